Source: an optimization exercise on an open RTL-to-GDS flow (aim: small area, a short achievable clock period and few clock cycles). Production flows keep margins and buffers that such runs may drop. RTL that was checked went through simulation tests only; none was proved equivalent to the original. Order is by start time. A run may have started before the one above it ended, and the first run may already hold edits. Not every run is shown, and edits may drop behaviour that the tests do not exercise. Only the layout flow was run in runs 2 to 10, 15, 16, 18, 27, 30 and 33; the RTL was not checked for function there. In runs 15 to 18 and 23 the design's own scripts or RTL, not TritonCTS, make the clock network. The clock port is modelled as an ideal driver, which makes a skipped or thinned clock tree look cheaper than it is; a real chip needs a root buffer or a tree.

`flow/config.mk`:
```
export PLATFORM = sky130hd
export DESIGN_NAME = vhil_gateway
export DESIGN_NICKNAME = vhil_gateway
export VERILOG_FILES = /design/flow/design.v
export SDC_FILE = /design/flow/constraint.sdc
export NUM_CORES = 4
export LEC_CHECK = 0
export CAP_MARGIN = 20
export CORE_AREA = 5 5 105 105
export DIE_AREA = 0 0 110 110
export SLEW_MARGIN = 20
```
`flow/constraint.sdc`:
```
create_clock -name core_clock -period 5.0 [get_ports {clk}]
set_input_delay 1.0000 -clock core_clock [delete_from_list [all_inputs] [get_ports {clk}]]
set_output_delay 1.0000 -clock core_clock [all_outputs]
set_load 0.01 [all_outputs]
```
`flow/design.v`:
```
module pkt_decoder (
    input  wire [39:0] pkt,             
    output wire        ok,
    output wire [1:0]  err,             
    output wire [15:0] voltage_mv,
    output wire [7:0]  temp_c
);
    localparam [7:0] SYNC = 8'hAA;
    wire [7:0] b0 = pkt[39:32];
    wire [7:0] b1 = pkt[31:24];
    wire [7:0] b2 = pkt[23:16];
    wire [7:0] b3 = pkt[15:8];
    wire [7:0] b4 = pkt[7:0];
    wire [7:0] checksum = b0 + b1 + b2 + b3;
    wire sync_bad = (b0 != SYNC);
    wire sum_bad  = (checksum != b4);
    assign err        = sync_bad ? 2'd1 : (sum_bad ? 2'd2 : 2'd0);
    assign ok         = !sync_bad && !sum_bad;
    assign voltage_mv = {b1, b2};
    assign temp_c     = b3;
endmodule
module safety_classifier (
    input  wire [15:0] voltage_mv,
    input  wire [7:0]  temp_c,
    output reg  [7:0]  status
);
    localparam [7:0]  TEMP_CRIT = 8'd60;
    localparam [15:0] VOLT_WARN = 16'd3100;
    localparam [7:0] TAG_OK            = 8'h00;
    localparam [7:0] TAG_WARN_LOW_VOLT = 8'h01;
    localparam [7:0] TAG_CRIT_TEMP     = 8'h02;
    always @(*) begin
        if (temp_c > TEMP_CRIT)
            status = TAG_CRIT_TEMP;
        else if (voltage_mv < VOLT_WARN)
            status = TAG_WARN_LOW_VOLT;
        else
            status = TAG_OK;
    end
endmodule
module payload_marshaller (
    input  wire [15:0] voltage_mv,
    input  wire [7:0]  temp_c,
    input  wire [7:0]  status,
    output wire [31:0] id,
    output wire [7:0]  len,
    output wire [63:0] payload          
);
    localparam [31:0] EGRESS_ID  = 32'h0000_0100;
    localparam [7:0]  EGRESS_LEN = 8'h08;
    assign id      = EGRESS_ID;
    assign len     = EGRESS_LEN;
    assign payload = {voltage_mv[15:8], voltage_mv[7:0], temp_c, status, 32'h0};
endmodule
module frame_serializer (
    input  wire [31:0]  id,
    input  wire [7:0]   len,
    input  wire [63:0]  payload,
    output wire [103:0] bytes
);
    assign bytes = {id[31:24], id[23:16], id[15:8], id[7:0], len, payload};
endmodule
module vhil_gateway (
    input  wire        clk,
    input  wire        rst,             
    input  wire        rx_valid,
    input  wire [7:0]  rx_data,
    input  wire        rx_eos,
    input  wire        rx_err,
    output wire        rx_ready,
    output wire        tx_valid,
    input  wire        tx_ready,
    output wire [7:0]  tx_data,
    output wire        tx_last,
    output wire        ev_valid,
    output wire [2:0]  ev_kind,
    output wire [15:0] ev_voltage_mv,
    output wire [7:0]  ev_temp_c,
    output wire [1:0]  halt_cause
);
    localparam [7:0] SYNC = 8'hAA;
    localparam [2:0] S_AWAIT_SYNC = 3'd0;
    localparam [2:0] S_ACCUMULATE = 3'd1;
    localparam [2:0] S_VALIDATE   = 3'd2;
    localparam [2:0] S_HALTED     = 3'd3;
    localparam [2:0] S_EMIT       = 3'd4;
    localparam [3:0] FRAME_LEN    = 4'd13;
    localparam [2:0] EV_NONE            = 3'd0;
    localparam [2:0] EV_READING         = 3'd1;
    localparam [2:0] EV_CHECKSUM_DROP   = 3'd2;
    localparam [2:0] EV_STREAM_CLOSED   = 3'd3;
    localparam [2:0] EV_TRANSPORT_ERROR = 3'd4;
    localparam [1:0] HC_NONE            = 2'd0;
    localparam [1:0] HC_STREAM_CLOSED   = 2'd1;
    localparam [1:0] HC_TRANSPORT_ERROR = 2'd2;
    reg [2:0] st;
    reg [2:0] cnt;
    reg [7:0] buf_q [0:4];
    reg [1:0] halt_q;
    reg         tx_valid_q;
    reg [103:0] frame_q;        
    reg [3:0]   tx_idx;         
    reg        ev_valid_q;
    reg [2:0]  ev_kind_q;
    reg [15:0] ev_voltage_q;
    reg [7:0]  ev_temp_q;
    wire rx_accepting = (st == S_AWAIT_SYNC) || (st == S_ACCUMULATE);
    assign rx_ready   = rx_accepting;
    wire rx_fire   = rx_ready && (rx_valid || rx_eos || rx_err);
    wire ev_err    = rx_fire && rx_err;
    wire ev_eos    = rx_fire && !rx_err && rx_eos;
    wire ev_byte   = rx_fire && !rx_err && !rx_eos;
    wire [39:0] window = {buf_q[0], buf_q[1], buf_q[2], buf_q[3], buf_q[4]};
    wire        dec_ok;
    wire [1:0]  dec_err;
    wire [15:0] dec_voltage;
    wire [7:0]  dec_temp;
    wire [7:0]  cls_status;
    wire [31:0] frm_id;
    wire [7:0]  frm_len;
    wire [63:0] frm_payload;
    wire [103:0] frm_bytes;
    pkt_decoder u_dec (
        .pkt        (window),
        .ok         (dec_ok),
        .err        (dec_err),
        .voltage_mv (dec_voltage),
        .temp_c     (dec_temp)
    );
    safety_classifier u_cls (
        .voltage_mv (dec_voltage),
        .temp_c     (dec_temp),
        .status     (cls_status)
    );
    payload_marshaller u_bld (
        .voltage_mv (dec_voltage),
        .temp_c     (dec_temp),
        .status     (cls_status),
        .id         (frm_id),
        .len        (frm_len),
        .payload    (frm_payload)
    );
    frame_serializer u_ser (
        .id         (frm_id),
        .len        (frm_len),
        .payload    (frm_payload),
        .bytes      (frm_bytes)
    );
    always @(posedge clk) begin
        if (rst) begin
            st         <= S_AWAIT_SYNC;
            cnt        <= 3'd0;
            halt_q     <= HC_NONE;
            tx_valid_q <= 1'b0;
            ev_valid_q <= 1'b0;
            ev_kind_q  <= EV_NONE;
        end else begin
            ev_valid_q <= 1'b0;
            ev_kind_q  <= EV_NONE;
            case (st)
                S_AWAIT_SYNC, S_ACCUMULATE: begin
                    if (ev_err) begin
                        halt_q     <= HC_TRANSPORT_ERROR;
                        cnt        <= 3'd0;
                        st         <= S_HALTED;
                        ev_valid_q <= 1'b1;
                        ev_kind_q  <= EV_TRANSPORT_ERROR;
                    end else if (ev_eos) begin
                        halt_q     <= HC_STREAM_CLOSED;
                        cnt        <= 3'd0;
                        st         <= S_HALTED;
                        ev_valid_q <= 1'b1;
                        ev_kind_q  <= EV_STREAM_CLOSED;
                    end else if (ev_byte) begin
                        if (st == S_AWAIT_SYNC) begin
                            if (rx_data == SYNC) begin
                                buf_q[0] <= rx_data;
                                cnt      <= 3'd1;
                                st       <= S_ACCUMULATE;
                            end
                        end else begin
                            buf_q[cnt] <= rx_data;
                            cnt        <= cnt + 3'd1;
                            if (cnt == 3'd4)
                                st <= S_VALIDATE;
                        end
                    end
                end
                S_VALIDATE: begin
                    cnt        <= 3'd0;
                    ev_valid_q <= 1'b1;
                    if (dec_ok) begin
                        ev_kind_q    <= EV_READING;
                        ev_voltage_q <= dec_voltage;
                        ev_temp_q    <= dec_temp;
                        tx_valid_q   <= 1'b1;
                        frame_q      <= frm_bytes;
                        tx_idx       <= 4'd0;
                        st           <= S_EMIT;
                    end else begin
                        ev_kind_q <= EV_CHECKSUM_DROP;
                        st        <= S_AWAIT_SYNC;
                    end
                end
                S_EMIT: begin
                    if (tx_ready) begin
                        if (tx_idx == FRAME_LEN - 4'd1) begin
                            tx_valid_q <= 1'b0;
                            st         <= S_AWAIT_SYNC;
                        end else begin
                            tx_idx <= tx_idx + 4'd1;
                        end
                    end
                end
                default: ;   
            endcase
        end
    end
    assign tx_valid      = tx_valid_q;
    assign tx_data       = frame_q[8 * (FRAME_LEN - 4'd1 - tx_idx) +: 8];
    assign tx_last       = (tx_idx == FRAME_LEN - 4'd1);
    assign ev_valid      = ev_valid_q;
    assign ev_kind       = ev_kind_q;
    assign ev_voltage_mv = ev_voltage_q;
    assign ev_temp_c     = ev_temp_q;
    assign halt_cause    = halt_q;
endmodule
```
`flow/run.sh`:
```
#!/bin/bash
# synth_recipe.tcl (not shown) runs the flow's synth.tcl, then flattens the netlist and writes it again
# the make line also repeats each setting of config.mk as NAME=value (left out here)
make -C /OpenROAD-flow-scripts/flow DESIGN_CONFIG=/design/flow/config.mk WORK_HOME=/design/flow/orfs CLKGATE_MAP_FILE= SYNTH_SCRIPT=/design/flow/synth_recipe.tcl finish
```
==> results.py, run 1 <==
metrics = {
    "setup_path": {
        "worstSetupEndpoint": "tx_data[3]",
        "r2r-start": "buf_q[3][1]",
        "worstPathArrival_ns": 3.39,
        "r2r_end": "tx_idx[1]",
        "criticalPathCategory": "flip-flop to output pin",
        "r2r_slack_ns": 0.92,
        "end_kind": "output pin",
        "crit_start": "tx_idx[0]",
        "path_max_fanout": 12,
        "rr_worst_depth": 13,
        "worst_ep_required_time_ns": 4.00,
        "cp-start-kind": "flip-flop",
    },
    "timing": {
        "max-slew-margin-rel_pct": 50.3,
        "drv_slew": 0,
        "setup_viol": 0,
        "min_period_over_period_pct": 87.8,
        "fin_skew_ns": 0.00832,
        "fmax_ghz": 0.228,
        "min_period_ns": 4.39,
        "hold_viol": 0,
        "rsz0062_at_grt": "no",
        "tightest_slew_ns": 0.746,
        "setup_tns_ns": 0,
        "worst_slack_ns": 0.609,
    },
    "finish": {
        "layout-drive-gt1-share_pct": 8.42,
        "area_growth_pct": 17.2,
        "antennaDiodeCount": 0,
        "fillers": 888,
        "multiInputGateArea_um2": 1510,
        "nets": 402,
        "seqCellArea_um2": 2360,
    },
    "synthesis": {
        "ys.flop_type": "edfxtp_1",
        "yosys.cell_types.count": 52,
        "synth_top_area_cell": "edfxtp_1",
        "synth_top_area_share_pct": 50.5,
        "synth_common_cells": "70 x edfxtp_1, 32 x nor2_1, 25 x buf_4, 18 x a21oi_1, 16 x inv_1",
        "syn-instance-count": 325,
        "syn-num-nets": 364,
        "async_reset_ff_share_pct": 0,
        "ys_ff_latch": 83,
        "ys_warn_count": 2,
        "ys_top_cells_by_area": "edfxtp_1 51%, fa_1 6.7%, dfxtp_1 6.3%",
        "synth_edf_count": 70,
        "syn_area_um2": 4160,
        "yosysSeqAreaShare_pct": 56.8,
        "synth_most_common_cell": "edfxtp_1",
        "syn_avg_cell_area_um2": 12.8,
    },
    "clock_tree": {
        "hold_buffers": 0,
        "cts_tree": "built",
        "cts_max_level": 3,
        "cts_made_buffers": 9,
        "post_cts_resized": 0,
        "cts-root-buf": "clkbuf_8",
        "clkTransAtPathRegs_ns": 0.09,
        "clock-sinks": 83,
        "clockBufferDepth": 2,
        "postCtsSetupRepairBufs": 0,
        "clock_latency_ns": 0.35,
    },
    "floorplan": {
        "die_h_um": 110,
        "die_area_um2": 12100,
        "rows": 36,
        "ios": 55,
        "die_w_um": 110,
        "initial_utilization_pct": 42.5,
        "core-area_um2": 9770,
    },
    "global_route": {
        "grt_usage_pct": 14.4,
        "grt_remaining_overflow": 0,
        "grt_pass1_vias": 2472,
        "grt_max_degree": 30,
        "grt_pass1_wl_mm": 13.0,
        "antenna_found_initial": 0,
    },
    "detailed_routing": {
        "via_per_inst": 5.07,
        "dr.pass1.iters": 4,
        "route.detailed.drc": 0,
        "wl_per_cell_um": 15.8,
        "vias": 2538,
        "routed_wl_mm": 7.93,
        "initialDrtViolationCount": 91,
        "ant_nets": 0,
    },
    "worst_hold_path": {
        "hold_path.class": "flip-flop to flip-flop",
    },
    "placed_design": {
        "io_buffers": 54,
        "routabilityCongestion": 0.927,
        "dpl.hpwl_mm": 6.20,
        "dp_worst_setup_slack_ns": 0.939,
    },
    "status": {
        "status": "timing/DRC/antenna clean",
    },
    "run": {
        "maxCapViolCount": 0,
    },
}
==> final cells by class <==
cell class | instances | share of cell area [%]
flip-flops and latches | 83 | 48.5
multi-input cells | 193 | 31.1
repair buffers | 59 | 11.9
well taps | 133 | 3.41
clock buffers | 9 | 2.54
clock inverters | 7 | 1.34
inverters | 17 | 1.31
==> layer usage <==
layer / wire length [um] / GRT usage, %
met3: 476 / 2.97
met4: 157 / 6.06
met2: 3770 / 22.6
met5: 0 / 0
met1: 3530 / 19.6
==> worst max-delay path, stage by stage (launching register included) <==
cell	delay, ns
edfxtp_1	0.60
clkinv_1	0.36
ha_1	0.76
nor2b_1	0.45
a21oi_1	0.13
o32ai_1	0.14
clkdlybuf4s50_1	0.58
==> logic make-up (layout without fill, tap and decap cells) <==
group                      after synthesis  in the layout  synth area share (%)
buffers and inverters                   49             92                  6.80
and+or+nand+nor                         90             90                  11.5
adders and majority gates               25             25                  10.0
DFF                                     83             83                  56.8
AOI/OAI and AO/OA                       47             47                  7.73
xor gates and xnor gates                21             21                  4.42
muxes                                   10             10                  2.71
==> registers in the layout, indices dropped and copies added (netlist names) <==
signal,count
halt_q,2
buf_q,40
ev_kind_q,3
st,3
ev_temp_q,7
cnt,3
frame_q,3
ev_voltage_q,16
tx_idx,4
tx_valid_q,1
ev_valid_q,1
==> metrics by stage <==
step | util (%) | std cells | hold WS, ns | cell area, um2
2_1_floorplan | - | 325 | 0.426 | 4160
3_3_place_gp | 47.9 | 485 | 0.439 | 4680
3_5_place_dp | 47.9 | 485 | 0.439 | 4680
4_1_cts | 49.9 | 501 | 0.461 | 4870
5_1_grt | 49.9 | 501 | 0.481 | 4870
6_report | 49.9 | 501 | 0.458 | 4870
==> how the worst min path moves through the flow <==
stage,end,slack [ns],from,cells after the start
2_1_floorplan,ev_voltage_q[6],0.43,buf_q[2][6],0
3_3_place_gp,ev_voltage_q[6],0.44,buf_q[2][6],0
3_5_place_dp,ev_voltage_q[6],0.44,buf_q[2][6],0
4_1_cts,ev_voltage_q[6],0.46,buf_q[2][6],0
5_1_grt,ev_voltage_q[6],0.48,buf_q[2][6],0
6_report,ev_voltage_q[6],0.46,buf_q[2][6],0
==> layout by cell type, fill, tap and decap left out, drive strengths merged, types with 6 or more instances in the layout <==
master         instances
edfxtp                70
clkdlybuf4s50         54
nor2                  33
a21oi                 18
inv                   17
nand2                 14
fa                    14
xnor2                 13
dfxtp                 13
ha                    11
mux2i                  9
clkbuf                 9
xor2                   8
o21ai                  7
nor3                   7
nand4                  6
Testbench counts, summed over its fixed seeds: cycles 43,722.
Power of run 1 is not shown: the default activity estimate is doubtful for this run.
==> run 2, diff against run 1 <==
==> flow/design.v (replaced) <==
module vhil_gateway (
    input  wire        clk,
    input  wire        rst,             
    input  wire        rx_valid,
    input  wire [7:0]  rx_data,
    input  wire        rx_eos,
    input  wire        rx_err,
    output wire        rx_ready,
    output wire        tx_valid,
    input  wire        tx_ready,
    output reg  [7:0]  tx_data,
    output wire        tx_last,
    output wire        ev_valid,
    output reg  [2:0]  ev_kind,
    output wire [15:0] ev_voltage_mv,
    output wire [7:0]  ev_temp_c,
    output wire [1:0]  halt_cause
);
    localparam [7:0] SYNC = 8'hAA;
    reg [1:0] halt_q;       
    reg [2:0] cnt;          
    reg [7:0] d1, d2, d3;   
    reg [1:0] stat_q;       
    reg       pend;         
    reg       tx_valid_q;
    reg [3:0] tx_idx;       
    reg       ev_valid_q;
    reg       ev_ok_q;      
    wire need5 = pend || (tx_valid_q && tx_idx <= 4'd5);
    wire need6 = pend || (tx_valid_q && tx_idx <= 4'd6);
    wire need7 = pend || (tx_valid_q && tx_idx <= 4'd7);
    wire need8 = pend || (tx_valid_q && tx_idx <= 4'd8);
    reg slot_free;
    always @(*) begin
        case (cnt)
            3'd1:    slot_free = !need5;
            3'd2:    slot_free = !need6;
            3'd3:    slot_free = !need7;
            3'd4:    slot_free = !need8;
            default: slot_free = 1'b1;
        endcase
    end
    assign rx_ready = (halt_q == 2'd0) && slot_free;
    wire rx_fire = rx_ready && (rx_valid || rx_eos || rx_err);
    wire ev_term = rx_fire && (rx_err || rx_eos);
    wire ev_byte = rx_fire && !rx_err && !rx_eos;
    wire [7:0] csum   = SYNC + d1 + d2 + d3;
    wire       sum_ok = (rx_data == csum);
    wire       win_end = ev_byte && (cnt == 3'd4);
    wire       win_ok  = win_end && sum_ok;
    wire [1:0] status = (d3 > 8'd60) ? 2'd2 : (({d1, d2} < 16'd3100) ? 2'd1 : 2'd0);
    wire tx_done = tx_valid_q && tx_ready && (tx_idx == 4'd12);
    wire start   = (win_ok || pend) && (!tx_valid_q || tx_done);
    always @(posedge clk) begin
        if (cnt == 3'd1 && !need5) d1 <= rx_data;
        if (cnt == 3'd2 && !need6) d2 <= rx_data;
        if (cnt == 3'd3 && !need7) d3 <= rx_data;
        if (win_ok)                stat_q  <= status;
        if (win_end)               ev_ok_q <= sum_ok;
        if (start)                 tx_idx  <= 4'd0;
        else if (tx_valid_q && tx_ready) tx_idx <= tx_idx + 4'd1;
        if (rst) begin
            halt_q     <= 2'd0;
            cnt        <= 3'd0;
            pend       <= 1'b0;
            tx_valid_q <= 1'b0;
            ev_valid_q <= 1'b0;
        end else begin
            pend       <= (win_ok || pend) && !start;
            tx_valid_q <= start || (tx_valid_q && !tx_done);
            ev_valid_q <= ev_term || win_end;
            if (ev_term) begin
                halt_q <= rx_err ? 2'd2 : 2'd1;
                cnt    <= 3'd0;
            end else if (ev_byte) begin
                if (cnt == 3'd0)
                    cnt <= (rx_data == SYNC) ? 3'd1 : 3'd0;
                else if (cnt == 3'd4)
                    cnt <= 3'd0;
                else
                    cnt <= cnt + 3'd1;
            end
        end
    end
    always @(*) begin
        case (tx_idx)
            4'd2:    tx_data = 8'h01;
            4'd4:    tx_data = 8'h08;
            4'd5:    tx_data = d1;
            4'd6:    tx_data = d2;
            4'd7:    tx_data = d3;
            4'd8:    tx_data = {6'd0, stat_q};
            default: tx_data = 8'h00;
        endcase
    end
    always @(*) begin
        case (halt_q)
            2'd1:    ev_kind = 3'd3;
            2'd2:    ev_kind = 3'd4;
            default: ev_kind = ev_ok_q ? 3'd1 : 3'd2;
        endcase
    end
    assign tx_valid      = tx_valid_q;
    assign tx_last       = (tx_idx == 4'd12);
    assign ev_valid      = ev_valid_q;
    assign ev_voltage_mv = {d1, d2};
    assign ev_temp_c     = d3;
    assign halt_cause    = halt_q;
endmodule
==> results.py, run 2 <==
metrics = {
    "status": {
        "status": "timing/DRC/antenna clean",
    },
    "run": {
        "maxCapViolCount": 0,
    },
    "floorplan": {
        "ios": 55,
        "die_area_um2": 12100,
        "core-area_um2": 9770,
        "die_w_um": 110,
        "initial_utilization_pct": 25.6,
        "die_h_um": 110,
        "rows": 36,
    },
    "synthesis": {
        "ys_ff_latch": 39,
        "synth_edf_count": 27,
        "synth_most_common_cell": "inv_1",
        "syn_avg_cell_area_um2": 10.2,
        "synth_common_cells": "39 x inv_1, 27 x edfxtp_1, 23 x ha_1, 20 x nand2_1, 17 x xnor2_1",
        "synth_top_area_share_pct": 32.4,
        "async_reset_ff_share_pct": 0,
        "ys.flop_type": "edfxtp_1",
        "syn_area_um2": 2500,
        "yosysSeqAreaShare_pct": 42.0,
        "ys_warn_count": 1,
        "syn-instance-count": 246,
        "ys_top_cells_by_area": "edfxtp_1 32%, ha_1 12%, dfxtp_1 9.6%",
        "synth_top_area_cell": "edfxtp_1",
        "yosys.cell_types.count": 42,
        "syn-num-nets": 291,
    },
    "setup_path": {
        "criticalPathCategory": "flip-flop to output pin",
        "crit_path_cell_trace": "inv_1 > ha_1 > and3b_1 > o21ai_1 > a211oi_2 > o21ai_2 > inv_2 > clkdlybuf4s50_1",
        "path_max_fanout": 8,
        "crit_cells": 8,
        "rr_worst_depth": 12,
        "r2r_slack_ns": 1.49,
        "worstSetupEndpoint": "rx_ready",
        "r2r_end": "stat_q[1]",
        "crit_buf_inv": 3,
        "worstPathArrival_ns": 2.59,
        "end_kind": "output pin",
        "cpPeakStageDelay_ns": 0.51,
        "crit_family": "buffers and inverters",
        "r2r-start": "d2[2]",
        "crit_start": "tx_idx[0]",
        "cp-start-kind": "flip-flop",
        "critPathSlowestCell": "clkdlybuf4s50_1",
        "worst_ep_required_time_ns": 4.00,
    },
    "clock_tree": {
        "clock-sinks": 39,
        "cts_max_level": 2,
        "postCtsSetupRepairBufs": 0,
        "clock_latency_ns": 0.29,
        "cts_tree": "built",
        "cts_made_buffers": 5,
        "post_cts_resized": 0,
        "hold_buffers": 0,
        "clkTransAtPathRegs_ns": 0.08,
        "clockBufferDepth": 2,
        "cts-root-buf": "clkbuf_8",
    },
    "timing": {
        "max-slew-margin-rel_pct": 45.9,
        "min_period_over_period_pct": 71.7,
        "rsz0062_at_grt": "no",
        "min_period_ns": 3.59,
        "tightest_slew_ns": 0.806,
        "drv_slew": 0,
        "fin_skew_ns": 0.0114,
        "fmax_ghz": 0.279,
        "hold_viol": 0,
        "worst_slack_ns": 1.41,
        "setup_viol": 0,
        "setup_tns_ns": 0,
    },
    "global_route": {
        "grt_usage_pct": 11.2,
        "grt_remaining_overflow": 0,
        "antenna_found_initial": 0,
        "grt_pass1_vias": 1972,
        "grt_pass1_wl_mm": 10.2,
        "grt_max_degree": 13,
    },
    "placed_design": {
        "dpl.hpwl_mm": 5.07,
        "routabilityCongestion": 0.825,
        "dp_worst_setup_slack_ns": 1.50,
        "io_buffers": 54,
    },
    "finish": {
        "final_common_cell": "clkdlybuf4s50_1",
        "nets": 348,
        "fillers": 1015,
        "reg.largest.list": "d1: 8 flops, d2: 8 flops, d3: 8 flops",
        "layout-drive-gt1-share_pct": 5.26,
        "final_cell_mix": "54 x clkdlybuf4s50_1, 39 x inv_1, 27 x edfxtp_1",
        "area_growth_pct": 31.2,
        "antennaDiodeCount": 0,
    },
    "worst_hold_path": {
        "worstHoldStart": "cnt[1]",
        "hold_path.class": "flip-flop to flip-flop",
    },
    "detailed_routing": {
        "wl_per_cell_um": 14.6,
        "dr.pass1.iters": 4,
        "via_per_inst": 4.54,
        "initialDrtViolationCount": 76,
        "ant_nets": 0,
        "routed_wl_mm": 6.36,
        "route.detailed.drc": 0,
        "vias": 1982,
    },
}
## run 2: worst min-delay path by stage
stage / depth (start not counted) / slack (ns) / to
6_report: 2 / 0.52 / cnt[1]
5_1_grt: 2 / 0.56 / cnt[1]
4_1_cts: 2 / 0.52 / cnt[1]
3_5_place_dp: 2 / 0.51 / cnt[1]
3_3_place_gp: 2 / 0.51 / cnt[1]
2_1_floorplan: 2 / 0.48 / cnt[1]
## run 2: area by class of cell
| cell class | instances | area [um2] | area share (%) |
|---|---|---|---|
| clock inverters | 2 | 8.76 | 0.267 |
| repair buffers | 55 | 548 | 16.7 |
| flip-flops and latches | 39 | 1050 | 32.0 |
| multi-input cells | 162 | 1280 | 39.2 |
| inverters | 40 | 150 | 4.57 |
| well taps | 133 | 166 | 5.07 |
| clock buffers | 6 | 72.6 | 2.21 |
## run 2: routing by layer
metal / GRT usage, % / vias up / share of wire [%]
met3: 2.74 / 10 / 6.3
met1: 15.3 / 953 / 48
met2: 17.2 / 55 / 43
met4: 3.92 / 0 / 1.8
li1: - / 964 / -
met5: 0 / - / 0
## run 2: worst register-to-register path: cells and delay by family, from the launching register on
family | cells | cell delay (ns)
adder cells (fa/ha/maj) | 4 | 1.46
AND/OR/NAND/NOR | 2 | 0.63
buffers and inverters | 3 | 0.22
XOR/XNOR | 1 | 0.16
AO/OA/AOI/OAI | 2 | 0.35
flip-flops | 1 | 0.41
## run 2: through the flow
| stage | cells | hold WS (ns) | utilization [%] | cell area, um2 |
|---|---|---|---|---|
| 2_1_floorplan | 246 | 0.483 | - | 2500 |
| 3_5_place_dp | 429 | 0.511 | 32.7 | 3200 |
| 5_1_grt | 437 | 0.563 | 33.6 | 3280 |
| 3_3_place_gp | 429 | 0.510 | 32.7 | 3200 |
| 6_report | 437 | 0.520 | 33.6 | 3280 |
| 4_1_cts | 437 | 0.522 | 33.6 | 3280 |
## run 2: kinds of logic (layout without fill, tap and decap cells)
group | Yosys count | count (layout) | share of synthesized area [%]
xor+xnor | 19 | 19 | 6.65
compound gates | 45 | 45 | 12.2
buf+inv | 45 | 103 | 6.80
flops | 39 | 39 | 42.0
fa+ha+maj | 31 | 31 | 17.9
simple gates | 67 | 67 | 14.5
Power of run 2 is not shown: the default activity estimate is doubtful for this run.
==> run 3, diff against run 2 <==
==> flow/design.v (replaced) <==
module vhil_gateway (
    input  wire        clk,
    input  wire        rst,             
    input  wire        rx_valid,
    input  wire [7:0]  rx_data,
    input  wire        rx_eos,
    input  wire        rx_err,
    output wire        rx_ready,
    output wire        tx_valid,
    input  wire        tx_ready,
    output wire [7:0]  tx_data,
    output wire        tx_last,
    output wire        ev_valid,
    output wire [2:0]  ev_kind,
    output wire [15:0] ev_voltage_mv,
    output wire [7:0]  ev_temp_c,
    output wire [1:0]  halt_cause
);
    localparam [7:0] SYNC = 8'hAA;
    reg [1:0] halt_q;       
    reg [2:0] cnt;          
    reg       rdy_q;        
    reg [7:0] d1, d2, d3;   
    reg [7:0] acc;          
    reg [1:0] stat_q;       
    reg       pend;         
    reg       tx_valid_q;
    reg [3:0] tx_idx;       
    reg [7:0] tx_data_q;
    reg       tx_last_q;
    reg       ev_valid_q;
    reg [1:0] ev_k;         
    assign rx_ready = rdy_q;
    wire rx_fire = rdy_q && (rx_valid || rx_eos || rx_err);
    wire ev_term = rx_fire && (rx_err || rx_eos);
    wire ev_byte = rx_fire && !rx_err && !rx_eos;
    wire       sum_ok  = (rx_data == acc);
    wire       win_end = ev_byte && (cnt == 3'd4);
    wire       win_ok  = win_end && sum_ok;
    wire [1:0] status = (d3 > 8'd60) ? 2'd2 : (({d1, d2} < 16'd3100) ? 2'd1 : 2'd0);
    wire adv     = tx_valid_q && tx_ready;
    wire tx_done = adv && tx_last_q;
    wire start   = (win_ok || pend) && (!tx_valid_q || tx_done);
    reg  [1:0] halt_n;
    reg  [2:0] cnt_n;
    wire       pend_n  = (win_ok || pend) && !start;
    wire       txv_n   = start || (tx_valid_q && !tx_done);
    wire [3:0] idx_n   = start ? 4'd0 : (adv ? tx_idx + 4'd1 : tx_idx);
    always @(*) begin
        halt_n = halt_q;
        cnt_n  = cnt;
        if (ev_term) begin
            halt_n = rx_err ? 2'd2 : 2'd1;
            cnt_n  = 3'd0;
        end else if (ev_byte) begin
            if (cnt == 3'd0)
                cnt_n = (rx_data == SYNC) ? 3'd1 : 3'd0;
            else if (cnt == 3'd4)
                cnt_n = 3'd0;
            else
                cnt_n = cnt + 3'd1;
        end
    end
    reg slot_free_n;
    always @(*) begin
        case (cnt_n)
            3'd1:    slot_free_n = !pend_n && !(txv_n && idx_n <= 4'd4);
            3'd2:    slot_free_n = !pend_n && !(txv_n && idx_n <= 4'd5);
            3'd3:    slot_free_n = !pend_n && !(txv_n && idx_n <= 4'd6);
            3'd4:    slot_free_n = !pend_n && !(txv_n && idx_n <= 4'd7);
            default: slot_free_n = 1'b1;
        endcase
    end
    reg [7:0] next_byte;
    always @(*) begin
        case (tx_idx)
            4'd1:    next_byte = 8'h01;
            4'd3:    next_byte = 8'h08;
            4'd4:    next_byte = d1;
            4'd5:    next_byte = d2;
            4'd6:    next_byte = d3;
            4'd7:    next_byte = {6'd0, stat_q};
            default: next_byte = 8'h00;
        endcase
    end
    always @(posedge clk) begin
        if (rdy_q && cnt == 3'd1) d1 <= rx_data;
        if (rdy_q && cnt == 3'd2) d2 <= rx_data;
        if (rdy_q && cnt == 3'd3) d3 <= rx_data;
        if (rdy_q && cnt == 3'd4) stat_q <= status;
        if (cnt == 3'd0)
            acc <= SYNC;
        else if (rdy_q && rx_valid && cnt != 3'd4)
            acc <= acc + rx_data;
        if (start) begin
            tx_data_q <= 8'h00;
            tx_last_q <= 1'b0;
        end else if (adv) begin
            tx_data_q <= next_byte;
            tx_last_q <= (tx_idx == 4'd11);
        end
        tx_idx <= idx_n;
        ev_k   <= {(win_end && !sum_ok) || (ev_term && !rx_err),
                   win_ok || (ev_term && !rx_err)};
        if (rst) begin
            halt_q     <= 2'd0;
            cnt        <= 3'd0;
            rdy_q      <= 1'b1;
            pend       <= 1'b0;
            tx_valid_q <= 1'b0;
            ev_valid_q <= 1'b0;
        end else begin
            halt_q     <= halt_n;
            cnt        <= cnt_n;
            rdy_q      <= (halt_n == 2'd0) && slot_free_n;
            pend       <= pend_n;
            tx_valid_q <= txv_n;
            ev_valid_q <= ev_term || win_end;
        end
    end
    assign tx_valid      = tx_valid_q;
    assign tx_data       = tx_data_q;
    assign tx_last       = tx_last_q;
    assign ev_valid      = ev_valid_q;
    assign ev_kind       = {halt_q[1], ev_k};
    assign ev_voltage_mv = {d1, d2};
    assign ev_temp_c     = d3;
    assign halt_cause    = halt_q;
endmodule
==> results.py, run 3 <==
metrics = {
    "setup_path": {
        "crit_buf_inv": 1,
        "crit_cells": 7,
        "crit_path_cell_trace": "clkdlybuf4s50_1 > ha_1 > nor4_1 > and3_1 > a21oi_1 > a21oi_1 > nor2_1",
        "critPathSlowestCell": "a21oi_1",
        "cpPeakStageDelay_ns": 0.77,
        "cp-start-kind": "input port",
        "criticalPathCategory": "input port to flip-flop",
        "r2r-start": "rdy_q",
        "worstPathArrival_ns": 3.48,
        "end_kind": "flip-flop",
        "rr_worst_depth": 5,
        "r2r_slack_ns": 2.42,
        "path_max_fanout": 13,
        "crit_start": "rx_data[0]",
        "crit_family": "compound AO/OA/AOI/OAI gates",
        "worstSetupEndpoint": "tx_data_q[4]",
        "r2r_end": "tx_data_q[4]",
        "worst_ep_required_time_ns": 5.19,
        "crit_top_cell": "a21oi_1",
    },
    "synthesis": {
        "syn-num-nets": 310,
        "ys_ff_latch": 58,
        "yosysSeqAreaShare_pct": 49.4,
        "synth_most_common_cell": "dfxtp_1",
        "syn_avg_cell_area_um2": 10.3,
        "ys_top_cells_by_area": "edfxtp_1 27%, dfxtp_1 22%, ha_1 7.0%",
        "synth_common_cells": "32 x dfxtp_1, 27 x nor2_1, 26 x edfxtp_1, 21 x nand2_1",
        "async_reset_ff_share_pct": 0,
        "syn-instance-count": 279,
        "yosys.cell_types.count": 58,
        "syn_area_um2": 2880,
        "ys_warn_count": 1,
        "ys.flop_type": "dfxtp_1",
        "synth_top_area_cell": "edfxtp_1",
        "synth_edf_count": 26,
        "synth_top_area_share_pct": 27.1,
    },
    "finish": {
        "layout-drive-gt1-share_pct": 8.31,
        "fillers": 938,
        "final_common_cell": "clkdlybuf4s50_1",
        "area_growth_pct": 30.3,
        "nets": 363,
        "antennaDiodeCount": 0,
        "final_util_pct": 38.4,
        "final_cell_mix": "54 x clkdlybuf4s50_1, 32 x dfxtp_1, 27 x nor2_1",
    },
    "detailed_routing": {
        "wl_per_cell_um": 15.1,
        "initialDrtViolationCount": 106,
        "vias": 2353,
        "routed_wl_mm": 7.10,
        "ant_nets": 0,
        "dr.pass1.iters": 4,
        "route.detailed.drc": 0,
        "via_per_inst": 5.01,
    },
    "global_route": {
        "busiest_layer": "met2",
        "grt_remaining_overflow": 0,
        "grt_usage_pct": 12.1,
        "use_met1_pct": 15.3,
        "antenna_found_initial": 0,
        "grtUsageMet2_pct": 19.6,
        "grt_max_degree": 16,
        "use_met3_pct": 2.74,
        "grt_pass1_vias": 2169,
        "grt_pass1_wl_mm": 11.3,
    },
    "clock_tree": {
        "postCtsSetupRepairBufs": 0,
        "cts_tree": "built",
        "hold_buffers": 0,
        "clock-sinks": 58,
        "post_cts_resized": 0,
        "clock_latency_ns": 0.34,
        "clkTransAtPathRegs_ns": 0.07,
        "cts_max_level": 3,
        "clockBufferDepth": 2,
        "cts_made_buffers": 9,
        "cts-root-buf": "clkbuf_8",
    },
    "placed_design": {
        "dpl.hpwl_mm": 5.53,
        "io_buffers": 54,
        "routabilityCongestion": 0.877,
        "dp_worst_setup_slack_ns": 1.31,
    },
    "timing": {
        "max-slew-margin-rel_pct": 36.3,
        "drv_slew": 0,
        "hold_viol": 0,
        "rsz0062_at_grt": "no",
        "fmax_ghz": 0.304,
        "worst_slack_ns": 1.71,
        "setup_tns_ns": 0,
        "setup_viol": 0,
        "min_period_ns": 3.29,
        "tightest_slew_ns": 0.955,
        "min_period_over_period_pct": 65.7,
        "fin_skew_ns": 0.00674,
    },
    "floorplan": {
        "initial_utilization_pct": 29.5,
        "die_area_um2": 12100,
        "rows": 36,
        "die_w_um": 110,
        "ios": 55,
        "core-area_um2": 9770,
        "die_h_um": 110,
    },
    "worst_hold_path": {
        "worstHoldStart": "acc[0]",
        "hold_path.class": "flip-flop to flip-flop",
    },
    "status": {
        "status": "timing/DRC/antenna clean",
    },
    "run": {
        "maxCapViolCount": 0,
    },
}
## run 3: cell count changes after synthesis, moves of 9 or more
| cell | delta |
|---|---|
| inv_1 | -26 |
| dfxtp_1 | +20 |
| nor2_1 | +15 |
| xnor2_1 | -14 |
| and3_1 | +9 |
## run 3: how the worst min path moves through the flow
stage                         to  cells after the start
floorplan                 acc[0]                      2
global placement    tx_data_q[3]                      2
detailed placement        acc[0]                      2
CTS                       acc[0]                      2
global route              acc[0]                      2
finish                    acc[0]                      2
## run 3: metrics by stage
step                      instances  area (um2)  hold slack [ns]
after CTS                       470        3750            0.465
after global placement          454        3530            0.444
after global routing            470        3750            0.496
final                           470        3750            0.464
after floorplan                 279        2880            0.440
after detailed placement        454        3530            0.455
## run 3: final cells by class
cell class              count  area, um2  area share (%)
clock buffers               9        124            3.30
clock inverters             7        101            2.70
inverters                  13       48.8            1.30
multi-input cells         196       1350            36.0
flip-flops and latches     58       1420            37.9
well taps                 133        166            4.43
repair buffers             54        541            14.4
## run 3: cells by family (layout without fill, tap and decap cells)
logic type / Yosys count / count (layout) / synth area share, %
flip-flops: 58 / 58 / 49.4
multiplexers: 2 / 2 / 0.695
buffers and inverters: 25 / 83 / 3.74
AO/OA/AOI/OAI: 68 / 68 / 17.2
AND/OR/NAND/NOR: 103 / 103 / 19.5
XOR/XNOR: 6 / 6 / 1.83
adder cells (fa/ha/maj): 17 / 17 / 7.65
## run 3: routing by layer
layer  up-vias  routed length, um
met2        74               3450
met3        15                439
met1      1111               3070
met4         0                136
li1       1153                  -
met5         -                  0
## run 3: worst register-to-register path: cells and delay by family (launching register included)
| kind | cells | cell delay, ns |
|---|---|---|
| AND/OR/NAND/NOR | 3 | 0.91 |
| AO/OA/AOI/OAI | 2 | 0.91 |
| flip-flops | 1 | 0.62 |
Power of run 3 is not shown: the default activity estimate is doubtful for this run.
==> run 4, diff against run 3 <==
==> flow/flow/run.sh (new file) <==
#!/bin/bash
# Standard ORFS layout (standard.sh), with the port buffers made
# from sky130_fd_sc_hd__buf_1 instead of the default delay buffer.
set -euo pipefail
export BUFFER_PORTS_ARGS="-buffer_cell sky130_fd_sc_hd__buf_1"
bash standard.sh > standard.log 2>&1
==> flow/standard.sh (new file) <==
#!/bin/bash
# synth_recipe.tcl (not shown) runs the flow's synth.tcl, then flattens the netlist and writes it again
# the make line also repeats each setting of config.mk as NAME=value (left out here)
make -C /OpenROAD-flow-scripts/flow DESIGN_CONFIG=/design/flow/config.mk WORK_HOME=/design/flow/orfs CLKGATE_MAP_FILE= SYNTH_SCRIPT=/design/flow/synth_recipe.tcl "${@:-finish}"
removed: flow/run.sh
==> results.py, run 4 <==
metrics = {
    "clock_tree": {
        "clockBufferDepth": 2,
        "post_cts_resized": 0,
        "hold_buffers": 0,
        "cts-root-buf": "clkbuf_8",
        "clock-sinks": 58,
        "clock_latency_ns": 0.33,
        "clkTransAtPathRegs_ns": 0.07,
        "cts_max_level": 3,
        "cts_made_buffers": 9,
        "postCtsSetupRepairBufs": 0,
        "cts_tree": "built",
    },
    "floorplan": {
        "rows": 36,
        "die_w_um": 110,
        "die_h_um": 110,
        "initial_utilization_pct": 29.5,
        "ios": 55,
        "die_area_um2": 12100,
        "core-area_um2": 9770,
    },
    "status": {
        "status": "timing/DRC/antenna clean",
    },
    "worst_hold_path": {
        "hold_path.class": "flip-flop to flip-flop",
    },
    "detailed_routing": {
        "ant_nets": 0,
        "routed_wl_mm": 7.29,
        "initialDrtViolationCount": 206,
        "route.detailed.drc": 0,
        "via_per_inst": 5.05,
        "dr.pass1.iters": 4,
        "vias": 2374,
        "wl_per_cell_um": 15.5,
    },
    "synthesis": {
        "ys_top_cells_by_area": "edfxtp_1 27%, dfxtp_1 22%, ha_1 7.0%",
        "synth_top_area_cell": "edfxtp_1",
        "synth_compound_area_share_pct": 17.2,
        "async_reset_ff_share_pct": 0,
        "synth_edf_count": 26,
        "ys_ff_latch": 58,
        "synth_common_cells": "32 x dfxtp_1, 27 x nor2_1, 26 x edfxtp_1, 21 x nand2_1",
        "synth_xor_area_share_pct": 1.83,
        "syn-instance-count": 279,
        "synth_most_common_cell": "dfxtp_1",
        "synthMuxAreaShare_pct": 0.695,
        "ys_warn_count": 1,
        "syn-num-nets": 310,
        "syn_area_um2": 2880,
        "synth_top_area_share_pct": 27.1,
        "yosys.cell_types.count": 58,
        "synth-adder-area-share_pct": 7.65,
        "synth_comb_area_leader": "simple AND/OR/NAND/NOR gates",
        "yosysSeqAreaShare_pct": 49.4,
        "synth_simple_gate_area_share_pct": 19.5,
        "syn_avg_cell_area_um2": 10.3,
        "ys.flop_type": "dfxtp_1",
    },
    "setup_path": {
        "crit_top_cell": "a21oi_1",
        "worstPathArrival_ns": 3.15,
        "crit_path_cell_trace": "buf_1 > ha_1 > nor4_1 > and3_1 > a21oi_1 > a21oi_1 > nor2_1",
        "worst_ep_required_time_ns": 5.17,
        "crit_start": "rx_data[0]",
        "cpPeakStageDelay_ns": 0.76,
        "rr_worst_depth": 5,
        "worstSetupEndpoint": "tx_idx[1]",
        "path_max_fanout": 13,
        "r2r_end": "tx_idx[1]",
        "criticalPathCategory": "input port to flip-flop",
        "end_kind": "flip-flop",
        "r2r-start": "rdy_q",
        "critPathSlowestCell": "a21oi_1",
        "cp-start-kind": "input port",
        "r2r_slack_ns": 2.46,
    },
    "finish": {
        "finalNonFillerCells": 470,
        "antennaDiodeCount": 0,
        "layout-drive-gt1-share_pct": 7.72,
        "area_growth_pct": 18.9,
        "nets": 363,
        "fillers": 1017,
        "multiInputGateArea_um2": 1350,
        "seqCellArea_um2": 1420,
        "final_cell_mix": "54 x buf_1, 32 x dfxtp_1, 27 x nor2_1",
        "final_common_cell": "buf_1",
    },
    "global_route": {
        "grt_remaining_overflow": 0,
        "grt_pass1_wl_mm": 11.7,
        "antenna_found_initial": 0,
        "grt_usage_pct": 12.5,
        "grt_max_degree": 16,
        "grt_pass1_vias": 2331,
    },
    "placed_design": {
        "io_buffers": 54,
        "routabilityCongestion": 0.876,
        "dp_cells": 454,
        "dpl.hpwl_mm": 5.63,
        "dp_worst_setup_slack_ns": 1.66,
    },
    "timing": {
        "tightest_slew_ns": 0.947,
        "fin_skew_ns": 0.00986,
        "max-slew-margin-rel_pct": 36.9,
        "min_period_ns": 2.97,
        "worst_slack_ns": 2.03,
        "min_period_over_period_pct": 59.4,
        "drv_slew": 0,
        "hold_viol": 0,
        "rsz0062_at_grt": "no",
        "setup_tns_ns": 0,
        "setup_viol": 0,
        "fmax_ghz": 0.336,
    },
    "run": {
        "maxCapViolCount": 0,
    },
}
[run 4: cell counts after synthesis]
No cell type changed its count.
[run 4: kinds of logic after synthesis]
logic type               after synthesis
AO/OA/AOI/OAI                         68
XOR/XNOR                               6
adder cells (fa/ha/maj)               17
AND/OR/NAND/NOR                      103
buffers and inverters                 25
flip-flops                            58
multiplexers                           2
[run 4: routing by layer]
layer | vias up | share of wire, % | global-route usage (%)
li1 | 1150 | - | -
met1 | 1147 | 42 | 14.7
met2 | 68 | 50 | 21.1
met3 | 9 | 6.1 | 4.25
met4 | 0 | 1.2 | 4.54
met5 | - | 0 | 0
[run 4: cell type report]
class / count / area share [%]
well taps: 133 / 4.86
clock inverters: 5 / 3.00
clock buffers: 11 / 3.84
repair buffers: 54 / 5.92
inverters: 13 / 1.43
flip-flops and latches: 58 / 41.5
multi-input cells: 196 / 39.4
[run 4: how the worst min path moves through the flow]
stage / from / to / cells past startpoint
3_3_place_gp: tx_data_q[3] / tx_data_q[3] / 2
3_5_place_dp: acc[0] / acc[0] / 2
5_1_grt: tx_data_q[3] / tx_data_q[3] / 2
6_report: acc[0] / acc[0] / 2
2_1_floorplan: acc[0] / acc[0] / 2
4_1_cts: acc[0] / acc[0] / 2
[run 4: per-stage QoR]
stage / hold slack (ns) / cell area [um2] / util [%]
2_1_floorplan: 0.440 / 2880 / -
3_3_place_gp: 0.443 / 3190 / 32.6
3_5_place_dp: 0.459 / 3190 / 32.6
4_1_cts: 0.469 / 3420 / 35.0
5_1_grt: 0.504 / 3420 / 35.0
6_report: 0.468 / 3420 / 35.0
[run 4: critical path: cells and delay by family]
| family | cells | cell delay, ns |
|---|---|---|
| and+or+nand+nor | 3 | 0.66 |
| AOI/OAI and AO/OA | 2 | 0.93 |
| buffers and inverters | 1 | 0.24 |
| adders and majority gates | 1 | 0.31 |
Power of run 4 is not shown: the default activity estimate is doubtful for this run.
==> run 5, diff against run 4 <==
--- a/flow/config.mk
+++ b/flow/config.mk
@@ -6,6 +6,8 @@
 export NUM_CORES = 4
 export LEC_CHECK = 0
+export ABC_AREA = 1
 export CAP_MARGIN = 20
 export CORE_AREA = 5 5 105 105
 export DIE_AREA = 0 0 110 110
+export SETUP_SLACK_MARGIN = 3.2
 export SLEW_MARGIN = 20
==> results.py, run 5 <==
metrics = {
    "status": {
        "status": "timing/DRC/antenna clean",
    },
    "global_route": {
        "use_met3_pct": 4.60,
        "use_met1_pct": 16.2,
        "grt_usage_pct": 13.3,
        "antenna_found_initial": 0,
        "grtUsageMet2_pct": 21.9,
        "grt_pass1_vias": 2595,
        "grt_remaining_overflow": 0,
        "grt_max_degree": 14,
        "busiest_layer": "met2",
        "grt_pass1_wl_mm": 12.3,
    },
    "finish": {
        "nets": 484,
        "final_cell_mix": "80 x nand2_1, 46 x inv_1, 45 x buf_4",
        "area_growth_pct": 51.1,
        "fillers": 951,
        "antennaDiodeCount": 0,
        "finalNonFillerCells": 591,
        "layout-drive-gt1-share_pct": 39.3,
        "final_common_cell": "nand2_1",
    },
    "synthesis": {
        "async_reset_ff_share_pct": 0,
        "syn_area_um2": 2840,
        "syn_avg_cell_area_um2": 8.39,
        "synth_top_area_cell": "edfxtp_1",
        "yosysSeqAreaShare_pct": 50.0,
        "synth_most_common_cell": "nand2_1",
        "ys_top_cells_by_area": "edfxtp_1 27%, dfxtp_1 23%, nand2_1 12%",
        "syn-instance-count": 339,
        "ys_ff_latch": 58,
        "synth_edf_count": 26,
        "yosys.cell_types.count": 34,
        "syn-num-nets": 370,
        "synth_common_cells": "90 x nand2_1, 49 x inv_1, 34 x nor2_1, 32 x dfxtp_1, 26 x edfxtp_1",
        "ys.flop_type": "dfxtp_1",
        "synth_top_area_share_pct": 27.5,
        "ys_warn_count": 1,
    },
    "floorplan": {
        "rows": 36,
        "die_w_um": 110,
        "core-area_um2": 9770,
        "die_h_um": 110,
        "die_area_um2": 12100,
        "ios": 55,
        "initial_utilization_pct": 29.1,
    },
    "setup_path": {
        "crit_path_cell_trace": "buf_8 > ha_4 > nor2_2 > nand2_2 > nor2_4 > nand3_4 > nand2_4 > nand2_8 > clkinv_4 > nor3_4 > nor2_1 > nand2_1 > nand2_1 > nand2_1 > nand2_1 > nand2_1",
        "crit_top_cell": "nand2_1",
        "end_kind": "flip-flop",
        "worstPathArrival_ns": 2.40,
        "r2r-start": "cnt[0]",
        "cpPeakStageDelay_ns": 0.24,
        "worst_ep_required_time_ns": 5.23,
        "r2r_end": "rdy_q",
        "criticalPathCategory": "input port to flip-flop",
        "cp-start-kind": "input port",
        "path_max_fanout": 6,
        "r2r_slack_ns": 3.12,
        "critPathSlowestCell": "ha_4",
        "rr_worst_depth": 16,
    },
    "worst_hold_path": {
        "worstHoldStart": "tx_data_q[5]",
        "hold_path.class": "flip-flop to flip-flop",
        "whs_path_depth": 4,
        "hold_end": "tx_data_q[5]",
    },
    "clock_tree": {
        "clkTransAtPathRegs_ns": 0.07,
        "clockBufferDepth": 2,
        "cts_tree": "built",
        "cts_made_buffers": 9,
        "clock_latency_ns": 0.33,
        "clock-sinks": 58,
        "cts-root-buf": "clkbuf_8",
        "hold_buffers": 0,
        "cts_max_level": 3,
    },
    "detailed_routing": {
        "via_per_inst": 4.47,
        "vias": 2641,
        "initialDrtViolationCount": 78,
        "wl_per_cell_um": 13.3,
        "routed_wl_mm": 7.88,
        "ant_nets": 0,
        "route.detailed.drc": 0,
        "dr.pass1.iters": 4,
    },
    "timing": {
        "min_period_ns": 2.17,
        "min_period_over_period_pct": 43.4,
        "rsz0062_at_grt": "yes",
        "fmax_ghz": 0.461,
        "max-slew-margin-rel_pct": 53.4,
        "fin_skew_ns": 0.00989,
        "setup_viol": 0,
        "tightest_slew_ns": 0.697,
        "drv_slew": 0,
        "setup_tns_ns": 0,
        "hold_viol": 0,
    },
    "run": {
        "maxCapViolCount": 0,
    },
    "placed_design": {
        "dp_cells": 523,
        "io_buffers": 54,
        "dpl.hpwl_mm": 5.48,
        "routabilityCongestion": 0.829,
    },
}
## run 5: cell types whose count changed in the layout (fill, tap and decap cells not counted), moves of 11 or more
cell      change
buf_1        -46
dfxtp_1      -15
inv_1        +33
clkbuf_2     +22
nand2_1      +59
buf_4        +45
and3_1       -11
nand2_2      +11
nand3_1      +11
dfxtp_2      +13
buf_6        +26
## run 5: cell type report
class | instances | area, um2 | share of cell area (%)
flip-flops and latches | 58 | 1450 | 33.6
multi-input cells | 226 | 1440 | 33.6
repair buffers | 106 | 841 | 19.6
inverters | 52 | 203 | 4.72
clock buffers | 13 | 181 | 4.22
well taps | 133 | 166 | 3.87
clock inverters | 3 | 18.8 | 0.437
## run 5: worst max-delay path by stage
stage | from | to | slack [ns]
6_report | rx_data[2] | rdy_q | 2.83
5_1_grt | rx_data[2] | rdy_q | 2.72
4_1_cts | rx_data[5] | rdy_q | 2.85
3_5_place_dp | rx_data[2] | rdy_q | 2.17
3_3_place_gp | rx_data[1] | rdy_q | 2.19
2_1_floorplan | rx_data[1] | rdy_q | 2.65
## run 5: timing repair
| item | in CTS | in global routing |
|---|---|---|
| pin swaps | 19 | 18 |
| resized for setup | 78 | 64 |
| endpoints found under the setup margin | 64 | 64 |
| setup buffers | 38 | 14 |
## run 5: per-stage QoR
step	util, %	hold WS [ns]	area (um2)	setup WS (ns)
floorplan	-	0.470	2950	2.65
global placement	33.7	0.481	3300	2.19
detailed placement	33.7	0.498	3300	2.17
CTS	40.7	0.516	3980	2.85
global route	44.0	0.557	4300	2.72
finish	44.0	0.537	4300	2.83
## run 5: critical path, delay by kind of cell
family / cells / cell delay, ns
buffers and inverters: 2 / 0.16
AND/OR/NAND/NOR: 13 / 0.99
adder cells (fa/ha/maj): 1 / 0.24
## run 5: logic make-up after synthesis
family	after synthesis	share of synthesized area, %
buf+inv	55	7.66
flops	58	50.0
fa+ha+maj	17	7.74
simple gates	159	24.0
xor+xnor	6	1.85
compound gates	44	8.80
## run 5: routing by layer
metal	wire length [um]	part of all wire, %
met5	0	0
met4	104	1.3
met3	598	7.6
met2	3780	48
met1	3400	43
Power of run 5 is not shown: the default activity estimate is doubtful for this run.
==> run 6, diff against run 5 <==
--- a/flow/config.mk
+++ b/flow/config.mk
@@ -6,5 +6,4 @@
 export NUM_CORES = 4
 export LEC_CHECK = 0
-export ABC_AREA = 1
 export CAP_MARGIN = 20
 export CORE_AREA = 5 5 105 105
==> results.py, run 6 <==
metrics = {
    "global_route": {
        "grt_pass1_wl_mm": 12.9,
        "grt_max_degree": 15,
        "grtUsageMet2_pct": 23.1,
        "grt_remaining_overflow": 0,
        "busiest_layer": "met2",
        "grt_pass1_vias": 2574,
        "grt_usage_pct": 13.7,
        "use_met3_pct": 4.19,
        "use_met1_pct": 16.5,
        "antenna_found_initial": 0,
    },
    "synthesis": {
        "synth_common_cells": "32 x dfxtp_1, 27 x nor2_1, 26 x edfxtp_1, 21 x nand2_1",
        "async_reset_ff_share_pct": 0,
        "ys.flop_type": "dfxtp_1",
        "yosys.cell_types.count": 58,
        "syn-instance-count": 279,
        "syn_area_um2": 2880,
        "synth_top_area_share_pct": 27.1,
        "synth_edf_count": 26,
        "ys_ff_latch": 58,
        "syn-num-nets": 310,
        "ys_top_cells_by_area": "edfxtp_1 27%, dfxtp_1 22%, ha_1 7.0%",
        "synth_top_area_cell": "edfxtp_1",
        "ys_warn_count": 1,
        "syn_avg_cell_area_um2": 10.3,
        "synth_most_common_cell": "dfxtp_1",
        "yosysSeqAreaShare_pct": 49.4,
    },
    "finish": {
        "final_area_um2": 4500,
        "area_growth_pct": 56.2,
        "antennaDiodeCount": 0,
        "final_util_pct": 46.0,
        "layout-drive-gt1-share_pct": 48.7,
        "multiInputGateArea_um2": 1650,
        "finalNonFillerCells": 529,
        "final_common_cell": "buf_4",
        "seqCellArea_um2": 1450,
        "nets": 422,
        "final_cell_mix": "50 x buf_4, 26 x nor2_1, 26 x edfxtp_1",
        "fillers": 876,
    },
    "setup_path": {
        "crit_start": "rx_valid",
        "worstPathArrival_ns": 2.42,
        "r2r-start": "cnt[0]",
        "critPathSlowestCell": "or4_4",
        "end_kind": "flip-flop",
        "crit_path_cell_trace": "buf_2 > nor4bb_4 > a221o_1 > or4_4 > a22oi_2 > o221ai_2",
        "cpPeakStageDelay_ns": 0.49,
        "criticalPathCategory": "input port to flip-flop",
        "path_max_fanout": 5,
        "cp-start-kind": "input port",
        "rr_worst_depth": 7,
        "worst_ep_required_time_ns": 5.22,
    },
    "floorplan": {
        "rows": 36,
        "die_w_um": 110,
        "die_h_um": 110,
        "die_area_um2": 12100,
        "ios": 55,
        "initial_utilization_pct": 29.5,
        "core-area_um2": 9770,
    },
    "timing": {
        "fmax_ghz": 0.454,
        "setup_tns_ns": 0,
        "setup_viol": 0,
        "tightest_slew_ns": 0.534,
        "min_period_ns": 2.20,
        "max-slew-margin-rel_pct": 64.3,
        "fin_skew_ns": 0.00849,
        "hold_viol": 0,
        "min_period_over_period_pct": 44.0,
        "rsz0062_at_grt": "yes",
        "drv_slew": 0,
    },
    "worst_hold_path": {
        "worstHoldStart": "tx_data_q[3]",
        "hold_path.class": "flip-flop to flip-flop",
        "whs_path_depth": 2,
    },
    "clock_tree": {
        "hold_buffers": 0,
        "clock_latency_ns": 0.34,
        "clkTransAtPathRegs_ns": 0.07,
        "cts_tree": "built",
        "clockBufferDepth": 2,
        "cts_max_level": 3,
        "cts-root-buf": "clkbuf_8",
        "clock-sinks": 58,
        "cts_made_buffers": 9,
    },
    "run": {
        "maxCapViolCount": 0,
    },
    "detailed_routing": {
        "vias": 2622,
        "routed_wl_mm": 8.30,
        "initialDrtViolationCount": 172,
        "ant_nets": 0,
        "via_per_inst": 4.96,
        "dr.pass1.iters": 4,
        "wl_per_cell_um": 15.7,
        "route.detailed.drc": 0,
    },
    "placed_design": {
        "dpl.hpwl_mm": 5.63,
        "placed_area_um2": 3300,
        "dp_cells": 454,
        "io_buffers": 54,
        "routabilityCongestion": 0.811,
    },
    "status": {
        "status": "timing/DRC/antenna clean",
    },
}
## run 6: cell count changes in the layout (fill, tap and decap cells not counted), moves of 4 or more
cell,previous run,this run
and2_1,0,5
nor2_4,4,0
o211ai_1,1,6
and3_1,0,9
a221o_1,0,6
nor2_2,6,1
nand2_1,80,21
inv_1,46,12
a22oi_1,0,9
buf_4,45,50
o21ai_1,8,2
buf_1,8,2
nand2_2,11,0
nand3_1,16,3
## run 6: what timing repair did
action | 4_1_cts | 5_1_grt
setup endpoints to repair | 68 | 68
setup buffers | 44 | 15
gates resized for setup | 105 | 57
pin swaps | 25 | 19
## run 6: critical path, delay by kind of cell
kind                   cells  cell delay (ns)
AOI/OAI and AO/OA          3             0.61
and+or+nand+nor            2             0.66
buffers and inverters      1             0.14
## run 6: final timing paths
kind / endpoint / slack (ns)
worst max-delay path: rdy_q / 2.80
worst min register to register: tx_data_q[3] / 0.46
worst max register to register: rdy_q / 2.85
worst min-delay path: tx_data_q[3] / 0.46
## run 6: cell families (layout without fill, tap and decap cells)
kind of cell             Yosys count  in the layout  synth area share, %
AND/OR/NAND/NOR                  103            103                 19.5
AO/OA/AOI/OAI                     68             68                 17.2
XOR/XNOR                           6              6                 1.83
multiplexers                       2              2                0.695
flip-flops                        58             58                 49.4
buffers and inverters             25            142                 3.74
adder cells (fa/ha/maj)           17             17                 7.65
## run 6: layer usage
layer | up-vias | routed length, um
met5 | - | 0
li1 | 1269 | -
met1 | 1255 | 3450
met4 | 0 | 170
met2 | 82 | 4200
met3 | 16 | 480
## run 6: through the flow
| step | setup WS [ns] | hold slack [ns] |
|---|---|---|
| after floorplan | 2.63 | 0.470 |
| after global placement | 2.16 | 0.442 |
| after detailed placement | 2.03 | 0.448 |
| after CTS | 2.83 | 0.451 |
| after global routing | 2.74 | 0.496 |
| final | 2.80 | 0.458 |
## run 6: area by class of cell
cell class                      instances  share of cell area, %
Clock buffer                           10                   3.06
Clock inverter                          6                   2.00
Inverter                               13                   1.08
Multi-Input combinational cell        196                   36.7
Sequential cell                        58                   32.3
Tap cell                              133                   3.70
Timing Repair Buffer                  113                   21.2
Power of run 6 is not shown: the default activity estimate is doubtful for this run.
==> run 7, diff against run 6 <==
--- a/flow/design.v
+++ b/flow/design.v
@@ -41,10 +41,11 @@
     wire adv     = tx_valid_q && tx_ready;
     wire tx_done = adv && tx_last_q;
-    wire start   = (win_ok || pend) && (!tx_valid_q || tx_done);
+    wire       busy_n  = tx_valid_q && !tx_done;       
+    wire       pend_n  = (win_ok || pend) && busy_n;
+    wire       txv_n   = win_ok || pend || busy_n;
+    wire [3:0] idx_inc = (tx_idx == 4'd12) ? 4'd0 : tx_idx + 4'd1;
+    wire [3:0] idx_n   = !tx_valid_q ? 4'd0 : (adv ? idx_inc : tx_idx);
     reg  [1:0] halt_n;
     reg  [2:0] cnt_n;
-    wire       pend_n  = (win_ok || pend) && !start;
-    wire       txv_n   = start || (tx_valid_q && !tx_done);
-    wire [3:0] idx_n   = start ? 4'd0 : (adv ? tx_idx + 4'd1 : tx_idx);
     always @(*) begin
         halt_n = halt_q;
@@ -62,11 +63,13 @@
         end
     end
+    wire       pendw_n = pend && busy_n;
+    wire       txvw_n  = pend || busy_n;
     reg slot_free_n;
     always @(*) begin
         case (cnt_n)
-            3'd1:    slot_free_n = !pend_n && !(txv_n && idx_n <= 4'd4);
-            3'd2:    slot_free_n = !pend_n && !(txv_n && idx_n <= 4'd5);
-            3'd3:    slot_free_n = !pend_n && !(txv_n && idx_n <= 4'd6);
-            3'd4:    slot_free_n = !pend_n && !(txv_n && idx_n <= 4'd7);
+            3'd1:    slot_free_n = !pendw_n && !(txvw_n && idx_n <= 4'd4);
+            3'd2:    slot_free_n = !pendw_n && !(txvw_n && idx_n <= 4'd5);
+            3'd3:    slot_free_n = !pendw_n && !(txvw_n && idx_n <= 4'd6);
+            3'd4:    slot_free_n = !pendw_n && !(txvw_n && idx_n <= 4'd7);
             default: slot_free_n = 1'b1;
         endcase
@@ -93,5 +96,5 @@
         else if (rdy_q && rx_valid && cnt != 3'd4)
             acc <= acc + rx_data;
-        if (start) begin
+        if (!tx_valid_q) begin
             tx_data_q <= 8'h00;
             tx_last_q <= 1'b0;
--- a/flow/config.mk
+++ b/flow/config.mk
@@ -6,7 +6,7 @@
 export NUM_CORES = 4
 export LEC_CHECK = 0
+export ABC_AREA = 1
 export CAP_MARGIN = 20
 export CORE_AREA = 5 5 105 105
 export DIE_AREA = 0 0 110 110
-export SETUP_SLACK_MARGIN = 3.2
 export SLEW_MARGIN = 20
==> results.py, run 7 <==
metrics = {
    "status": {
        "status": "timing/DRC/antenna clean",
    },
    "clock_tree": {
        "hold_buffers": 0,
        "cts_tree": "built",
        "clkTransAtPathRegs_ns": 0.07,
        "clock_latency_ns": 0.33,
        "cts-root-buf": "clkbuf_8",
        "clockBufferDepth": 2,
        "cts_max_level": 3,
        "postCtsSetupRepairBufs": 0,
        "clock-sinks": 58,
        "post_cts_resized": 0,
        "cts_made_buffers": 9,
    },
    "floorplan": {
        "rows": 36,
        "die_w_um": 110,
        "ios": 55,
        "initial_utilization_pct": 29.7,
        "die_h_um": 110,
        "die_area_um2": 12100,
        "core-area_um2": 9770,
    },
    "setup_path": {
        "end_kind": "flip-flop",
        "r2r-start": "acc[0]",
        "cp-start-kind": "input port",
        "path_max_fanout": 5,
        "worstPathArrival_ns": 2.67,
        "criticalPathCategory": "input port to flip-flop",
        "worst_ep_required_time_ns": 5.23,
        "crit_start": "rx_data[0]",
    },
    "detailed_routing": {
        "vias": 2456,
        "dr.pass1.iters": 5,
        "via_per_inst": 4.49,
        "wl_per_cell_um": 12.5,
        "ant_nets": 0,
        "routed_wl_mm": 6.86,
        "route.detailed.drc": 0,
        "initialDrtViolationCount": 139,
    },
    "finish": {
        "final_common_cell": "nand2_1",
        "area_growth_pct": 19.0,
        "nets": 440,
        "final_util_pct": 35.4,
        "finalNonFillerCells": 547,
        "fillers": 1042,
        "antennaDiodeCount": 0,
        "layout-drive-gt1-share_pct": 7.73,
        "final_cell_mix": "92 x nand2_1, 54 x buf_1, 41 x inv_1",
    },
    "timing": {
        "rsz0062_at_grt": "no",
        "drv_slew": 0,
        "max-slew-margin-rel_pct": 51.6,
        "min_period_over_period_pct": 48.9,
        "tightest_slew_ns": 0.723,
        "holdWs_ns": 0.467,
        "min_period_ns": 2.45,
        "fin_skew_ns": 0.00814,
        "setup_viol": 0,
        "hold_viol": 0,
        "setup_tns_ns": 0,
        "fmax_ghz": 0.409,
    },
    "worst_hold_path": {
        "worstHoldStart": "tx_data_q[3]",
        "hold_path.class": "flip-flop to flip-flop",
    },
    "global_route": {
        "antenna_found_initial": 0,
        "grt_pass1_wl_mm": 10.9,
        "grt_usage_pct": 11.7,
        "grt_pass1_vias": 2329,
        "grt_remaining_overflow": 0,
        "grt_max_degree": 13,
    },
    "placed_design": {
        "io_buffers": 54,
        "routabilityCongestion": 0.838,
        "dpl.hpwl_mm": 5.46,
        "dp_cells": 531,
    },
    "synthesis": {
        "syn_avg_cell_area_um2": 8.35,
        "yosys.cell_types.count": 38,
        "async_reset_ff_share_pct": 0,
        "synth_edf_count": 26,
        "synth_common_cells": "92 x nand2_1, 41 x inv_1, 36 x nor2_1, 32 x dfxtp_1, 26 x edfxtp_1",
        "synth-adder-area-share_pct": 7.58,
        "synthMuxAreaShare_pct": 0,
        "synth_compound_area_share_pct": 9.00,
        "syn-instance-count": 348,
        "synth_most_common_cell": "nand2_1",
        "synth_top_area_share_pct": 26.9,
        "yosysSeqAreaShare_pct": 48.9,
        "synth_comb_area_leader": "simple AND/OR/NAND/NOR gates",
        "syn_area_um2": 2910,
        "ys_ff_latch": 58,
        "synth_top_area_cell": "edfxtp_1",
        "synth_xor_area_share_pct": 1.81,
        "ys.flop_type": "dfxtp_1",
        "synth_simple_gate_area_share_pct": 25.5,
        "syn-num-nets": 379,
        "ys_top_cells_by_area": "edfxtp_1 27%, dfxtp_1 22%, nand2_1 12%",
        "ys_warn_count": 1,
    },
    "run": {
        "maxCapViolCount": 0,
    },
}
## run 7: worst max-delay path: stages
cell	delay (ns)
buf_1	0.19
ha_1	0.20
inv_1	0.06
fa_1	0.40
nor2_1	0.12
o21ai_0	0.08
nand2_1	0.10
a21oi_1	0.07
o21bai_1	0.16
xor2_1	0.09
o21ai_0	0.16
inv_1	0.05
## run 7: cell families (layout without fill, tap and decap cells)
logic type | Yosys count | count (layout)
AND/OR/NAND/NOR | 168 | 168
adder cells (fa/ha/maj) | 17 | 17
AO/OA/AOI/OAI | 47 | 47
flip-flops | 58 | 58
XOR/XNOR | 6 | 6
buffers and inverters | 52 | 118
## run 7: cell type report
class                      count  area (um2)  share of cell area [%]
sequential                    58        1420                    41.1
multi-input combinational    238        1280                    36.9
timing repair buffer          54         203                    5.86
inverter                      48         181                    5.25
tap                          133         166                    4.81
clock buffer                  10         128                    3.69
clock inverter                 6        82.6                    2.39
## run 7: layer usage
layer  routed length, um  global-route usage [%]
met1                3030                    14.4
met2                3230                    18.4
met3                 474                    3.44
met4                 123                    6.59
met5                   0                       0
## run 7: worst paths after layout
kind	to	slack, ns	cells past startpoint
worst min-delay path	tx_data_q[3]	0.47	2
worst min register to register	tx_data_q[3]	0.47	2
worst max-delay path	acc[6]	2.55	12
worst max register to register	acc[6]	3.13	11
## run 7: through the flow
step                      worst slack [ns]  instance area, um2
after CTS                             2.56                3460
final                                 2.55                3460
after global routing                  2.38                3460
after detailed placement              2.19                3250
after floorplan                       2.62                2910
after global placement                2.28                3250
Power of run 7 is not shown: the default activity estimate is doubtful for this run.
==> run 8, diff against run 7 <==
--- a/flow/config.mk
+++ b/flow/config.mk
@@ -10,3 +10,4 @@
 export CORE_AREA = 5 5 105 105
 export DIE_AREA = 0 0 110 110
+export SETUP_SLACK_MARGIN = 3.0
 export SLEW_MARGIN = 20
==> results.py, run 8 <==
metrics = {
    "synthesis": {
        "synth_top_area_cell": "edfxtp_1",
        "syn-num-nets": 379,
        "async_reset_ff_share_pct": 0,
        "synth_top_area_share_pct": 26.9,
        "ys_ff_latch": 58,
        "syn_area_um2": 2910,
        "synth_edf_count": 26,
        "syn_avg_cell_area_um2": 8.35,
        "yosysSeqAreaShare_pct": 48.9,
        "ys.flop_type": "dfxtp_1",
        "yosys.cell_types.count": 38,
        "ys_top_cells_by_area": "edfxtp_1 27%, dfxtp_1 22%, nand2_1 12%",
        "ys_warn_count": 1,
        "synth_common_cells": "92 x nand2_1, 41 x inv_1, 36 x nor2_1, 32 x dfxtp_1, 26 x edfxtp_1",
        "synth_most_common_cell": "nand2_1",
        "syn-instance-count": 348,
    },
    "finish": {
        "fillers": 1019,
        "final_common_cell": "nand2_1",
        "nets": 445,
        "seqCellArea_um2": 1420,
        "antennaDiodeCount": 0,
        "layout-drive-gt1-share_pct": 14.8,
        "multiInputGateArea_um2": 1360,
        "final_cell_mix": "92 x nand2_1, 44 x buf_1, 38 x inv_1",
        "area_growth_pct": 23.7,
    },
    "detailed_routing": {
        "ant_nets": 0,
        "initialDrtViolationCount": 165,
        "wl_per_cell_um": 12.9,
        "dr.pass1.iters": 4,
        "vias": 2505,
        "routed_wl_mm": 7.13,
        "route.detailed.drc": 0,
        "via_per_inst": 4.54,
    },
    "setup_path": {
        "cpPeakStageDelay_ns": 0.33,
        "criticalPathCategory": "input port to flip-flop",
        "end_kind": "flip-flop",
        "crit_top_cell": "o21ai_1",
        "critPathSlowestCell": "fa_2",
        "r2r_slack_ns": 3.19,
        "crit_path_cell_trace": "buf_8 > ha_4 > inv_2 > fa_2 > nor2_1 > o21ai_1 > nand2_1 > a21oi_2 > o21bai_1 > xor2_1 > o21ai_1 > inv_1",
        "worst_ep_required_time_ns": 5.23,
        "cp-start-kind": "input port",
        "worstPathArrival_ns": 2.31,
        "path_max_fanout": 2,
    },
    "clock_tree": {
        "cts_tree": "built",
        "clkTransAtPathRegs_ns": 0.07,
        "cts_max_level": 3,
        "cts-root-buf": "clkbuf_8",
        "clock_latency_ns": 0.34,
        "clock-sinks": 58,
        "clockBufferDepth": 2,
        "cts_made_buffers": 9,
    },
    "timing": {
        "setup_tns_ns": 0,
        "rsz0062_at_grt": "yes",
        "min_period_ns": 2.07,
        "fin_skew_ns": 0.00674,
        "hold_viol": 0,
        "fmax_ghz": 0.482,
        "setup_viol": 0,
        "drv_slew": 0,
        "min_period_over_period_pct": 41.5,
        "tightest_slew_ns": 0.654,
        "max-slew-margin-rel_pct": 56.3,
    },
    "floorplan": {
        "initial_utilization_pct": 29.7,
        "rows": 36,
        "ios": 55,
        "die_area_um2": 12100,
        "core-area_um2": 9770,
        "die_w_um": 110,
        "die_h_um": 110,
    },
    "global_route": {
        "grt_usage_pct": 12.5,
        "grt_pass1_wl_mm": 11.6,
        "antenna_found_initial": 0,
        "grt_max_degree": 13,
        "grt_pass1_vias": 2448,
        "grt_remaining_overflow": 0,
    },
    "run": {
        "maxCapViolCount": 0,
    },
    "placed_design": {
        "io_buffers": 54,
        "dpl.hpwl_mm": 5.65,
        "routabilityCongestion": 0.845,
    },
    "worst_hold_path": {
        "hold_path.class": "flip-flop to flip-flop",
    },
    "status": {
        "status": "timing/DRC/antenna clean",
    },
}
-- run 8: cell count changes in the layout (fill, tap and decap cells not counted), sizes merged --
cell      previous run  this run
buf                 54        57
bufinv               2         1
clkbuf              10        11
clkinvlp             1         3
-- run 8: cells by family after synthesis --
group                    synth area share [%]
buffers and inverters                    7.19
flip-flops                               48.9
AND/OR/NAND/NOR                          25.5
AO/OA/AOI/OAI                            9.00
adder cells (fa/ha/maj)                  7.58
XOR/XNOR                                 1.81
-- run 8: final cells by class --
type	count	area share, %
clock buffers	9	3.45
inverters	48	5.12
repair buffers	59	7.48
flip-flops and latches	58	39.6
clock inverters	7	1.95
multi-input cells	238	37.8
well taps	133	4.63
-- run 8: timing repair --
action | 4_1_cts | 5_1_grt
hold buffers | 0 | 0
setup endpoints to repair | 8 | 10
setup buffers | 4 | 1
gates resized for setup | 18 | 6
pin swaps | 9 | 1
-- run 8: worst max-delay path, delay by kind of cell --
kind	cells	cell delay (ns)
compound gates	4	0.41
fa+ha+maj	2	0.45
xor+xnor	1	0.08
simple gates	2	0.21
buf+inv	3	0.15
-- run 8: metrics by stage --
stage	hold WS, ns	worst slack (ns)	utilization, %	cell area, um2	instances
floorplan	0.453	2.71	-	2970	348
global placement	0.457	2.33	33.9	3310	531
detailed placement	0.456	2.28	33.9	3310	531
CTS	0.467	2.98	36.5	3570	551
global route	0.498	2.83	36.8	3590	552
finish	0.465	2.93	36.8	3590	552
-- run 8: layer usage --
layer / up-vias / wire length (um) / track usage [%]
li1: 1264 / - / -
met1: 1161 / 3150 / 15.1
met2: 67 / 3430 / 20.5
met3: 13 / 404 / 3.90
met4: 0 / 136 / 5.25
met5: - / 0 / 0
-- run 8: worst paths after layout --
check | startpoint | endpoint | cells past startpoint
max | rx_data[0] | acc[6] | 12
max reg2reg | cnt[0] | rdy_q | 16
min | tx_data_q[0] | tx_data_q[0] | 2
min reg2reg | tx_data_q[0] | tx_data_q[0] | 2
Power of run 8 is not shown: the default activity estimate is doubtful for this run.
==> run 9, diff against run 8 <==
==> flow/design.v (replaced) <==
module vhil_gateway (
    input  wire        clk,
    input  wire        rst,             
    input  wire        rx_valid,
    input  wire [7:0]  rx_data,
    input  wire        rx_eos,
    input  wire        rx_err,
    output wire        rx_ready,
    output wire        tx_valid,
    input  wire        tx_ready,
    output wire [7:0]  tx_data,
    output wire        tx_last,
    output wire        ev_valid,
    output wire [2:0]  ev_kind,
    output wire [15:0] ev_voltage_mv,
    output wire [7:0]  ev_temp_c,
    output wire [1:0]  halt_cause
);
    localparam [7:0] SYNC = 8'hAA;
    reg [1:0] halt_q;       
    reg [2:0] cnt;          
    reg       rdy_q;        
    reg [7:0] d1, d2, d3;   
    reg [7:0] p12;          
    reg [1:0] stat_q;       
    reg       pend;         
    reg       tx_valid_q;
    reg [3:0] tx_idx;       
    reg [7:0] tx_data_q;
    reg       tx_last_q;
    reg       ev_valid_q;
    reg [1:0] ev_k;         
    assign rx_ready = rdy_q;
    wire c0 = (cnt == 3'd0);
    wire c1 = (cnt == 3'd1);
    wire c2 = (cnt == 3'd2);
    wire c3 = (cnt == 3'd3);
    wire c4 = (cnt == 3'd4);
    wire rx_fire = rdy_q && (rx_valid || rx_eos || rx_err);
    wire ev_term = rdy_q && (rx_err || rx_eos);
    wire ev_byte = rx_fire && !rx_err && !rx_eos;
    wire is_sync = (rx_data == SYNC);
    wire [7:0] cx = p12 ^ d3;
    wire [7:0] cg = p12 & d3;
    wire [7:0] co = p12 | d3;
    wire [7:0] need_c = cx ^ rx_data;
    wire [7:0] give_c = {(rx_data[6:0] & cg[6:0]) | (~rx_data[6:0] & co[6:0]), 1'b0};
    wire       sum_ok = (need_c == give_c);
    wire win_end = ev_byte && c4;
    wire win_ok  = win_end && sum_ok;
    wire [1:0] status = (d3 > 8'd60) ? 2'd2 : (({d1, d2} < 16'd3100) ? 2'd1 : 2'd0);
    wire       adv     = tx_valid_q && tx_ready;
    wire       tx_done = adv && tx_last_q;
    wire       busy_n  = tx_valid_q && !tx_done;       
    wire       pend_n  = (win_ok || pend) && busy_n;
    wire       txv_n   = win_ok || pend || busy_n;
    wire [3:0] idx_inc = (tx_idx == 4'd12) ? 4'd0 : tx_idx + 4'd1;
    wire [3:0] idx_n   = !tx_valid_q ? 4'd0 : (adv ? idx_inc : tx_idx);
    reg [7:0] next_byte;
    always @(*) begin
        case (tx_idx)
            4'd1:    next_byte = 8'h01;
            4'd3:    next_byte = 8'h08;
            4'd4:    next_byte = d1;
            4'd5:    next_byte = d2;
            4'd6:    next_byte = d3;
            4'd7:    next_byte = {6'd0, stat_q};
            default: next_byte = 8'h00;
        endcase
    end
    wire [3:0] idx_a = !tx_valid_q ? 4'd0 : idx_inc;   
    wire [3:0] idx_h = !tx_valid_q ? 4'd0 : tx_idx;    
    wire       busy_a = tx_valid_q && !tx_last_q;
    wire       busy_h = tx_valid_q;
    wire [4:1] free_a, free_h;
    genvar k;
    generate
        for (k = 1; k <= 4; k = k + 1) begin : g_free
            assign free_a[k] = !(pend && busy_a) && !((pend || busy_a) && idx_a <= k + 3);
            assign free_h[k] = !(pend && busy_h) && !((pend || busy_h) && idx_h <= k + 3);
        end
    endgenerate
    wire [4:1] free_n = tx_ready ? free_a : free_h;
    wire rdy_take = c0 ? (!is_sync || free_n[1]) :
                    c1 ? free_n[2] :
                    c2 ? free_n[3] :
                    c3 ? free_n[4] : 1'b1;
    wire rdy_keep = c1 ? free_n[1] :
                    c2 ? free_n[2] :
                    c3 ? free_n[3] :
                    c4 ? free_n[4] : 1'b1;
    wire rdy_n = (halt_q == 2'd0) && !ev_term && (rx_fire ? rdy_take : rdy_keep);
    always @(posedge clk) begin
        if (rdy_q && c1) d1 <= rx_data;
        if (rdy_q && c2) d2 <= rx_data;
        if (rdy_q && c3) d3 <= rx_data;
        if (rdy_q && c4) stat_q <= status;
        p12 <= SYNC + d1 + d2;
        if (!tx_valid_q) begin
            tx_data_q <= 8'h00;
            tx_last_q <= 1'b0;
        end else if (tx_ready) begin
            tx_data_q <= next_byte;
            tx_last_q <= (tx_idx == 4'd11);
        end
        tx_idx <= idx_n;
        ev_k   <= {(win_end && !sum_ok) || (ev_term && !rx_err),
                   win_ok || (ev_term && !rx_err)};
        if (rst) begin
            halt_q     <= 2'd0;
            cnt        <= 3'd0;
            rdy_q      <= 1'b1;
            pend       <= 1'b0;
            tx_valid_q <= 1'b0;
            ev_valid_q <= 1'b0;
        end else begin
            if (ev_term) begin
                halt_q <= rx_err ? 2'd2 : 2'd1;
                cnt    <= 3'd0;
            end else if (ev_byte) begin
                if (c0)
                    cnt <= is_sync ? 3'd1 : 3'd0;
                else if (c4)
                    cnt <= 3'd0;
                else
                    cnt <= cnt + 3'd1;
            end
            rdy_q      <= rdy_n;
            pend       <= pend_n;
            tx_valid_q <= txv_n;
            ev_valid_q <= ev_term || win_end;
        end
    end
    assign tx_valid      = tx_valid_q;
    assign tx_data       = tx_data_q;
    assign tx_last       = tx_last_q;
    assign ev_valid      = ev_valid_q;
    assign ev_kind       = {halt_q[1], ev_k};
    assign ev_voltage_mv = {d1, d2};
    assign ev_temp_c     = d3;
    assign halt_cause    = halt_q;
endmodule
==> results.py, run 9 <==
metrics = {
    "status": {
        "status": "timing/DRC/antenna clean",
    },
    "timing": {
        "setup_viol": 0,
        "min_period_over_period_pct": 40.8,
        "fmax_ghz": 0.490,
        "min_period_ns": 2.04,
        "max-slew-margin-rel_pct": 47.0,
        "fin_skew_ns": 0.00927,
        "setup_tns_ns": 0,
        "drv_slew": 0,
        "hold_viol": 0,
        "tightest_slew_ns": 0.793,
        "rsz0062_at_grt": "yes",
        "worst_slack_ns": 2.96,
    },
    "synthesis": {
        "syn_avg_cell_area_um2": 8.31,
        "ys.flop_type": "dfxtp_1",
        "synth_top_area_cell": "edfxtp_1",
        "ys_top_cells_by_area": "edfxtp_1 23%, dfxtp_1 19%, ha_1 13%",
        "yosysSeqAreaShare_pct": 41.2,
        "synth_common_cells": "78 x inv_1, 73 x nand2_1, 36 x ha_1, 32 x dfxtp_1, 28 x nor2_1",
        "syn_area_um2": 3450,
        "ys_ff_latch": 58,
        "syn-num-nets": 466,
        "synth_edf_count": 26,
        "synth_top_area_share_pct": 22.6,
        "synth_most_common_cell": "inv_1",
        "yosys.cell_types.count": 34,
        "syn-instance-count": 415,
        "async_reset_ff_share_pct": 0,
        "ys_warn_count": 1,
    },
    "clock_tree": {
        "cts_max_level": 3,
        "cts_made_buffers": 9,
        "hold_buffers": 0,
        "cts-root-buf": "clkbuf_8",
        "cts_tree": "built",
        "clock_latency_ns": 0.35,
        "clock-sinks": 58,
        "clkTransAtPathRegs_ns": 0.07,
        "clockBufferDepth": 2,
    },
    "detailed_routing": {
        "vias": 2965,
        "route.detailed.drc": 0,
        "ant_nets": 0,
        "routed_wl_mm": 8.63,
        "dr.pass1.iters": 4,
        "initialDrtViolationCount": 135,
        "via_per_inst": 4.67,
        "wl_per_cell_um": 13.6,
    },
    "worst_hold_path": {
        "hold_end": "tx_data_q[1]",
        "hold_path.class": "flip-flop to flip-flop",
        "worstHoldStart": "tx_data_q[1]",
        "whs_path_depth": 2,
    },
    "setup_path": {
        "worst_ep_required_time_ns": 4.00,
        "crit_start": "d1[1]",
        "critPathSlowestCell": "edfxtp_1",
        "cpPeakStageDelay_ns": 0.43,
        "r2r-start": "d1[1]",
        "criticalPathCategory": "flip-flop to output pin",
        "rr_worst_depth": 11,
        "crit_top_cell": "buf_6",
        "r2r_slack_ns": 3.06,
        "cp-start-kind": "flip-flop",
        "crit_path_cell_trace": "buf_6 > buf_6",
        "path_max_fanout": 2,
        "worstPathArrival_ns": 1.04,
        "end_kind": "output pin",
        "r2r_end": "p12[7]",
    },
    "floorplan": {
        "die_w_um": 110,
        "die_h_um": 110,
        "ios": 55,
        "core-area_um2": 9770,
        "initial_utilization_pct": 35.3,
        "rows": 36,
        "die_area_um2": 12100,
    },
    "placed_design": {
        "routabilityCongestion": 0.841,
        "dpl.hpwl_mm": 6.72,
        "io_buffers": 54,
        "dp_worst_setup_slack_ns": 2.54,
    },
    "run": {
        "maxCapViolCount": 0,
    },
    "global_route": {
        "grt_remaining_overflow": 0,
        "grt_max_degree": 20,
        "grt_pass1_vias": 2828,
        "grt_pass1_wl_mm": 13.8,
        "antenna_found_initial": 0,
        "grt_usage_pct": 15.1,
    },
    "finish": {
        "final_common_cell": "nand2_1",
        "fillers": 971,
        "area_growth_pct": 23.2,
        "layout-drive-gt1-share_pct": 17.3,
        "antennaDiodeCount": 0,
        "nets": 548,
        "final_cell_mix": "73 x nand2_1, 70 x inv_1, 41 x buf_1",
        "final_util_pct": 43.5,
    },
}
run 9: cell types whose count changed in the layout (fill, tap and decap cells not counted), sizes merged, moves of 4 or more:
cell	delta
a21oi	-7
buf	+11
clkbuf	+8
ha	+20
inv	+32
nand2	-18
nand3	+9
nor2	-9
o21ai	+10
o22ai	+10
xnor2	+8
xor2	+4
run 9: worst max-delay path: cells and delay by family (launching register included):
family | cells | cell delay, ns
DFF | 1 | 0.43
buffers and inverters | 2 | 0.26
run 9: final cells by class:
class | count | area (um2) | share of cell area [%]
inverters | 79 | 305 | 7.19
clock inverters | 6 | 57.6 | 1.35
well taps | 133 | 166 | 3.92
multi-input cells | 272 | 1750 | 41.1
flip-flops and latches | 58 | 1430 | 33.6
clock buffers | 10 | 128 | 3.00
repair buffers | 77 | 418 | 9.84
run 9: how the worst max path moves through the flow:
stage                                  end  slack, ns  cells past startpoint
after floorplan                     p12[7]       3.01                     11
after global placement          tx_valid_q       2.57                     12
after detailed placement              pend       2.54                     10
after CTS                 ev_voltage_mv[9]       2.95                      2
after global routing      ev_voltage_mv[9]       2.91                      2
final                     ev_voltage_mv[9]       2.96                      2
run 9: repair_timing:
action	in CTS	in global routing
pin swaps	1	6
resized for setup	13	34
endpoints found under the setup margin	18	20
gates cloned	0	0
setup buffers	12	11
hold endpoints to repair	0	0
run 9: cell families (layout without fill, tap and decap cells):
kind of cell | count (synthesis) | count (layout) | share of synthesized area, %
AND/OR/NAND/NOR | 155 | 155 | 20.2
buffers and inverters | 85 | 172 | 10.1
AO/OA/AOI/OAI | 62 | 62 | 10.2
flip-flops | 58 | 58 | 41.2
adder cells (fa/ha/maj) | 37 | 37 | 13.6
XOR/XNOR | 18 | 18 | 4.57
run 9: per-layer routing:
metal / wire (um) / up-vias / track usage, %
li1: - / 1519 / -
met1: 3970 / 1350 / 20.0
met2: 3960 / 81 / 22.9
met3: 463 / 15 / 3.20
met4: 236 / 0 / 8.10
met5: 0 / - / 0
run 9: through the flow:
step                hold WS (ns)  area [um2]  instances
floorplan                  0.490        3450        415
global placement           0.466        3770        596
detailed placement         0.475        3770        596
CTS                        0.491        4090        624
global route               0.512        4250        635
finish                     0.483        4250        635
Power of run 9 is not shown: the default activity estimate is doubtful for this run.
==> run 10, diff against run 9 <==
--- a/flow/config.mk
+++ b/flow/config.mk
@@ -10,4 +10,3 @@
 export CORE_AREA = 5 5 105 105
 export DIE_AREA = 0 0 110 110
-export SETUP_SLACK_MARGIN = 3.0
 export SLEW_MARGIN = 20
==> results.py, run 10 <==
metrics = {
    "worst_hold_path": {
        "worstHoldStart": "tx_data_q[1]",
        "hold_end": "tx_data_q[1]",
        "hold_path.class": "flip-flop to flip-flop",
        "whs_path_depth": 2,
    },
    "finish": {
        "fillers": 988,
        "nets": 525,
        "final_area_um2": 3990,
        "final_common_cell": "inv_1",
        "layout-drive-gt1-share_pct": 6.05,
        "final_cell_mix": "78 x inv_1, 73 x nand2_1, 54 x buf_1",
        "multiInputGateArea_um2": 1680,
        "antennaDiodeCount": 0,
        "area_growth_pct": 15.7,
        "seqCellArea_um2": 1420,
    },
    "clock_tree": {
        "clock_latency_ns": 0.35,
        "clock-sinks": 58,
        "cts_tree": "built",
        "hold_buffers": 0,
        "post_cts_resized": 0,
        "cts-root-buf": "clkbuf_8",
        "postCtsSetupRepairBufs": 0,
        "clockBufferDepth": 2,
        "cts_made_buffers": 9,
        "cts_max_level": 3,
        "clkTransAtPathRegs_ns": 0.07,
    },
    "setup_path": {
        "criticalPathCategory": "flip-flop to flip-flop",
        "r2r_slack_ns": 2.66,
        "cp-start-kind": "flip-flop",
        "worstPathArrival_ns": 2.57,
        "rr_worst_depth": 11,
        "end_kind": "flip-flop",
        "cpPeakStageDelay_ns": 0.48,
        "r2r-start": "d1[1]",
        "crit_top_cell": "inv_1",
        "crit_path_cell_trace": "inv_1 > ha_1 > inv_1 > ha_1 > inv_1 > fa_1 > o21ai_0 > nand2_1 > nand2_1 > a21oi_1 > xor2_1",
        "path_max_fanout": 3,
        "r2r_end": "p12[7]",
        "worst_ep_required_time_ns": 5.23,
        "critPathSlowestCell": "edfxtp_1",
    },
    "placed_design": {
        "dpl.hpwl_mm": 6.81,
        "routabilityCongestion": 0.848,
        "placed_area_um2": 3770,
        "dp_worst_setup_slack_ns": 2.53,
        "io_buffers": 54,
    },
    "timing": {
        "hold_viol": 0,
        "fmax_ghz": 0.428,
        "rsz0062_at_grt": "no",
        "tightest_slew_ns": 0.781,
        "fin_skew_ns": 0.0105,
        "drv_slew": 0,
        "setup_tns_ns": 0,
        "max-slew-margin-rel_pct": 47.7,
        "worst_slack_ns": 2.66,
        "setup_viol": 0,
        "min_period_over_period_pct": 46.8,
        "min_period_ns": 2.34,
    },
    "detailed_routing": {
        "route.detailed.drc": 0,
        "dr.pass1.iters": 4,
        "initialDrtViolationCount": 167,
        "ant_nets": 0,
        "routed_wl_mm": 8.57,
        "wl_per_cell_um": 14.0,
        "vias": 2904,
        "via_per_inst": 4.75,
    },
    "global_route": {
        "grt_remaining_overflow": 0,
        "grt_pass1_wl_mm": 13.8,
        "grt_pass1_vias": 2812,
        "antenna_found_initial": 0,
        "grt_usage_pct": 15.1,
        "grt_max_degree": 20,
    },
    "synthesis": {
        "syn-instance-count": 415,
        "syn_avg_cell_area_um2": 8.31,
        "synth_most_common_cell": "inv_1",
        "ys_warn_count": 1,
        "synth_top_area_cell": "edfxtp_1",
        "syn_area_um2": 3450,
        "synth_common_cells": "78 x inv_1, 73 x nand2_1, 36 x ha_1, 32 x dfxtp_1, 28 x nor2_1",
        "yosys.cell_types.count": 34,
        "synth_edf_count": 26,
        "yosysSeqAreaShare_pct": 41.2,
        "ys.flop_type": "dfxtp_1",
        "ys_top_cells_by_area": "edfxtp_1 23%, dfxtp_1 19%, ha_1 13%",
        "synth_top_area_share_pct": 22.6,
        "ys_ff_latch": 58,
        "syn-num-nets": 466,
        "async_reset_ff_share_pct": 0,
    },
    "floorplan": {
        "die_h_um": 110,
        "ios": 55,
        "die_area_um2": 12100,
        "die_w_um": 110,
        "initial_utilization_pct": 35.3,
        "rows": 36,
        "core-area_um2": 9770,
    },
    "status": {
        "status": "timing/DRC/antenna clean",
    },
    "run": {
        "maxCapViolCount": 0,
    },
}
## run 10: layout make-up
type                    count  share of cell area (%)
repair buffers             54                    5.08
clock inverters             4                    1.88
multi-input cells         272                    42.1
flip-flops and latches     58                    35.6
clock buffers              12                    3.64
well taps                 133                    4.17
inverters                  79                    7.56
## run 10: metrics by stage
| step | instances | util (%) | hold WS [ns] |
|---|---|---|---|
| floorplan | 415 | - | 0.490 |
| global placement | 596 | 38.6 | 0.467 |
| detailed placement | 596 | 38.6 | 0.479 |
| CTS | 612 | 40.8 | 0.496 |
| global route | 612 | 40.8 | 0.512 |
| finish | 612 | 40.8 | 0.489 |
## run 10: how the worst max path moves through the flow
| stage | startpoint | end | cells after the start |
|---|---|---|---|
| after global routing | d1[1] | p12[7] | 11 |
| final | d1[1] | p12[7] | 11 |
| after global placement | rx_data[5] | tx_valid_q | 12 |
| after floorplan | d1[1] | p12[7] | 11 |
| after detailed placement | rx_data[5] | tx_valid_q | 12 |
| after CTS | d1[1] | p12[7] | 11 |
## run 10: worst max-delay path: cells and delay by family, from the launching register on
kind / cells / cell delay, ns
flip-flops: 1 / 0.48
AO/OA/AOI/OAI: 2 / 0.39
XOR/XNOR: 1 / 0.14
buffers and inverters: 3 / 0.24
adder cells (fa/ha/maj): 3 / 0.81
AND/OR/NAND/NOR: 2 / 0.16
## run 10: layer usage
layer,track usage (%),wire [um],vias to the layer above
li1,-,-,1473
met1,19.8,4030,1346
met4,6.41,177,0
met5,0,0,-
met2,23.7,3990,71
met3,3.49,371,14
## run 10: cells by family after synthesis
group,synth area share [%]
AOI/OAI and AO/OA,10.2
xor gates and xnor gates,4.57
adders and majority gates,13.6
buffers and inverters,10.1
DFF,41.2
and+or+nand+nor,20.2
Power of run 10 is not shown: the default activity estimate is doubtful for this run.
==> run 11, diff against run 10 <==
--- a/flow/design.v
+++ b/flow/design.v
@@ -22,5 +22,5 @@
     reg       rdy_q;        
     reg [7:0] d1, d2, d3;   
-    reg [7:0] p12;          
+    reg [7:0] acc;          
     reg [1:0] stat_q;       
     reg       pend;         
@@ -41,13 +41,31 @@
     wire ev_byte = rx_fire && !rx_err && !rx_eos;
     wire is_sync = (rx_data == SYNC);
-    wire [7:0] cx = p12 ^ d3;
-    wire [7:0] cg = p12 & d3;
-    wire [7:0] co = p12 | d3;
-    wire [7:0] need_c = cx ^ rx_data;
-    wire [7:0] give_c = {(rx_data[6:0] & cg[6:0]) | (~rx_data[6:0] & co[6:0]), 1'b0};
-    wire       sum_ok = (need_c == give_c);
+    function [7:0] add8(input [7:0] a, input [7:0] b);
+        reg [7:0] g0, p0, g1, p1, g2, p2, g3;
+        integer i;
+        begin
+            g0 = a & b;
+            p0 = a ^ b;
+            for (i = 0; i < 8; i = i + 1) begin
+                g1[i] = (i >= 1) ? g0[i] | (p0[i] & g0[i-1]) : g0[i];
+                p1[i] = (i >= 1) ? p0[i] & p0[i-1] : p0[i];
+            end
+            for (i = 0; i < 8; i = i + 1) begin
+                g2[i] = (i >= 2) ? g1[i] | (p1[i] & g1[i-2]) : g1[i];
+                p2[i] = (i >= 2) ? p1[i] & p1[i-2] : p1[i];
+            end
+            for (i = 0; i < 8; i = i + 1)
+                g3[i] = (i >= 4) ? g2[i] | (p2[i] & g2[i-4]) : g2[i];
+            add8 = p0 ^ {g3[6:0], 1'b0};
+        end
+    endfunction
+    wire       sum_ok = (rx_data == acc);
     wire win_end = ev_byte && c4;
     wire win_ok  = win_end && sum_ok;
-    wire [1:0] status = (d3 > 8'd60) ? 2'd2 : (({d1, d2} < 16'd3100) ? 2'd1 : 2'd0);
+    wire hot   = d3[7] | d3[6] | (&d3[5:2] & (d3[1] | d3[0]));
+    wire lo_hi = ~|d1[7:4] & ~(d1[3] & d1[2]);                
+    wire lo_lo = ~|d2[7:5] & ~(d2[4] & d2[3] & d2[2]);         
+    wire low_v = lo_hi | ((d1 == 8'h0C) & lo_lo);
+    wire [1:0] status = {hot, ~hot & low_v};
     wire       adv     = tx_valid_q && tx_ready;
     wire       tx_done = adv && tx_last_q;
@@ -55,5 +73,12 @@
     wire       pend_n  = (win_ok || pend) && busy_n;
     wire       txv_n   = win_ok || pend || busy_n;
-    wire [3:0] idx_inc = (tx_idx == 4'd12) ? 4'd0 : tx_idx + 4'd1;
+    wire       last_i  = tx_idx[3] & tx_idx[2];              
+    wire [3:0] idx_inc = last_i ? 4'd0 : tx_idx + 4'd1;
+    wire [8:4] lt_h = {~tx_idx[3],
+                       ~tx_idx[3] & ~(tx_idx[2] & tx_idx[1] & tx_idx[0]),
+                       ~tx_idx[3] & ~(tx_idx[2] & tx_idx[1]),
+                       ~tx_idx[3] & ~(tx_idx[2] & (tx_idx[1] | tx_idx[0])),
+                       ~tx_idx[3] & ~tx_idx[2]};
+    wire [8:5] lt_a = lt_h[7:4] | {4{last_i}};
     wire [3:0] idx_n   = !tx_valid_q ? 4'd0 : (adv ? idx_inc : tx_idx);
     reg [7:0] next_byte;
@@ -69,6 +94,4 @@
         endcase
     end
-    wire [3:0] idx_a = !tx_valid_q ? 4'd0 : idx_inc;   
-    wire [3:0] idx_h = !tx_valid_q ? 4'd0 : tx_idx;    
     wire       busy_a = tx_valid_q && !tx_last_q;
     wire       busy_h = tx_valid_q;
@@ -77,6 +100,8 @@
     generate
         for (k = 1; k <= 4; k = k + 1) begin : g_free
-            assign free_a[k] = !(pend && busy_a) && !((pend || busy_a) && idx_a <= k + 3);
-            assign free_h[k] = !(pend && busy_h) && !((pend || busy_h) && idx_h <= k + 3);
+            assign free_a[k] = !(pend && busy_a) &&
+                               !((pend || busy_a) && (!tx_valid_q || lt_a[k + 4]));
+            assign free_h[k] = !(pend && busy_h) &&
+                               !((pend || busy_h) && (!tx_valid_q || lt_h[k + 4]));
         end
     endgenerate
@@ -96,5 +121,8 @@
         if (rdy_q && c3) d3 <= rx_data;
         if (rdy_q && c4) stat_q <= status;
-        p12 <= SYNC + d1 + d2;
+        if (c0)
+            acc <= SYNC;
+        else if (rdy_q && rx_valid && !c4)
+            acc <= add8(acc, rx_data);
         if (!tx_valid_q) begin
             tx_data_q <= 8'h00;
@@ -124,5 +152,5 @@
                     cnt <= 3'd0;
                 else
-                    cnt <= cnt + 3'd1;
+                    cnt <= {c3, c1 | c2, c2};
             end
             rdy_q      <= rdy_n;
--- a/flow/config.mk
+++ b/flow/config.mk
@@ -10,3 +10,4 @@
 export CORE_AREA = 5 5 105 105
 export DIE_AREA = 0 0 110 110
+export SETUP_SLACK_MARGIN = 3.1
 export SLEW_MARGIN = 20
==> results.py, run 11 <==
metrics = {
    "detailed_routing": {
        "dr.pass1.iters": 4,
        "initialDrtViolationCount": 157,
        "via_per_inst": 4.54,
        "routed_wl_mm": 7.55,
        "route.detailed.drc": 0,
        "wl_per_cell_um": 13.1,
        "vias": 2617,
        "ant_nets": 0,
    },
    "timing": {
        "rsz0062_at_grt": "yes",
        "fin_skew_ns": 0.0132,
        "min_period_ns": 1.95,
        "fmax_ghz": 0.512,
        "tightest_slew_ns": 0.704,
        "max-slew-margin-rel_pct": 52.9,
        "drv_slew": 0,
        "hold_viol": 0,
        "setup_viol": 0,
        "min_period_over_period_pct": 39.1,
        "setup_tns_ns": 0,
    },
    "synthesis": {
        "yosysSeqAreaShare_pct": 48.9,
        "synth_edf_count": 26,
        "syn-num-nets": 368,
        "synth_common_cells": "65 x nand2_1, 40 x inv_1, 32 x dfxtp_1, 29 x nor2_1, 26 x edfxtp_1",
        "ys.flop_type": "dfxtp_1",
        "ys_ff_latch": 58,
        "yosys.cell_types.count": 33,
        "async_reset_ff_share_pct": 0,
        "ys_top_cells_by_area": "edfxtp_1 27%, dfxtp_1 22%, nand2_1 8.4%",
        "synth_most_common_cell": "nand2_1",
        "syn-instance-count": 336,
        "syn_avg_cell_area_um2": 8.66,
        "ys_warn_count": 1,
        "synth_top_area_share_pct": 26.8,
        "synth_top_area_cell": "edfxtp_1",
        "syn_area_um2": 2910,
    },
    "clock_tree": {
        "clock-sinks": 58,
        "hold_buffers": 0,
        "cts-root-buf": "clkbuf_8",
        "clockBufferDepth": 2,
        "clock_latency_ns": 0.33,
        "cts_max_level": 3,
        "cts_tree": "built",
        "cts_made_buffers": 9,
        "clkTransAtPathRegs_ns": 0.07,
    },
    "setup_path": {
        "path_max_fanout": 2,
        "criticalPathCategory": "input port to flip-flop",
        "worst_ep_required_time_ns": 5.22,
        "rr_worst_depth": 4,
        "end_kind": "flip-flop",
        "cp-start-kind": "input port",
        "worstPathArrival_ns": 2.17,
    },
    "status": {
        "status": "timing/DRC/antenna clean",
    },
    "finish": {
        "area_growth_pct": 36.2,
        "nets": 471,
        "final_cell_mix": "62 x nand2_1, 42 x buf_4, 35 x inv_1",
        "final_common_cell": "nand2_1",
        "antennaDiodeCount": 0,
        "layout-drive-gt1-share_pct": 29.8,
    },
    "global_route": {
        "grt_max_degree": 12,
        "antenna_found_initial": 0,
        "grt_pass1_wl_mm": 11.6,
        "grt_remaining_overflow": 0,
        "grt_usage_pct": 12.6,
        "grt_pass1_vias": 2404,
    },
    "placed_design": {
        "io_buffers": 54,
        "dpl.hpwl_mm": 5.57,
        "routabilityCongestion": 0.861,
    },
    "floorplan": {
        "die_w_um": 110,
        "die_h_um": 110,
        "core-area_um2": 9770,
        "die_area_um2": 12100,
        "initial_utilization_pct": 29.8,
        "ios": 55,
        "rows": 36,
    },
    "worst_hold_path": {
        "hold_path.class": "flip-flop to flip-flop",
        "whs_path_depth": 2,
    },
    "run": {
        "maxCapViolCount": 0,
    },
}
[run 11: cell count changes in the layout (fill, tap and decap cells not counted), moves of 7 or more]
cell      before  now
xnor2_1        9    1
inv_2          0   14
o22ai_1       10    2
inv_1         78   35
buf_1         54   20
clkbuf_2       0   25
ha_1          36   11
o21ai_1        0    7
nand2_1       73   62
buf_4          0   42
[run 11: stage by stage]
| stage | utilization, % | cells | cell area, um2 | setup slack [ns] | hold slack [ns] |
|---|---|---|---|---|---|
| after floorplan | - | 336 | 2990 | 2.82 | 0.469 |
| after CTS | 38.7 | 562 | 3780 | 3.03 | 0.464 |
| after detailed placement | 34.3 | 521 | 3350 | 2.42 | 0.447 |
| after global routing | 40.5 | 576 | 3960 | 2.95 | 0.496 |
| final | 40.5 | 576 | 3960 | 3.05 | 0.460 |
| after global placement | 34.3 | 521 | 3350 | 2.47 | 0.443 |
[run 11: worst max-delay path, stage by stage]
cell and delay [ns]:
buf_8 0.08, ha_4 0.12, inv_2 0.03, fa_2 0.35, o21ai_2 0.14, nand2_1 0.07
nand2_1 0.05, nand2_1 0.06, nand3_1 0.07, nand3_1 0.07, o211ai_1 0.10, inv_1 0.05
[run 11: metal layers]
metal  GRT usage (%)  routed length (um)
met1            16.2                3470
met2            20.4                3570
met3            3.38                 423
met4            4.36                  88
met5               0                   0
[run 11: cell type report]
| class | count | area [um2] |
|---|---|---|
| Clock inverter | 4 | 45.0 |
| Tap cell | 133 | 166 |
| Multi-Input combinational cell | 226 | 1410 |
| Sequential cell | 58 | 1430 |
| Timing Repair Buffer | 95 | 597 |
| Fill cell | 1007 | 5810 |
| Clock buffer | 11 | 131 |
| Inverter | 49 | 184 |
[run 11: worst paths after layout]
kind	from	end	slack (ns)
hold reg to reg	tx_data_q[7]	tx_data_q[7]	0.46
setup / recovery	rx_data[0]	acc[6]	3.05
setup reg to reg	cnt[0]	d1[2]	3.28
hold / removal	tx_data_q[7]	tx_data_q[7]	0.46
[run 11: timing repair]
item,4_1_cts,5_1_grt
cloned,0,0
setup buffers,26,14
pin swaps,15,10
gates resized for setup,27,40
setup endpoints to repair,31,53
[run 11: cell families after synthesis]
group / count (synthesis) / synth area share, %
AOI/OAI and AO/OA: 69 / 14.4
xor gates and xnor gates: 5 / 1.51
adders and majority gates: 18 / 8.00
buffers and inverters: 52 / 7.01
DFF: 58 / 48.9
and+or+nand+nor: 134 / 20.3
Testbench counts for the RTL of run 11, summed over its fixed seeds: cycles 29,200.
Power of run 11 is not shown: the default activity estimate is doubtful for this run.
==> run 12, diff against run 11 <==
--- a/flow/config.mk
+++ b/flow/config.mk
@@ -9,5 +9,7 @@
 export CAP_MARGIN = 20
 export CORE_AREA = 5 5 105 105
+export CTS_CLUSTER_DIAMETER = 100
+export CTS_CLUSTER_SIZE = 30
 export DIE_AREA = 0 0 110 110
-export SETUP_SLACK_MARGIN = 3.1
+export SETUP_SLACK_MARGIN = 3.0
 export SLEW_MARGIN = 20
==> results.py, run 12 <==
metrics = {
    "status": {
        "status": "timing/DRC/antenna clean",
    },
    "finish": {
        "nets": 433,
        "final_common_cell": "nand2_1",
        "layout-drive-gt1-share_pct": 14.3,
        "antennaDiodeCount": 0,
        "area_growth_pct": 23.4,
        "final_cell_mix": "65 x nand2_1, 46 x buf_1, 38 x inv_1",
    },
    "floorplan": {
        "die_w_um": 110,
        "rows": 36,
        "die_h_um": 110,
        "core-area_um2": 9770,
        "ios": 55,
        "initial_utilization_pct": 29.8,
        "die_area_um2": 12100,
    },
    "clock_tree": {
        "cts_tree": "built",
        "cts_max_level": 3,
        "clkTransAtPathRegs_ns": 0.07,
        "clock-sinks": 58,
        "clockBufferDepth": 2,
        "clock_latency_ns": 0.33,
        "cts-root-buf": "clkbuf_8",
        "hold_buffers": 0,
        "cts_made_buffers": 9,
    },
    "synthesis": {
        "yosys.cell_types.count": 33,
        "syn_area_um2": 2910,
        "syn-num-nets": 368,
        "async_reset_ff_share_pct": 0,
        "syn-instance-count": 336,
        "ys_top_cells_by_area": "edfxtp_1 27%, dfxtp_1 22%, nand2_1 8.4%",
        "synth_most_common_cell": "nand2_1",
        "ys_ff_latch": 58,
        "synth_common_cells": "65 x nand2_1, 40 x inv_1, 32 x dfxtp_1, 29 x nor2_1, 26 x edfxtp_1",
        "synth_edf_count": 26,
        "ys.flop_type": "dfxtp_1",
        "ys_warn_count": 1,
        "synth_top_area_share_pct": 26.8,
        "synth_top_area_cell": "edfxtp_1",
        "syn_avg_cell_area_um2": 8.66,
        "yosysSeqAreaShare_pct": 48.9,
    },
    "global_route": {
        "grt_usage_pct": 12.4,
        "grt_pass1_wl_mm": 11.6,
        "antenna_found_initial": 0,
        "grt_max_degree": 12,
        "grt_pass1_vias": 2392,
        "grt_remaining_overflow": 0,
    },
    "setup_path": {
        "crit_start": "rx_data[0]",
        "worst_ep_required_time_ns": 5.23,
        "r2r_slack_ns": 3.19,
        "end_kind": "flip-flop",
        "path_max_fanout": 2,
        "r2r_end": "d2[6]",
        "cp-start-kind": "input port",
        "criticalPathCategory": "input port to flip-flop",
        "worstSetupEndpoint": "acc[6]",
        "r2r-start": "cnt[1]",
        "rr_worst_depth": 4,
        "worstPathArrival_ns": 2.25,
    },
    "timing": {
        "hold_viol": 0,
        "fmax_ghz": 0.496,
        "holdWs_ns": 0.462,
        "drv_slew": 0,
        "setup_viol": 0,
        "rsz0062_at_grt": "yes",
        "min_period_over_period_pct": 40.4,
        "fin_skew_ns": 0.00633,
        "setup_tns_ns": 0,
        "min_period_ns": 2.02,
        "tightest_slew_ns": 0.704,
        "max-slew-margin-rel_pct": 52.9,
    },
    "detailed_routing": {
        "wl_per_cell_um": 13.1,
        "via_per_inst": 4.56,
        "dr.pass1.iters": 4,
        "initialDrtViolationCount": 108,
        "routed_wl_mm": 7.08,
        "ant_nets": 0,
        "vias": 2459,
        "route.detailed.drc": 0,
    },
    "placed_design": {
        "io_buffers": 54,
        "routabilityCongestion": 0.886,
        "dpl.hpwl_mm": 5.61,
    },
    "worst_hold_path": {
        "hold_path.class": "flip-flop to flip-flop",
    },
    "run": {
        "maxCapViolCount": 0,
    },
}
run 12: cell type report:
type	count	area, um2
clock buffer	11	141
multi-input combinational	226	1380
timing repair buffer	57	248
clock inverter	5	53.8
sequential	58	1420
inverter	49	184
fill	1034	6180
tap	133	166
run 12: cells by family after synthesis:
family	Yosys count	synth area share [%]
fa+ha+maj	18	8.00
simple gates	134	20.3
flops	58	48.9
compound gates	69	14.4
buf+inv	52	7.01
xor+xnor	5	1.51
run 12: layer usage:
| metal | GRT usage, % | share of wire [%] |
|---|---|---|
| met1 | 16.0 | 48 |
| met2 | 19.4 | 44 |
| met3 | 3.15 | 5.7 |
| met4 | 5.88 | 2.1 |
| met5 | 0 | 0 |
run 12: worst min path at each step:
stage / startpoint / end / slack (ns) / cells after the start
finish: tx_data_q[4] / tx_data_q[4] / 0.46 / 2
global route: tx_data_q[1] / tx_data_q[1] / 0.48 / 2
CTS: tx_data_q[4] / tx_data_q[4] / 0.46 / 2
detailed placement: tx_data_q[4] / tx_data_q[4] / 0.45 / 2
global placement: tx_data_q[1] / tx_data_q[1] / 0.44 / 2
floorplan: acc[3] / acc[3] / 0.45 / 2
run 12: through the flow:
step | std cells | cell area (um2) | worst slack [ns] | util [%]
after global placement | 521 | 3340 | 2.47 | 34.2
after detailed placement | 521 | 3340 | 2.40 | 34.2
after global routing | 539 | 3590 | 2.91 | 36.7
after CTS | 537 | 3550 | 2.93 | 36.3
final | 539 | 3590 | 2.98 | 36.7
after floorplan | 336 | 2980 | 2.82 | -
run 12: critical path, stage by stage:
cell	delay (ns)
buf_8	0.08
ha_4	0.12
inv_2	0.04
fa_2	0.36
o21ai_2	0.18
nand2_1	0.07
nand2_1	0.05
nand2_1	0.06
nand3_1	0.07
nand3_1	0.07
o211ai_1	0.10
inv_1	0.05
run 12: timing repair:
item	4_1_cts	5_1_grt
gates resized for setup	10	10
pin swaps	0	7
setup buffers	0	2
cloned	0	0
endpoints found under the setup margin	7	13
Power of run 12 is not shown: the default activity estimate is doubtful for this run.
==> run 13, diff against run 12 <==
--- a/flow/config.mk
+++ b/flow/config.mk
@@ -9,6 +9,7 @@
 export CAP_MARGIN = 20
 export CORE_AREA = 5 5 105 105
-export CTS_CLUSTER_DIAMETER = 100
-export CTS_CLUSTER_SIZE = 30
+export CTS_BUF_LIST = sky130_fd_sc_hd__clkbuf_16
+export CTS_CLUSTER_DIAMETER = 200
+export CTS_CLUSTER_SIZE = 60
 export DIE_AREA = 0 0 110 110
 export SETUP_SLACK_MARGIN = 3.0
==> results.py, run 13 <==
metrics = {
    "setup_path": {
        "criticalPathCategory": "input port to flip-flop",
        "crit_start": "rx_data[0]",
        "critPathSlowestCell": "fa_2",
        "rr_worst_depth": 4,
        "cpPeakStageDelay_ns": 0.36,
        "r2r_slack_ns": 3.19,
        "cp-start-kind": "input port",
        "worstSetupEndpoint": "acc[6]",
        "path_max_fanout": 2,
        "worst_ep_required_time_ns": 5.22,
        "end_kind": "flip-flop",
        "crit_path_cell_trace": "buf_8 > ha_4 > inv_2 > fa_2 > o21ai_2 > nand2_1 > nand2_1 > nand2_1 > nand3_1 > nand3_1 > o211ai_1 > inv_1",
        "r2r-start": "cnt[1]",
        "worstPathArrival_ns": 2.26,
        "r2r_end": "d2[6]",
        "crit_top_cell": "nand2_1",
    },
    "worst_hold_path": {
        "hold_path.class": "flip-flop to flip-flop",
    },
    "status": {
        "status": "timing/DRC/antenna clean",
    },
    "finish": {
        "nets": 433,
        "seqCellArea_um2": 1420,
        "final_common_cell": "nand2_1",
        "antennaDiodeCount": 0,
        "layout-drive-gt1-share_pct": 14.3,
        "area_growth_pct": 26.8,
        "final_cell_mix": "65 x nand2_1, 46 x buf_1, 39 x inv_1",
        "multiInputGateArea_um2": 1380,
        "fillers": 1017,
    },
    "placed_design": {
        "routabilityCongestion": 0.886,
        "dpl.hpwl_mm": 5.61,
        "dp_worst_setup_slack_ns": 2.40,
        "io_buffers": 54,
    },
    "clock_tree": {
        "clkTransAtPathRegs_ns": 0.05,
        "cts_tree": "built",
        "cts-root-buf": "clkbuf_16",
        "cts_max_level": 3,
        "clockBufferDepth": 2,
        "clock-sinks": 58,
        "clock_latency_ns": 0.32,
        "cts_made_buffers": 9,
    },
    "timing": {
        "fmax_ghz": 0.491,
        "min_period_ns": 2.04,
        "setup_viol": 0,
        "hold_viol": 0,
        "max-slew-margin-rel_pct": 52.9,
        "fin_skew_ns": 0.00553,
        "tightest_slew_ns": 0.704,
        "drv_slew": 0,
        "rsz0062_at_grt": "yes",
        "setup_tns_ns": 0,
        "min_period_over_period_pct": 40.8,
        "worst_slack_ns": 2.96,
    },
    "floorplan": {
        "initial_utilization_pct": 29.8,
        "core-area_um2": 9770,
        "rows": 36,
        "die_h_um": 110,
        "die_area_um2": 12100,
        "ios": 55,
        "die_w_um": 110,
    },
    "global_route": {
        "grt_max_degree": 12,
        "grt_usage_pct": 12.6,
        "grt_pass1_vias": 2408,
        "grt_remaining_overflow": 0,
        "grt_pass1_wl_mm": 11.7,
        "antenna_found_initial": 0,
    },
    "detailed_routing": {
        "via_per_inst": 4.59,
        "route.detailed.drc": 0,
        "routed_wl_mm": 7.19,
        "initialDrtViolationCount": 105,
        "vias": 2476,
        "ant_nets": 0,
        "wl_per_cell_um": 13.3,
        "dr.pass1.iters": 4,
    },
    "run": {
        "maxCapViolCount": 0,
    },
    "synthesis": {
        "synth_common_cells": "65 x nand2_1, 40 x inv_1, 32 x dfxtp_1, 29 x nor2_1, 26 x edfxtp_1",
        "syn-instance-count": 336,
        "ys_ff_latch": 58,
        "synth_most_common_cell": "nand2_1",
        "synth_top_area_cell": "edfxtp_1",
        "ys_warn_count": 1,
        "synth_edf_count": 26,
        "yosysSeqAreaShare_pct": 48.9,
        "ys_top_cells_by_area": "edfxtp_1 27%, dfxtp_1 22%, nand2_1 8.4%",
        "syn_avg_cell_area_um2": 8.66,
        "synth_top_area_share_pct": 26.8,
        "ys.flop_type": "dfxtp_1",
        "async_reset_ff_share_pct": 0,
        "syn_area_um2": 2910,
        "yosys.cell_types.count": 33,
        "syn-num-nets": 368,
    },
}
[run 13: cells by family after synthesis]
group / synth area share [%]
flops: 48.9
buf+inv: 7.01
simple gates: 20.3
compound gates: 14.4
xor+xnor: 1.51
fa+ha+maj: 8.00
[run 13: what timing repair did]
item / 4_1_cts / 5_1_grt
setup buffers: 0 / 2
hold endpoints to repair: 0 / 0
gates resized for setup: 10 / 11
endpoints found under the setup margin: 7 / 15
pin swaps: 0 / 7
hold buffers: 0 / 0
[run 13: worst min path at each step]
stage                              end    startpoint  cells past startpoint  slack [ns]
after CTS                 tx_data_q[4]  tx_data_q[4]                      2        0.46
after global placement    tx_data_q[1]  tx_data_q[1]                      2        0.44
after global routing      tx_data_q[1]  tx_data_q[1]                      2        0.48
after floorplan                 acc[3]        acc[3]                      2        0.45
final                     tx_data_q[4]  tx_data_q[4]                      2        0.46
after detailed placement  tx_data_q[4]  tx_data_q[4]                      2        0.45
[run 13: layout make-up]
class / count / share of cell area [%]
clock inverter: 7 / 1.66
sequential: 58 / 38.6
tap: 133 / 4.51
timing repair buffer: 57 / 6.72
multi-input combinational: 226 / 37.4
inverter: 49 / 4.99
clock buffer: 9 / 6.11
[run 13: critical path: cells and delay by family]
| kind | cells | cell delay, ns |
|---|---|---|
| buffers and inverters | 3 | 0.17 |
| AND/OR/NAND/NOR | 5 | 0.33 |
| AO/OA/AOI/OAI | 2 | 0.29 |
| adder cells (fa/ha/maj) | 2 | 0.48 |
[run 13: through the flow]
step           hold slack (ns)  cell area (um2)  instances  util (%)
2_1_floorplan            0.453             2980        336         -
3_3_place_gp             0.442             3340        521      34.2
3_5_place_dp             0.448             3340        521      34.2
4_1_cts                  0.460             3640        537      37.2
5_1_grt                  0.480             3690        539      37.7
6_report                 0.457             3690        539      37.7
[run 13: metal layers]
layer  GRT usage, %  up-vias  routed length, um
met2           19.9       65               3310
met3           3.32        8                471
li1               -     1271                  -
met5              0        -                  0
met1           15.9     1132               3320
met4           5.97        0                 90
Power of run 13 is not shown: the default activity estimate is doubtful for this run.
==> run 14, diff against run 13 <==
--- a/flow/config.mk
+++ b/flow/config.mk
@@ -9,7 +9,4 @@
 export CAP_MARGIN = 20
 export CORE_AREA = 5 5 105 105
-export CTS_BUF_LIST = sky130_fd_sc_hd__clkbuf_16
-export CTS_CLUSTER_DIAMETER = 200
-export CTS_CLUSTER_SIZE = 60
 export DIE_AREA = 0 0 110 110
 export SETUP_SLACK_MARGIN = 3.0
==> results.py, run 14 <==
metrics = {
    "status": {
        "status": "timing/DRC/antenna clean",
    },
    "finish": {
        "final_common_cell": "nand2_1",
        "fillers": 1034,
        "antennaDiodeCount": 0,
        "final_cell_mix": "65 x nand2_1, 46 x buf_1, 38 x inv_1",
        "layout-drive-gt1-share_pct": 14.3,
        "area_growth_pct": 23.4,
        "nets": 433,
    },
    "setup_path": {
        "critPathSlowestCell": "fa_2",
        "worstPathArrival_ns": 2.25,
        "crit_family": "adder cells",
        "criticalPathCategory": "input port to flip-flop",
        "cp-start-kind": "input port",
        "worst_ep_required_time_ns": 5.23,
        "cpPeakStageDelay_ns": 0.36,
        "path_max_fanout": 2,
        "crit_buf_inv": 3,
        "end_kind": "flip-flop",
        "crit_path_cell_trace": "buf_8 > ha_4 > inv_2 > fa_2 > o21ai_2 > nand2_1 > nand2_1 > nand2_1 > nand3_1 > nand3_1 > o211ai_1 > inv_1",
        "crit_top_cell": "nand2_1",
    },
    "detailed_routing": {
        "via_per_inst": 4.56,
        "wl_per_cell_um": 13.1,
        "routed_wl_mm": 7.08,
        "route.detailed.drc": 0,
        "vias": 2459,
        "ant_nets": 0,
        "initialDrtViolationCount": 108,
        "dr.pass1.iters": 4,
    },
    "floorplan": {
        "core-area_um2": 9770,
        "initial_utilization_pct": 29.8,
        "die_h_um": 110,
        "die_area_um2": 12100,
        "die_w_um": 110,
        "ios": 55,
        "rows": 36,
    },
    "clock_tree": {
        "clockBufferDepth": 2,
        "clkTransAtPathRegs_ns": 0.07,
        "cts_tree": "built",
        "cts_max_level": 3,
        "cts_made_buffers": 9,
        "cts-root-buf": "clkbuf_8",
        "clock_latency_ns": 0.33,
        "clock-sinks": 58,
    },
    "global_route": {
        "grt_max_degree": 12,
        "grt_pass1_vias": 2392,
        "grt_usage_pct": 12.4,
        "grt_remaining_overflow": 0,
        "antenna_found_initial": 0,
        "grt_pass1_wl_mm": 11.6,
    },
    "timing": {
        "min_period_ns": 2.02,
        "max-slew-margin-rel_pct": 52.9,
        "fin_skew_ns": 0.00633,
        "fmax_ghz": 0.496,
        "setup_tns_ns": 0,
        "hold_viol": 0,
        "drv_slew": 0,
        "setup_viol": 0,
        "tightest_slew_ns": 0.704,
        "rsz0062_at_grt": "yes",
        "min_period_over_period_pct": 40.4,
    },
    "placed_design": {
        "io_buffers": 54,
        "routabilityCongestion": 0.886,
        "dpl.hpwl_mm": 5.61,
    },
    "synthesis": {
        "ys_warn_count": 1,
        "async_reset_ff_share_pct": 0,
        "synth_top_area_cell": "edfxtp_1",
        "synth_common_cells": "65 x nand2_1, 40 x inv_1, 32 x dfxtp_1, 29 x nor2_1, 26 x edfxtp_1",
        "syn-num-nets": 368,
        "ys_top_cells_by_area": "edfxtp_1 27%, dfxtp_1 22%, nand2_1 8.4%",
        "synth_top_area_share_pct": 26.8,
        "synth_edf_count": 26,
        "synth_most_common_cell": "nand2_1",
        "ys_ff_latch": 58,
        "ys.flop_type": "dfxtp_1",
        "yosysSeqAreaShare_pct": 48.9,
        "syn-instance-count": 336,
        "syn_avg_cell_area_um2": 8.66,
        "syn_area_um2": 2910,
        "yosys.cell_types.count": 33,
    },
    "run": {
        "maxCapViolCount": 0,
    },
    "worst_hold_path": {
        "hold_path.class": "flip-flop to flip-flop",
    },
}
run 14: changes by cell type in the layout (fill, tap and decap cells not counted):
| cell | before | now |
|---|---|---|
| inv_1 | 39 | 38 |
| nor4_2 | 1 | 0 |
| clkinv_1 | 2 | 1 |
| clkbuf_1 | 0 | 1 |
| nor4_1 | 1 | 2 |
| clkbuf_8 | 0 | 10 |
| clkbuf_16 | 9 | 0 |
run 14: what timing repair did:
action | 4_1_cts | 5_1_grt
hold buffers | 0 | 0
hold endpoints to repair | 0 | 0
pin swaps | 0 | 7
resized for setup | 10 | 10
setup buffers | 0 | 2
endpoints found under the setup margin | 7 | 13
run 14: final cells by class:
class / instances / area (um2) / share of cell area [%]
Clock buffer: 11 / 141 / 3.94
Inverter: 49 / 184 / 5.12
Multi-Input combinational cell: 226 / 1380 / 38.3
Tap cell: 133 / 166 / 4.63
Timing Repair Buffer: 57 / 248 / 6.90
Clock inverter: 5 / 53.8 / 1.50
Sequential cell: 58 / 1420 / 39.6
run 14: metal layers:
metal | vias to the layer above | share of wire [%] | global-route usage (%)
met5 | - | 0 | 0
met4 | 0 | 2.1 | 5.88
met3 | 16 | 5.7 | 3.15
met2 | 57 | 44 | 19.4
met1 | 1116 | 48 | 16.0
li1 | 1270 | - | -
run 14: final timing paths:
path | from | to | slack, ns | cells past startpoint
worst min-delay path | tx_data_q[4] | tx_data_q[4] | 0.46 | 2
worst max-delay path | rx_data[0] | acc[6] | 2.98 | 12
worst min register to register | tx_data_q[4] | tx_data_q[4] | 0.46 | 2
worst max register to register | cnt[1] | d2[6] | 3.19 | 4
run 14: stage by stage:
stage          instances  utilization [%]  hold WS (ns)  cell area [um2]  worst slack (ns)
3_5_place_dp         521             34.2         0.448             3340              2.40
6_report             539             36.7         0.462             3590              2.98
3_3_place_gp         521             34.2         0.442             3340              2.47
5_1_grt              539             36.7         0.484             3590              2.91
4_1_cts              537             36.3         0.464             3550              2.93
2_1_floorplan        336                -         0.453             2980              2.82
run 14: cell families after synthesis:
family	share of synthesized area, %
xor gates and xnor gates	1.51
DFF	48.9
adders and majority gates	8.00
buffers and inverters	7.01
AOI/OAI and AO/OA	14.4
and+or+nand+nor	20.3
run 14: worst register-to-register path, delay by kind of cell (launching register included):
family,cells,cell delay (ns)
buf+inv,2,0.23
simple gates,2,0.77
flops,1,0.44
Power of run 14 is not shown: the default activity estimate is doubtful for this run.
==> run 15, diff against run 14 <==
--- a/flow/design.v
+++ b/flow/design.v
@@ -23,4 +23,5 @@
     reg [7:0] d1, d2, d3;   
     reg [7:0] acc;          
+    reg       apend;        
     reg [1:0] stat_q;       
     reg       pend;         
@@ -60,7 +61,8 @@
         end
     endfunction
-    wire       sum_ok = (rx_data == acc);
-    wire win_end = ev_byte && c4;
-    wire win_ok  = win_end && sum_ok;
+    wire [7:0] dsel   = c2 ? d1 : (c3 ? d2 : d3);
+    wire       sum_ok = (rx_data == acc);         
+    wire       win_end = ev_byte && c4;
+    wire       win_ok  = win_end && sum_ok;
     wire hot   = d3[7] | d3[6] | (&d3[5:2] & (d3[1] | d3[0]));
     wire lo_hi = ~|d1[7:4] & ~(d1[3] & d1[2]);                
@@ -75,4 +77,5 @@
     wire       last_i  = tx_idx[3] & tx_idx[2];              
     wire [3:0] idx_inc = last_i ? 4'd0 : tx_idx + 4'd1;
+    wire [3:0] idx_n   = !tx_valid_q ? 4'd0 : (adv ? idx_inc : tx_idx);
     wire [8:4] lt_h = {~tx_idx[3],
                        ~tx_idx[3] & ~(tx_idx[2] & tx_idx[1] & tx_idx[0]),
@@ -81,5 +84,4 @@
                        ~tx_idx[3] & ~tx_idx[2]};
     wire [8:5] lt_a = lt_h[7:4] | {4{last_i}};
-    wire [3:0] idx_n   = !tx_valid_q ? 4'd0 : (adv ? idx_inc : tx_idx);
     reg [7:0] next_byte;
     always @(*) begin
@@ -110,5 +112,5 @@
                     c1 ? free_n[2] :
                     c2 ? free_n[3] :
-                    c3 ? free_n[4] : 1'b1;
+                    c3 ? 1'b0 : 1'b1;
     wire rdy_keep = c1 ? free_n[1] :
                     c2 ? free_n[2] :
@@ -123,6 +125,7 @@
         if (c0)
             acc <= SYNC;
-        else if (rdy_q && rx_valid && !c4)
-            acc <= add8(acc, rx_data);
+        else if (apend)
+            acc <= add8(acc, dsel);
+        apend <= rdy_q && rx_valid && (c1 || c2 || c3);
         if (!tx_valid_q) begin
             tx_data_q <= 8'h00;
==> flow/flow/run.sh (replaced) <==
#!/bin/bash
# The standard ORFS layout (standard.sh) with two changes:
#  - port buffers are sky130_fd_sc_hd__buf_1 instead of the default delay
#    buffer;
#  - after CTS, the clock tree is replaced by CLK_N clock buffers, each fed
#    straight from the clock port and driving the registers nearest to it
#    (flow/clock_buffers.tcl), followed by the CTS step's timing repair.
set -euo pipefail
here=$(pwd)
export FLOW_DIR_OWN=$here/flow
export BUFFER_PORTS_ARGS="-buffer_cell sky130_fd_sc_hd__buf_1"
export POST_CTS_TCL=$here/flow/post_cts.tcl
export ONE_CLK_PORT=clk
export ONE_CLK_N=4
export ONE_CLK_BUF=sky130_fd_sc_hd__clkbuf_8
bash standard.sh > standard.log 2>&1
==> flow/flow/clock_buffers.tcl (new file) <==
# Replace the clock tree that CTS built with ONE_CLK_N clock buffers of type
# ONE_CLK_BUF, each fed from the clock port ONE_CLK_PORT, that drive
# every register clock pin (one level of buffering for all registers).
set block [ord::get_db_block]
set port_net [$block findNet $::env(ONE_CLK_PORT)]
set master [[ord::get_db] findMaster $::env(ONE_CLK_BUF)]

# the clock tree below the port: buffers and inverters CTS made, and dummy loads
set tree_insts {}
set sinks {}
set todo [list $port_net]
while {[llength $todo]} {
  set net [lindex $todo 0]
  set todo [lrange $todo 1 end]
  foreach it [$net getITerms] {
    if {[$it isOutputSignal]} continue
    set inst [$it getInst]
    set mname [[$inst getMaster] getName]
    if {[regexp {clkbuf|clkinv|clkdlybuf|buf_|inv_} $mname] && ![$inst isDoNotTouch]} {
      lappend tree_insts $inst
      foreach ot [$inst getITerms] {
        if {[$ot isOutputSignal] && [$ot getNet] ne "NULL"} { lappend todo [$ot getNet] }
      }
    } else {
      lappend sinks $it
    }
  }
}
puts "one_clkbuf: [llength $tree_insts] tree cells, [llength $sinks] sinks"

# split the sinks into ONE_CLK_N groups by position (sorted on x, then on
# y within each half), one buffer per group at the group's centre
proc sink_xy {it} {
  set b [[$it getInst] getBBox]
  return [list [expr {([$b xMin] + [$b xMax]) / 2}] [expr {([$b yMin] + [$b yMax]) / 2}]]
}
set items {}
foreach it $sinks { lappend items [concat [list $it] [sink_xy $it]] }
set ngroups $::env(ONE_CLK_N)
proc split_groups {items n axis} {
  if {$n <= 1} { return [list $items] }
  set items [lsort -integer -index $axis $items]
  set half [expr {$n / 2}]
  set cut [expr {[llength $items] * $half / $n}]
  set next [expr {$axis == 1 ? 2 : 1}]
  return [concat [split_groups [lrange $items 0 [expr {$cut - 1}]] $half $next] \
                 [split_groups [lrange $items $cut end] [expr {$n - $half}] $next]]
}
set groups [split_groups $items $ngroups 1]

set old_nets {}
foreach inst $tree_insts {
  foreach ot [$inst getITerms] {
    if {[$ot isOutputSignal] && [$ot getNet] ne "NULL"} { lappend old_nets [$ot getNet] }
  }
}
foreach it $sinks { $it disconnect }
foreach inst $tree_insts { odb::dbInst_destroy $inst }
foreach net [lsort -unique $old_nets] { odb::dbNet_destroy $net }

set gi 0
foreach g $groups {
  set sx 0; set sy 0
  foreach e $g { set sx [expr {$sx + [lindex $e 1]}]; set sy [expr {$sy + [lindex $e 2]}] }
  set n [llength $g]
  set cx [expr {$sx / $n}]
  set cy [expr {$sy / $n}]
  set bnet [odb::dbNet_create $block "clknet_one_$gi"]
  $bnet setSigType CLOCK
  set binst [odb::dbInst_create $block $master "clkbuf_one_$gi"]
  [$binst findITerm A] connect $port_net
  [$binst findITerm X] connect $bnet
  foreach e $g { [lindex $e 0] connect $bnet }
  $binst setLocation $cx $cy
  $binst setPlacementStatus PLACED
  puts "one_clkbuf: $::env(ONE_CLK_BUF) $gi at $cx $cy driving $n sinks"
  incr gi
}
==> flow/flow/post_cts.tcl (new file) <==
# POST_CTS hook: replace the clock tree with a few clock buffers driven
# straight from the clock port (see clock_buffers.tcl), legalise, then run
# the same timing repair and detailed placement as the CTS step.
source $::env(FLOW_DIR_OWN)/clock_buffers.tcl
detailed_placement
estimate_parasitics -placement
report_clock_latency -clock [all_clocks]
if { !$::env(SKIP_CTS_REPAIR_TIMING) } {
  repair_timing_helper
  detailed_placement
}
check_placement -verbose
--- a/flow/config.mk
+++ b/flow/config.mk
@@ -10,4 +10,4 @@
 export CORE_AREA = 5 5 105 105
 export DIE_AREA = 0 0 110 110
-export SETUP_SLACK_MARGIN = 3.0
+export SETUP_SLACK_MARGIN = 3.2
 export SLEW_MARGIN = 20
==> results.py, run 15 <==
metrics = {
    "status": {
        "status": "timing/DRC/antenna clean",
    },
    "timing": {
        "setup_tns_ns": 0,
        "fmax_ghz": 0.449,
        "fin_skew_ns": 0.0120,
        "hold_viol": 0,
        "tightest_slew_ns": 0.576,
        "max-slew-margin-rel_pct": 61.6,
        "setup_viol": 0,
        "rsz0062_at_grt": "yes",
        "min_period_over_period_pct": 44.5,
        "drv_slew": 0,
        "min_period_ns": 2.23,
        "worst_slack_ns": 2.77,
    },
    "setup_path": {
        "worst_ep_required_time_ns": 5.05,
        "crit_path_cell_trace": "inv_2 > nand2_4 > nor2_4 > inv_4 > nor2_1 > nor2_1 > ha_2 > fa_2 > nand3_2 > nand3_2 > buf_4 > buf_6 > xor2_1 > o21ai_1 > inv_1",
        "path_max_fanout": 5,
        "critPathSlowestCell": "dfxtp_2",
        "worstPathArrival_ns": 2.28,
        "cpPeakStageDelay_ns": 0.34,
        "end_kind": "flip-flop",
        "r2r_slack_ns": 2.77,
        "cp-start-kind": "flip-flop",
        "criticalPathCategory": "flip-flop to flip-flop",
    },
    "finish": {
        "antennaDiodeCount": 0,
        "area_growth_pct": 49.7,
        "finalNonFillerCells": 635,
        "final_cell_mix": "70 x nand2_1, 57 x buf_4, 39 x inv_1",
        "layout-drive-gt1-share_pct": 41.0,
        "nets": 535,
        "final_common_cell": "nand2_1",
        "final_util_pct": 48.4,
    },
    "detailed_routing": {
        "vias": 3154,
        "route.detailed.drc": 0,
        "wl_per_cell_um": 15.8,
        "routed_wl_mm": 10.0,
        "initialDrtViolationCount": 276,
        "via_per_inst": 4.97,
        "dr.pass1.iters": 4,
        "ant_nets": 0,
    },
    "placed_design": {
        "io_buffers": 54,
        "routabilityCongestion": 0.860,
        "dpl.hpwl_mm": 6.77,
        "dp_worst_setup_slack_ns": 2.67,
        "dp_cells": 566,
    },
    "floorplan": {
        "initial_utilization_pct": 32.3,
        "rows": 36,
        "die_h_um": 110,
        "die_area_um2": 12100,
        "core-area_um2": 9770,
        "die_w_um": 110,
        "ios": 55,
    },
    "synthesis": {
        "ys.flop_type": "dfxtp_1",
        "yosysSeqAreaShare_pct": 45.6,
        "synth_common_cells": "79 x nand2_1, 49 x nor2_1, 43 x inv_1, 33 x dfxtp_1, 26 x edfxtp_1",
        "ys_top_cells_by_area": "edfxtp_1 25%, dfxtp_1 21%, nand2_1 9.4%",
        "synth_edf_count": 26,
        "synth_top_area_share_pct": 24.7,
        "syn-instance-count": 384,
        "synth_top_area_cell": "edfxtp_1",
        "syn_avg_cell_area_um2": 8.23,
        "syn_area_um2": 3160,
        "async_reset_ff_share_pct": 0,
        "ys_warn_count": 1,
        "syn-num-nets": 415,
        "ys_ff_latch": 59,
        "synth_most_common_cell": "nand2_1",
        "yosys.cell_types.count": 39,
    },
    "clock_tree": {
        "clkTransAtPathRegs_ns": 0.09,
        "clock-sinks": 59,
        "clock_latency_ns": 0.16,
    },
    "global_route": {
        "grt_usage_pct": 16.5,
        "grt_pass1_wl_mm": 15.3,
        "grt_pass1_vias": 3043,
        "grt_remaining_overflow": 0,
        "antenna_found_initial": 0,
        "grt_max_degree": 16,
    },
    "run": {
        "maxCapViolCount": 0,
    },
    "worst_hold_path": {
        "hold_path.class": "flip-flop to flip-flop",
    },
}
==> run 15: cell types whose count changed in the layout (fill, tap and decap cells not counted), moves of 6 or more <==
cell / previous run / this run
dfxtp_1: 31 / 15
clkbuf_8: 10 / 4
buf_4: 4 / 57
nor2_2: 2 / 10
o21ai_0: 19 / 12
buf_1: 46 / 20
nor2_4: 1 / 9
dfxtp_2: 1 / 16
buf_6: 0 / 30
nand2_2: 0 / 9
xnor2_2: 0 / 6
==> run 15: path summary, 6_finish.rpt <==
kind | cells past startpoint | from | end
setup reg to reg | 15 | cnt[2] | acc[4]
hold / removal | 2 | tx_data_q[2] | tx_data_q[2]
hold reg to reg | 2 | tx_data_q[2] | tx_data_q[2]
setup / recovery | 15 | cnt[2] | acc[4]
==> run 15: critical path, delay by kind of cell (launching register included) <==
family	cells	cell delay [ns]
and+or+nand+nor	6	0.57
adders and majority gates	2	0.53
buffers and inverters	5	0.42
DFF	1	0.34
xor gates and xnor gates	1	0.14
AOI/OAI and AO/OA	1	0.12
==> run 15: metrics by stage <==
step | instance area [um2] | hold slack (ns)
after floorplan | 3190 | 0.440
after global routing | 4730 | 0.508
after global placement | 3520 | 0.449
after detailed placement | 3520 | 0.448
final | 4730 | 0.472
==> run 15: final cells by class <==
| type | count | area [um2] |
|---|---|---|
| buffer | 4 | 55.1 |
| fill | 893 | 5040 |
| inverter | 51 | 206 |
| multi-input combinational | 269 | 1890 |
| sequential | 59 | 1470 |
| tap | 133 | 166 |
| timing repair buffer | 119 | 948 |
==> run 15: layer usage <==
metal,part of all wire (%),vias up,track usage [%]
li1,-,1529,-
met1,41,1506,19.7
met2,50,92,29.2
met3,4.8,27,3.38
met4,3.7,0,5.88
met5,0,-,0
==> run 15: logic make-up (layout without fill, tap and decap cells) <==
family          after synthesis  count (layout)  synth area share [%]
simple gates                171             171                  23.0
compound gates               71              71                  14.1
flops                        59              59                  45.6
buf+inv                      56             174                  7.64
fa+ha+maj                    17              17                  6.96
xor+xnor                     10              10                  2.77
Power of run 15 is not shown: the default activity estimate is doubtful for this run.
==> run 16, diff against run 15 <==
--- a/flow/design.v
+++ b/flow/design.v
@@ -70,9 +70,11 @@
     wire low_v = lo_hi | ((d1 == 8'h0C) & lo_lo);
     wire [1:0] status = {hot, ~hot & low_v};
+    wire       vok     = ev_valid_q && (ev_k == 2'b01);        
     wire       adv     = tx_valid_q && tx_ready;
     wire       tx_done = adv && tx_last_q;
     wire       busy_n  = tx_valid_q && !tx_done;       
-    wire       pend_n  = (win_ok || pend) && busy_n;
-    wire       txv_n   = win_ok || pend || busy_n;
+    wire       want    = vok || pend;                   
+    wire       pend_n  = want && busy_n;
+    wire       txv_n   = want || busy_n;
     wire       last_i  = tx_idx[3] & tx_idx[2];              
     wire [3:0] idx_inc = last_i ? 4'd0 : tx_idx + 4'd1;
@@ -102,8 +104,8 @@
     generate
         for (k = 1; k <= 4; k = k + 1) begin : g_free
-            assign free_a[k] = !(pend && busy_a) &&
-                               !((pend || busy_a) && (!tx_valid_q || lt_a[k + 4]));
-            assign free_h[k] = !(pend && busy_h) &&
-                               !((pend || busy_h) && (!tx_valid_q || lt_h[k + 4]));
+            assign free_a[k] = !(want && busy_a) &&
+                               !((want || busy_a) && (!tx_valid_q || lt_a[k + 4]));
+            assign free_h[k] = !(want && busy_h) &&
+                               !((want || busy_h) && (!tx_valid_q || lt_h[k + 4]));
         end
     endgenerate
==> results.py, run 16 <==
metrics = {
    "timing": {
        "worst_slack_ns": 2.67,
        "fin_skew_ns": 0.0168,
        "setup_viol": 0,
        "holdWs_ns": 0.484,
        "min_period_ns": 2.33,
        "max-slew-margin-rel_pct": 55.3,
        "setup_tns_ns": 0,
        "rsz0062_at_grt": "yes",
        "tightest_slew_ns": 0.667,
        "hold_viol": 0,
        "min_period_over_period_pct": 46.6,
        "drv_slew": 0,
        "fmax_ghz": 0.430,
    },
    "run": {
        "maxCapViolCount": 0,
    },
    "global_route": {
        "grt_pass1_wl_mm": 14.2,
        "grt_max_degree": 17,
        "antenna_found_initial": 0,
        "grt_usage_pct": 15.1,
        "grt_pass1_vias": 2802,
        "grt_remaining_overflow": 0,
    },
    "placed_design": {
        "dpl.hpwl_mm": 6.52,
        "placed_area_um2": 3480,
        "io_buffers": 54,
        "routabilityCongestion": 0.849,
        "dp_worst_setup_slack_ns": 2.61,
    },
    "synthesis": {
        "synth_common_cells": "72 x nand2_1, 44 x inv_1, 33 x dfxtp_1, 29 x nor2_1, 28 x a21oi_1",
        "async_reset_ff_share_pct": 0,
        "synth_edf_count": 26,
        "syn_area_um2": 3120,
        "ys_warn_count": 1,
        "ys.flop_type": "dfxtp_1",
        "yosysSeqAreaShare_pct": 46.2,
        "ys_top_cells_by_area": "edfxtp_1 25%, dfxtp_1 21%, nand2_1 8.7%",
        "syn-num-nets": 399,
        "yosys.cell_types.count": 39,
        "syn-instance-count": 368,
        "synth_most_common_cell": "nand2_1",
        "synth_top_area_share_pct": 25.0,
        "syn_avg_cell_area_um2": 8.48,
        "ys_ff_latch": 59,
        "synth_top_area_cell": "edfxtp_1",
    },
    "worst_hold_path": {
        "hold_path.class": "flip-flop to flip-flop",
    },
    "setup_path": {
        "worst_ep_required_time_ns": 5.04,
        "end_kind": "flip-flop",
        "worstSetupEndpoint": "acc[7]",
        "r2r_slack_ns": 2.67,
        "rr_worst_depth": 14,
        "worstPathArrival_ns": 2.37,
        "r2r_end": "acc[7]",
        "cp-start-kind": "flip-flop",
        "criticalPathCategory": "flip-flop to flip-flop",
        "crit_start": "cnt[2]",
        "path_max_fanout": 8,
        "r2r-start": "cnt[2]",
    },
    "finish": {
        "final_area_um2": 4250,
        "area_growth_pct": 36.1,
        "final_cell_mix": "68 x nand2_1, 43 x buf_4, 40 x inv_1",
        "antennaDiodeCount": 0,
        "nets": 501,
        "layout-drive-gt1-share_pct": 32.7,
        "final_common_cell": "nand2_1",
    },
    "detailed_routing": {
        "wl_per_cell_um": 15.4,
        "vias": 2944,
        "dr.pass1.iters": 5,
        "routed_wl_mm": 9.25,
        "top_layer_used": "met4",
        "initialDrtViolationCount": 169,
        "via_per_inst": 4.90,
        "wl_met2_mm": 4.61,
        "route.detailed.drc": 0,
        "ant_nets": 0,
        "route.met3.wl_um": 521,
        "wl_met1_mm": 4.03,
    },
    "floorplan": {
        "die_w_um": 110,
        "ios": 55,
        "die_area_um2": 12100,
        "die_h_um": 110,
        "rows": 36,
        "initial_utilization_pct": 31.9,
        "core-area_um2": 9770,
    },
    "status": {
        "status": "timing/DRC/antenna clean",
    },
    "clock_tree": {
        "clkTransAtPathRegs_ns": 0.11,
        "clock-sinks": 59,
        "clock_latency_ns": 0.16,
    },
}
## run 16: cell count changes after synthesis, moves of 3 or more
| cell | change |
|---|---|
| nand3_1 | +4 |
| xor2_1 | +3 |
| o21ai_1 | -5 |
| o21ai_0 | +3 |
| nand2_1 | -7 |
| nor2_1 | -20 |
| a21oi_1 | +10 |
## run 16: worst max-delay path, stage by stage, from the launching register on
cell,delay (ns)
dfxtp_4,0.37
inv_4,0.05
nand2_8,0.08
clkinvlp_4,0.21
o22ai_2,0.25
a21oi_2,0.06
ha_1,0.33
nand2_2,0.08
nor2_2,0.12
nand2_1,0.08
o211ai_1,0.13
or2_1,0.16
nand3_2,0.08
a21oi_2,0.15
o21ai_1,0.07
## run 16: cell families (layout without fill, tap and decap cells)
family                     count (synthesis)  after routing  synth area share, %
buffers and inverters                     55            155                 7.22
AOI/OAI and AO/OA                         79             79                 15.6
xor gates and xnor gates                  12             12                 3.37
adders and majority gates                 17             17                 7.06
and+or+nand+nor                          146            146                 20.6
DFF                                       59             59                 46.2
## run 16: through the flow
stage	cells	utilization, %
2_1_floorplan	368	-
3_3_place_gp	550	35.6
3_5_place_dp	550	35.6
5_1_grt	601	43.4
6_report	601	43.4
## run 16: layout make-up
| cell class | instances | area [um2] |
|---|---|---|
| Fill cell | 958 | 5530 |
| Multi-Input combinational cell | 254 | 1650 |
| Sequential cell | 59 | 1480 |
| Timing Repair Buffer | 101 | 701 |
| Inverter | 50 | 201 |
| Tap cell | 133 | 166 |
| Buffer | 4 | 55.1 |
## run 16: how the worst min path moves through the flow
stage	endpoint	depth (start not counted)	startpoint
after global placement	tx_data_q[3]	2	tx_data_q[3]
after global routing	tx_data_q[5]	2	tx_data_q[5]
after detailed placement	apend	1	cnt[2]
final	tx_data_q[1]	2	tx_data_q[1]
after floorplan	apend	1	cnt[2]
## run 16: per-layer routing
metal / track usage, % / vias to the layer above
met1: 19.6 / 1398
li1: - / 1457
met3: 3.38 / 9
met4: 3.56 / 0
met5: 0 / -
met2: 25.5 / 80
Power of run 16 is not shown: the default activity estimate is doubtful for this run.
==> run 17, diff against run 16 <==
==> flow/design.v: back to that of run 11 <==
--- a/flow/config.mk
+++ b/flow/config.mk
@@ -10,4 +10,4 @@
 export CORE_AREA = 5 5 105 105
 export DIE_AREA = 0 0 110 110
-export SETUP_SLACK_MARGIN = 3.2
+export SETUP_SLACK_MARGIN = 3.0
 export SLEW_MARGIN = 20
==> results.py, run 17 <==
metrics = {
    "global_route": {
        "antenna_found_initial": 0,
        "grt_remaining_overflow": 0,
        "busiest_layer": "met2",
        "use_met1_pct": 16.2,
        "grt_pass1_wl_mm": 12.2,
        "grtUsageMet2_pct": 21.8,
        "grt_max_degree": 16,
        "use_met3_pct": 3.03,
        "grt_usage_pct": 12.8,
        "grt_pass1_vias": 2509,
    },
    "setup_path": {
        "r2r_slack_ns": 3.17,
        "crit_top_cell": "nand2_1",
        "cp-start-kind": "input port",
        "crit_path_cell_trace": "buf_8 > ha_4 > inv_2 > fa_2 > o21ai_2 > nand2_1 > nand2_1 > nand2_1 > nand3_1 > nand3_1 > o211ai_1 > inv_1",
        "end_kind": "flip-flop",
        "worst_ep_required_time_ns": 5.05,
        "cpPeakStageDelay_ns": 0.35,
        "worstPathArrival_ns": 2.18,
        "criticalPathCategory": "input port to flip-flop",
        "path_max_fanout": 2,
        "critPathSlowestCell": "fa_2",
    },
    "detailed_routing": {
        "dr.pass1.iters": 4,
        "routed_wl_mm": 7.48,
        "vias": 2512,
        "initialDrtViolationCount": 140,
        "ant_nets": 0,
        "via_per_inst": 4.59,
        "wl_per_cell_um": 13.7,
        "route.detailed.drc": 0,
    },
    "finish": {
        "seqCellArea_um2": 1420,
        "nets": 448,
        "final_common_cell": "nand2_1",
        "area_growth_pct": 29.9,
        "final_cell_mix": "60 x nand2_1, 45 x buf_1, 34 x inv_1",
        "antennaDiodeCount": 0,
        "layout-drive-gt1-share_pct": 22.0,
        "multiInputGateArea_um2": 1490,
        "final_area_um2": 3780,
        "fillers": 990,
    },
    "timing": {
        "min_period_ns": 2.13,
        "holdWs_ns": 0.467,
        "setup_viol": 0,
        "tightest_slew_ns": 0.697,
        "fmax_ghz": 0.469,
        "hold_viol": 0,
        "drv_slew": 0,
        "min_period_over_period_pct": 42.6,
        "setup_tns_ns": 0,
        "rsz0062_at_grt": "yes",
        "worst_slack_ns": 2.87,
        "max-slew-margin-rel_pct": 53.3,
        "fin_skew_ns": 0.0151,
    },
    "synthesis": {
        "ys_top_cells_by_area": "edfxtp_1 27%, dfxtp_1 22%, nand2_1 8.4%",
        "yosys.cell_types.count": 33,
        "syn_area_um2": 2910,
        "yosysSeqAreaShare_pct": 48.9,
        "syn-num-nets": 368,
        "ys.flop_type": "dfxtp_1",
        "ys_ff_latch": 58,
        "synth_common_cells": "65 x nand2_1, 40 x inv_1, 32 x dfxtp_1, 29 x nor2_1, 26 x edfxtp_1",
        "syn-instance-count": 336,
        "synth_most_common_cell": "nand2_1",
        "ys_warn_count": 1,
        "async_reset_ff_share_pct": 0,
        "synth_top_area_cell": "edfxtp_1",
        "syn_avg_cell_area_um2": 8.66,
        "synth_edf_count": 26,
        "synth_top_area_share_pct": 26.8,
    },
    "floorplan": {
        "initial_utilization_pct": 29.8,
        "core-area_um2": 9770,
        "die_h_um": 110,
        "ios": 55,
        "die_area_um2": 12100,
        "rows": 36,
        "die_w_um": 110,
    },
    "clock_tree": {
        "clock_latency_ns": 0.16,
        "clock-sinks": 58,
        "clkTransAtPathRegs_ns": 0.10,
    },
    "worst_hold_path": {
        "hold_path.class": "flip-flop to flip-flop",
    },
    "placed_design": {
        "placed_area_um2": 3340,
        "routabilityCongestion": 0.886,
        "dpl.hpwl_mm": 5.61,
        "io_buffers": 54,
        "dp_worst_setup_slack_ns": 2.40,
    },
    "run": {
        "maxCapViolCount": 0,
    },
    "status": {
        "status": "timing/DRC/antenna clean",
    },
}
==> run 17: cell count changes in the layout (fill, tap and decap cells not counted), moves of 5 or more <==
cell     previous run  this run
buf_4              43        19
dfxtp_1            12        31
buf_1              27        45
dfxtp_2            18         1
buf_6              17         8
buf_2               9         1
inv_2               5        13
nand2_1            68        60
ha_4                1         7
inv_1              40        34
o22ai_2             6         0
nand3_1            25        20
==> run 17: cell families after synthesis <==
family	after synthesis	synth area share (%)
adders and majority gates	18	8.00
DFF	58	48.9
buffers and inverters	52	7.01
and+or+nand+nor	134	20.3
AOI/OAI and AO/OA	69	14.4
xor gates and xnor gates	5	1.51
==> run 17: area by class of cell <==
| cell class | instances | area share, % |
|---|---|---|
| plain buffers | 4 | 1.46 |
| inverters | 49 | 5.00 |
| multi-input cells | 226 | 39.4 |
| flip-flops and latches | 58 | 37.6 |
| well taps | 133 | 4.40 |
| repair buffers | 77 | 12.1 |
==> run 17: layer usage <==
metal / vias up / part of all wire (%)
met2: 54 / 48
met1: 1156 / 46
met4: 0 / 1.1
met3: 11 / 5.4
li1: 1291 / -
met5: - / 0
==> run 17: path summary, 6_finish.rpt <==
kind                              startpoint      endpoint  cells after the start
worst max-delay path              rx_data[0]        acc[6]                     12
worst min-delay path            tx_data_q[1]  tx_data_q[1]                      2
worst max register to register        cnt[1]         d2[7]                      4
worst min register to register  tx_data_q[1]  tx_data_q[1]                      2
==> run 17: metrics by stage <==
stage / cells / util, %
after floorplan: 336 / -
after global placement: 521 / 34.2
after detailed placement: 521 / 34.2
after global routing: 547 / 38.7
final: 547 / 38.7
==> run 17: worst max-delay path, delay by kind of cell <==
| family | cells | cell delay (ns) |
|---|---|---|
| simple gates | 5 | 0.32 |
| buf+inv | 3 | 0.16 |
| compound gates | 2 | 0.23 |
| fa+ha+maj | 2 | 0.47 |
Testbench counts for the RTL of run 17, summed over its fixed seeds: cycles 29,200.
Power of run 17 is not shown: the default activity estimate is doubtful for this run.
==> run 18, diff against run 17 <==
--- a/flow/design.v
+++ b/flow/design.v
@@ -19,8 +19,9 @@
     localparam [7:0] SYNC = 8'hAA;
     reg [1:0] halt_q;       
-    reg [2:0] cnt;          
+    reg [4:0] cst;          
     reg       rdy_q;        
     reg [7:0] d1, d2, d3;   
     reg [7:0] acc;          
+    reg       apend;        
     reg [1:0] stat_q;       
     reg       pend;         
@@ -32,9 +33,9 @@
     reg [1:0] ev_k;         
     assign rx_ready = rdy_q;
-    wire c0 = (cnt == 3'd0);
-    wire c1 = (cnt == 3'd1);
-    wire c2 = (cnt == 3'd2);
-    wire c3 = (cnt == 3'd3);
-    wire c4 = (cnt == 3'd4);
+    wire c0 = cst[0];
+    wire c1 = cst[1];
+    wire c2 = cst[2];
+    wire c3 = cst[3];
+    wire c4 = cst[4];
     wire rx_fire = rdy_q && (rx_valid || rx_eos || rx_err);
     wire ev_term = rdy_q && (rx_err || rx_eos);
@@ -60,7 +61,8 @@
         end
     endfunction
-    wire       sum_ok = (rx_data == acc);
-    wire win_end = ev_byte && c4;
-    wire win_ok  = win_end && sum_ok;
+    wire [7:0] dsel   = c2 ? d1 : (c3 ? d2 : d3);
+    wire       sum_ok = (rx_data == acc);         
+    wire       win_end = ev_byte && c4;
+    wire       win_ok  = win_end && sum_ok;
     wire hot   = d3[7] | d3[6] | (&d3[5:2] & (d3[1] | d3[0]));
     wire lo_hi = ~|d1[7:4] & ~(d1[3] & d1[2]);                
@@ -75,4 +77,5 @@
     wire       last_i  = tx_idx[3] & tx_idx[2];              
     wire [3:0] idx_inc = last_i ? 4'd0 : tx_idx + 4'd1;
+    wire [3:0] idx_n   = !tx_valid_q ? 4'd0 : (adv ? idx_inc : tx_idx);
     wire [8:4] lt_h = {~tx_idx[3],
                        ~tx_idx[3] & ~(tx_idx[2] & tx_idx[1] & tx_idx[0]),
@@ -81,5 +84,4 @@
                        ~tx_idx[3] & ~tx_idx[2]};
     wire [8:5] lt_a = lt_h[7:4] | {4{last_i}};
-    wire [3:0] idx_n   = !tx_valid_q ? 4'd0 : (adv ? idx_inc : tx_idx);
     reg [7:0] next_byte;
     always @(*) begin
@@ -110,5 +112,5 @@
                     c1 ? free_n[2] :
                     c2 ? free_n[3] :
-                    c3 ? free_n[4] : 1'b1;
+                    c3 ? 1'b0 : 1'b1;
     wire rdy_keep = c1 ? free_n[1] :
                     c2 ? free_n[2] :
@@ -123,6 +125,7 @@
         if (c0)
             acc <= SYNC;
-        else if (rdy_q && rx_valid && !c4)
-            acc <= add8(acc, rx_data);
+        else if (apend)
+            acc <= add8(acc, dsel);
+        apend <= rdy_q && rx_valid && (c1 || c2 || c3);
         if (!tx_valid_q) begin
             tx_data_q <= 8'h00;
@@ -137,5 +140,5 @@
         if (rst) begin
             halt_q     <= 2'd0;
-            cnt        <= 3'd0;
+            cst        <= 5'b00001;
             rdy_q      <= 1'b1;
             pend       <= 1'b0;
@@ -145,12 +148,7 @@
             if (ev_term) begin
                 halt_q <= rx_err ? 2'd2 : 2'd1;
-                cnt    <= 3'd0;
+                cst    <= 5'b00001;
             end else if (ev_byte) begin
-                if (c0)
-                    cnt <= is_sync ? 3'd1 : 3'd0;
-                else if (c4)
-                    cnt <= 3'd0;
-                else
-                    cnt <= {c3, c1 | c2, c2};
+                cst    <= {c3, c2, c1, c0 & is_sync, (c0 & !is_sync) | c4};
             end
             rdy_q      <= rdy_n;
--- a/flow/config.mk
+++ b/flow/config.mk
@@ -10,4 +10,4 @@
 export CORE_AREA = 5 5 105 105
 export DIE_AREA = 0 0 110 110
-export SETUP_SLACK_MARGIN = 3.0
+export SETUP_SLACK_MARGIN = 3.1
 export SLEW_MARGIN = 20
==> results.py, run 18 <==
metrics = {
    "status": {
        "status": "timing/DRC/antenna clean",
    },
    "worst_hold_path": {
        "hold_path.class": "flip-flop to flip-flop",
        "whs_path_depth": 2,
    },
    "clock_tree": {
        "clock_latency_ns": 0.17,
        "clock-sinks": 61,
        "clkTransAtPathRegs_ns": 0.11,
    },
    "synthesis": {
        "yosys.cell_types.count": 38,
        "synth_compound_area_share_pct": 18.1,
        "ys_warn_count": 1,
        "synth_xor_area_share_pct": 2.18,
        "ys.flop_type": "dfxtp_1",
        "ys_ff_latch": 61,
        "synth-adder-area-share_pct": 6.84,
        "ys_top_cells_by_area": "edfxtp_1 24%, dfxtp_1 22%, nand2_1 7.1%",
        "syn-instance-count": 388,
        "syn-num-nets": 419,
        "syn_avg_cell_area_um2": 8.29,
        "async_reset_ff_share_pct": 0,
        "synth_top_area_cell": "edfxtp_1",
        "synth_top_area_share_pct": 24.3,
        "synth_edf_count": 26,
        "synth_simple_gate_area_share_pct": 18.4,
        "yosysSeqAreaShare_pct": 46.0,
        "syn_area_um2": 3220,
        "synthMuxAreaShare_pct": 0,
        "synth_comb_area_leader": "simple AND/OR/NAND/NOR gates",
        "synth_most_common_cell": "nand2_1",
        "synth_common_cells": "61 x nand2_1, 56 x inv_1, 35 x a21oi_1, 35 x dfxtp_1",
    },
    "global_route": {
        "busiest_layer": "met2",
        "grt_usage_pct": 15.1,
        "grt_pass1_vias": 2952,
        "grt_max_degree": 19,
        "use_met3_pct": 3.38,
        "grtUsageMet2_pct": 25.6,
        "antenna_found_initial": 0,
        "grt_remaining_overflow": 0,
        "grt_pass1_wl_mm": 14.2,
        "use_met1_pct": 18.8,
    },
    "floorplan": {
        "ios": 55,
        "die_h_um": 110,
        "die_area_um2": 12100,
        "initial_utilization_pct": 32.9,
        "die_w_um": 110,
        "rows": 36,
        "core-area_um2": 9770,
    },
    "finish": {
        "final_util_pct": 41.9,
        "fillers": 977,
        "final_common_cell": "nand2_1",
        "multiInputGateArea_um2": 1600,
        "area_growth_pct": 27.3,
        "finalNonFillerCells": 607,
        "nets": 507,
        "final_cell_mix": "59 x nand2_1, 51 x inv_1, 42 x buf_1",
        "layout-drive-gt1-share_pct": 21.5,
        "antennaDiodeCount": 0,
        "seqCellArea_um2": 1500,
    },
    "timing": {
        "setup_viol": 0,
        "min_period_over_period_pct": 41.0,
        "setup_tns_ns": 0,
        "max-slew-margin-rel_pct": 73.0,
        "hold_viol": 0,
        "fmax_ghz": 0.488,
        "rsz0062_at_grt": "yes",
        "fin_skew_ns": 0.0182,
        "min_period_ns": 2.05,
        "tightest_slew_ns": 0.405,
        "drv_slew": 0,
        "holdWs_ns": 0.488,
    },
    "placed_design": {
        "routabilityCongestion": 0.903,
        "dpl.hpwl_mm": 6.68,
        "io_buffers": 54,
        "dp_cells": 567,
    },
    "detailed_routing": {
        "via_per_inst": 5.05,
        "vias": 3067,
        "dr.pass1.iters": 5,
        "ant_nets": 0,
        "routed_wl_mm": 9.13,
        "wl_per_cell_um": 15.0,
        "route.detailed.drc": 0,
        "initialDrtViolationCount": 154,
    },
    "setup_path": {
        "criticalPathCategory": "flip-flop to flip-flop",
        "path_max_fanout": 7,
        "worst_ep_required_time_ns": 5.06,
        "end_kind": "flip-flop",
        "cp-start-kind": "flip-flop",
        "worstPathArrival_ns": 2.11,
        "rr_worst_depth": 13,
    },
    "run": {
        "maxCapViolCount": 0,
    },
}
-- run 18: cell count changes after synthesis, sizes merged, moves of 3 or more --
| cell | before | now |
|---|---|---|
| a21oi | 23 | 37 |
| a22o | 4 | 0 |
| buf | 3 | 6 |
| dfxtp | 32 | 35 |
| inv | 49 | 60 |
| nand3 | 23 | 31 |
| nor2 | 31 | 24 |
| nor3 | 9 | 4 |
| o21ai | 27 | 35 |
| o22ai | 2 | 9 |
| or2 | 0 | 3 |
| xnor2 | 1 | 6 |
-- run 18: logic make-up after synthesis --
logic type,count (synthesis)
xor+xnor,8
simple gates,132
flops,61
compound gates,101
buf+inv,69
fa+ha+maj,17
-- run 18: worst paths after layout --
check / from / end / slack [ns]
worst max-delay path: cst[3] / acc[6] / 2.95
worst min-delay path: tx_data_q[3] / tx_data_q[3] / 0.49
worst max register to register: cst[3] / acc[6] / 2.95
worst min register to register: tx_data_q[3] / tx_data_q[3] / 0.49
-- run 18: stage by stage --
| step | worst slack [ns] | instance area (um2) |
|---|---|---|
| 3_5_place_dp | 2.74 | 3560 |
| 6_report | 2.95 | 4100 |
| 2_1_floorplan | 2.90 | 3260 |
| 3_3_place_gp | 2.76 | 3560 |
| 5_1_grt | 2.82 | 4100 |
-- run 18: area by class of cell --
class                           count  share of cell area, %
Timing Repair Buffer               90                   12.8
Inverter                           61                   6.14
Sequential cell                    61                   36.5
Buffer                              4                   1.34
Multi-Input combinational cell    258                   39.1
Tap cell                          133                   4.06
-- run 18: worst max-delay path, stage by stage, from the launching register on --
cell	delay (ns)
dfxtp_4	0.38
inv_8	0.07
buf_6	0.12
a21oi_2	0.05
a21oi_2	0.12
ha_2	0.20
inv_2	0.04
fa_2	0.34
o21ai_2	0.15
a21oi_1	0.08
o21bai_1	0.17
nor2_1	0.06
o21ai_1	0.11
inv_1	0.05
-- run 18: routing by layer --
| metal | part of all wire (%) | wire length [um] | up-vias |
|---|---|---|---|
| met4 | 2.0 | 185 | 0 |
| met1 | 42 | 3880 | 1462 |
| li1 | - | - | 1487 |
| met2 | 49 | 4440 | 100 |
| met5 | 0 | 0 | - |
| met3 | 6.9 | 630 | 18 |
Power of run 18 is not shown: the default activity estimate is doubtful for this run.
==> run 19, diff against run 18 <==
==> flow/design.v: back to that of run 11 <==
==> flow/flow/run.sh (replaced) <==
#!/bin/bash
# Standard ORFS layout (standard.sh), with the port buffers made
# from sky130_fd_sc_hd__buf_1 instead of the default delay buffer.
set -euo pipefail
export BUFFER_PORTS_ARGS="-buffer_cell sky130_fd_sc_hd__buf_1"
bash standard.sh > standard.log 2>&1
--- a/flow/config.mk
+++ b/flow/config.mk
@@ -8,6 +8,6 @@
 export ABC_AREA = 1
 export CAP_MARGIN = 20
-export CORE_AREA = 5 5 105 105
-export DIE_AREA = 0 0 110 110
-export SETUP_SLACK_MARGIN = 3.1
+export CORE_AREA = 5 5 80 80
+export DIE_AREA = 0 0 85 85
+export SETUP_SLACK_MARGIN = 3.0
 export SLEW_MARGIN = 20
removed: flow/flow/clock_buffers.tcl
removed: flow/flow/post_cts.tcl
==> results.py, run 19 <==
metrics = {
    "status": {
        "status": "timing/DRC/antenna clean",
    },
    "synthesis": {
        "yosysSeqAreaShare_pct": 48.9,
        "yosys.cell_types.count": 33,
        "syn-num-nets": 368,
        "synth_most_common_cell": "nand2_1",
        "async_reset_ff_share_pct": 0,
        "ys_ff_latch": 58,
        "synth_comb_area_leader": "simple AND/OR/NAND/NOR gates",
        "syn_avg_cell_area_um2": 8.66,
        "synth_xor_area_share_pct": 1.51,
        "ys_warn_count": 1,
        "syn_area_um2": 2910,
        "synth-adder-area-share_pct": 8.00,
        "synth_common_cells": "65 x nand2_1, 40 x inv_1, 32 x dfxtp_1, 29 x nor2_1, 26 x edfxtp_1",
        "synth_simple_gate_area_share_pct": 20.3,
        "synth_top_area_share_pct": 26.8,
        "ys_top_cells_by_area": "edfxtp_1 27%, dfxtp_1 22%, nand2_1 8.4%",
        "syn-instance-count": 336,
        "synth_top_area_cell": "edfxtp_1",
        "synthMuxAreaShare_pct": 0,
        "synth_compound_area_share_pct": 14.4,
        "synth_edf_count": 26,
        "ys.flop_type": "dfxtp_1",
    },
    "timing": {
        "setup_tns_ns": 0,
        "fmax_ghz": 0.488,
        "fin_skew_ns": 0.00763,
        "drv_slew": 0,
        "min_period_ns": 2.05,
        "tightest_slew_ns": 0.693,
        "max-slew-margin-rel_pct": 53.6,
        "rsz0062_at_grt": "yes",
        "min_period_over_period_pct": 41.0,
        "setup_viol": 0,
        "holdWs_ns": 0.458,
        "hold_viol": 0,
    },
    "finish": {
        "area_growth_pct": 19.8,
        "nets": 432,
        "fillers": 521,
        "antennaDiodeCount": 0,
        "final_util_pct": 63.7,
        "final_cell_mix": "63 x nand2_1, 46 x buf_1, 37 x inv_1",
        "layout-drive-gt1-share_pct": 14.3,
        "final_common_cell": "nand2_1",
        "finalNonFillerCells": 477,
    },
    "floorplan": {
        "rows": 27,
        "die_w_um": 85,
        "core-area_um2": 5470,
        "die_h_um": 85,
        "die_area_um2": 7230,
        "ios": 55,
        "initial_utilization_pct": 53.2,
    },
    "clock_tree": {
        "hold_buffers": 0,
        "cts_max_level": 3,
        "clkTransAtPathRegs_ns": 0.06,
        "cts-root-buf": "clkbuf_8",
        "clock_latency_ns": 0.33,
        "cts_made_buffers": 9,
        "clock-sinks": 58,
        "clockBufferDepth": 2,
        "cts_tree": "built",
    },
    "setup_path": {
        "worst_ep_required_time_ns": 5.22,
        "r2r_end": "d2[0]",
        "cp-start-kind": "input port",
        "r2r_slack_ns": 3.19,
        "worstPathArrival_ns": 2.27,
        "end_kind": "flip-flop",
        "r2r-start": "cnt[1]",
        "rr_worst_depth": 4,
        "criticalPathCategory": "input port to flip-flop",
        "path_max_fanout": 5,
    },
    "worst_hold_path": {
        "hold_end": "tx_data_q[5]",
        "hold_path.class": "flip-flop to flip-flop",
        "whs_path_depth": 2,
        "worstHoldStart": "tx_data_q[5]",
    },
    "detailed_routing": {
        "initialDrtViolationCount": 120,
        "vias": 2464,
        "wl_per_cell_um": 13.8,
        "route.detailed.drc": 0,
        "ant_nets": 0,
        "routed_wl_mm": 6.59,
        "dr.pass1.iters": 4,
        "via_per_inst": 5.17,
    },
    "placed_design": {
        "dpl.hpwl_mm": 5.07,
        "routabilityCongestion": 0.858,
        "dp_cells": 460,
        "io_buffers": 54,
    },
    "global_route": {
        "grt_remaining_overflow": 0,
        "grt_usage_pct": 19.5,
        "antenna_found_initial": 0,
        "grt_pass1_vias": 2310,
        "grt_pass1_wl_mm": 11.1,
        "grt_max_degree": 12,
    },
    "run": {
        "maxCapViolCount": 0,
    },
}
-- run 19: cell types whose count changed after synthesis, sizes merged, moves of 5 or more --
cell   previous run  this run
nor2             24        31
nand3            31        23
nor3              4         9
o21ai            35        27
a21oi            37        23
o22ai             9         2
xnor2             6         1
inv              60        49
-- run 19: worst max-delay path: stages --
cell	delay (ns)
buf_6	0.10
ha_4	0.13
inv_2	0.03
fa_2	0.36
o21ai_2	0.18
nand2_1	0.07
nand2_1	0.08
nand2_2	0.05
nand3_1	0.06
nand3_1	0.07
o211ai_1	0.10
inv_1	0.05
-- run 19: how the worst max path moves through the flow --
stage                     from     end  slack [ns]  cells past startpoint
floorplan           rx_data[0]  acc[6]        2.82                     11
global placement    rx_data[0]  acc[6]        2.46                     12
detailed placement  rx_data[0]  acc[6]        2.38                     12
CTS                 rx_data[0]  acc[6]        2.88                     12
global route        rx_data[0]  acc[6]        2.88                     12
finish              rx_data[0]  acc[6]        2.95                     12
-- run 19: layer usage --
layer	global-route usage (%)	vias to the layer above	wire length, um
li1	-	1275	-
met1	25.4	1118	3050
met2	30.5	65	3050
met3	5.15	6	430
met4	8.20	0	66
met5	0	-	0
-- run 19: per-stage QoR --
step                area (um2)  setup WS [ns]
finish                    3490           2.95
global route              3490           2.88
CTS                       3440           2.88
detailed placement        3260           2.38
global placement          3260           2.46
floorplan                 2980           2.82
-- run 19: layout make-up --
cell class | count | area [um2] | area share [%]
clock buffer | 13 | 159 | 4.56
clock inverter | 3 | 13.8 | 0.395
inverter | 49 | 184 | 5.28
multi-input combinational | 226 | 1380 | 39.5
sequential | 58 | 1430 | 40.9
tap | 72 | 90.1 | 2.58
timing repair buffer | 56 | 236 | 6.78
-- run 19: cells by family after synthesis --
group / after synthesis
flip-flops: 58
buffers and inverters: 52
AND/OR/NAND/NOR: 134
XOR/XNOR: 5
AO/OA/AOI/OAI: 69
adder cells (fa/ha/maj): 18
-- run 19: timing repair --
action,4_1_cts,5_1_grt
gates resized for setup,6,16
pin swaps,0,4
setup buffers,0,1
endpoints found under the setup margin,6,17
Testbench counts for the RTL of run 19, summed over its fixed seeds: cycles 29,200.
Power of run 19 is not shown: the default activity estimate is doubtful for this run.
==> run 20, diff against run 19 <==
--- a/flow/config.mk
+++ b/flow/config.mk
@@ -6,8 +6,7 @@
 export NUM_CORES = 4
 export LEC_CHECK = 0
-export ABC_AREA = 1
 export CAP_MARGIN = 20
-export CORE_AREA = 5 5 80 80
-export DIE_AREA = 0 0 85 85
+export CORE_AREA = 5 5 105 105
+export DIE_AREA = 0 0 110 110
 export SETUP_SLACK_MARGIN = 3.0
 export SLEW_MARGIN = 20
==> results.py, run 20 <==
metrics = {
    "status": {
        "status": "timing/DRC/antenna clean",
    },
    "finish": {
        "multiInputGateArea_um2": 1650,
        "seqCellArea_um2": 1430,
        "final_util_pct": 40.2,
        "layout-drive-gt1-share_pct": 20.0,
        "antennaDiodeCount": 0,
        "final_cell_mix": "45 x buf_1, 30 x nand2_1, 29 x dfxtp_1",
        "final_common_cell": "buf_1",
        "area_growth_pct": 33.8,
        "nets": 392,
        "fillers": 956,
    },
    "synthesis": {
        "async_reset_ff_share_pct": 0,
        "syn-num-nets": 325,
        "syn-instance-count": 293,
        "synth_edf_count": 26,
        "ys_ff_latch": 58,
        "synth_top_area_cell": "edfxtp_1",
        "synth_compound_area_share_pct": 19.1,
        "synth_common_cells": "32 x dfxtp_1, 30 x nand2_1, 26 x edfxtp_1, 20 x nor2_1",
        "synth_xor_area_share_pct": 0.895,
        "synth_comb_area_leader": "simple AND/OR/NAND/NOR gates",
        "syn_avg_cell_area_um2": 10.0,
        "yosys.cell_types.count": 53,
        "syn_area_um2": 2940,
        "ys_top_cells_by_area": "edfxtp_1 27%, dfxtp_1 22%, ha_1 7.2%",
        "ys_warn_count": 1,
        "synth_simple_gate_area_share_pct": 19.3,
        "ys.flop_type": "dfxtp_1",
        "synth-adder-area-share_pct": 7.93,
        "synthMuxAreaShare_pct": 0.341,
        "synth_top_area_share_pct": 26.6,
        "synth_most_common_cell": "dfxtp_1",
        "yosysSeqAreaShare_pct": 48.4,
    },
    "worst_hold_path": {
        "worstHoldStart": "tx_data_q[7]",
        "hold_path.class": "flip-flop to flip-flop",
    },
    "timing": {
        "setup_viol": 0,
        "max-slew-margin-rel_pct": 36.4,
        "hold_viol": 0,
        "min_period_ns": 2.16,
        "fin_skew_ns": 0.00856,
        "min_period_over_period_pct": 43.3,
        "rsz0062_at_grt": "yes",
        "tightest_slew_ns": 0.947,
        "fmax_ghz": 0.462,
        "drv_slew": 0,
        "setup_tns_ns": 0,
    },
    "global_route": {
        "grt_pass1_wl_mm": 12.7,
        "grt_max_degree": 18,
        "grt_remaining_overflow": 0,
        "antenna_found_initial": 0,
        "grt_usage_pct": 13.5,
        "grt_pass1_vias": 2469,
    },
    "detailed_routing": {
        "via_per_inst": 4.96,
        "ant_nets": 0,
        "routed_wl_mm": 7.93,
        "vias": 2469,
        "initialDrtViolationCount": 139,
        "dr.pass1.iters": 5,
        "wl_per_cell_um": 15.9,
        "route.detailed.drc": 0,
    },
    "placed_design": {
        "io_buffers": 54,
        "routabilityCongestion": 0.798,
        "dpl.hpwl_mm": 5.77,
    },
    "setup_path": {
        "r2r_slack_ns": 3.17,
        "r2r_end": "rdy_q",
        "worst_ep_required_time_ns": 5.21,
        "cpPeakStageDelay_ns": 0.35,
        "worstPathArrival_ns": 2.38,
        "crit_start": "rx_data[1]",
        "critPathSlowestCell": "or3b_1",
        "path_max_fanout": 3,
        "end_kind": "flip-flop",
        "crit_path_cell_trace": "buf_8 > ha_4 > a21oi_4 > o2111ai_4 > and3_4 > o31ai_2 > or3b_1",
        "crit_buf_inv": 1,
        "crit_cells": 7,
        "worstSetupEndpoint": "acc[7]",
        "criticalPathCategory": "input port to flip-flop",
        "r2r-start": "cnt[1]",
        "crit_family": "simple AND/OR/NAND/NOR gates",
        "cp-start-kind": "input port",
        "rr_worst_depth": 4,
    },
    "floorplan": {
        "rows": 36,
        "initial_utilization_pct": 30.0,
        "ios": 55,
        "die_h_um": 110,
        "die_area_um2": 12100,
        "die_w_um": 110,
        "core-area_um2": 9770,
    },
    "clock_tree": {
        "clkTransAtPathRegs_ns": 0.07,
        "cts_max_level": 3,
        "hold_buffers": 0,
        "clock_latency_ns": 0.33,
        "cts_made_buffers": 9,
        "clockBufferDepth": 2,
        "clock-sinks": 58,
        "cts-root-buf": "clkbuf_8",
        "cts_tree": "built",
    },
    "run": {
        "maxCapViolCount": 0,
    },
}
## run 20: changes by cell type after synthesis, sizes merged, moves of 5 or more
cell	change
nand2	-35
inv	-32
nand3	-19
o21ai	-13
nor2	-11
a21oi	-7
a222oi	+7
nand2b	+7
nor2b	+6
o211ai	+6
clkbuf	+5
## run 20: worst min-delay path by stage
stage                   end  slack [ns]  depth (start not counted)
2_1_floorplan        acc[0]        0.47                          2
3_3_place_gp   tx_data_q[6]        0.44                          2
3_5_place_dp   tx_data_q[7]        0.44                          2
4_1_cts        tx_data_q[7]        0.46                          2
5_1_grt        tx_data_q[6]        0.49                          2
6_report       tx_data_q[7]        0.45                          2
## run 20: repair_timing
action,4_1_cts,5_1_grt
pin swaps,18,16
gates resized for setup,38,25
setup buffers,10,3
setup endpoints to repair,14,9
## run 20: kinds of logic (layout without fill, tap and decap cells)
kind of cell	count (synthesis)	after routing
muxes	1	1
adders and majority gates	18	18
and+or+nand+nor	106	106
xor gates and xnor gates	3	3
DFF	58	58
AOI/OAI and AO/OA	79	79
buffers and inverters	28	100
## run 20: final cells by class
class	count	share of cell area, %
tap	133	4.24
timing repair buffer	67	9.88
sequential	58	36.3
multi-input combinational	207	42.0
clock inverter	6	2.71
clock buffer	10	3.25
inverter	17	1.62
## run 20: metrics by stage
| step | std cells | instance area, um2 | worst slack [ns] | hold WS, ns |
|---|---|---|---|---|
| final | 498 | 3930 | 2.84 | 0.455 |
| after CTS | 495 | 3790 | 2.81 | 0.457 |
| after global placement | 469 | 3350 | 2.30 | 0.438 |
| after global routing | 498 | 3930 | 2.80 | 0.488 |
| after detailed placement | 469 | 3350 | 2.23 | 0.441 |
| after floorplan | 293 | 3040 | 2.71 | 0.470 |
## run 20: worst min-delay path, cell delays in order, from the launching register on
cell and delay, ns:
dfxtp_1 0.33, nand2_1 0.04, o21ai_0 0.05
## run 20: routing by layer
metal	wire length [um]	track usage (%)
met5	0	0
met4	54	4.19
met3	366	4.02
met2	3720	21.1
met1	3790	17.8
Power of run 20 is not shown: the default activity estimate is doubtful for this run.
==> run 21, diff against run 20 <==
--- a/flow/design.v
+++ b/flow/design.v
@@ -80,5 +80,4 @@
                        ~tx_idx[3] & ~(tx_idx[2] & (tx_idx[1] | tx_idx[0])),
                        ~tx_idx[3] & ~tx_idx[2]};
-    wire [8:5] lt_a = lt_h[7:4] | {4{last_i}};
     wire [3:0] idx_n   = !tx_valid_q ? 4'd0 : (adv ? idx_inc : tx_idx);
     reg [7:0] next_byte;
@@ -94,17 +93,11 @@
         endcase
     end
-    wire       busy_a = tx_valid_q && !tx_last_q;
-    wire       busy_h = tx_valid_q;
-    wire [4:1] free_a, free_h;
+    wire [4:1] free_n;
     genvar k;
     generate
         for (k = 1; k <= 4; k = k + 1) begin : g_free
-            assign free_a[k] = !(pend && busy_a) &&
-                               !((pend || busy_a) && (!tx_valid_q || lt_a[k + 4]));
-            assign free_h[k] = !(pend && busy_h) &&
-                               !((pend || busy_h) && (!tx_valid_q || lt_h[k + 4]));
+            assign free_n[k] = !pend && !(tx_valid_q && lt_h[k + 4]);
         end
     endgenerate
-    wire [4:1] free_n = tx_ready ? free_a : free_h;
     wire rdy_take = c0 ? (!is_sync || free_n[1]) :
                     c1 ? free_n[2] :
@@ -125,8 +118,5 @@
         else if (rdy_q && rx_valid && !c4)
             acc <= add8(acc, rx_data);
-        if (!tx_valid_q) begin
-            tx_data_q <= 8'h00;
-            tx_last_q <= 1'b0;
-        end else if (tx_ready) begin
+        if (!tx_valid_q || tx_ready) begin
             tx_data_q <= next_byte;
             tx_last_q <= (tx_idx == 4'd11);
--- a/flow/config.mk
+++ b/flow/config.mk
@@ -6,7 +6,8 @@
 export NUM_CORES = 4
 export LEC_CHECK = 0
+export ABC_AREA = 1
 export CAP_MARGIN = 20
 export CORE_AREA = 5 5 105 105
 export DIE_AREA = 0 0 110 110
-export SETUP_SLACK_MARGIN = 3.0
+export SETUP_SLACK_MARGIN = 2.9
 export SLEW_MARGIN = 20
==> results.py, run 21 <==
metrics = {
    "clock_tree": {
        "cts_tree": "built",
        "cts-root-buf": "clkbuf_8",
        "cts_max_level": 3,
        "clkTransAtPathRegs_ns": 0.07,
        "clockBufferDepth": 2,
        "postCtsSetupRepairBufs": 0,
        "cts_made_buffers": 9,
        "clock_latency_ns": 0.33,
        "clock-sinks": 58,
    },
    "setup_path": {
        "cpPeakStageDelay_ns": 0.35,
        "crit_path_cell_trace": "buf_2 > ha_1 > inv_1 > fa_2 > o21ai_2 > nand2_1 > nand3_1 > nand3_1 > nand2_1 > inv_1",
        "worst_ep_required_time_ns": 5.23,
        "rr_worst_depth": 4,
        "criticalPathCategory": "input port to flip-flop",
        "r2r-start": "cnt[1]",
        "worstPathArrival_ns": 2.23,
        "crit_family": "adder cells",
        "r2r_end": "d2[6]",
        "path_max_fanout": 5,
        "crit_buf_inv": 3,
        "cp-start-kind": "input port",
        "critPathSlowestCell": "fa_2",
        "r2r_slack_ns": 3.26,
        "end_kind": "flip-flop",
    },
    "run": {
        "maxCapViolCount": 0,
    },
    "worst_hold_path": {
        "hold_end": "acc[0]",
        "hold_path.class": "flip-flop to flip-flop",
        "whs_path_depth": 2,
        "worstHoldStart": "acc[0]",
    },
    "synthesis": {
        "ys_warn_count": 1,
        "synth_top_area_share_pct": 37.7,
        "syn_area_um2": 2790,
        "ys.flop_type": "edfxtp_1",
        "yosysSeqAreaShare_pct": 54.3,
        "ys_top_cells_by_area": "edfxtp_1 38%, dfxtp_1 17%, nand2_1 8.5%",
        "syn-instance-count": 302,
        "synth_edf_count": 35,
        "async_reset_ff_share_pct": 0,
        "yosys.cell_types.count": 38,
        "syn-num-nets": 329,
        "ys_ff_latch": 58,
        "synth_common_cells": "63 x nand2_1, 35 x edfxtp_1, 30 x nor2_1, 29 x inv_1, 26 x nand3_1",
        "synth_most_common_cell": "nand2_1",
        "syn_avg_cell_area_um2": 9.22,
        "synth_top_area_cell": "edfxtp_1",
    },
    "global_route": {
        "grt_usage_pct": 12.0,
        "grt_max_degree": 14,
        "grt_pass1_vias": 2297,
        "antenna_found_initial": 0,
        "grt_remaining_overflow": 0,
        "grt_pass1_wl_mm": 11.1,
    },
    "timing": {
        "max-slew-margin-rel_pct": 53.8,
        "fin_skew_ns": 0.0114,
        "setup_viol": 0,
        "rsz0062_at_grt": "no",
        "min_period_over_period_pct": 40.0,
        "hold_viol": 0,
        "min_period_ns": 2.00,
        "setup_tns_ns": 0,
        "drv_slew": 0,
        "fmax_ghz": 0.500,
        "tightest_slew_ns": 0.691,
    },
    "detailed_routing": {
        "dr.pass1.iters": 5,
        "wl_per_cell_um": 13.8,
        "via_per_inst": 4.59,
        "initialDrtViolationCount": 124,
        "vias": 2314,
        "routed_wl_mm": 6.96,
        "ant_nets": 0,
        "route.detailed.drc": 0,
    },
    "placed_design": {
        "io_buffers": 54,
        "routabilityCongestion": 0.805,
        "dpl.hpwl_mm": 5.34,
    },
    "floorplan": {
        "initial_utilization_pct": 28.5,
        "die_h_um": 110,
        "die_area_um2": 12100,
        "die_w_um": 110,
        "ios": 55,
        "core-area_um2": 9770,
        "rows": 36,
    },
    "finish": {
        "layout-drive-gt1-share_pct": 12.7,
        "final_cell_mix": "63 x nand2_1, 47 x buf_1, 35 x edfxtp_1",
        "final_common_cell": "nand2_1",
        "antennaDiodeCount": 0,
        "nets": 393,
        "area_growth_pct": 21.6,
    },
    "status": {
        "status": "timing/DRC/antenna clean",
    },
}
## run 21: cell count changes after synthesis, moves of 8 or more
| cell | previous run | this run |
|---|---|---|
| nand2_1 | 30 | 63 |
| nand3_1 | 3 | 26 |
| inv_1 | 17 | 29 |
| nor2_1 | 20 | 30 |
| dfxtp_1 | 32 | 23 |
| edfxtp_1 | 26 | 35 |
| inv_2 | 0 | 8 |
## run 21: metrics by stage
step / instances / setup slack [ns] / area [um2] / utilization (%) / hold WS (ns)
final: 504 / 3.00 / 3390 / 34.7 / 0.494
after global placement: 488 / 2.56 / 3150 / 32.3 / 0.460
after floorplan: 302 / 2.91 / 2790 / - / 0.445
after detailed placement: 488 / 2.51 / 3150 / 32.3 / 0.469
after global routing: 504 / 2.91 / 3390 / 34.7 / 0.525
after CTS: 504 / 2.92 / 3330 / 34.1 / 0.485
## run 21: repair_timing
item | 4_1_cts | 5_1_grt
gates cloned | 0 | 0
endpoints found under the setup margin | 1 | 5
pin swaps | 0 | 3
hold buffers | 0 | 0
gates resized for setup | 1 | 12
## run 21: worst min-delay path, cell delays in order (launching register included)
cell and delay [ns]:
dfxtp_1 0.33, nor2_1 0.05, nor2_1 0.08
## run 21: worst max-delay path by stage
| stage | to | cells after the start | slack, ns | start |
|---|---|---|---|---|
| after detailed placement | acc[6] | 10 | 2.51 | rx_data[0] |
| after global placement | acc[6] | 10 | 2.56 | rx_data[0] |
| after global routing | pend | 6 | 2.91 | rx_data[3] |
| after floorplan | acc[6] | 9 | 2.91 | rx_data[0] |
| after CTS | tx_valid | 1 | 2.92 | tx_valid_q |
| final | acc[6] | 10 | 3.00 | rx_data[0] |
## run 21: final cells by class
type | instances | area (um2)
Fill cell | 1029 | 6390
Multi-Input combinational cell | 204 | 1160
Timing Repair Buffer | 54 | 211
Inverter | 39 | 160
Clock buffer | 12 | 156
Tap cell | 133 | 166
Clock inverter | 4 | 22.5
Sequential cell | 58 | 1510
## run 21: kinds of logic after synthesis
| kind of cell | count (synthesis) | share of synthesized area (%) |
|---|---|---|
| compound gates | 44 | 8.98 |
| xor+xnor | 4 | 1.26 |
| fa+ha+maj | 13 | 6.11 |
| buf+inv | 40 | 6.02 |
| flops | 58 | 54.3 |
| simple gates | 143 | 23.4 |
## run 21: layer usage
metal / part of all wire (%) / vias up / GRT usage [%]
met5: 0 / - / 0
met4: 1.4 / 0 / 3.65
met3: 8.1 / 9 / 4.25
met2: 45 / 81 / 19.2
met1: 46 / 1076 / 15.2
li1: - / 1148 / -
Testbench counts for the RTL of run 21, summed over its fixed seeds: cycles 29,374.
Power of run 21 is not shown: the default activity estimate is doubtful for this run.
==> run 22, diff against run 21 <==
--- a/flow/config.mk
+++ b/flow/config.mk
@@ -10,4 +10,4 @@
 export CORE_AREA = 5 5 105 105
 export DIE_AREA = 0 0 110 110
-export SETUP_SLACK_MARGIN = 2.9
+export SETUP_SLACK_MARGIN = 3.0
 export SLEW_MARGIN = 20
==> results.py, run 22 <==
metrics = {
    "run": {
        "maxCapViolCount": 0,
    },
    "timing": {
        "hold_viol": 0,
        "rsz0062_at_grt": "no",
        "setup_viol": 0,
        "drv_slew": 0,
        "tightest_slew_ns": 0.699,
        "max-slew-margin-rel_pct": 53.3,
        "fin_skew_ns": 0.00928,
        "min_period_over_period_pct": 39.0,
        "setup_tns_ns": 0,
        "min_period_ns": 1.95,
        "fmax_ghz": 0.513,
    },
    "synthesis": {
        "synth_common_cells": "63 x nand2_1, 35 x edfxtp_1, 30 x nor2_1, 29 x inv_1, 26 x nand3_1",
        "yosysSeqAreaShare_pct": 54.3,
        "syn-num-nets": 329,
        "synth_most_common_cell": "nand2_1",
        "syn_avg_cell_area_um2": 9.22,
        "ys_top_cells_by_area": "edfxtp_1 38%, dfxtp_1 17%, nand2_1 8.5%",
        "synth_top_area_share_pct": 37.7,
        "syn_area_um2": 2790,
        "yosys.cell_types.count": 38,
        "ys.flop_type": "edfxtp_1",
        "syn-instance-count": 302,
        "synth_top_area_cell": "edfxtp_1",
        "synth_edf_count": 35,
        "async_reset_ff_share_pct": 0,
        "ys_warn_count": 1,
        "ys_ff_latch": 58,
    },
    "setup_path": {
        "crit_buf_inv": 1,
        "r2r_end": "d2[1]",
        "worstSetupEndpoint": "ev_voltage_mv[8]",
        "rr_worst_depth": 4,
        "criticalPathCategory": "flip-flop to output pin",
        "cpPeakStageDelay_ns": 0.45,
        "worst_ep_required_time_ns": 4.00,
        "cp-start-kind": "flip-flop",
        "crit_cells": 1,
        "r2r-start": "cnt[1]",
        "crit_family": "flip-flops",
        "worstPathArrival_ns": 0.95,
        "path_max_fanout": 3,
        "end_kind": "output pin",
        "critPathSlowestCell": "edfxtp_1",
        "r2r_slack_ns": 3.26,
        "crit_start": "d1[0]",
        "crit_path_cell_trace": "buf_1",
    },
    "floorplan": {
        "ios": 55,
        "initial_utilization_pct": 28.5,
        "die_area_um2": 12100,
        "core-area_um2": 9770,
        "rows": 36,
        "die_h_um": 110,
        "die_w_um": 110,
    },
    "placed_design": {
        "dpl.hpwl_mm": 5.23,
        "io_buffers": 54,
        "routabilityCongestion": 0.887,
    },
    "worst_hold_path": {
        "hold_path.class": "flip-flop to flip-flop",
    },
    "finish": {
        "area_growth_pct": 24.4,
        "layout-drive-gt1-share_pct": 14.8,
        "final_cell_mix": "63 x nand2_1, 47 x buf_1, 35 x edfxtp_1",
        "nets": 394,
        "antennaDiodeCount": 0,
        "final_common_cell": "nand2_1",
    },
    "clock_tree": {
        "cts_made_buffers": 9,
        "cts_tree": "built",
        "cts-root-buf": "clkbuf_8",
        "cts_max_level": 3,
        "clockBufferDepth": 2,
        "clkTransAtPathRegs_ns": 0.08,
        "clock-sinks": 58,
        "clock_latency_ns": 0.33,
    },
    "global_route": {
        "grt_pass1_wl_mm": 10.8,
        "antenna_found_initial": 0,
        "grt_remaining_overflow": 0,
        "grt_max_degree": 14,
        "grt_pass1_vias": 2188,
        "grt_usage_pct": 11.6,
    },
    "detailed_routing": {
        "dr.pass1.iters": 4,
        "via_per_inst": 4.50,
        "route.detailed.drc": 0,
        "routed_wl_mm": 6.74,
        "initialDrtViolationCount": 94,
        "wl_per_cell_um": 13.3,
        "vias": 2275,
        "ant_nets": 0,
    },
    "status": {
        "status": "timing/DRC/antenna clean",
    },
}
[run 22: changes by cell type in the layout (fill, tap and decap cells not counted), moves of 2 or more]
| cell | delta |
|---|---|
| clkbuf_2 | -3 |
| buf_4 | +2 |
| ha_4 | +3 |
| clkbuf_1 | -2 |
| inv_6 | +2 |
| ha_1 | -2 |
| clkinv_4 | +2 |
| inv_4 | -2 |
[run 22: what timing repair did]
action / 4_1_cts / 5_1_grt
pin swaps: 0 / 5
endpoints found under the setup margin: 5 / 8
resized for setup: 4 / 14
setup buffers: 0 / 1
hold buffers: 0 / 0
gates cloned: 0 / 0
[run 22: cell families (layout without fill, tap and decap cells)]
family                     Yosys count  in the layout  synth area share (%)
xor gates and xnor gates             4              4                  1.26
and+or+nand+nor                    143            143                  23.4
buffers and inverters               40            110                  6.02
AOI/OAI and AO/OA                   44             44                  8.98
DFF                                 58             58                  54.3
adders and majority gates           13             13                  6.11
[run 22: worst min-delay path by stage]
stage / start / endpoint / slack (ns) / depth (start not counted)
after floorplan: acc[5] / acc[5] / 0.44 / 2
after global placement: acc[5] / acc[5] / 0.46 / 2
after detailed placement: acc[5] / acc[5] / 0.47 / 2
after CTS: acc[5] / acc[5] / 0.49 / 2
after global routing: halt_q[0] / halt_q[0] / 0.53 / 2
final: halt_q[0] / halt_q[0] / 0.49 / 2
[run 22: area by class of cell]
cell class                      instances  area, um2
Clock buffer                            9        124
Clock inverter                          7       77.6
Fill cell                            1004       6310
Inverter                               39        160
Multi-Input combinational cell        204       1200
Sequential cell                        58       1510
Tap cell                              133        166
Timing Repair Buffer                   55        224
[run 22: worst register-to-register path: stages, from the launching register on]
cell and delay, ns:
dfxtp_1 0.40, inv_2 0.08, nor3_1 0.21, inv_1 0.13, nor2_1 0.55
[run 22: metal layers]
metal  up-vias  share of wire (%)  global-route usage [%]
li1       1152                  -                       -
met1      1053                 47                    15.2
met2        64                 46                    18.4
met3         6                6.6                    3.55
met4         0               0.88                    3.83
met5         -                  0                       0
[run 22: stage by stage]
step | util (%) | cell area, um2 | std cells | setup WS, ns | hold slack, ns
floorplan | - | 2830 | 302 | 2.96 | 0.445
finish | 35.5 | 3470 | 505 | 3.05 | 0.494
detailed placement | 32.6 | 3190 | 488 | 2.58 | 0.472
CTS | 34.8 | 3400 | 504 | 2.96 | 0.490
global route | 35.5 | 3470 | 505 | 3.00 | 0.534
global placement | 32.6 | 3190 | 488 | 2.61 | 0.462
Power of run 22 is not shown: the default activity estimate is doubtful for this run.
==> run 23, diff against run 22 <==
==> flow/flow/run.sh (replaced) <==
#!/bin/bash
# The standard ORFS layout (standard.sh) with two changes:
#  - port buffers are sky130_fd_sc_hd__buf_1 instead of the default delay
#    buffer;
#  - after CTS, the clock tree is replaced by CLK_N clock buffers, each fed
#    straight from the clock port and driving the registers nearest to it
#    (flow/clock_buffers.tcl), followed by the CTS step's timing repair.
set -euo pipefail
here=$(pwd)
export FLOW_DIR_OWN=$here/flow
export BUFFER_PORTS_ARGS="-buffer_cell sky130_fd_sc_hd__buf_1"
export POST_CTS_TCL=$here/flow/post_cts.tcl
export ONE_CLK_PORT=clk
export ONE_CLK_N=4
export ONE_CLK_BUF=sky130_fd_sc_hd__clkbuf_8
bash standard.sh > standard.log 2>&1
==> flow/flow/clock_buffers.tcl: back to that of run 15 <==
==> flow/flow/post_cts.tcl (new file) <==
# POST_CTS hook: replace the clock tree with a few clock buffers driven
# straight from the clock port (see clock_buffers.tcl), legalise, then run
# the same timing repair and detailed placement as the CTS step.
source $::env(FLOW_DIR_OWN)/clock_buffers.tcl
detailed_placement
estimate_parasitics -placement
report_clock_latency -clock [all_clocks]
if { !$::env(SKIP_CTS_REPAIR_TIMING) } {
  repair_timing_helper
  detailed_placement
}
check_placement -verbose
--- a/flow/config.mk
+++ b/flow/config.mk
@@ -10,4 +10,4 @@
 export CORE_AREA = 5 5 105 105
 export DIE_AREA = 0 0 110 110
-export SETUP_SLACK_MARGIN = 3.0
+export SETUP_SLACK_MARGIN = 3.1
 export SLEW_MARGIN = 20
==> results.py, run 23 <==
metrics = {
    "status": {
        "status": "timing/DRC/antenna clean",
    },
    "synthesis": {
        "synth_common_cells": "63 x nand2_1, 35 x edfxtp_1, 30 x nor2_1, 29 x inv_1, 26 x nand3_1",
        "synth_top_area_cell": "edfxtp_1",
        "syn_avg_cell_area_um2": 9.22,
        "syn-instance-count": 302,
        "async_reset_ff_share_pct": 0,
        "ys_warn_count": 1,
        "syn-num-nets": 329,
        "synth_top_area_share_pct": 37.7,
        "ys_top_cells_by_area": "edfxtp_1 38%, dfxtp_1 17%, nand2_1 8.5%",
        "syn_area_um2": 2790,
        "ys.flop_type": "edfxtp_1",
        "ys_ff_latch": 58,
        "yosys.cell_types.count": 38,
        "yosysSeqAreaShare_pct": 54.3,
        "synth_edf_count": 35,
        "synth_most_common_cell": "nand2_1",
    },
    "finish": {
        "area_growth_pct": 30.9,
        "antennaDiodeCount": 0,
        "layout-drive-gt1-share_pct": 22.1,
        "final_cell_mix": "61 x nand2_1, 45 x buf_1, 35 x edfxtp_1",
        "finalNonFillerCells": 518,
        "nets": 414,
        "final_area_um2": 3640,
        "final_common_cell": "nand2_1",
    },
    "setup_path": {
        "end_kind": "flip-flop",
        "path_max_fanout": 2,
        "r2r-start": "cnt[0]",
        "r2r_slack_ns": 3.37,
        "crit_start": "rx_data[0]",
        "worstPathArrival_ns": 2.07,
        "criticalPathCategory": "input port to flip-flop",
        "worstSetupEndpoint": "acc[2]",
        "worst_ep_required_time_ns": 5.05,
        "r2r_end": "d1[7]",
        "cp-start-kind": "input port",
        "rr_worst_depth": 2,
    },
    "floorplan": {
        "ios": 55,
        "core-area_um2": 9770,
        "die_area_um2": 12100,
        "initial_utilization_pct": 28.5,
        "die_h_um": 110,
        "die_w_um": 110,
        "rows": 36,
    },
    "global_route": {
        "grtUsageMet2_pct": 20.0,
        "grt_max_degree": 16,
        "antenna_found_initial": 0,
        "use_met1_pct": 14.8,
        "grt_pass1_wl_mm": 11.1,
        "grt_pass1_vias": 2282,
        "use_met3_pct": 3.20,
        "busiest_layer": "met2",
        "grt_usage_pct": 11.9,
        "grt_remaining_overflow": 0,
    },
    "placed_design": {
        "routabilityCongestion": 0.882,
        "dp_cells": 488,
        "io_buffers": 54,
        "dpl.hpwl_mm": 5.27,
        "placed_area_um2": 3250,
    },
    "timing": {
        "fin_skew_ns": 0.0118,
        "setup_viol": 0,
        "hold_viol": 0,
        "holdWs_ns": 0.495,
        "setup_tns_ns": 0,
        "max-slew-margin-rel_pct": 51.9,
        "fmax_ghz": 0.494,
        "drv_slew": 0,
        "tightest_slew_ns": 0.719,
        "min_period_ns": 2.03,
        "min_period_over_period_pct": 40.5,
        "rsz0062_at_grt": "yes",
    },
    "detailed_routing": {
        "routed_wl_mm": 6.86,
        "route.detailed.drc": 0,
        "initialDrtViolationCount": 93,
        "vias": 2313,
        "dr.pass1.iters": 4,
        "wl_per_cell_um": 13.3,
        "via_per_inst": 4.47,
        "ant_nets": 0,
    },
    "worst_hold_path": {
        "hold_path.class": "flip-flop to flip-flop",
    },
    "clock_tree": {
        "clkTransAtPathRegs_ns": 0.10,
        "clock-sinks": 58,
        "clock_latency_ns": 0.16,
    },
    "run": {
        "maxCapViolCount": 0,
    },
}
run 23: cell counts after synthesis:
Identical to the previous run, type by type.
run 23: layer usage:
layer / wire, um / vias up
li1: - / 1188
met1: 3080 / 1060
met2: 3140 / 55
met3: 518 / 10
met4: 126 / 0
met5: 0 / -
run 23: critical path: stages:
cell and delay (ns):
buf_8 0.08, ha_4 0.13, inv_2 0.04, fa_2 0.36, buf_4 0.14, buf_4 0.12
xor2_1 0.13, a21oi_1 0.08
run 23: logic make-up (layout without fill, tap and decap cells):
family	count (synthesis)	count (layout)	synth area share [%]
AOI/OAI and AO/OA	44	44	8.98
adders and majority gates	13	13	6.11
buffers and inverters	40	123	6.02
and+or+nand+nor	143	143	23.4
DFF	58	58	54.3
xor gates and xnor gates	4	4	1.26
run 23: metrics by stage:
stage	setup slack, ns	utilization (%)
6_report	2.97	37.3
5_1_grt	2.89	37.3
3_5_place_dp	2.57	33.2
3_3_place_gp	2.63	33.2
2_1_floorplan	2.96	-
run 23: worst min-delay path by stage:
stage | start | to | slack (ns) | cells past startpoint
floorplan | acc[7] | acc[7] | 0.47 | 2
global placement | halt_q[0] | halt_q[0] | 0.48 | 2
detailed placement | halt_q[0] | halt_q[0] | 0.48 | 2
global route | halt_q[0] | halt_q[0] | 0.53 | 2
finish | halt_q[0] | halt_q[0] | 0.50 | 2
run 23: layout make-up:
type / instances / area (um2)
sequential: 58 / 1520
buffer: 4 / 55.1
timing repair buffer: 80 / 452
tap: 133 / 166
fill: 990 / 6130
inverter: 39 / 160
multi-input combinational: 204 / 1300
Power of run 23 is not shown: the default activity estimate is doubtful for this run.
==> run 24, diff against run 23 <==
==> flow/flow/run.sh (replaced) <==
#!/bin/bash
# Standard ORFS layout (standard.sh), with the port buffers made
# from sky130_fd_sc_hd__buf_1 instead of the default delay buffer.
set -euo pipefail
export BUFFER_PORTS_ARGS="-buffer_cell sky130_fd_sc_hd__buf_1"
bash standard.sh > standard.log 2>&1
--- a/flow/config.mk
+++ b/flow/config.mk
@@ -10,4 +10,4 @@
 export CORE_AREA = 5 5 105 105
 export DIE_AREA = 0 0 110 110
-export SETUP_SLACK_MARGIN = 3.1
+export SETUP_SLACK_MARGIN = 3.05
 export SLEW_MARGIN = 20
removed: flow/flow/clock_buffers.tcl
removed: flow/flow/post_cts.tcl
==> results.py, run 24 <==
metrics = {
    "synthesis": {
        "synth-adder-area-share_pct": 6.11,
        "synth_edf_count": 35,
        "ys_top_cells_by_area": "edfxtp_1 38%, dfxtp_1 17%, nand2_1 8.5%",
        "synth_common_cells": "63 x nand2_1, 35 x edfxtp_1, 30 x nor2_1, 29 x inv_1, 26 x nand3_1",
        "syn-instance-count": 302,
        "synth_top_area_cell": "edfxtp_1",
        "syn-num-nets": 329,
        "synth_compound_area_share_pct": 8.98,
        "yosysSeqAreaShare_pct": 54.3,
        "syn_avg_cell_area_um2": 9.22,
        "ys_ff_latch": 58,
        "synthMuxAreaShare_pct": 0,
        "synth_comb_area_leader": "simple AND/OR/NAND/NOR gates",
        "yosys.cell_types.count": 38,
        "async_reset_ff_share_pct": 0,
        "synth_xor_area_share_pct": 1.26,
        "syn_area_um2": 2790,
        "synth_top_area_share_pct": 37.7,
        "synth_most_common_cell": "nand2_1",
        "ys_warn_count": 1,
        "synth_simple_gate_area_share_pct": 23.4,
        "ys.flop_type": "edfxtp_1",
    },
    "clock_tree": {
        "cts-root-buf": "clkbuf_8",
        "clock_latency_ns": 0.33,
        "cts_tree": "built",
        "clkTransAtPathRegs_ns": 0.07,
        "cts_max_level": 3,
        "clockBufferDepth": 2,
        "cts_made_buffers": 9,
        "hold_buffers": 0,
        "clock-sinks": 58,
    },
    "worst_hold_path": {
        "whs_path_depth": 2,
        "hold_path.class": "flip-flop to flip-flop",
    },
    "setup_path": {
        "worst_ep_required_time_ns": 4.00,
        "crit_path_cell_trace": "buf_1",
        "cpPeakStageDelay_ns": 0.44,
        "rr_worst_depth": 2,
        "path_max_fanout": 3,
        "worstPathArrival_ns": 0.92,
        "crit_buf_inv": 1,
        "crit_family": "flip-flops",
        "end_kind": "output pin",
        "cp-start-kind": "flip-flop",
        "crit_cells": 1,
        "criticalPathCategory": "flip-flop to output pin",
        "critPathSlowestCell": "edfxtp_1",
    },
    "timing": {
        "max-slew-margin-rel_pct": 51.5,
        "setup_tns_ns": 0,
        "hold_viol": 0,
        "fin_skew_ns": 0.00940,
        "min_period_ns": 1.92,
        "setup_viol": 0,
        "fmax_ghz": 0.521,
        "min_period_over_period_pct": 38.4,
        "rsz0062_at_grt": "yes",
        "tightest_slew_ns": 0.725,
        "holdWs_ns": 0.498,
        "drv_slew": 0,
    },
    "global_route": {
        "grt_usage_pct": 11.6,
        "grt_max_degree": 14,
        "grt_pass1_wl_mm": 10.7,
        "grt_pass1_vias": 2181,
        "grt_remaining_overflow": 0,
        "antenna_found_initial": 0,
    },
    "finish": {
        "final_common_cell": "nand2_1",
        "nets": 410,
        "final_cell_mix": "62 x nand2_1, 42 x buf_1, 35 x edfxtp_1",
        "antennaDiodeCount": 0,
        "fillers": 1024,
        "layout-drive-gt1-share_pct": 19.6,
        "area_growth_pct": 29.7,
    },
    "detailed_routing": {
        "via_per_inst": 4.43,
        "vias": 2310,
        "routed_wl_mm": 6.84,
        "initialDrtViolationCount": 102,
        "wl_per_cell_um": 13.1,
        "ant_nets": 0,
        "dr.pass1.iters": 4,
        "route.detailed.drc": 0,
    },
    "run": {
        "maxCapViolCount": 0,
    },
    "floorplan": {
        "die_area_um2": 12100,
        "initial_utilization_pct": 28.5,
        "core-area_um2": 9770,
        "rows": 36,
        "ios": 55,
        "die_w_um": 110,
        "die_h_um": 110,
    },
    "placed_design": {
        "dpl.hpwl_mm": 5.24,
        "io_buffers": 54,
        "routabilityCongestion": 0.888,
    },
    "status": {
        "status": "timing/DRC/antenna clean",
    },
}
run 24: cell counts after synthesis:
Identical to the previous run, type by type.
run 24: metrics by stage:
stage / area (um2) / setup WS [ns] / utilization, % / instances
2_1_floorplan: 2840 / 2.96 / - / 302
3_3_place_gp: 3200 / 2.62 / 32.8 / 488
3_5_place_dp: 3200 / 2.58 / 32.8 / 488
4_1_cts: 3460 / 3.04 / 35.4 / 509
5_1_grt: 3610 / 3.02 / 37.0 / 521
6_report: 3610 / 3.08 / 37.0 / 521
run 24: what timing repair did:
item	in CTS	in global routing
setup buffers	5	12
gates resized for setup	8	18
setup endpoints to repair	13	28
pin swaps	0	7
run 24: area by class of cell:
class / count / area (um2) / share of cell area (%)
sequential: 58 / 1520 / 41.9
timing repair buffer: 71 / 350 / 9.70
clock buffer: 10 / 128 / 3.53
inverter: 39 / 160 / 4.43
tap: 133 / 166 / 4.61
clock inverter: 6 / 81.3 / 2.25
multi-input combinational: 204 / 1210 / 33.6
run 24: cells by family (layout without fill, tap and decap cells):
| logic type | after synthesis | in the layout |
|---|---|---|
| flip-flops | 58 | 58 |
| buffers and inverters | 40 | 126 |
| AND/OR/NAND/NOR | 143 | 143 |
| adder cells (fa/ha/maj) | 13 | 13 |
| AO/OA/AOI/OAI | 44 | 44 |
| XOR/XNOR | 4 | 4 |
run 24: worst paths after layout:
path | from | endpoint | slack, ns
setup / recovery | d3[2] | ev_temp_c[2] | 3.08
hold / removal | halt_q[0] | halt_q[0] | 0.50
setup reg to reg | cnt[0] | d1[4] | 3.40
hold reg to reg | halt_q[0] | halt_q[0] | 0.50
run 24: layer usage:
metal  vias to the layer above  routed length [um]  track usage [%]
met4                         0                  80             4.01
li1                       1191                   -                -
met1                      1056                3270             15.1
met3                         7                 464             3.55
met2                        56                3030             18.2
met5                         -                   0                0
Power of run 24 is not shown: the default activity estimate is doubtful for this run.
==> run 25, diff against run 24 <==
--- a/flow/config.mk
+++ b/flow/config.mk
@@ -10,4 +10,4 @@
 export CORE_AREA = 5 5 105 105
 export DIE_AREA = 0 0 110 110
-export SETUP_SLACK_MARGIN = 3.05
+export SETUP_SLACK_MARGIN = 2.95
 export SLEW_MARGIN = 20
==> results.py, run 25 <==
metrics = {
    "status": {
        "status": "timing/DRC/antenna clean",
    },
    "synthesis": {
        "ys_top_cells_by_area": "edfxtp_1 38%, dfxtp_1 17%, nand2_1 8.5%",
        "synth_top_area_cell": "edfxtp_1",
        "ys.flop_type": "edfxtp_1",
        "synth_most_common_cell": "nand2_1",
        "syn-num-nets": 329,
        "ys_ff_latch": 58,
        "syn_area_um2": 2790,
        "yosys.cell_types.count": 38,
        "synth_common_cells": "63 x nand2_1, 35 x edfxtp_1, 30 x nor2_1, 29 x inv_1, 26 x nand3_1",
        "async_reset_ff_share_pct": 0,
        "ys_warn_count": 1,
        "syn_avg_cell_area_um2": 9.22,
        "syn-instance-count": 302,
        "yosysSeqAreaShare_pct": 54.3,
        "synth_edf_count": 35,
        "synth_top_area_share_pct": 37.7,
    },
    "timing": {
        "tightest_slew_ns": 0.708,
        "setup_viol": 0,
        "min_period_over_period_pct": 39.4,
        "fin_skew_ns": 0.0104,
        "setup_tns_ns": 0,
        "drv_slew": 0,
        "fmax_ghz": 0.508,
        "min_period_ns": 1.97,
        "worst_slack_ns": 3.03,
        "hold_viol": 0,
        "rsz0062_at_grt": "no",
        "max-slew-margin-rel_pct": 52.6,
    },
    "finish": {
        "final_cell_mix": "63 x nand2_1, 47 x buf_1, 35 x edfxtp_1",
        "final_area_um2": 3430,
        "final_common_cell": "nand2_1",
        "layout-drive-gt1-share_pct": 12.9,
        "area_growth_pct": 23.1,
        "nets": 393,
        "antennaDiodeCount": 0,
    },
    "global_route": {
        "grt_pass1_vias": 2326,
        "antenna_found_initial": 0,
        "grt_usage_pct": 11.9,
        "grt_max_degree": 14,
        "grt_pass1_wl_mm": 11.0,
        "grt_remaining_overflow": 0,
    },
    "clock_tree": {
        "clock_latency_ns": 0.33,
        "cts_made_buffers": 9,
        "cts_tree": "built",
        "clock-sinks": 58,
        "postCtsSetupRepairBufs": 0,
        "clockBufferDepth": 2,
        "cts_max_level": 3,
        "cts-root-buf": "clkbuf_8",
        "clkTransAtPathRegs_ns": 0.07,
    },
    "detailed_routing": {
        "wl_per_cell_um": 13.1,
        "route.detailed.drc": 0,
        "ant_nets": 0,
        "vias": 2279,
        "routed_wl_mm": 6.60,
        "initialDrtViolationCount": 82,
        "dr.pass1.iters": 4,
        "via_per_inst": 4.52,
    },
    "setup_path": {
        "worst_ep_required_time_ns": 5.23,
        "crit_path_cell_trace": "buf_2 > ha_4 > inv_2 > fa_2 > o21ai_2 > nand2_1 > nand3_1 > nand3_1 > nand2_1 > inv_1",
        "worstPathArrival_ns": 2.20,
        "cp-start-kind": "input port",
        "critPathSlowestCell": "fa_2",
        "rr_worst_depth": 4,
        "cpPeakStageDelay_ns": 0.37,
        "end_kind": "flip-flop",
        "path_max_fanout": 5,
        "criticalPathCategory": "input port to flip-flop",
    },
    "floorplan": {
        "initial_utilization_pct": 28.5,
        "rows": 36,
        "die_w_um": 110,
        "die_h_um": 110,
        "core-area_um2": 9770,
        "ios": 55,
        "die_area_um2": 12100,
    },
    "worst_hold_path": {
        "whs_path_depth": 2,
        "hold_path.class": "flip-flop to flip-flop",
    },
    "placed_design": {
        "dp_worst_setup_slack_ns": 2.53,
        "dpl.hpwl_mm": 5.27,
        "placed_area_um2": 3170,
        "routabilityCongestion": 0.821,
        "io_buffers": 54,
    },
    "run": {
        "maxCapViolCount": 0,
    },
}
==> run 25: cell counts after synthesis <==
No cell type changed its count.
==> run 25: metrics by stage <==
stage | cells | hold slack, ns | util (%)
4_1_cts | 504 | 0.484 | 34.6
3_5_place_dp | 488 | 0.470 | 32.4
5_1_grt | 504 | 0.531 | 35.1
2_1_floorplan | 302 | 0.445 | -
6_report | 504 | 0.492 | 35.1
3_3_place_gp | 488 | 0.461 | 32.4
==> run 25: critical path, delay by kind of cell <==
family | cells | cell delay, ns
AND/OR/NAND/NOR | 4 | 0.29
buffers and inverters | 3 | 0.23
adder cells (fa/ha/maj) | 2 | 0.53
AO/OA/AOI/OAI | 1 | 0.16
==> run 25: per-layer routing <==
layer,up-vias,GRT usage (%),wire length (um)
li1,1153,-,-
met1,1064,15.5,3170
met2,57,19.1,3000
met3,5,3.32,356
met4,0,3.56,63
met5,-,0,0
==> run 25: repair_timing <==
item                                   in CTS  in global routing
endpoints found under the hold margin       0                  0
pin swaps                                   0                  1
hold buffers                                0                  0
resized for setup                           2                 11
setup endpoints to repair                   2                  7
==> run 25: path summary, 6_finish.rpt <==
check	end	slack, ns	startpoint
min reg2reg	halt_q[0]	0.49	halt_q[0]
max reg2reg	d2[3]	3.30	cnt[1]
min	halt_q[0]	0.49	halt_q[0]
max	acc[6]	3.03	rx_data[0]
==> run 25: layout make-up <==
| cell class | count | area (um2) |
|---|---|---|
| Fill cell | 1031 | 6350 |
| Sequential cell | 58 | 1510 |
| Multi-Input combinational cell | 204 | 1170 |
| Timing Repair Buffer | 54 | 211 |
| Tap cell | 133 | 166 |
| Inverter | 39 | 160 |
| Clock buffer | 11 | 131 |
| Clock inverter | 5 | 78.8 |
==> run 25: kinds of logic (layout without fill, tap and decap cells) <==
family | count (synthesis) | in the layout | synth area share [%]
buffers and inverters | 40 | 109 | 6.02
XOR/XNOR | 4 | 4 | 1.26
flip-flops | 58 | 58 | 54.3
AO/OA/AOI/OAI | 44 | 44 | 8.98
adder cells (fa/ha/maj) | 13 | 13 | 6.11
AND/OR/NAND/NOR | 143 | 143 | 23.4
Power of run 25 is not shown: the default activity estimate is doubtful for this run.
==> run 26, diff against run 25 <==
--- a/flow/config.mk
+++ b/flow/config.mk
@@ -7,7 +7,7 @@
 export LEC_CHECK = 0
 export ABC_AREA = 1
-export CAP_MARGIN = 20
+export CAP_MARGIN = 0
 export CORE_AREA = 5 5 105 105
 export DIE_AREA = 0 0 110 110
-export SETUP_SLACK_MARGIN = 2.95
-export SLEW_MARGIN = 20
+export SETUP_SLACK_MARGIN = 3.0
+export SLEW_MARGIN = 0
==> results.py, run 26 <==
metrics = {
    "status": {
        "status": "timing/DRC/antenna clean",
    },
    "floorplan": {
        "die_area_um2": 12100,
        "ios": 55,
        "initial_utilization_pct": 28.5,
        "core-area_um2": 9770,
        "rows": 36,
        "die_w_um": 110,
        "die_h_um": 110,
    },
    "global_route": {
        "grt_pass1_vias": 2188,
        "grt_remaining_overflow": 0,
        "grt_usage_pct": 11.6,
        "antenna_found_initial": 0,
        "grt_pass1_wl_mm": 10.8,
        "grt_max_degree": 14,
    },
    "synthesis": {
        "ys_warn_count": 1,
        "yosysSeqAreaShare_pct": 54.3,
        "synth_edf_count": 35,
        "synth_common_cells": "63 x nand2_1, 35 x edfxtp_1, 30 x nor2_1, 29 x inv_1, 26 x nand3_1",
        "synth_top_area_share_pct": 37.7,
        "synth_most_common_cell": "nand2_1",
        "syn_area_um2": 2790,
        "ys.flop_type": "edfxtp_1",
        "synth_top_area_cell": "edfxtp_1",
        "syn-num-nets": 329,
        "ys_top_cells_by_area": "edfxtp_1 38%, dfxtp_1 17%, nand2_1 8.5%",
        "async_reset_ff_share_pct": 0,
        "syn_avg_cell_area_um2": 9.22,
        "syn-instance-count": 302,
        "yosys.cell_types.count": 38,
        "ys_ff_latch": 58,
    },
    "setup_path": {
        "cpPeakStageDelay_ns": 0.45,
        "critPathSlowestCell": "edfxtp_1",
        "crit_start": "d1[0]",
        "worst_ep_required_time_ns": 4.00,
        "worstPathArrival_ns": 0.95,
        "r2r-start": "cnt[1]",
        "rr_worst_depth": 4,
        "crit_buf_inv": 1,
        "crit_family": "flip-flops",
        "crit_cells": 1,
        "end_kind": "output pin",
        "crit_path_cell_trace": "buf_1",
        "cp-start-kind": "flip-flop",
        "path_max_fanout": 3,
        "criticalPathCategory": "flip-flop to output pin",
    },
    "finish": {
        "nets": 394,
        "multiInputGateArea_um2": 1200,
        "fillers": 1004,
        "final_common_cell": "nand2_1",
        "area_growth_pct": 24.4,
        "seqCellArea_um2": 1510,
        "layout-drive-gt1-share_pct": 14.8,
        "final_cell_mix": "63 x nand2_1, 47 x buf_1, 35 x edfxtp_1",
        "antennaDiodeCount": 0,
    },
    "timing": {
        "min_period_over_period_pct": 39.0,
        "max-slew-margin-rel_pct": 53.3,
        "hold_viol": 0,
        "min_period_ns": 1.95,
        "worst_slack_ns": 3.05,
        "drv_slew": 0,
        "setup_tns_ns": 0,
        "tightest_slew_ns": 0.699,
        "setup_viol": 0,
        "rsz0062_at_grt": "no",
        "fmax_ghz": 0.513,
        "fin_skew_ns": 0.00928,
    },
    "clock_tree": {
        "clkTransAtPathRegs_ns": 0.08,
        "clock_latency_ns": 0.33,
        "cts-root-buf": "clkbuf_8",
        "cts_max_level": 3,
        "clockBufferDepth": 2,
        "clock-sinks": 58,
        "cts_made_buffers": 9,
        "cts_tree": "built",
    },
    "placed_design": {
        "routabilityCongestion": 0.887,
        "dp_worst_setup_slack_ns": 2.58,
        "io_buffers": 54,
        "dpl.hpwl_mm": 5.23,
    },
    "detailed_routing": {
        "top_layer_used": "met4",
        "ant_nets": 0,
        "vias": 2275,
        "route.detailed.drc": 0,
        "wl_met2_mm": 3.07,
        "via_per_inst": 4.50,
        "wl_met1_mm": 3.16,
        "dr.pass1.iters": 4,
        "initialDrtViolationCount": 94,
        "route.met3.wl_um": 447,
        "wl_per_cell_um": 13.3,
        "routed_wl_mm": 6.74,
    },
    "worst_hold_path": {
        "hold_path.class": "flip-flop to flip-flop",
        "whs_path_depth": 2,
        "worstHoldStart": "halt_q[0]",
    },
    "run": {
        "maxCapViolCount": 0,
    },
}
[run 26: cell types whose count changed in the layout (fill, tap and decap cells not counted), sizes merged]
cell,before,now
clkbuf,16,13
buf,49,51
clkinv,2,4
inv,37,39
bufinv,3,2
clkinvlp,2,1
[run 26: final cells by class]
cell class / count / share of cell area [%]
sequential: 58 / 43.6
tap: 133 / 4.80
timing repair buffer: 55 / 6.46
inverter: 39 / 4.62
clock inverter: 7 / 2.24
multi-input combinational: 204 / 34.7
clock buffer: 9 / 3.57
[run 26: routing by layer]
layer  vias up  track usage, %
li1       1152               -
met3         6            3.55
met4         0            3.83
met5         -               0
met2        64            18.4
met1      1053            15.2
[run 26: worst paths after layout]
kind              slack [ns]          endpoint
hold / removal          0.49         halt_q[0]
setup reg to reg        3.26             d2[1]
setup / recovery        3.05  ev_voltage_mv[8]
hold reg to reg         0.49         halt_q[0]
[run 26: per-stage QoR]
stage	instance area, um2	cells	hold WS [ns]	util (%)
after floorplan	2830	302	0.445	-
after global placement	3190	488	0.462	32.6
after detailed placement	3190	488	0.472	32.6
after CTS	3400	504	0.490	34.8
after global routing	3470	505	0.534	35.5
final	3470	505	0.494	35.5
[run 26: cell families (layout without fill, tap and decap cells)]
family	Yosys count	in the layout	share of synthesized area, %
simple gates	143	143	23.4
xor+xnor	4	4	1.26
compound gates	44	44	8.98
buf+inv	40	110	6.02
flops	58	58	54.3
fa+ha+maj	13	13	6.11
[run 26: tightest hold or removal path, stage by stage, from the launching register on]
cell and delay (ns):
dfxtp_1 0.35, nand2_1 0.05, o21ai_0 0.06
[run 26: timing repair]
action,CTS,global route
setup endpoints to repair,5,8
hold buffers,0,0
resized for setup,4,14
pin swaps,0,5
setup buffers,0,1
Power of run 26 is not shown: the default activity estimate is doubtful for this run.
==> run 27, diff against run 26 <==
--- a/flow/design.v
+++ b/flow/design.v
@@ -22,5 +22,4 @@
     reg       rdy_q;        
     reg [7:0] d1, d2, d3;   
-    reg [7:0] acc;          
     reg [1:0] stat_q;       
     reg       pend;         
@@ -41,24 +40,12 @@
     wire ev_byte = rx_fire && !rx_err && !rx_eos;
     wire is_sync = (rx_data == SYNC);
-    function [7:0] add8(input [7:0] a, input [7:0] b);
-        reg [7:0] g0, p0, g1, p1, g2, p2, g3;
-        integer i;
-        begin
-            g0 = a & b;
-            p0 = a ^ b;
-            for (i = 0; i < 8; i = i + 1) begin
-                g1[i] = (i >= 1) ? g0[i] | (p0[i] & g0[i-1]) : g0[i];
-                p1[i] = (i >= 1) ? p0[i] & p0[i-1] : p0[i];
-            end
-            for (i = 0; i < 8; i = i + 1) begin
-                g2[i] = (i >= 2) ? g1[i] | (p1[i] & g1[i-2]) : g1[i];
-                p2[i] = (i >= 2) ? p1[i] & p1[i-2] : p1[i];
-            end
-            for (i = 0; i < 8; i = i + 1)
-                g3[i] = (i >= 4) ? g2[i] | (p2[i] & g2[i-4]) : g2[i];
-            add8 = p0 ^ {g3[6:0], 1'b0};
-        end
-    endfunction
-    wire       sum_ok = (rx_data == acc);
+    wire [7:0] s1 = d1 ^ d2 ^ SYNC;
+    wire [7:0] k1 = (d1 & d2) | (d1 & SYNC) | (d2 & SYNC);
+    wire [7:0] x  = s1 ^ {k1[6:0], 1'b0} ^ d3;
+    wire [7:0] y  = {(s1[6:0] & {k1[5:0], 1'b0}) | (s1[6:0] & d3[6:0]) |
+                     ({k1[5:0], 1'b0} & d3[6:0]), 1'b0};
+    wire [7:0] need_c = x ^ y ^ rx_data;
+    wire [7:0] give_c = {(x[6:0] & y[6:0]) | ((x[6:0] | y[6:0]) & ~rx_data[6:0]), 1'b0};
+    wire       sum_ok = (need_c == give_c);
     wire win_end = ev_byte && c4;
     wire win_ok  = win_end && sum_ok;
@@ -114,8 +101,4 @@
         if (rdy_q && c3) d3 <= rx_data;
         if (rdy_q && c4) stat_q <= status;
-        if (c0)
-            acc <= SYNC;
-        else if (rdy_q && rx_valid && !c4)
-            acc <= add8(acc, rx_data);
         if (!tx_valid_q || tx_ready) begin
             tx_data_q <= next_byte;
--- a/flow/config.mk
+++ b/flow/config.mk
@@ -7,7 +7,7 @@
 export LEC_CHECK = 0
 export ABC_AREA = 1
-export CAP_MARGIN = 0
+export CAP_MARGIN = 20
 export CORE_AREA = 5 5 105 105
 export DIE_AREA = 0 0 110 110
 export SETUP_SLACK_MARGIN = 3.0
-export SLEW_MARGIN = 0
+export SLEW_MARGIN = 20
==> results.py, run 27 <==
metrics = {
    "status": {
        "status": "timing/DRC/antenna clean",
    },
    "synthesis": {
        "synth_most_common_cell": "nand2_1",
        "synth_top_area_share_pct": 37.6,
        "ys_top_cells_by_area": "edfxtp_1 38%, dfxtp_1 11%, nand2_1 9.1%",
        "syn-instance-count": 303,
        "syn-num-nets": 343,
        "yosysSeqAreaShare_pct": 48.3,
        "async_reset_ff_share_pct": 0,
        "synth_edf_count": 35,
        "synth_common_cells": "68 x nand2_1, 55 x inv_1, 35 x edfxtp_1, 31 x nor2_1, 22 x nand3_1",
        "syn_avg_cell_area_um2": 9.24,
        "ys.flop_type": "edfxtp_1",
        "yosys.cell_types.count": 32,
        "ys_ff_latch": 50,
        "ys_warn_count": 1,
        "synth_top_area_cell": "edfxtp_1",
        "syn_area_um2": 2800,
    },
    "clock_tree": {
        "clock-sinks": 50,
        "hold_buffers": 0,
        "cts_max_level": 2,
        "clock_latency_ns": 0.31,
        "clkTransAtPathRegs_ns": 0.10,
        "clockBufferDepth": 2,
        "cts_tree": "built",
        "cts_made_buffers": 5,
        "cts-root-buf": "clkbuf_8",
    },
    "setup_path": {
        "path_max_fanout": 3,
        "cp-start-kind": "flip-flop",
        "worst_ep_required_time_ns": 5.23,
        "worstPathArrival_ns": 2.85,
        "end_kind": "flip-flop",
        "criticalPathCategory": "flip-flop to flip-flop",
    },
    "detailed_routing": {
        "route.detailed.drc": 0,
        "ant_nets": 0,
        "dr.pass1.iters": 5,
        "wl_per_cell_um": 14.1,
        "initialDrtViolationCount": 155,
        "vias": 2313,
        "via_per_inst": 4.50,
        "routed_wl_mm": 7.24,
    },
    "finish": {
        "final_cell_mix": "68 x nand2_1, 52 x inv_1, 45 x buf_1",
        "fillers": 1011,
        "final_common_cell": "nand2_1",
        "layout-drive-gt1-share_pct": 16.0,
        "nets": 420,
        "area_growth_pct": 26.5,
        "antennaDiodeCount": 0,
    },
    "global_route": {
        "grt_max_degree": 17,
        "grt_remaining_overflow": 0,
        "grt_usage_pct": 12.8,
        "antenna_found_initial": 0,
        "grt_pass1_vias": 2323,
        "grt_pass1_wl_mm": 11.8,
    },
    "timing": {
        "min_period_over_period_pct": 52.4,
        "hold_viol": 0,
        "fin_skew_ns": 0.0144,
        "setup_viol": 0,
        "drv_slew": 0,
        "min_period_ns": 2.62,
        "setup_tns_ns": 0,
        "max-slew-margin-rel_pct": 36.5,
        "fmax_ghz": 0.381,
        "tightest_slew_ns": 0.949,
        "rsz0062_at_grt": "yes",
    },
    "run": {
        "maxCapViolCount": 0,
    },
    "floorplan": {
        "die_w_um": 110,
        "initial_utilization_pct": 28.6,
        "die_h_um": 110,
        "core-area_um2": 9770,
        "die_area_um2": 12100,
        "ios": 55,
        "rows": 36,
    },
    "placed_design": {
        "routabilityCongestion": 0.895,
        "dpl.hpwl_mm": 5.57,
        "io_buffers": 54,
    },
    "worst_hold_path": {
        "hold_path.class": "flip-flop to flip-flop",
    },
}
## run 27: metrics by stage
step | hold slack, ns | instances | setup WS, ns | area, um2 | util [%]
3_3_place_gp | 0.490 | 488 | 2.39 | 3160 | 32.3
6_report | 0.510 | 514 | 2.38 | 3540 | 36.2
2_1_floorplan | 0.503 | 303 | 2.48 | 2800 | -
5_1_grt | 0.536 | 514 | 2.19 | 3540 | 36.2
3_5_place_dp | 0.492 | 488 | 2.33 | 3160 | 32.3
4_1_cts | 0.511 | 507 | 2.45 | 3390 | 34.7
## run 27: path summary, 6_finish.rpt
path	from	end	slack [ns]	cells past startpoint
worst max-delay path	d1[4]	pend	2.38	12
worst min-delay path	halt_q[0]	halt_q[0]	0.51	2
worst max register to register	d1[4]	pend	2.38	12
worst min register to register	halt_q[0]	halt_q[0]	0.51	2
## run 27: timing repair
item | in CTS | in global routing
endpoints found under the setup margin | 4 | 26
setup buffers | 11 | 7
cloned | 0 | 0
pin swaps | 9 | 5
gates resized for setup | 6 | 32
## run 27: area by class of cell
type | instances | area, um2 | area share [%]
Timing Repair Buffer | 72 | 414 | 11.7
Tap cell | 133 | 166 | 4.70
Inverter | 59 | 221 | 6.26
Multi-Input combinational cell | 192 | 1260 | 35.7
Sequential cell | 50 | 1350 | 38.2
Clock buffer | 6 | 82.6 | 2.33
Clock inverter | 2 | 38.8 | 1.10
## run 27: cells by family after synthesis
group                      count (synthesis)  share of synthesized area (%)
adders and majority gates                 26                           14.8
AOI/OAI and AO/OA                         31                           8.00
buffers and inverters                     61                           8.31
and+or+nand+nor                          134                           20.3
xor gates and xnor gates                   1                          0.313
DFF                                       50                           48.3
## run 27: critical path, cell delays in order (launching register included)
cell,delay (ns)
edfxtp_1,0.45
ha_4,0.29
inv_2,0.03
fa_1,0.45
fa_1,0.51
inv_1,0.04
nand2_1,0.05
nand2_1,0.05
nor2_1,0.12
nand2_1,0.07
nor2_2,0.13
nand4_1,0.15
a21oi_1,0.18
## run 27: routing by layer
layer	share of wire, %	vias up	GRT usage (%)
met5	0	-	0
met2	46	72	20.5
met1	47	1096	17.7
met3	4.8	10	2.45
li1	-	1135	-
met4	1.8	0	3.74
Power of run 27 is not shown: the default activity estimate is doubtful for this run.
==> run 28, diff against run 27 <==
--- a/flow/design.v
+++ b/flow/design.v
@@ -22,4 +22,5 @@
     reg       rdy_q;        
     reg [7:0] d1, d2, d3;   
+    reg [7:0] acc;          
     reg [1:0] stat_q;       
     reg       pend;         
@@ -40,12 +41,24 @@
     wire ev_byte = rx_fire && !rx_err && !rx_eos;
     wire is_sync = (rx_data == SYNC);
-    wire [7:0] s1 = d1 ^ d2 ^ SYNC;
-    wire [7:0] k1 = (d1 & d2) | (d1 & SYNC) | (d2 & SYNC);
-    wire [7:0] x  = s1 ^ {k1[6:0], 1'b0} ^ d3;
-    wire [7:0] y  = {(s1[6:0] & {k1[5:0], 1'b0}) | (s1[6:0] & d3[6:0]) |
-                     ({k1[5:0], 1'b0} & d3[6:0]), 1'b0};
-    wire [7:0] need_c = x ^ y ^ rx_data;
-    wire [7:0] give_c = {(x[6:0] & y[6:0]) | ((x[6:0] | y[6:0]) & ~rx_data[6:0]), 1'b0};
-    wire       sum_ok = (need_c == give_c);
+    function [7:0] add8(input [7:0] a, input [7:0] b);
+        reg [7:0] g0, p0, g1, p1, g2, p2, g3;
+        integer i;
+        begin
+            g0 = a & b;
+            p0 = a ^ b;
+            for (i = 0; i < 8; i = i + 1) begin
+                g1[i] = (i >= 1) ? g0[i] | (p0[i] & g0[i-1]) : g0[i];
+                p1[i] = (i >= 1) ? p0[i] & p0[i-1] : p0[i];
+            end
+            for (i = 0; i < 8; i = i + 1) begin
+                g2[i] = (i >= 2) ? g1[i] | (p1[i] & g1[i-2]) : g1[i];
+                p2[i] = (i >= 2) ? p1[i] & p1[i-2] : p1[i];
+            end
+            for (i = 0; i < 8; i = i + 1)
+                g3[i] = (i >= 4) ? g2[i] | (p2[i] & g2[i-4]) : g2[i];
+            add8 = p0 ^ {g3[6:0], 1'b0};
+        end
+    endfunction
+    wire       sum_ok = (rx_data == acc);
     wire win_end = ev_byte && c4;
     wire win_ok  = win_end && sum_ok;
@@ -101,4 +114,8 @@
         if (rdy_q && c3) d3 <= rx_data;
         if (rdy_q && c4) stat_q <= status;
+        if (c0)
+            acc <= SYNC;
+        else if (rdy_q && rx_valid && !c4)
+            acc <= add8(acc, rx_data);
         if (!tx_valid_q || tx_ready) begin
             tx_data_q <= next_byte;
--- a/flow/config.mk
+++ b/flow/config.mk
@@ -10,4 +10,5 @@
 export CORE_AREA = 5 5 105 105
 export DIE_AREA = 0 0 110 110
+export PLACE_DENSITY = 0.85
 export SETUP_SLACK_MARGIN = 3.0
 export SLEW_MARGIN = 20
==> results.py, run 28 <==
metrics = {
    "status": {
        "status": "timing/DRC/antenna clean",
    },
    "placed_design": {
        "dpl.hpwl_mm": 5.52,
        "routabilityCongestion": 0.834,
        "placed_area_um2": 3190,
        "io_buffers": 54,
    },
    "clock_tree": {
        "hold_buffers": 0,
        "cts-root-buf": "clkbuf_8",
        "cts_max_level": 3,
        "cts_made_buffers": 9,
        "clkTransAtPathRegs_ns": 0.07,
        "cts_tree": "built",
        "clock_latency_ns": 0.33,
        "clockBufferDepth": 2,
        "clock-sinks": 58,
    },
    "global_route": {
        "grt_remaining_overflow": 0,
        "grt_max_degree": 14,
        "antenna_found_initial": 0,
        "grt_usage_pct": 12.4,
        "grt_pass1_vias": 2327,
        "grt_pass1_wl_mm": 11.2,
    },
    "worst_hold_path": {
        "hold_path.class": "flip-flop to flip-flop",
        "hold_end": "halt_q[0]",
        "whs_path_depth": 2,
        "worstHoldStart": "halt_q[0]",
    },
    "finish": {
        "final_area_um2": 3410,
        "final_cell_mix": "63 x nand2_1, 48 x buf_1, 35 x edfxtp_1",
        "nets": 395,
        "final_common_cell": "nand2_1",
        "antennaDiodeCount": 0,
        "area_growth_pct": 22.3,
        "layout-drive-gt1-share_pct": 13.1,
    },
    "setup_path": {
        "critPathSlowestCell": "fa_2",
        "criticalPathCategory": "input port to flip-flop",
        "cp-start-kind": "input port",
        "worst_ep_required_time_ns": 5.23,
        "cpPeakStageDelay_ns": 0.34,
        "crit_path_cell_trace": "clkbuf_4 > ha_4 > inv_2 > fa_2 > o21ai_2 > buf_4 > xor2_1 > o21ai_1 > inv_1",
        "r2r_end": "d2[2]",
        "r2r_slack_ns": 3.28,
        "worstPathArrival_ns": 2.20,
        "r2r-start": "cnt[1]",
        "rr_worst_depth": 4,
        "crit_start": "rx_data[0]",
        "path_max_fanout": 5,
        "end_kind": "flip-flop",
    },
    "timing": {
        "rsz0062_at_grt": "yes",
        "min_period_ns": 1.97,
        "drv_slew": 0,
        "setup_tns_ns": 0,
        "hold_viol": 0,
        "min_period_over_period_pct": 39.4,
        "setup_viol": 0,
        "fmax_ghz": 0.508,
        "fin_skew_ns": 0.00906,
        "max-slew-margin-rel_pct": 53.7,
        "tightest_slew_ns": 0.692,
    },
    "floorplan": {
        "die_area_um2": 12100,
        "rows": 36,
        "initial_utilization_pct": 28.5,
        "die_h_um": 110,
        "die_w_um": 110,
        "ios": 55,
        "core-area_um2": 9770,
    },
    "synthesis": {
        "ys_ff_latch": 58,
        "syn-num-nets": 329,
        "async_reset_ff_share_pct": 0,
        "yosysSeqAreaShare_pct": 54.3,
        "syn-instance-count": 302,
        "ys_warn_count": 1,
        "synth_edf_count": 35,
        "synth_top_area_cell": "edfxtp_1",
        "ys.flop_type": "edfxtp_1",
        "synth_common_cells": "63 x nand2_1, 35 x edfxtp_1, 30 x nor2_1, 29 x inv_1, 26 x nand3_1",
        "syn_avg_cell_area_um2": 9.22,
        "syn_area_um2": 2790,
        "yosys.cell_types.count": 38,
        "synth_top_area_share_pct": 37.7,
        "synth_most_common_cell": "nand2_1",
        "ys_top_cells_by_area": "edfxtp_1 38%, dfxtp_1 17%, nand2_1 8.5%",
    },
    "detailed_routing": {
        "dr.pass1.iters": 4,
        "initialDrtViolationCount": 176,
        "vias": 2389,
        "via_per_inst": 4.72,
        "ant_nets": 0,
        "wl_per_cell_um": 14.2,
        "routed_wl_mm": 7.18,
        "route.detailed.drc": 0,
    },
    "run": {
        "maxCapViolCount": 0,
    },
}
## run 28: cell types whose count changed after synthesis, sizes merged, moves of 2 or more
cell / change
dfxtp: +8
a21oi: +9
xor2: +3
nand3: +5
fa: -11
a31oi: +3
nand3b: +2
inv: -22
a21boi: +3
ha: -2
## run 28: final cells by class
class / count / area [um2]
fill: 996 / 6370
multi-input combinational: 204 / 1180
inverter: 39 / 160
tap: 133 / 166
clock inverter: 4 / 18.8
clock buffer: 12 / 135
timing repair buffer: 56 / 228
sequential: 58 / 1510
## run 28: worst max path at each step
stage | cells after the start | endpoint | slack (ns)
2_1_floorplan | 9 | acc[6] | 2.96
3_3_place_gp | 10 | acc[6] | 2.61
3_5_place_dp | 10 | acc[6] | 2.51
4_1_cts | 9 | acc[6] | 2.96
5_1_grt | 10 | acc[6] | 2.96
6_report | 9 | acc[4] | 3.03
## run 28: cell families (layout without fill, tap and decap cells)
family,after synthesis,in the layout,share of synthesized area [%]
flops,58,58,54.3
xor+xnor,4,4,1.26
fa+ha+maj,13,13,6.11
buf+inv,40,111,6.02
compound gates,44,44,8.98
simple gates,143,143,23.4
## run 28: layer usage
layer  wire length [um]  share of wire [%]  global-route usage [%]  vias up
met5                  0                  0                       0        -
met4                 80                1.1                    4.99        0
met3                661                9.2                    4.89        8
met2               3570                 50                    20.6       92
met1               2870                 40                    14.1     1132
li1                   -                  -                       -     1157
## run 28: stage by stage
step / utilization, % / instances / setup WS (ns) / hold WS (ns)
2_1_floorplan: - / 302 / 2.96 / 0.445
3_3_place_gp: 32.6 / 488 / 2.61 / 0.460
3_5_place_dp: 32.6 / 488 / 2.51 / 0.465
4_1_cts: 34.3 / 504 / 2.96 / 0.482
5_1_grt: 34.8 / 506 / 2.96 / 0.537
6_report: 34.8 / 506 / 3.03 / 0.495
## run 28: what timing repair did
item,in CTS,in global routing
pin swaps,0,4
setup buffers,0,2
gates resized for setup,3,9
setup endpoints to repair,7,7
## run 28: critical path: cells and delay by family
family	cells	cell delay, ns
XOR/XNOR	1	0.05
buffers and inverters	4	0.37
AO/OA/AOI/OAI	2	0.29
adder cells (fa/ha/maj)	2	0.48
Testbench counts for the RTL of run 28, summed over its fixed seeds: cycles 29,374.
Power of run 28 is not shown: the default activity estimate is doubtful for this run.
==> run 29, diff against run 28 <==
--- a/flow/design.v
+++ b/flow/design.v
@@ -23,5 +23,4 @@
     reg [7:0] d1, d2, d3;   
     reg [7:0] acc;          
-    reg [1:0] stat_q;       
     reg       pend;         
     reg       tx_valid_q;
@@ -89,5 +88,5 @@
             4'd5:    next_byte = d2;
             4'd6:    next_byte = d3;
-            4'd7:    next_byte = {6'd0, stat_q};
+            4'd7:    next_byte = {6'd0, status};
             default: next_byte = 8'h00;
         endcase
@@ -97,5 +96,5 @@
     generate
         for (k = 1; k <= 4; k = k + 1) begin : g_free
-            assign free_n[k] = !pend && !(tx_valid_q && lt_h[k + 4]);
+            assign free_n[k] = !pend && !(tx_valid_q && lt_h[8]);
         end
     endgenerate
@@ -113,5 +112,4 @@
         if (rdy_q && c2) d2 <= rx_data;
         if (rdy_q && c3) d3 <= rx_data;
-        if (rdy_q && c4) stat_q <= status;
         if (c0)
             acc <= SYNC;
--- a/flow/config.mk
+++ b/flow/config.mk
@@ -10,5 +10,4 @@
 export CORE_AREA = 5 5 105 105
 export DIE_AREA = 0 0 110 110
-export PLACE_DENSITY = 0.85
 export SETUP_SLACK_MARGIN = 3.0
 export SLEW_MARGIN = 20
==> results.py, run 29 <==
metrics = {
    "status": {
        "status": "timing/DRC/antenna clean",
    },
    "setup_path": {
        "critPathSlowestCell": "edfxtp_1",
        "end_kind": "output pin",
        "r2r_end": "d2[7]",
        "path_max_fanout": 3,
        "cpPeakStageDelay_ns": 0.47,
        "worstPathArrival_ns": 0.95,
        "crit_start": "d2[4]",
        "crit_path_cell_trace": "buf_1",
        "worstSetupEndpoint": "ev_voltage_mv[4]",
        "cp-start-kind": "flip-flop",
        "crit_family": "flip-flops",
        "criticalPathCategory": "flip-flop to output pin",
        "rr_worst_depth": 3,
        "worst_ep_required_time_ns": 4.00,
        "r2r-start": "cnt[2]",
        "crit_cells": 1,
        "r2r_slack_ns": 3.38,
        "crit_buf_inv": 1,
    },
    "clock_tree": {
        "cts-root-buf": "clkbuf_8",
        "clock_latency_ns": 0.31,
        "clockBufferDepth": 2,
        "cts_made_buffers": 5,
        "cts_max_level": 2,
        "postCtsSetupRepairBufs": 0,
        "cts_tree": "built",
        "clkTransAtPathRegs_ns": 0.11,
        "clock-sinks": 56,
    },
    "placed_design": {
        "routabilityCongestion": 0.836,
        "io_buffers": 54,
        "dpl.hpwl_mm": 5.18,
    },
    "timing": {
        "max-slew-margin-rel_pct": 47.7,
        "tightest_slew_ns": 0.781,
        "min_period_ns": 1.95,
        "fin_skew_ns": 0.0153,
        "rsz0062_at_grt": "no",
        "holdWs_ns": 0.484,
        "min_period_over_period_pct": 39.0,
        "setup_tns_ns": 0,
        "fmax_ghz": 0.512,
        "setup_viol": 0,
        "drv_slew": 0,
        "hold_viol": 0,
    },
    "synthesis": {
        "yosysSeqAreaShare_pct": 54.7,
        "ys_warn_count": 1,
        "synth_edf_count": 33,
        "syn-num-nets": 321,
        "yosys.cell_types.count": 29,
        "synth_most_common_cell": "nand2_1",
        "ys.flop_type": "edfxtp_1",
        "async_reset_ff_share_pct": 0,
        "ys_top_cells_by_area": "edfxtp_1 37%, dfxtp_1 17%, nand2_1 11%",
        "synth_top_area_share_pct": 37.4,
        "synth_common_cells": "76 x nand2_1, 43 x inv_1, 33 x edfxtp_1, 24 x nor2_1, 23 x dfxtp_1",
        "syn_area_um2": 2650,
        "synth_top_area_cell": "edfxtp_1",
        "syn-instance-count": 295,
        "syn_avg_cell_area_um2": 8.99,
        "ys_ff_latch": 56,
    },
    "finish": {
        "fillers": 1024,
        "final_common_cell": "nand2_1",
        "antennaDiodeCount": 0,
        "final_util_pct": 32.5,
        "layout-drive-gt1-share_pct": 9.55,
        "multiInputGateArea_um2": 1080,
        "nets": 381,
        "seqCellArea_um2": 1450,
        "final_cell_mix": "76 x nand2_1, 47 x buf_1, 41 x inv_1",
        "area_growth_pct": 19.6,
    },
    "detailed_routing": {
        "ant_nets": 0,
        "vias": 2169,
        "via_per_inst": 4.44,
        "route.detailed.drc": 0,
        "wl_per_cell_um": 13.2,
        "dr.pass1.iters": 4,
        "initialDrtViolationCount": 145,
        "routed_wl_mm": 6.46,
    },
    "floorplan": {
        "initial_utilization_pct": 27.1,
        "rows": 36,
        "core-area_um2": 9770,
        "die_w_um": 110,
        "die_h_um": 110,
        "ios": 55,
        "die_area_um2": 12100,
    },
    "global_route": {
        "grt_remaining_overflow": 0,
        "antenna_found_initial": 0,
        "grt_pass1_wl_mm": 10.1,
        "grt_max_degree": 20,
        "grt_pass1_vias": 2159,
        "grt_usage_pct": 10.9,
    },
    "worst_hold_path": {
        "hold_path.class": "flip-flop to flip-flop",
    },
    "run": {
        "maxCapViolCount": 0,
    },
}
run 29: cell families (layout without fill, tap and decap cells):
| group | Yosys count | count (layout) | share of synthesized area (%) |
|---|---|---|---|
| AO/OA/AOI/OAI | 43 | 43 | 9.15 |
| XOR/XNOR | 2 | 2 | 0.660 |
| adder cells (fa/ha/maj) | 12 | 12 | 5.94 |
| buffers and inverters | 45 | 106 | 6.51 |
| flip-flops | 56 | 56 | 54.7 |
| AND/OR/NAND/NOR | 137 | 137 | 23.0 |
run 29: worst min-delay path by stage:
| stage | to | slack [ns] | from | cells after the start |
|---|---|---|---|---|
| after floorplan | acc[3] | 0.44 | acc[3] | 2 |
| after detailed placement | acc[3] | 0.47 | acc[3] | 2 |
| after global routing | pend | 0.54 | pend | 2 |
| final | pend | 0.48 | pend | 2 |
| after CTS | pend | 0.49 | pend | 2 |
| after global placement | acc[3] | 0.46 | acc[3] | 2 |
run 29: timing repair:
action / 4_1_cts / 5_1_grt
hold buffers: 0 / 0
resized for setup: 1 / 12
setup endpoints to repair: 1 / 9
cloned: 0 / 0
run 29: routing by layer:
metal  track usage, %  routed length, um
met1             12.3               2800
met2             19.5               3140
met3             2.85                381
met4             4.36                140
met5                0                  0
run 29: cell type report:
type	count	share of cell area, %
clock buffer	5	2.17
clock inverter	3	0.789
inverter	44	5.21
multi-input combinational	194	34.2
sequential	56	45.7
tap	133	5.24
timing repair buffer	54	6.66
run 29: through the flow:
step	setup slack [ns]	instance area [um2]	instances
4_1_cts	3.01	3130	489
6_report	3.05	3170	489
3_3_place_gp	2.67	3030	481
3_5_place_dp	2.65	3030	481
5_1_grt	3.00	3170	489
2_1_floorplan	3.03	2670	295
run 29: worst min-delay path, stage by stage, from the launching register on:
cell     delay [ns]
dfxtp_1        0.31
inv_1          0.07
a21oi_1        0.06
Testbench counts for the RTL of run 29, summed over its fixed seeds: cycles 29,896.
Power of run 29 is not shown: the default activity estimate is doubtful for this run.
==> run 30, diff against run 29 <==
--- a/flow/design.v
+++ b/flow/design.v
@@ -59,7 +59,8 @@
         end
     endfunction
-    wire       sum_ok = (rx_data == acc);
-    wire win_end = ev_byte && c4;
-    wire win_ok  = win_end && sum_ok;
+    wire       sum_ok  = (rx_data == acc);
+    wire       win_end = ev_byte && c4;
+    wire       win_ok  = win_end && sum_ok;
+    wire       data_in = ev_byte && (c1 || c2 || c3);    
     wire hot   = d3[7] | d3[6] | (&d3[5:2] & (d3[1] | d3[0]));
     wire lo_hi = ~|d1[7:4] & ~(d1[3] & d1[2]);                
@@ -74,42 +75,19 @@
     wire       last_i  = tx_idx[3] & tx_idx[2];              
     wire [3:0] idx_inc = last_i ? 4'd0 : tx_idx + 4'd1;
-    wire [8:4] lt_h = {~tx_idx[3],
-                       ~tx_idx[3] & ~(tx_idx[2] & tx_idx[1] & tx_idx[0]),
-                       ~tx_idx[3] & ~(tx_idx[2] & tx_idx[1]),
-                       ~tx_idx[3] & ~(tx_idx[2] & (tx_idx[1] | tx_idx[0])),
-                       ~tx_idx[3] & ~tx_idx[2]};
     wire [3:0] idx_n   = !tx_valid_q ? 4'd0 : (adv ? idx_inc : tx_idx);
-    reg [7:0] next_byte;
-    always @(*) begin
-        case (tx_idx)
-            4'd1:    next_byte = 8'h01;
-            4'd3:    next_byte = 8'h08;
-            4'd4:    next_byte = d1;
-            4'd5:    next_byte = d2;
-            4'd6:    next_byte = d3;
-            4'd7:    next_byte = {6'd0, status};
-            default: next_byte = 8'h00;
-        endcase
-    end
-    wire [4:1] free_n;
-    genvar k;
-    generate
-        for (k = 1; k <= 4; k = k + 1) begin : g_free
-            assign free_n[k] = !pend && !(tx_valid_q && lt_h[8]);
-        end
-    endgenerate
-    wire rdy_take = c0 ? (!is_sync || free_n[1]) :
-                    c1 ? free_n[2] :
-                    c2 ? free_n[3] :
-                    c3 ? free_n[4] : 1'b1;
-    wire rdy_keep = c1 ? free_n[1] :
-                    c2 ? free_n[2] :
-                    c3 ? free_n[3] :
-                    c4 ? free_n[4] : 1'b1;
+    wire       in_data = !tx_idx[3] & tx_idx[2];              
+    wire       data_out = adv && in_data && !(tx_idx[1] & tx_idx[0]);
+    wire [7:0] next_byte = in_data ? d1 :
+                           {4'd0, tx_idx == 4'd3, 2'd0, tx_idx == 4'd1};
+    wire free_n = !pend && !(tx_valid_q && !tx_idx[3]);
+    wire rdy_take = c0 ? (!is_sync || free_n) : (c4 ? 1'b1 : free_n);
+    wire rdy_keep = c0 ? 1'b1 : free_n;
     wire rdy_n = (halt_q == 2'd0) && !ev_term && (rx_fire ? rdy_take : rdy_keep);
     always @(posedge clk) begin
-        if (rdy_q && c1) d1 <= rx_data;
-        if (rdy_q && c2) d2 <= rx_data;
-        if (rdy_q && c3) d3 <= rx_data;
+        if (data_in || data_out) begin
+            d1 <= d2;
+            d2 <= d3;
+            d3 <= data_in ? rx_data : {6'd0, status};
+        end
         if (c0)
             acc <= SYNC;
==> results.py, run 30 <==
metrics = {
    "synthesis": {
        "async_reset_ff_share_pct": 0,
        "synth_edf_count": 33,
        "synth_common_cells": "59 x nand2_1, 51 x inv_1, 33 x edfxtp_1, 32 x nor2_1, 23 x dfxtp_1",
        "syn-instance-count": 292,
        "ys.flop_type": "edfxtp_1",
        "synth_top_area_cell": "edfxtp_1",
        "synth_comb_area_leader": "simple AND/OR/NAND/NOR gates",
        "syn_avg_cell_area_um2": 8.95,
        "ys_ff_latch": 56,
        "syn_area_um2": 2610,
        "ys_warn_count": 1,
        "ys_top_cells_by_area": "edfxtp_1 38%, dfxtp_1 18%, nand2_1 8.5%",
        "yosysSeqAreaShare_pct": 55.5,
        "synth_compound_area_share_pct": 7.56,
        "yosys.cell_types.count": 31,
        "synthMuxAreaShare_pct": 0,
        "synth_simple_gate_area_share_pct": 22.7,
        "syn-num-nets": 316,
        "synth-adder-area-share_pct": 5.07,
        "synth_top_area_share_pct": 37.9,
        "synth_most_common_cell": "nand2_1",
        "synth_xor_area_share_pct": 0.670,
    },
    "floorplan": {
        "rows": 36,
        "die_h_um": 110,
        "initial_utilization_pct": 26.7,
        "die_w_um": 110,
        "ios": 55,
        "core-area_um2": 9770,
        "die_area_um2": 12100,
    },
    "setup_path": {
        "path_max_fanout": 6,
        "criticalPathCategory": "input port to flip-flop",
        "end_kind": "flip-flop",
        "rr_worst_depth": 3,
        "crit_start": "rx_eos",
        "r2r-start": "tx_idx[0]",
        "worstSetupEndpoint": "d1[1]",
        "worstPathArrival_ns": 2.01,
        "cp-start-kind": "input port",
        "worst_ep_required_time_ns": 5.04,
        "r2r_end": "d1[1]",
        "r2r_slack_ns": 3.42,
    },
    "finish": {
        "antennaDiodeCount": 0,
        "nets": 385,
        "final_common_cell": "nand2_1",
        "area_growth_pct": 26.0,
        "layout-drive-gt1-share_pct": 12.2,
        "seqCellArea_um2": 1460,
        "fillers": 1035,
        "final_cell_mix": "58 x nand2_1, 52 x buf_1, 49 x inv_1",
        "multiInputGateArea_um2": 1050,
    },
    "placed_design": {
        "dpl.hpwl_mm": 4.62,
        "routabilityCongestion": 0.848,
        "io_buffers": 54,
    },
    "detailed_routing": {
        "vias": 2129,
        "ant_nets": 0,
        "dr.pass1.iters": 4,
        "route.detailed.drc": 0,
        "wl_per_cell_um": 11.9,
        "routed_wl_mm": 5.91,
        "via_per_inst": 4.30,
        "initialDrtViolationCount": 83,
    },
    "timing": {
        "max-slew-margin-rel_pct": 72.8,
        "rsz0062_at_grt": "no",
        "setup_viol": 0,
        "setup_tns_ns": 0,
        "min_period_ns": 1.96,
        "fmax_ghz": 0.509,
        "tightest_slew_ns": 0.407,
        "hold_viol": 0,
        "fin_skew_ns": 0.00711,
        "min_period_over_period_pct": 39.3,
        "drv_slew": 0,
    },
    "run": {
        "maxCapViolCount": 0,
    },
    "clock_tree": {
        "cts_made_buffers": 5,
        "hold_buffers": 0,
        "clockBufferDepth": 2,
        "clkTransAtPathRegs_ns": 0.11,
        "clock_latency_ns": 0.31,
        "cts_max_level": 2,
        "cts-root-buf": "clkbuf_8",
        "cts_tree": "built",
        "clock-sinks": 56,
    },
    "worst_hold_path": {
        "worstHoldStart": "pend",
        "hold_path.class": "flip-flop to flip-flop",
        "whs_path_depth": 2,
    },
    "global_route": {
        "grt_max_degree": 21,
        "grt_remaining_overflow": 0,
        "grt_usage_pct": 9.61,
        "antenna_found_initial": 0,
        "grt_pass1_wl_mm": 9.14,
        "grt_pass1_vias": 1989,
    },
    "status": {
        "status": "timing/DRC/antenna clean",
    },
}
run 30: cell count changes in the layout (fill, tap and decap cells not counted), moves of 3 or more:
| cell | before | now |
|---|---|---|
| buf_1 | 47 | 52 |
| buf_4 | 0 | 5 |
| clkbuf_2 | 6 | 1 |
| inv_1 | 41 | 49 |
| nand2_1 | 76 | 58 |
| nand3b_1 | 3 | 0 |
| nor2_1 | 23 | 31 |
| o21ai_0 | 15 | 9 |
run 30: logic make-up after synthesis:
| logic type | count (synthesis) |
|---|---|
| and+or+nand+nor | 131 |
| xor gates and xnor gates | 2 |
| AOI/OAI and AO/OA | 36 |
| buffers and inverters | 57 |
| adders and majority gates | 10 |
| DFF | 56 |
run 30: how the worst min path moves through the flow:
stage               endpoint  slack (ns)
floorplan             acc[5]        0.44
global placement        pend        0.46
detailed placement      pend        0.46
CTS                     pend        0.48
global route           d1[1]        0.50
finish                  pend        0.48
run 30: layout make-up:
class	instances	area share, %
Clock buffer	5	2.09
Multi-Input combinational cell	180	31.9
Timing Repair Buffer	62	9.35
Inverter	56	6.53
Clock inverter	3	0.874
Tap cell	133	5.05
Sequential cell	56	44.2
run 30: routing by layer:
metal,vias up,wire length [um],global-route usage [%],share of wire [%]
li1,1100,-,-,-
met1,963,2610,11.6,44
met2,61,2830,17.2,48
met3,5,447,2.45,7.6
met4,0,32,1.87,0.54
met5,-,0,0,0
run 30: per-stage QoR:
step           util, %  std cells  setup WS, ns  instance area [um2]  hold WS (ns)
4_1_cts           32.4        488          3.02                 3170         0.477
5_1_grt           33.7        495          3.00                 3290         0.498
2_1_floorplan        -        292          2.87                 2660         0.445
3_3_place_gp      31.0        478          2.37                 3030         0.456
6_report          33.7        495          3.04                 3290         0.475
3_5_place_dp      31.0        478          2.34                 3030         0.460
run 30: worst max-delay path: stages:
cell	delay (ns)
clkbuf_2	0.12
nor2_4	0.12
nand2_4	0.07
nor3_4	0.27
inv_4	0.09
o31ai_4	0.10
clkbuf_16	0.22
run 30: repair_timing:
action | 4_1_cts | 5_1_grt
resized for setup | 3 | 8
pin swaps | 2 | 4
setup buffers | 1 | 6
endpoints found under the setup margin | 26 | 26
cloned | 1 | 1
Power of run 30 is not shown: the default activity estimate is doubtful for this run.
==> run 31, diff against run 30 <==
==> flow/design.v: back to that of run 29 <==
--- a/flow/config.mk
+++ b/flow/config.mk
@@ -10,4 +10,4 @@
 export CORE_AREA = 5 5 105 105
 export DIE_AREA = 0 0 110 110
-export SETUP_SLACK_MARGIN = 3.0
+export SETUP_SLACK_MARGIN = 3.05
 export SLEW_MARGIN = 20
==> results.py, run 31 <==
metrics = {
    "global_route": {
        "grt_pass1_wl_mm": 10.4,
        "grt_max_degree": 20,
        "antenna_found_initial": 0,
        "grt_remaining_overflow": 0,
        "grt_usage_pct": 11.2,
        "grt_pass1_vias": 2143,
    },
    "synthesis": {
        "syn-num-nets": 321,
        "ys_ff_latch": 56,
        "synth_simple_gate_area_share_pct": 23.0,
        "synth_compound_area_share_pct": 9.15,
        "yosys.cell_types.count": 29,
        "synth_most_common_cell": "nand2_1",
        "syn-instance-count": 295,
        "ys_warn_count": 1,
        "synth_xor_area_share_pct": 0.660,
        "synthMuxAreaShare_pct": 0,
        "synth_top_area_share_pct": 37.4,
        "async_reset_ff_share_pct": 0,
        "synth-adder-area-share_pct": 5.94,
        "synth_edf_count": 33,
        "syn_area_um2": 2650,
        "ys_top_cells_by_area": "edfxtp_1 37%, dfxtp_1 17%, nand2_1 11%",
        "synth_common_cells": "76 x nand2_1, 43 x inv_1, 33 x edfxtp_1, 24 x nor2_1, 23 x dfxtp_1",
        "synth_top_area_cell": "edfxtp_1",
        "synth_comb_area_leader": "simple AND/OR/NAND/NOR gates",
        "yosysSeqAreaShare_pct": 54.7,
        "ys.flop_type": "edfxtp_1",
        "syn_avg_cell_area_um2": 8.99,
    },
    "timing": {
        "tightest_slew_ns": 0.734,
        "fin_skew_ns": 0.0132,
        "rsz0062_at_grt": "yes",
        "hold_viol": 0,
        "min_period_over_period_pct": 38.9,
        "setup_tns_ns": 0,
        "fmax_ghz": 0.514,
        "max-slew-margin-rel_pct": 50.9,
        "drv_slew": 0,
        "min_period_ns": 1.94,
        "setup_viol": 0,
    },
    "detailed_routing": {
        "ant_nets": 0,
        "initialDrtViolationCount": 126,
        "vias": 2193,
        "routed_wl_mm": 6.62,
        "dr.pass1.iters": 4,
        "via_per_inst": 4.37,
        "wl_per_cell_um": 13.2,
        "route.detailed.drc": 0,
    },
    "finish": {
        "nets": 394,
        "final_cell_mix": "76 x nand2_1, 41 x inv_1, 39 x buf_1",
        "layout-drive-gt1-share_pct": 15.7,
        "fillers": 1019,
        "antennaDiodeCount": 0,
        "final_common_cell": "nand2_1",
        "area_growth_pct": 24.3,
    },
    "clock_tree": {
        "clock_latency_ns": 0.32,
        "cts_made_buffers": 5,
        "clkTransAtPathRegs_ns": 0.11,
        "clockBufferDepth": 2,
        "clock-sinks": 56,
        "hold_buffers": 0,
        "cts-root-buf": "clkbuf_8",
        "cts_max_level": 2,
        "cts_tree": "built",
    },
    "worst_hold_path": {
        "hold_end": "pend",
        "whs_path_depth": 2,
        "worstHoldStart": "pend",
        "hold_path.class": "flip-flop to flip-flop",
    },
    "setup_path": {
        "path_max_fanout": 2,
        "critPathSlowestCell": "edfxtp_1",
        "crit_buf_inv": 1,
        "criticalPathCategory": "flip-flop to output pin",
        "crit_family": "flip-flops",
        "crit_path_cell_trace": "clkbuf_2",
        "worst_ep_required_time_ns": 4.00,
        "r2r_slack_ns": 3.43,
        "cpPeakStageDelay_ns": 0.46,
        "r2r_end": "d1[3]",
        "r2r-start": "cnt[2]",
        "rr_worst_depth": 3,
        "cp-start-kind": "flip-flop",
        "end_kind": "output pin",
        "worstPathArrival_ns": 0.94,
    },
    "floorplan": {
        "initial_utilization_pct": 27.1,
        "die_w_um": 110,
        "die_h_um": 110,
        "core-area_um2": 9770,
        "die_area_um2": 12100,
        "rows": 36,
        "ios": 55,
    },
    "placed_design": {
        "dpl.hpwl_mm": 5.30,
        "routabilityCongestion": 0.849,
        "io_buffers": 54,
    },
    "run": {
        "maxCapViolCount": 0,
    },
    "status": {
        "status": "timing/DRC/antenna clean",
    },
}
[run 31: cell type report]
| class | count | area, um2 | area share (%) |
|---|---|---|---|
| Clock buffer | 5 | 68.8 | 2.09 |
| Clock inverter | 3 | 26.3 | 0.797 |
| Inverter | 44 | 165 | 5.01 |
| Multi-Input combinational cell | 194 | 1100 | 33.2 |
| Sequential cell | 56 | 1450 | 44.1 |
| Tap cell | 133 | 166 | 5.05 |
| Timing Repair Buffer | 67 | 322 | 9.75 |
[run 31: worst max-delay path by stage]
stage | start | endpoint | cells past startpoint
2_1_floorplan | rx_data[0] | acc[4] | 9
3_3_place_gp | rx_data[0] | acc[4] | 10
3_5_place_dp | rx_data[0] | acc[6] | 10
4_1_cts | d2[0] | ev_voltage_mv[0] | 1
5_1_grt | d2[0] | ev_voltage_mv[0] | 1
6_report | d2[0] | ev_voltage_mv[0] | 1
[run 31: repair_timing]
item,4_1_cts,5_1_grt
setup buffers,3,10
setup endpoints to repair,8,25
pin swaps,0,1
endpoints found under the hold margin,0,0
resized for setup,7,17
[run 31: cell families after synthesis]
family,count (synthesis)
adders and majority gates,12
and+or+nand+nor,137
xor gates and xnor gates,2
AOI/OAI and AO/OA,43
DFF,56
buffers and inverters,45
[run 31: through the flow]
step / instances / utilization (%) / cell area, um2 / setup slack [ns] / hold WS [ns]
final: 502 / 33.7 / 3300 / 3.06 / 0.483
after detailed placement: 481 / 31.2 / 3050 / 2.64 / 0.467
after CTS: 492 / 32.5 / 3170 / 3.04 / 0.486
after global routing: 502 / 33.7 / 3300 / 3.03 / 0.516
after floorplan: 295 / - / 2690 / 3.03 / 0.445
after global placement: 481 / 31.2 / 3050 / 2.68 / 0.458
[run 31: per-layer routing]
| metal | share of wire (%) | track usage, % | vias to the layer above |
|---|---|---|---|
| met2 | 49 | 19.8 | 57 |
| met4 | 1.9 | 4.27 | 0 |
| li1 | - | - | 1127 |
| met3 | 5.3 | 2.80 | 10 |
| met5 | 0 | 0 | - |
| met1 | 43 | 13.0 | 999 |
Testbench counts for the RTL of run 31, summed over its fixed seeds: cycles 29,896.
Power of run 31 is not shown: the default activity estimate is doubtful for this run.
==> run 32, diff against run 31 <==
--- a/flow/config.mk
+++ b/flow/config.mk
@@ -10,4 +10,4 @@
 export CORE_AREA = 5 5 105 105
 export DIE_AREA = 0 0 110 110
-export SETUP_SLACK_MARGIN = 3.05
+export SETUP_SLACK_MARGIN = 2.95
 export SLEW_MARGIN = 20
==> results.py, run 32 <==
metrics = {
    "synthesis": {
        "yosys.cell_types.count": 29,
        "synth_most_common_cell": "nand2_1",
        "ys_warn_count": 1,
        "syn-instance-count": 295,
        "syn_avg_cell_area_um2": 8.99,
        "async_reset_ff_share_pct": 0,
        "ys.flop_type": "edfxtp_1",
        "ys_ff_latch": 56,
        "synth_edf_count": 33,
        "synth_top_area_cell": "edfxtp_1",
        "synth_top_area_share_pct": 37.4,
        "synth_common_cells": "76 x nand2_1, 43 x inv_1, 33 x edfxtp_1, 24 x nor2_1, 23 x dfxtp_1",
        "ys_top_cells_by_area": "edfxtp_1 37%, dfxtp_1 17%, nand2_1 11%",
        "syn-num-nets": 321,
        "yosysSeqAreaShare_pct": 54.7,
        "syn_area_um2": 2650,
    },
    "floorplan": {
        "core-area_um2": 9770,
        "rows": 36,
        "die_area_um2": 12100,
        "die_h_um": 110,
        "initial_utilization_pct": 27.1,
        "die_w_um": 110,
        "ios": 55,
    },
    "setup_path": {
        "cp-start-kind": "input port",
        "worst_ep_required_time_ns": 5.25,
        "end_kind": "flip-flop",
        "crit_path_cell_trace": "clkbuf_4 > ha_2 > inv_1 > fa_2 > inv_2 > nand3_2 > a21oi_1 > nand3b_1 > nand2_1 > inv_1",
        "cpPeakStageDelay_ns": 0.38,
        "crit_top_cell": "inv_1",
        "path_max_fanout": 5,
        "critPathSlowestCell": "fa_2",
        "criticalPathCategory": "input port to flip-flop",
        "worstPathArrival_ns": 2.22,
    },
    "global_route": {
        "antenna_found_initial": 0,
        "grt_pass1_wl_mm": 10.6,
        "grt_remaining_overflow": 0,
        "grt_max_degree": 17,
        "grt_usage_pct": 11.5,
        "grt_pass1_vias": 2159,
    },
    "worst_hold_path": {
        "hold_path.class": "flip-flop to flip-flop",
    },
    "detailed_routing": {
        "via_per_inst": 4.44,
        "routed_wl_mm": 6.63,
        "dr.pass1.iters": 4,
        "initialDrtViolationCount": 99,
        "ant_nets": 0,
        "vias": 2173,
        "route.detailed.drc": 0,
        "wl_per_cell_um": 13.6,
    },
    "clock_tree": {
        "clkTransAtPathRegs_ns": 0.10,
        "cts_made_buffers": 5,
        "clock_latency_ns": 0.31,
        "cts-root-buf": "clkbuf_8",
        "cts_tree": "built",
        "cts_max_level": 2,
        "postCtsSetupRepairBufs": 0,
        "clockBufferDepth": 2,
        "hold_buffers": 0,
        "clock-sinks": 56,
    },
    "status": {
        "status": "timing/DRC/antenna clean",
    },
    "timing": {
        "hold_viol": 0,
        "min_period_over_period_pct": 39.3,
        "tightest_slew_ns": 0.773,
        "setup_viol": 0,
        "drv_slew": 0,
        "rsz0062_at_grt": "yes",
        "holdWs_ns": 0.493,
        "max-slew-margin-rel_pct": 48.3,
        "fmax_ghz": 0.508,
        "min_period_ns": 1.97,
        "setup_tns_ns": 0,
        "fin_skew_ns": 0.0112,
    },
    "finish": {
        "finalNonFillerCells": 489,
        "final_common_cell": "nand2_1",
        "nets": 381,
        "area_growth_pct": 17.6,
        "layout-drive-gt1-share_pct": 7.58,
        "fillers": 1018,
        "final_cell_mix": "76 x nand2_1, 47 x buf_1, 42 x inv_1",
        "antennaDiodeCount": 0,
    },
    "placed_design": {
        "dpl.hpwl_mm": 5.33,
        "io_buffers": 54,
        "dp_cells": 481,
        "routabilityCongestion": 0.838,
    },
    "run": {
        "maxCapViolCount": 0,
    },
}
-- run 32: cell counts after synthesis --
Identical to the previous run, type by type.
-- run 32: per-layer routing --
metal / track usage, % / vias up / routed length, um
li1: - / 1098 / -
met1: 13.5 / 1015 / 2850
met2: 20.4 / 51 / 3310
met3: 2.56 / 9 / 328
met4: 4.19 / 0 / 140
met5: 0 / - / 0
-- run 32: stage by stage --
stage / cell area, um2 / utilization, % / worst slack (ns)
after global routing: 3120 / 31.9 / 2.94
after global placement: 3020 / 30.9 / 2.65
after CTS: 3100 / 31.7 / 3.01
after detailed placement: 3020 / 30.9 / 2.58
final: 3120 / 31.9 / 3.03
after floorplan: 2660 / - / 2.97
-- run 32: cell type report --
| cell class | count | area, um2 | area share [%] |
|---|---|---|---|
| flip-flops and latches | 56 | 1450 | 46.5 |
| multi-input cells | 194 | 1040 | 33.4 |
| repair buffers | 54 | 214 | 6.86 |
| well taps | 133 | 166 | 5.33 |
| inverters | 44 | 165 | 5.29 |
| clock buffers | 5 | 68.8 | 2.21 |
| clock inverters | 3 | 13.8 | 0.441 |
-- run 32: cells by family after synthesis --
logic type | Yosys count | share of synthesized area (%)
adder cells (fa/ha/maj) | 12 | 5.94
AO/OA/AOI/OAI | 43 | 9.15
AND/OR/NAND/NOR | 137 | 23.0
buffers and inverters | 45 | 6.51
XOR/XNOR | 2 | 0.660
flip-flops | 56 | 54.7
-- run 32: path summary, 6_finish.rpt --
kind | slack [ns] | endpoint | from | cells after the start
min reg2reg | 0.49 | pend | pend | 2
max reg2reg | 3.38 | d3[3] | cnt[2] | 3
max | 3.03 | acc[4] | rx_data[0] | 10
min | 0.49 | pend | pend | 2
-- run 32: worst max-delay path: cells and delay by family --
kind,cells,cell delay (ns)
AOI/OAI and AO/OA,1,0.12
adders and majority gates,2,0.55
buffers and inverters,4,0.32
and+or+nand+nor,3,0.22
-- run 32: what timing repair did --
| item | in CTS | in global routing |
|---|---|---|
| setup endpoints to repair | 1 | 4 |
| resized for setup | 2 | 10 |
| pin swaps | 0 | 2 |
| gates cloned | 0 | 0 |
Power of run 32 is not shown: the default activity estimate is doubtful for this run.
==> run 33, diff against run 32 <==
--- a/flow/design.v
+++ b/flow/design.v
@@ -23,4 +23,5 @@
     reg [7:0] d1, d2, d3;   
     reg [7:0] acc;          
+    reg       low_q;        
     reg       pend;         
     reg       tx_valid_q;
@@ -66,5 +67,5 @@
     wire lo_lo = ~|d2[7:5] & ~(d2[4] & d2[3] & d2[2]);         
     wire low_v = lo_hi | ((d1 == 8'h0C) & lo_lo);
-    wire [1:0] status = {hot, ~hot & low_v};
+    wire [1:0] status = {hot, ~hot & low_q};
     wire       adv     = tx_valid_q && tx_ready;
     wire       tx_done = adv && tx_last_q;
@@ -96,5 +97,5 @@
     generate
         for (k = 1; k <= 4; k = k + 1) begin : g_free
-            assign free_n[k] = !pend && !(tx_valid_q && lt_h[8]);
+            assign free_n[k] = !pend && !(tx_valid_q && lt_h[k == 3 ? 8 : k + 4]);
         end
     endgenerate
@@ -112,4 +113,5 @@
         if (rdy_q && c2) d2 <= rx_data;
         if (rdy_q && c3) d3 <= rx_data;
+        if (rdy_q && c4) low_q <= low_v;
         if (c0)
             acc <= SYNC;
--- a/flow/config.mk
+++ b/flow/config.mk
@@ -10,4 +10,4 @@
 export CORE_AREA = 5 5 105 105
 export DIE_AREA = 0 0 110 110
-export SETUP_SLACK_MARGIN = 2.95
+export SETUP_SLACK_MARGIN = 3.0
 export SLEW_MARGIN = 20
==> results.py, run 33 <==
metrics = {
    "synthesis": {
        "synth_compound_area_share_pct": 8.11,
        "syn-instance-count": 310,
        "synth_edf_count": 34,
        "synth_top_area_share_pct": 37.0,
        "synthMuxAreaShare_pct": 0,
        "yosysSeqAreaShare_pct": 53.6,
        "ys_ff_latch": 57,
        "synth_common_cells": "79 x nand2_1, 40 x inv_1, 34 x edfxtp_1, 32 x nor2_1, 23 x dfxtp_1",
        "ys_top_cells_by_area": "edfxtp_1 37%, dfxtp_1 17%, nand2_1 11%",
        "synth_top_area_cell": "edfxtp_1",
        "syn-num-nets": 336,
        "synth_simple_gate_area_share_pct": 25.1,
        "synth_most_common_cell": "nand2_1",
        "synth_comb_area_leader": "simple AND/OR/NAND/NOR gates",
        "ys.flop_type": "edfxtp_1",
        "synth-adder-area-share_pct": 5.71,
        "syn_avg_cell_area_um2": 8.91,
        "ys_warn_count": 1,
        "async_reset_ff_share_pct": 0,
        "syn_area_um2": 2760,
        "yosys.cell_types.count": 32,
        "synth_xor_area_share_pct": 0.952,
    },
    "setup_path": {
        "criticalPathCategory": "flip-flop to output pin",
        "crit_path_cell_trace": "clkbuf_2",
        "critPathSlowestCell": "edfxtp_1",
        "crit_start": "d1[0]",
        "crit_cells": 1,
        "worstSetupEndpoint": "ev_voltage_mv[8]",
        "r2r-start": "cnt[2]",
        "cpPeakStageDelay_ns": 0.47,
        "crit_buf_inv": 1,
        "path_max_fanout": 3,
        "rr_worst_depth": 5,
        "r2r_end": "d1[3]",
        "crit_family": "flip-flops",
        "worstPathArrival_ns": 0.96,
        "cp-start-kind": "flip-flop",
        "end_kind": "output pin",
        "r2r_slack_ns": 3.33,
        "worst_ep_required_time_ns": 4.00,
    },
    "clock_tree": {
        "clockBufferDepth": 2,
        "clkTransAtPathRegs_ns": 0.06,
        "cts_max_level": 3,
        "clock_latency_ns": 0.33,
        "cts_made_buffers": 9,
        "clock-sinks": 57,
        "cts-root-buf": "clkbuf_8",
        "cts_tree": "built",
    },
    "timing": {
        "fmax_ghz": 0.510,
        "fin_skew_ns": 0.00630,
        "drv_slew": 0,
        "max-slew-margin-rel_pct": 53.3,
        "min_period_ns": 1.96,
        "tightest_slew_ns": 0.698,
        "holdWs_ns": 0.493,
        "setup_viol": 0,
        "hold_viol": 0,
        "rsz0062_at_grt": "yes",
        "setup_tns_ns": 0,
        "min_period_over_period_pct": 39.2,
    },
    "detailed_routing": {
        "ant_nets": 0,
        "via_per_inst": 4.48,
        "initialDrtViolationCount": 103,
        "routed_wl_mm": 6.64,
        "wl_per_cell_um": 13.0,
        "vias": 2296,
        "dr.pass1.iters": 4,
        "route.detailed.drc": 0,
    },
    "finish": {
        "nets": 400,
        "area_growth_pct": 24.2,
        "layout-drive-gt1-share_pct": 12.7,
        "finalNonFillerCells": 512,
        "final_cell_mix": "79 x nand2_1, 46 x buf_1, 38 x inv_1",
        "final_common_cell": "nand2_1",
        "antennaDiodeCount": 0,
    },
    "status": {
        "status": "timing/DRC/antenna clean",
    },
    "placed_design": {
        "routabilityCongestion": 0.831,
        "io_buffers": 54,
        "dp_cells": 495,
        "dpl.hpwl_mm": 5.22,
    },
    "global_route": {
        "grt_pass1_wl_mm": 10.4,
        "grt_remaining_overflow": 0,
        "grt_max_degree": 13,
        "grt_usage_pct": 11.3,
        "grt_pass1_vias": 2211,
        "antenna_found_initial": 0,
    },
    "worst_hold_path": {
        "hold_path.class": "flip-flop to flip-flop",
    },
    "floorplan": {
        "initial_utilization_pct": 28.3,
        "die_h_um": 110,
        "die_w_um": 110,
        "core-area_um2": 9770,
        "rows": 36,
        "ios": 55,
        "die_area_um2": 12100,
    },
    "run": {
        "maxCapViolCount": 0,
    },
}
-- run 33: changes by cell type after synthesis, moves of 2 or more --
cell / previous run / this run
o22ai_1: 0 / 2
nor2_1: 24 / 32
nand3_4: 0 / 2
nand2_1: 76 / 79
inv_1: 43 / 40
inv_2: 1 / 5
nand3_1: 19 / 21
o21ai_0: 15 / 11
a21oi_1: 16 / 14
xor2_1: 1 / 3
-- run 33: how the worst min path moves through the flow --
| stage | start | to | slack [ns] | cells after the start |
|---|---|---|---|---|
| after floorplan | acc[5] | acc[5] | 0.44 | 2 |
| after global placement | acc[5] | acc[5] | 0.46 | 2 |
| after detailed placement | acc[5] | acc[5] | 0.48 | 2 |
| after CTS | acc[5] | acc[5] | 0.49 | 2 |
| after global routing | acc[5] | acc[5] | 0.51 | 2 |
| final | acc[5] | acc[5] | 0.49 | 2 |
-- run 33: kinds of logic (layout without fill, tap and decap cells) --
kind of cell / after synthesis / count (layout)
fa+ha+maj: 12 / 12
flops: 57 / 57
compound gates: 39 / 39
simple gates: 152 / 152
xor+xnor: 3 / 3
buf+inv: 47 / 116
-- run 33: area by class of cell --
| class | count | area (um2) |
|---|---|---|
| inverters | 45 | 169 |
| flip-flops and latches | 57 | 1480 |
| well taps | 133 | 166 |
| repair buffers | 55 | 220 |
| fillers | 1017 | 6340 |
| clock buffers | 10 | 128 |
| clock inverters | 6 | 106 |
| multi-input cells | 206 | 1160 |
-- run 33: what timing repair did --
item,4_1_cts,5_1_grt
setup buffers,0,1
hold buffers,0,0
pin swaps,0,1
resized for setup,6,5
setup endpoints to repair,14,4
-- run 33: per-layer routing --
layer  GRT usage [%]  wire [um]  vias to the layer above
li1                -          -                     1159
met3            3.49        425                        6
met1            13.7       2960                     1075
met4            4.36         48                        0
met5               0          0                        -
met2            18.8       3210                       56
-- run 33: stage by stage --
stage	worst slack (ns)	utilization, %	instance area, um2
floorplan	2.99	-	2820
global placement	2.60	32.4	3160
detailed placement	2.60	32.4	3160
CTS	3.00	34.8	3400
global route	2.99	35.1	3430
finish	3.04	35.1	3430
Power of run 33 is not shown: the default activity estimate is doubtful for this run.

==> re-timing with driven ports <==
The flow's constraints put no driver on any port. The routed layouts listed below were extracted and timed again, unchanged, in two steps.
Step 1, drivers: a clkbuf_16 drives clk and a buf_2 each remaining input, both assumed.
Step 2 moves the port delays by t, midway between the first and last clock arrival at a register: inputs arrive t later, outputs are due t later. That takes back most of the time a late clock gives input paths.
Slacks: ideal ports / drivers / drivers and shift; pairs: ideal ports / drivers.
run	t, ns	setup WS [ns]	hold slack, ns	worst setup path after step 2	worst register clock-pin slew, ns
run 1	0.381	0.609 / 0.578 / 0.922	0.458 / 0.458 / 0.458	register to register	0.09 / 0.09
run 2	0.319	1.413 / 1.384 / 1.490	0.520 / 0.520 / 0.520	register to register	0.08 / 0.08
run 3	0.364	1.715 / 1.720 / 1.356	0.464 / 0.464 / 0.464	input to register	0.07 / 0.07
run 4	0.357	2.028 / 2.035 / 1.678	0.468 / 0.468 / 0.468	input to register	0.07 / 0.07
run 5	0.361	2.832 / 2.823 / 2.462	0.537 / 0.537 / 0.537	input to register	0.07 / 0.07
run 6	0.366	2.798 / 2.791 / 2.425	0.458 / 0.458 / 0.458	input to register	0.07 / 0.07
run 7	0.356	2.554 / 2.558 / 2.202	0.467 / 0.467 / 0.467	input to register	0.07 / 0.07
run 8	0.366	2.926 / 2.907 / 2.541	0.465 / 0.465 / 0.465	input to register	0.07 / 0.07
run 9	0.373	2.960 / 2.930 / 2.774	0.483 / 0.483 / 0.483	input to register	0.07 / 0.07
run 10	0.378	2.662 / 2.656 / 2.542	0.489 / 0.489 / 0.489	input to register	0.07 / 0.07
run 11	0.359	3.047 / 3.023 / 2.663	0.460 / 0.460 / 0.460	input to register	0.07 / 0.07
run 12	0.359	2.982 / 2.956 / 2.597	0.462 / 0.462 / 0.462	input to register	0.07 / 0.07
run 13	0.357	2.962 / 2.938 / 2.581	0.457 / 0.457 / 0.457	input to register	0.05 / 0.05
run 14	0.359	2.982 / 2.956 / 2.597	0.462 / 0.462 / 0.462	input to register	0.07 / 0.07
run 15	0.215	2.773 / 2.773 / 2.773	0.472 / 0.472 / 0.472	register to register	0.10 / 0.10
run 16	0.218	2.672 / 2.672 / 2.672	0.484 / 0.484 / 0.484	register to register	0.11 / 0.11
run 17	0.213	2.870 / 2.870 / 2.657	0.467 / 0.467 / 0.467	input to register	0.10 / 0.10
run 18	0.217	2.951 / 2.951 / 2.951	0.488 / 0.488 / 0.488	register to register	0.11 / 0.11
run 19	0.354	2.950 / 2.935 / 2.581	0.458 / 0.458 / 0.458	input to register	0.07 / 0.07
run 20	0.358	2.835 / 2.826 / 2.468	0.455 / 0.455 / 0.455	input to register	0.07 / 0.07
run 21	0.358	3.001 / 3.008 / 2.650	0.494 / 0.494 / 0.494	input to register	0.07 / 0.07
run 22	0.355	3.051 / 3.021 / 2.720	0.494 / 0.494 / 0.494	input to register	0.08 / 0.08
run 23	0.214	2.974 / 2.970 / 2.756	0.495 / 0.495 / 0.495	input to register	0.10 / 0.10
run 24	0.357	3.079 / 3.050 / 2.728	0.498 / 0.498 / 0.498	input to register	0.07 / 0.07
run 25	0.350	3.032 / 3.025 / 2.680	0.492 / 0.492 / 0.492	input to register	0.07 / 0.07
run 26	0.355	3.051 / 3.021 / 2.720	0.494 / 0.494 / 0.494	input to register	0.08 / 0.08
run 27	0.327	2.378 / 2.378 / 2.352	0.510 / 0.510 / 0.510	input to register	0.10 / 0.10
run 28	0.358	3.032 / 3.017 / 2.668	0.495 / 0.495 / 0.495	input to register	0.07 / 0.07
run 29	0.339	3.048 / 3.017 / 2.758	0.484 / 0.484 / 0.484	input to register	0.11 / 0.11
run 30	0.337	3.036 / 3.038 / 2.701	0.475 / 0.475 / 0.475	input to register	0.11 / 0.11
run 31	0.342	3.056 / 3.025 / 2.800	0.483 / 0.483 / 0.483	input to register	0.11 / 0.11
run 32	0.333	3.033 / 3.038 / 2.706	0.493 / 0.493 / 0.493	input to register	0.10 / 0.10
run 33	0.355	3.038 / 3.008 / 2.710	0.493 / 0.493 / 0.493	input to register	0.07 / 0.07
After both steps setup and hold are still met in every run listed.
